This is an optimization exercise on Yosys and OpenROAD, whose aim is small area, a short achievable clock period and few clock cycles, not a production implementation.
Where RTL was checked, it was by simulation tests only, not by an equivalence proof against the original.
Order is by start time. A run may have started before the one above it ended, and the first run may already hold edits.
Some runs may be left out. An edit can pass the tests and still lose a function that they never use.
For runs 1 to 5, only the layout was checked, not whether the RTL still works.
Power and IR drop assume default switching activity.

==> flow/design.v <==
module dlt645_rx (
    input  wire        clk,
    input  wire        rst,           
    input  wire        strict,        
    input  wire        in_valid,
    output wire        in_ready,
    input  wire [31:0] in_data,
    input  wire [2:0]  in_nbytes,     
    output reg         out_valid,
    input  wire        out_ready,
    output reg         out_is_result,
    output reg  [31:0] out_data,
    output wire [2:0]  out_nbytes,
    output wire        out_ok,
    output reg  [2:0]  out_cause,
    output wire [15:0] out_count,
    output reg  [15:0] out_pre,
    output reg  [47:0] out_addr,
    output reg  [7:0]  out_ctrl,
    output reg  [7:0]  out_len,
    output reg  [7:0]  out_cs,
    output reg  [7:0]  out_end
);
    localparam [7:0] PRE_BYTE   = 8'hFE;
    localparam [7:0] START_BYTE = 8'h68;
    localparam [7:0] END_BYTE   = 8'h16;
    localparam [2:0] C_NONE         = 3'd0;
    localparam [2:0] C_WRONG_START1 = 3'd1;
    localparam [2:0] C_WRONG_START2 = 3'd2;
    localparam [2:0] C_BAD_CHECKSUM = 3'd4;
    localparam [2:0] C_WRONG_END    = 3'd5;
    localparam [1:0] S_PRE  = 2'd0;    
    localparam [1:0] S_HDR  = 2'd1;    
    localparam [1:0] S_BODY = 2'd2;    
    localparam [1:0] S_POST = 2'd3;
    reg        strict_r;
    reg [31:0] buf_d;
    reg [2:0]  buf_n;           
    reg [1:0]  st;
    reg [15:0] cnt;
    reg [7:0]  sum;
    reg [23:0] pack;            
    reg        out_last;        
    wire go = !out_valid || out_ready;
    reg [1:0]  m;               
    reg [3:0]  o;               
    reg [8:0]  e;               
    reg [1:0]  sl;              
    reg [7:0]  ps;              
    reg        recb;            
    reg        stop;
    reg [2:0]  ncons;
    reg [2:0]  nfe;             
    reg        s1_seen;         
    reg [2:0]  s1_lane;
    reg [9:1]  off_wr;          
    reg [3:0]  slot_wr;         
    reg        drec, dlast;
    reg [1:0]  dslot0;          
    reg        rres;
    reg [2:0]  rcause;
    reg        cs_we, end_we;
    reg [7:0]  cs_v, end_v;
    reg        len_seen;
    reg [7:0]  len_v;
    reg [7:0]  b;
    reg        fe, s68;
    reg        emit_d, emit_r, blk, last_d;
    reg [2:0]  cause_i;
    reg [1:0]  m_n;
    integer    i;
    always @* begin
        m = st;
        o = cnt[3:0];
        e = cnt[8:0];
        sl = out_len[1:0] + 2'd1 - cnt[1:0];
        ps = sum;
        recb = 1'b0;
        stop = !go;
        ncons = 3'd0;
        nfe = 3'd0;
        s1_seen = 1'b0;
        s1_lane = 3'd0;
        off_wr = 9'd0;
        slot_wr = 4'd0;
        drec = 1'b0;
        dlast = 1'b0;
        dslot0 = (st == S_BODY) ? sl : 2'd0;
        rres = 1'b0;
        rcause = C_NONE;
        cs_we = 1'b0;
        end_we = 1'b0;
        cs_v = 8'd0;
        end_v = 8'd0;
        len_seen = 1'b0;
        len_v = out_len;
        for (i = 0; i < 4; i = i + 1) begin
            b = buf_d[8*i +: 8];
            fe = (b == PRE_BYTE);
            s68 = (b == START_BYTE);
            emit_d = 1'b0;
            emit_r = 1'b0;
            last_d = 1'b0;
            cause_i = C_NONE;
            blk = 1'b0;
            case (m)
                S_PRE:  if (!fe) begin emit_r = !s68; cause_i = C_WRONG_START1; end
                S_HDR:  if (o == 4'd7 && !s68) begin emit_r = 1'b1; cause_i = C_WRONG_START2; end
                S_BODY: begin
                    if (e == 9'd0) begin
                        emit_r = 1'b1;
                        cause_i = (strict_r && b != END_BYTE) ? C_WRONG_END : C_NONE;
                    end else if (e == 9'd1) begin
                        emit_r = strict_r && (b != ps);
                        cause_i = C_BAD_CHECKSUM;
                    end else begin
                        last_d = (e == 9'd2);
                        emit_d = last_d || (sl == 2'd3);
                    end
                end
                default: blk = !fe;        
            endcase
            if (recb && (emit_d || emit_r || blk ||
                         (m == S_BODY && e == 9'd1 && strict_r)))
                blk = 1'b1;
            if (stop || i >= buf_n || blk) begin
                stop = 1'b1;
            end else begin
                ncons = ncons + 3'd1;
                m_n = m;
                case (m)
                    S_PRE: begin
                        if (fe) nfe = nfe + 3'd1;
                        else begin
                            s1_seen = 1'b1;
                            s1_lane = i[2:0];
                            if (s68) begin
                                m_n = S_HDR;
                                o = 4'd1;
                                ps = START_BYTE;
                            end else begin
                                m_n = S_POST;
                                nfe = 3'd0;
                            end
                        end
                    end
                    S_HDR: begin
                        off_wr[o] = 1'b1;
                        if (emit_r) begin
                            m_n = S_POST;
                            nfe = 3'd0;
                        end else begin
                            ps = ps + b;
                            if (o == 4'd9) begin
                                len_seen = 1'b1;
                                len_v = b;
                                e = {1'b0, b} + 9'd1;
                                sl = 2'd0;
                                m_n = S_BODY;
                            end
                            o = o + 4'd1;
                        end
                    end
                    S_BODY: begin
                        if (e == 9'd0) begin
                            end_we = 1'b1;
                            end_v = b;
                            m_n = S_POST;
                            nfe = 3'd0;
                        end else if (e == 9'd1) begin
                            cs_we = 1'b1;
                            cs_v = b;
                            if (emit_r) begin
                                m_n = S_POST;
                                nfe = 3'd0;
                            end
                        end else begin
                            ps = ps + b;
                            slot_wr[sl] = 1'b1;
                            if (emit_d && !drec) begin
                                drec = 1'b1;
                                dlast = last_d;
                            end
                            sl = sl + 2'd1;
                        end
                        e = e - 9'd1;
                    end
                    default: nfe = nfe + 3'd1;
                endcase
                if (emit_r) begin
                    rres = 1'b1;
                    rcause = cause_i;
                end
                if (emit_d || emit_r) recb = 1'b1;
                m = m_n;
            end
        end
    end
    reg [1:0] f0;
    always @* begin
        case (st)
            S_PRE:   f0 = 2'd0 - s1_lane[1:0];
            S_HDR:   f0 = cnt[1:0];
            default: f0 = out_len[1:0] + 2'd3 - cnt[1:0];
        endcase
    end
    wire [31:0] g;
    genvar gk;
    generate
        for (gk = 0; gk < 4; gk = gk + 1) begin : rot
            wire [1:0] lane = gk[1:0] - f0;
            assign g[8*gk +: 8] = buf_d[8*lane +: 8];
        end
    endgenerate
    assign in_ready = (ncons == buf_n);
    always @(posedge clk) begin
        strict_r <= strict;
        if (rst) begin
            buf_n <= 3'd0;
        end else if (in_valid && in_ready) begin
            buf_d <= in_data;
            buf_n <= in_nbytes;
        end else begin
            buf_n <= buf_n - ncons;
            case (ncons[1:0])
                2'd1: buf_d <= {8'd0,  buf_d[31:8]};
                2'd2: buf_d <= {16'd0, buf_d[31:16]};
                2'd3: buf_d <= {24'd0, buf_d[31:24]};
                default: ;
            endcase
        end
    end
    integer k;
    always @(posedge clk) begin
        if (rst) begin
            out_valid <= 1'b0;
            st        <= S_PRE;
            cnt       <= 16'd0;
        end else if (go) begin
            out_valid <= rres || drec;
            if (rres) begin
                out_is_result <= 1'b1;
                out_cause     <= rcause;
            end else if (drec) begin
                out_is_result <= 1'b0;
                out_last      <= dlast;
                for (k = 0; k < 4; k = k + 1)
                    out_data[8*k +: 8] <= (k < dslot0) ? pack[8*k +: 8]
                                                       : g[8*((k+2)%4) +: 8];
            end
            for (k = 0; k < 3; k = k + 1)
                if (slot_wr[k]) pack[8*k +: 8] <= g[8*((k+2)%4) +: 8];
            for (k = 1; k <= 6; k = k + 1)
                if (off_wr[k]) out_addr[8*(k-1) +: 8] <= g[8*(k%4) +: 8];
            if (off_wr[8]) out_ctrl <= g[7:0];
            if (len_seen)  out_len  <= len_v;
            if (cs_we)     out_cs   <= cs_v;
            if (end_we)    out_end  <= end_v;
            if (s1_seen)   out_pre  <= cnt + {13'd0, s1_lane};
            sum <= ps;
            case (m)
                S_PRE:  begin st <= S_PRE;  cnt <= cnt + {13'd0, nfe}; end
                S_POST: begin st <= S_PRE;  cnt <= {13'd0, nfe}; end
                S_HDR:  begin st <= S_HDR;  cnt <= {12'd0, o}; end
                default: begin st <= S_BODY; cnt <= {7'd0, e}; end
            endcase
        end
    end
    assign out_ok = (out_cause == C_NONE);
    assign out_nbytes = out_last ? {1'b0, out_len[1:0] - 2'd1} + 3'd1 : 3'd4;
    reg [8:0] cnt_off;
    always @* begin
        case (out_cause)
            C_WRONG_START1: cnt_off = 9'd0;
            C_WRONG_START2: cnt_off = 9'd7;
            C_BAD_CHECKSUM: cnt_off = {1'b0, out_len} + 9'd10;
            C_WRONG_END:    cnt_off = {1'b0, out_len} + 9'd11;
            default:        cnt_off = {1'b0, out_len} + 9'd12;
        endcase
    end
    assign out_count = out_pre + {7'd0, cnt_off};
endmodule
==> flow/run.sh <==
#!/bin/bash
# synth_recipe.tcl (not shown) runs the flow's synth.tcl, then flattens the netlist and writes it again
# the make line also repeats each setting of config.mk as NAME=value (left out here)
make -C /OpenROAD-flow-scripts/flow DESIGN_CONFIG=/design/flow/config.mk WORK_HOME=/design/flow/orfs CLKGATE_MAP_FILE= SYNTH_SCRIPT=/design/flow/synth_recipe.tcl finish
==> flow/config.mk <==
export PLATFORM = sky130hd
export DESIGN_NAME = dlt645_rx
export DESIGN_NICKNAME = dlt645_rx
export VERILOG_FILES = /design/flow/design.v
export SDC_FILE = /design/flow/constraint.sdc
export NUM_CORES = 4
export LEC_CHECK = 0
export CAP_MARGIN = 20
export CORE_MARGIN = 2
export CORE_UTILIZATION = 40
export SLEW_MARGIN = 20
==> flow/constraint.sdc <==
create_clock -name core_clock -period 4.0 [get_ports {clk}]
set_input_delay 0.8000 -clock core_clock [delete_from_list [all_inputs] [get_ports {clk}]]
set_output_delay 0.8000 -clock core_clock [all_outputs]
set_load 0.01 [all_outputs]
==> reports/results.ini, run 1 <==
[status]
status=failed layout checks
so.violations=setup timing

[route]
drc=0
ant_nets=0
drt_wl_total_mm=115
detail_route.wl_per_cell_microns=27.1
vias=25500
first_pass_iters=6
drtIter0Drc=2952
vias_per_cell=6.01

[sta]
setup_viol=423
fin_ws_ps=-7120
rsz0062_at_grt=yes
worst_pin_slew_ps=1060
relSlewSlack_pct=27.8
period_share_pct=278
fmax_mhz=89.9
hold_viol_final=0
worst_clock_skew_ps=33.0
min_period_ps=11120
final_max_slew_viol_count=0

[synth]
synth-edff-count=197
seq_area_frac_synth_pct=30.4
netlist_instances=2479
synth_cell_types=110
syn_avg_cell_area_sq_um=8.45
ys.flop_type=edfxtp_1
synth_warnings=2
async_reset_ff_share_pct=0
synth_area_sq_um=21000
ys_ff_latch=220

[critical_path]
cp.required_ps=3200
r2r_slack_ps=-7020
crit_slowest_cell=or4_4
rr_worst_depth=52
end_kind=output pin
slowest_delay_ps=530
critPathMaxFanout=5
rr_startpoint=buf_d[0]
reg2reg_to=cnt[8]
setup.worst_path.class=register to output pin
arrival_ps=10320
start_kind=register
cpMostUsedCell=ha_4

[clocking]
cts_tree=built
cts_max_path_buffers=3
cts_made_buffers=25
path_clk_slew_ps=60
cts_root_buf=clkbuf_16
htreeDepth=1
clk_latency_ps=560
clock-sinks=220

[min_path]
min_to=out_data[11]
hold_path_startpoint=pack[11]
min_path_cells=1
min_path_type=register to register

[finish]
final_common_cell=buf_4
fin_cells=4248
utilization_pct=65.3
nets=3750
seqCellArea_sq_um=6380
finalInstanceArea_sq_um=33700
final_cell_mix=buf_4 (923), nand2_1 (247), nor2_1 (200), edfxtp_1 (197), clkdlybuf4s50_1 (192)
nFillCells=4175
final_layout_size_suffix_gt1_share_pct=37.8
antenna_cells=0
area_growth_pct=60.6
multi_input_area_sq_um=15300

[floorplan]
initial_core_util_pct=40.7
die-area_sq_um=54200
placementRows=83
die_x_microns=233
core-area_sq_um=51500
io_pins=194
fp.dieH_microns=233

[placed_design]
dp_slack_ps=-7620
gp_congestion=1.05
post_dp_cell_area_sq_um=31200
dp_hpwl_mm=90.1
numPlacedInstances=4139
io_buffers=193

[grt]
grt_antenna_before_repair=0
grt_pass1_vias=24900
grt_max_degree=34
globalRouteTotalUtil_pct=40.1
overflow=0
grt_pass1_wl_mm=160

[flow_run]
maxCapViolations=0

cells by family after synthesis:
group / Yosys count / share of synthesized area [%]
DFF: 220 / 30.4
and+or+nand+nor: 931 / 21.9
AOI/OAI and AO/OA: 679 / 22.3
adders and majority gates: 159 / 9.78
buffers and inverters: 251 / 4.81
muxes: 101 / 5.03
xor gates and xnor gates: 138 / 5.77
metal layers:
layer	up-vias	GRT usage, %	part of all wire, %
met5	-	0	0
met3	407	6.18	8.3
met1	12300	48.5	38
li1	11400	-	-
met4	0	25.8	8.1
met2	1482	66.3	46
layout make-up:
type                    count  share of cell area (%)
clock buffers              36                    2.10
clock inverters             8                   0.141
inverters                 115                    1.31
multi-input cells        2008                    45.5
flip-flops and latches    220                    18.9
well taps                 680                    2.53
repair buffers           1181                    29.5
critical path: cells and delay by family (launching register included):
| family | cells | cell delay (ps) |
|---|---|---|
| AO/OA/AOI/OAI | 13 | 2670 |
| buffers and inverters | 10 | 1280 |
| flip-flops | 1 | 440 |
| adder cells (fa/ha/maj) | 5 | 1000 |
| AND/OR/NAND/NOR | 17 | 4350 |
worst max-delay path by stage:
stage,startpoint,end,slack (ps),cells past startpoint
floorplan,buf_d[1],buf_d[0],-6780,45
global placement,out_ready,cnt[14],-7350,49
detailed placement,out_ready,cnt[8],-7620,48
CTS,buf_d[0],in_ready,-7060,43
global route,buf_d[0],cnt[6],-7420,51
finish,buf_d[0],in_ready,-7120,45
flip-flops by register name, indices dropped and copies added (netlist names), 8 cells and up:
signal    count
out_len       8
out_cs        8
out_end       8
out_data     32
buf_d        32
out_addr     48
cnt          16
pack         24
sum           8
out_pre      16
out_ctrl      8
cell usage after synthesis, types with 17 or more instances:
library cell,n,share of area (%)
and2_1,27,0.81
a31oi_1,31,0.93
nand2b_1,23,0.69
nor4_1,30,0.90
nor2_1,228,4.1
nor2b_1,21,0.63
mux2i_1,73,3.5
and3_1,32,0.96
nor3_1,70,1.7
a22o_1,19,0.79
or4_1,17,0.61
ha_1,151,9.0
xnor2_1,86,3.6
nand2_1,259,4.6
a211oi_1,26,0.93
inv_1,110,2.0
a21oi_1,157,3.7
mux2_2,26,1.4
edfxtp_1,197,28
clkbuf_1,101,1.8
a21o_1,28,1.0
o211ai_1,18,0.64
buf_2,21,0.50
o22ai_1,21,0.63
xor2_1,52,2.2
nand3_1,111,2.7
dfxtp_1,23,2.2
o21ai_0,147,3.5
a22oi_1,30,1.1
or3_1,19,0.57
nand4_1,28,0.84
through the flow:
stage,hold slack (ps),TNS (ps)
final,555,-2654160
after global routing,565,-2778860
after CTS,550,-2600020
after detailed placement,534,-2771020
after global placement,525,-2681460
after floorplan,475,-2387190
repair_timing:
action                                  CTS  global route
setup buffers                            31            35
endpoints found under the setup margin  423           423
pin swaps                                65            63
gates resized for setup                 117           133
hold buffers                              0             0
cloned                                    1             1
Power of run 1 is not shown: the default activity estimate is doubtful for this run.
==> run 2, diff against run 1 <==
==> flow/design.v (replaced) <==
module dlt645_rx (
    input  wire        clk,
    input  wire        rst,           
    input  wire        strict,        
    input  wire        in_valid,
    output wire        in_ready,
    input  wire [31:0] in_data,
    input  wire [2:0]  in_nbytes,     
    output reg         out_valid,
    input  wire        out_ready,
    output reg         out_is_result,
    output reg  [31:0] out_data,
    output wire [2:0]  out_nbytes,
    output wire        out_ok,
    output reg  [2:0]  out_cause,
    output wire [15:0] out_count,
    output reg  [15:0] out_pre,
    output reg  [47:0] out_addr,
    output reg  [7:0]  out_ctrl,
    output reg  [7:0]  out_len,
    output reg  [7:0]  out_cs,
    output reg  [7:0]  out_end
);
    localparam [7:0] PRE_BYTE   = 8'hFE;
    localparam [7:0] START_BYTE = 8'h68;
    localparam [7:0] END_BYTE   = 8'h16;
    localparam [2:0] C_NONE         = 3'd0;
    localparam [2:0] C_WRONG_START1 = 3'd1;
    localparam [2:0] C_WRONG_START2 = 3'd2;
    localparam [2:0] C_BAD_CHECKSUM = 3'd4;
    localparam [2:0] C_WRONG_END    = 3'd5;
    localparam [1:0] S_PRE  = 2'd0;    
    localparam [1:0] S_HDR  = 2'd1;    
    localparam [1:0] S_BODY = 2'd2;    
    reg        strict_r;
    reg [31:0] bd;              
    reg [3:0]  bv;              
    reg [1:0]  st;
    reg [15:0] cnt;
    reg [7:0]  sum;
    reg [23:0] pack;            
    reg        out_last;        
    wire go = !out_valid || out_ready;
    wire pre_st  = (st == S_PRE);
    wire hdr_st  = (st == S_HDR);
    wire body_st = (st == S_BODY);
    wire [3:0] o  = cnt[3:0];
    wire [8:0] e0 = cnt[8:0];
    wire [7:0] b [0:3];
    assign b[0] = bd[7:0];
    assign b[1] = bd[15:8];
    assign b[2] = bd[23:16];
    assign b[3] = bd[31:24];
    wire [3:0] v = bv;
    wire [3:0] fe, s68, e16;
    genvar gi;
    generate
        for (gi = 0; gi < 4; gi = gi + 1) begin : cmp
            assign fe[gi]  = (b[gi] == PRE_BYTE);
            assign s68[gi] = (b[gi] == START_BYTE);
            assign e16[gi] = (b[gi] == END_BYTE);
        end
    endgenerate
    wire [3:0] lead  = {lead[2:0] & fe[2:0], 1'b1};      
    wire [3:0] first = lead & ~fe & v;
    wire [3:0] s1    = {4{pre_st}} & first & s68;
    wire [3:0] e1    = {4{pre_st}} & first & ~s68;
    wire [3:0] aft1  = {aft1[2:0] | s1[2:0], 1'b0};      
    reg  [1:0] j;                                         
    always @* begin
        casez (first)
            4'b???1: j = 2'd0;
            4'b??10: j = 2'd1;
            4'b?100: j = 2'd2;
            default: j = 2'd3;
        endcase
    end
    wire [3:0] hd, s2, ln;
    wire [3:0] ofs [0:3];
    generate
        for (gi = 0; gi < 4; gi = gi + 1) begin : hdr
            assign ofs[gi] = pre_st ? (gi[3:0] - {2'b0, j}) : (o + gi[3:0]);
            assign hd[gi]  = hdr_st && (o + gi[3:0] <= 4'd9);
            assign s2[gi]  = hdr_st && (o + gi[3:0] == 4'd7);
            assign ln[gi]  = hdr_st && (o + gi[3:0] == 4'd9);
        end
    endgenerate
    wire [3:0] e2 = s2 & ~s68;
    reg [7:0] lsel;
    always @* begin
        case (o[1:0])
            2'd1:    lsel = b[0];     
            2'd0:    lsel = b[1];     
            2'd3:    lsel = b[2];     
            default: lsel = b[3];     
        endcase
    end
    wire l0 = (lsel == 8'd0), l1 = (lsel == 8'd1), l2 = (lsel == 8'd2), l3 = (lsel == 8'd3);
    wire q0 = (e0 == 9'd0), q1 = (e0 == 9'd1), q2 = (e0 == 9'd2), q3 = (e0 == 9'd3);
    wire q4 = (e0 == 9'd4), q5 = (e0 == 9'd5);
    wire g2 = (e0 >= 9'd2), g3 = (e0 >= 9'd3), g4 = (e0 >= 9'd4), g5 = (e0 >= 9'd5);
    reg [3:0] bdat, blast, bcs, bend;
    integer t;
    always @* begin
        if (body_st) begin
            bdat  = {g5, g4, g3, g2};
            blast = {q5, q4, q3, q2};
            bcs   = {q4, q3, q2, q1};
            bend  = {q3, q2, q1, q0};
        end else begin
            bdat = 4'd0; blast = 4'd0; bcs = 4'd0; bend = 4'd0;
            if (hdr_st) begin
                for (t = 0; t < 4; t = t + 1) begin
                    case (o + t[3:0])
                        4'd10: begin
                            bdat[t] = !l0; blast[t] = l1; bcs[t] = l0;
                        end
                        4'd11: begin
                            bdat[t] = !l0 && !l1; blast[t] = l2; bcs[t] = l1; bend[t] = l0;
                        end
                        4'd12: begin
                            bdat[t] = !l0 && !l1 && !l2; blast[t] = l3; bcs[t] = l2; bend[t] = l1;
                        end
                        default: ;
                    endcase
                end
            end
        end
    end
    reg [1:0] f0;
    always @* begin
        case (st)
            S_PRE:   f0 = 2'd0 - j;
            S_HDR:   f0 = o[1:0];
            default: f0 = out_len[1:0] + 2'd3 - e0[1:0];
        endcase
    end
    wire [1:0] slot [0:3];
    wire [3:0] drec_p;           
    generate
        for (gi = 0; gi < 4; gi = gi + 1) begin : sl
            assign slot[gi] = f0 + gi[1:0] + 2'd2;
            assign drec_p[gi] = bdat[gi] && (slot[gi] == 2'd3 || blast[gi]);
        end
    endgenerate
    wire [3:0] drec_v  = drec_p & v;
    wire [3:0] drec_bf = {drec_bf[2:0] | drec_v[2:0], 1'b0};
    wire [3:0] msk = v & (({4{pre_st}} & (s1 | aft1)) | ({4{hdr_st}} & hd) | bdat)
                       & ~(blast & drec_bf);
    wire [7:0] sbase = pre_st ? 8'd0 : sum;
    wire [7:0] ssum = sbase + (msk[0] ? b[0] : 8'd0) + (msk[1] ? b[1] : 8'd0)
                            + (msk[2] ? b[2] : 8'd0) + (msk[3] ? b[3] : 8'd0);
    wire [7:0] csb  = ({8{bcs[0]}} & b[0]) | ({8{bcs[1]}} & b[1])
                    | ({8{bcs[2]}} & b[2]) | ({8{bcs[3]}} & b[3]);
    wire [7:0] endb = ({8{bend[0]}} & b[0]) | ({8{bend[1]}} & b[1])
                    | ({8{bend[2]}} & b[2]) | ({8{bend[3]}} & b[3]);
    wire cs_bad = strict_r && (csb != ssum);
    wire [3:0] rpos = e1 | e2 | bend | (bcs & {4{cs_bad}});
    wire [3:0] dead = {dead[2:0] | rpos[2:0], 1'b0};
    wire [3:0] res  = rpos & ~dead & v;
    wire [3:0] drec = drec_v & ~dead;
    wire [3:0] rec  = res | drec;
    wire [3:0] recb = {recb[2:0] | rec[2:0], 1'b0};
    wire [3:0] blockable = (dead & ~fe) |
                           (~dead & (drec_p | e2 | bend | (bcs & {4{strict_r}})));
    wire [3:0] cons;
    assign cons[0] = go && v[0] && !(recb[0] && blockable[0]);
    assign cons[1] = cons[0] && v[1] && !(recb[1] && blockable[1]);
    assign cons[2] = cons[1] && v[2] && !(recb[2] && blockable[2]);
    assign cons[3] = cons[2] && v[3] && !(recb[3] && blockable[3]);
    wire [2:0] ncons = {2'd0, cons[0]} + {2'd0, cons[1]} + {2'd0, cons[2]} + {2'd0, cons[3]};
    wire [3:0] frec   = rec & ~recb & cons;        
    wire       emit   = |frec;
    wire       emit_r = |(frec & res);
    wire       rcons  = |(cons & res);
    assign in_ready = ((cons ^ bv) == 4'd0);
    wire [31:0] g;
    generate
        for (gi = 0; gi < 4; gi = gi + 1) begin : rot
            wire [1:0] lane = gi[1:0] - f0;
            assign g[8*gi +: 8] = b[lane];
        end
    endgenerate
    reg [9:1] ofs_we;
    reg [2:0] slot_we;
    integer k;
    always @* begin
        ofs_we = 9'd0;
        slot_we = 3'd0;
        for (k = 0; k < 4; k = k + 1) begin
            if (v[k] && ((pre_st && aft1[k]) || hd[k]))
                case (ofs[k])
                    4'd1: ofs_we[1] = 1'b1;
                    4'd2: ofs_we[2] = 1'b1;
                    4'd3: ofs_we[3] = 1'b1;
                    4'd4: ofs_we[4] = 1'b1;
                    4'd5: ofs_we[5] = 1'b1;
                    4'd6: ofs_we[6] = 1'b1;
                    4'd8: ofs_we[8] = 1'b1;
                    4'd9: ofs_we[9] = 1'b1;
                    default: ;
                endcase
            if (v[k] && bdat[k])
                case (slot[k])
                    2'd0: slot_we[0] = 1'b1;
                    2'd1: slot_we[1] = 1'b1;
                    2'd2: slot_we[2] = 1'b1;
                    default: ;
                endcase
        end
    end
    wire [2:0] n_lead = {2'd0, cons[0] & lead[0] & fe[0]} + {2'd0, cons[1] & lead[1] & fe[1]}
                      + {2'd0, cons[2] & lead[2] & fe[2]} + {2'd0, cons[3] & lead[3] & fe[3]};
    wire [15:0] pcnt = cnt + {13'd0, n_lead};
    wire [3:0] postc = cons & dead;
    wire [2:0] n_post = {2'd0, postc[1]} + {2'd0, postc[2]} + {2'd0, postc[3]};
    wire [3:0] hdrc = cons & (s1 | aft1);
    wire [2:0] n_hdr = {2'd0, hdrc[0]} + {2'd0, hdrc[1]} + {2'd0, hdrc[2]} + {2'd0, hdrc[3]};
    wire s1c  = |(cons & s1);
    wire e1c  = |(cons & e1);
    wire lenc = |(cons & ln);
    always @(posedge clk) begin
        strict_r <= strict;
        if (rst) begin
            bv <= 4'd0;
        end else if (in_valid && in_ready) begin
            bd <= in_data;
            case (in_nbytes)
                3'd1:    bv <= 4'b0001;
                3'd2:    bv <= 4'b0011;
                3'd3:    bv <= 4'b0111;
                default: bv <= 4'b1111;
            endcase
        end else begin
            case (ncons[1:0])
                2'd1: begin bd <= {8'd0,  bd[31:8]};  bv <= {1'b0, bv[3:1]}; end
                2'd2: begin bd <= {16'd0, bd[31:16]}; bv <= {2'b0, bv[3:2]}; end
                2'd3: begin bd <= {24'd0, bd[31:24]}; bv <= {3'b0, bv[3]}; end
                default: if (ncons[2]) bv <= 4'd0;
            endcase
        end
    end
    always @(posedge clk) begin
        if (rst) begin
            out_valid <= 1'b0;
            st        <= S_PRE;
            cnt       <= 16'd0;
        end else if (go) begin
            out_valid <= emit;
            if (emit) begin
                out_is_result <= emit_r;
                out_cause <= {|(frec & (bcs | (bend & ~e16 & {4{strict_r}}))),
                              |(frec & e2),
                              |(frec & (e1 | (bend & ~e16 & {4{strict_r}})))};
                out_last <= |(frec & blast);
            end
            if (emit && !emit_r)
                for (k = 0; k < 4; k = k + 1)
                    out_data[8*k +: 8] <= (body_st && k < slot[0]) ? pack[8*k +: 8]
                                                                 : g[8*((k+2)%4) +: 8];
            for (k = 0; k < 3; k = k + 1)
                if (slot_we[k]) pack[8*k +: 8] <= g[8*((k+2)%4) +: 8];
            for (k = 1; k <= 6; k = k + 1)
                if (ofs_we[k]) out_addr[8*(k-1) +: 8] <= g[8*(k%4) +: 8];
            if (ofs_we[8]) out_ctrl <= g[7:0];
            if (ofs_we[9]) out_len  <= g[15:8];
            if (|(v & bcs))  out_cs  <= csb;
            if (|(v & bend)) out_end <= endb;
            if (s1c || e1c) out_pre <= pcnt;
            sum <= ssum;
            if (rcons) begin
                st  <= S_PRE;
                cnt <= {13'd0, n_post};
            end else if (pre_st) begin
                st  <= s1c ? S_HDR : S_PRE;
                cnt <= s1c ? {13'd0, n_hdr} : pcnt;
            end else if (hdr_st) begin
                st  <= lenc ? S_BODY : S_HDR;
                cnt <= lenc ? {7'd0, {1'b0, lsel} + 9'd11 - {5'd0, o} - {6'd0, ncons}}
                            : {12'd0, o + {1'b0, ncons}};
            end else begin
                cnt <= {7'd0, e0 - {6'd0, ncons}};
            end
        end
    end
    assign out_ok = (out_cause == C_NONE);
    assign out_nbytes = out_last ? {1'b0, out_len[1:0] - 2'd1} + 3'd1 : 3'd4;
    reg [8:0] cnt_off;
    always @* begin
        case (out_cause)
            C_WRONG_START1: cnt_off = 9'd0;
            C_WRONG_START2: cnt_off = 9'd7;
            C_BAD_CHECKSUM: cnt_off = {1'b0, out_len} + 9'd10;
            C_WRONG_END:    cnt_off = {1'b0, out_len} + 9'd11;
            default:        cnt_off = {1'b0, out_len} + 9'd12;
        endcase
    end
    assign out_count = out_pre + {7'd0, cnt_off};
endmodule
==> run 2 against run 1 <==
Still fails the layout checks on setup timing. Worst setup slack gained 110 ps. Register-to-register slack is essentially flat. Clock skew shrank 3.7 ps.
==> reports/results.ini, run 2 <==
[floorplan]
die-area_sq_um=41900  ; was 54200 sq um
die_x_microns=205  ; was 233 microns
placementRows=73  ; was 83
initial_core_util_pct=40.5  ; was 40.7%
core-area_sq_um=39700  ; was 51500 sq um
fp.dieH_microns=205  ; was 233 microns
io_pins=194  ; unchanged

[placed_design]
numPlacedInstances=2787  ; was 4139
io_buffers=193  ; unchanged
gp_congestion=1.00  ; was 1.05
dp_hpwl_mm=51.8  ; was 90.1 mm
post_dp_cell_area_sq_um=22700  ; was 31200 sq um

[synth]
synth-edff-count=197  ; unchanged
synthTopCellsByCount=edfxtp_1 (197), nand2_1 (147), nor2_1 (115), clkbuf_1 (91), a21oi_1 (89)  ; was nand2_1 (259), nor2_1 (228), edfxtp_1 (197), a21oi_1 (157), ha_1 (151)
yosysMostFrequentCell=edfxtp_1  ; was nand2_1
seq_area_frac_synth_pct=39.7  ; was 30.4%
synth_warnings=2  ; unchanged
syn_avg_cell_area_sq_um=9.82  ; was 8.45 sq um
ys_ff_latch=221  ; was 220
synth_area_sq_um=16100  ; was 21000 sq um
async_reset_ff_share_pct=0  ; unchanged
synth_comb_area_leader=compound AO/OA/AOI/OAI gates  ; unchanged
muxShareOfSynthArea_pct=7.21  ; was 5.03%
synth_area_leader_cell=edfxtp_1  ; unchanged
synth-xor-area-share_pct=3.75  ; was 5.77%
synth_cell_types=113  ; was 110
netlist_instances=1639  ; was 2479
synth_compound_area_share_pct=17.6  ; was 22.3%
ys.flop_type=edfxtp_1  ; unchanged
synthDominantCellAreaShare_pct=36.8  ; was 28.2%
ys_top_cells_by_area=edfxtp_1 (37%), mux2i_1 (5.1%), ha_1 (5.1%), fa_1 (4.0%), nand2_1 (3.4%)  ; was edfxtp_1 (28%), ha_1 (9.0%), nand2_1 (4.6%), nor2_1 (4.1%), a21oi_1 (3.7%)
synthAdderAreaFrac_pct=9.16  ; was 9.78%
synth-simple-area-share_pct=17.6  ; was 21.9%

[clocking]
cts_tree=built  ; unchanged
cts_made_buffers=25  ; unchanged
cts_root_buf=clkbuf_16  ; unchanged
clock-sinks=221  ; was 220
path_clk_slew_ps=70  ; was 60 ps
cts_max_path_buffers=3  ; unchanged
clk_latency_ps=580  ; was 560 ps
cts-hold-fix-buffers=0  ; unchanged
htreeDepth=1  ; unchanged

[sta]
final_max_slew_viol_count=0  ; unchanged
fmax_mhz=90.8  ; was 89.9 MHz
setup_viol=192  ; was 423
setup_tns_ps=-891300  ; was -2654160 ps
min_period_ps=11010  ; was 11120 ps
rsz0062_at_grt=yes  ; unchanged
hold_viol_final=0  ; unchanged
worst_pin_slew_ps=778  ; was 1060 ps
period_share_pct=275  ; was 278%
hold_ws_ps=497  ; was 555 ps
relSlewSlack_pct=48.1  ; was 27.8%
fin_ws_ps=-7010  ; was -7120 ps
worst_clock_skew_ps=29.4  ; was 33.0 ps

[grt]
grt_antenna_before_repair=1  ; was 0
globalRouteTotalUtil_pct=31.2  ; was 40.1%
overflow=0  ; unchanged
grt_max_degree=33  ; was 34
grt_pass1_wl_mm=98.2  ; was 160 mm
grt_pass1_vias=16300  ; was 24900

[flow_run]
maxCapViolations=0  ; unchanged

[critical_path]
arrival_ps=11450  ; was 10320 ps
setup.worst_path.class=register to register  ; was register to output pin
cp.required_ps=4440  ; was 3200 ps
end_kind=register  ; was output pin
start_kind=register  ; unchanged
cpMostUsedCell=fa_1  ; was ha_4
critPathMaxFanout=12  ; was 5
slowest_delay_ps=540  ; was 530 ps
crit_slowest_cell=fa_1  ; was or4_4

[finish]
nets=2471  ; was 3750
nFillCells=3298  ; was 4175
finalInstanceArea_sq_um=24600  ; was 33700 sq um
final_common_cell=buf_4  ; unchanged
final_cell_mix=buf_4 (565), edfxtp_1 (197), clkdlybuf4s50_1 (188), nand2_1 (142), nor2_1 (104)  ; was buf_4 (923), nand2_1 (247), nor2_1 (200), edfxtp_1 (197), clkdlybuf4s50_1 (192)
utilization_pct=62.0  ; was 65.3%
fin_cells=2879  ; was 4248
final_layout_size_suffix_gt1_share_pct=37.4  ; was 37.8%
largest_reg_flops=48  ; unchanged
largest-register=out_addr  ; unchanged
reg_top3=out_addr: 48 flops, bd: 32 flops, out_data: 32 flops  ; was out_addr: 48 flops, buf_d: 32 flops, out_data: 32 flops
area_growth_pct=53.1  ; was 60.6%

[power_and_ir_drop]
clkPwrFrac_pct=27.0
power_frac_seq_pct=32.9
p_sw_w=0.00315
vdd_drop_max_mv=0.287
internal_power_w=0.00594
p_per_area_nw_per_um2=369
leakagePower_nw=10.3
swShare_pct=34.7
comb_power_share_pct=40.1

[route]
drt_wl_total_mm=66.2  ; was 115 mm
drtIter0Drc=1443  ; was 2952
detail_route.wl_per_cell_microns=23.0  ; was 27.1 microns
first_pass_iters=7  ; was 6
ant_nets=0  ; unchanged
drc=0  ; unchanged
vias=16400  ; was 25500
vias_per_cell=5.68  ; was 6.01

[status]
so.violations=setup timing  ; unchanged
status=failed layout checks  ; unchanged

[min_path]
min_path_type=register to register  ; unchanged

## run 2: cell types whose count changed in the layout (fill, tap and decap cells not counted), sizes merged, moves of 65 or more
cell and delta:
buf -395, ha -86, nand2 -110, nand3 -65
nor2 -111, o21ai -101
## run 2: layer usage
metal | vias up | track usage (%) | share of wire, %
li1 | 7452 | - | -
met3 | 147 | 4.93 | 8.7
met4 | 0 | 13.7 | 4.8
met1 | 7932 | 41.6 | 41
met5 | - | 0 | 0
met2 | 821 | 50.2 | 46
## run 2: final timing paths
| check | to | slack (ps) | start | depth (start not counted) |
|---|---|---|---|---|
| worst max-delay path | cnt[8] | -7010 | cnt[1] | 53 |
| worst min-delay path | cnt[15] | 500 | cnt[15] | 1 |
| worst max register to register | cnt[8] | -7010 | cnt[1] | 53 |
| worst min register to register | cnt[15] | 500 | cnt[15] | 1 |
## run 2: cell type report
cell class | instances | area (sq um) | share of cell area [%]
multi-input cells | 1224 | 9800 | 39.8
clock buffers | 25 | 626 | 2.54
flip-flops and latches | 221 | 6400 | 26.0
well taps | 525 | 657 | 2.67
repair buffers | 785 | 6600 | 26.8
clock inverters | 21 | 245 | 0.995
inverters | 77 | 300 | 1.22
diodes | 1 | 2.50 | 0.0102
## run 2: power by group through the flow
stage / Combinational (W) / Clock, W / Sequential [W]
final: 0.00365 / 0.00246 / 0.00299
after global routing: 0.00387 / 0.00258 / 0.00301
after CTS: 0.00352 / 0.00249 / 0.00299
after detailed placement: 0.00335 / 0 / 0.00304
after global placement: 0.00331 / 0 / 0.00303
after floorplan: 0.00167 / 0 / 0.00303
## run 2: kinds of logic after synthesis
group | count (synthesis)
compound gates | 392
xor+xnor | 69
fa+ha+maj | 99
buf+inv | 194
flops | 221
mux | 112
simple gates | 552
## run 2: per-stage QoR
| step | total power, W | setup WS [ps] |
|---|---|---|
| finish | 0.00910 | -7010 |
| global route | 0.00945 | -7500 |
| CTS | 0.00900 | -6920 |
| global placement | 0.00634 | -6940 |
| detailed placement | 0.00639 | -7150 |
| floorplan | 0.00470 | -7340 |
## run 2: timing repair
action	CTS	global route
pin swaps	58	38
setup buffers	32	13
resized for setup	95	59
endpoints found under the setup margin	191	207
cloned	2	0
## run 2: worst max-delay path, delay by kind of cell, from the launching register on
| kind | cells | cell delay, ps |
|---|---|---|
| DFF | 1 | 360 |
| buffers and inverters | 11 | 1070 |
| and+or+nand+nor | 7 | 1080 |
| adders and majority gates | 11 | 4000 |
| AOI/OAI and AO/OA | 19 | 3450 |
| xor gates and xnor gates | 3 | 380 |
| muxes | 2 | 500 |
==> run 3, diff against run 2 <==
==> flow/design.v (replaced) <==
module dlt645_rx (
    input  wire        clk,
    input  wire        rst,           
    input  wire        strict,        
    input  wire        in_valid,
    output wire        in_ready,
    input  wire [31:0] in_data,
    input  wire [2:0]  in_nbytes,     
    output reg         out_valid,
    input  wire        out_ready,
    output reg         out_is_result,
    output reg  [31:0] out_data,
    output wire [2:0]  out_nbytes,
    output wire        out_ok,
    output reg  [2:0]  out_cause,
    output wire [15:0] out_count,
    output reg  [15:0] out_pre,
    output reg  [47:0] out_addr,
    output reg  [7:0]  out_ctrl,
    output reg  [7:0]  out_len,
    output reg  [7:0]  out_cs,
    output reg  [7:0]  out_end
);
    localparam [7:0] PRE_BYTE   = 8'hFE;
    localparam [7:0] START_BYTE = 8'h68;
    localparam [7:0] END_BYTE   = 8'h16;
    localparam [2:0] C_NONE         = 3'd0;
    localparam [2:0] C_WRONG_START1 = 3'd1;
    localparam [2:0] C_WRONG_START2 = 3'd2;
    localparam [2:0] C_BAD_CHECKSUM = 3'd4;
    localparam [2:0] C_WRONG_END    = 3'd5;
    localparam [1:0] S_PRE  = 2'd0;    
    localparam [1:0] S_HDR  = 2'd1;    
    localparam [1:0] S_BODY = 2'd2;    
    reg        strict_r;
    reg [31:0] bd;              
    reg [3:0]  bn;              
    reg [3:0]  dm;              
    reg [1:0]  st;
    reg [15:0] cnt;
    reg [7:0]  sum_s, sum_c;    
    reg [23:0] pack;            
    reg        out_last;        
    wire go = !out_valid || out_ready;
    wire pre_st  = (st == S_PRE);
    wire hdr_st  = (st == S_HDR);
    wire body_st = (st == S_BODY);
    wire [3:0] o  = cnt[3:0];
    wire [9:0] ne = cnt[9:0];
    wire [7:0] b [0:3];
    assign b[0] = bd[7:0];
    assign b[1] = bd[15:8];
    assign b[2] = bd[23:16];
    assign b[3] = bd[31:24];
    wire [3:0] v = bn & ~dm;    
    wire [3:0] fe, s68, e16;
    genvar gi;
    generate
        for (gi = 0; gi < 4; gi = gi + 1) begin : cmp
            assign fe[gi]  = (b[gi] == PRE_BYTE);
            assign s68[gi] = (b[gi] == START_BYTE);
            assign e16[gi] = (b[gi] == END_BYTE);
        end
    endgenerate
    wire [3:0] skip  = fe | dm;
    wire [3:0] lead  = {&skip[2:0], &skip[1:0], skip[0], 1'b1};
    wire [3:0] first = {4{pre_st}} & lead & ~fe & v;
    wire [3:0] s1    = first & s68;
    wire [3:0] e1    = first & ~s68;
    wire [3:0] aft1  = {|s1[2:0], |s1[1:0], s1[0], 1'b0};
    wire [1:0] j     = first[1] ? 2'd1 : first[2] ? 2'd2 : first[3] ? 2'd3 : 2'd0;
    function automatic ofs_in(input [3:0] oo, input integer i, input integer lo, input integer hi);
        integer x;
        begin
            ofs_in = 1'b0;
            for (x = 0; x < 16; x = x + 1)
                if (oo == x && ((x + i) % 16) >= lo && ((x + i) % 16) <= hi)
                    ofs_in = 1'b1;
        end
    endfunction
    wire [3:0] hd, s2, ln;
    generate
        for (gi = 0; gi < 4; gi = gi + 1) begin : hdr
            assign hd[gi]   = hdr_st && ofs_in(o, gi, 0, 9);
            assign s2[gi]   = hdr_st && ofs_in(o, gi, 7, 7);
            assign ln[gi]   = hdr_st && ofs_in(o, gi, 9, 9);
        end
    endgenerate
    wire [3:0] e2 = s2 & v & ~s68;
    reg [7:0] lsel;
    always @* begin
        case (o[1:0])
            2'd1:    lsel = b[0];
            2'd0:    lsel = b[1];
            2'd3:    lsel = b[2];
            default: lsel = b[3];
        endcase
    end
    wire [1:0] llane = {o[1], ~o[0]};                
    wire l0 = (lsel == 8'd0), l1 = (lsel == 8'd1), l2 = (lsel == 8'd2), l3 = (lsel == 8'd3);
    wire q0 = (ne == 10'd0),    q1 = (ne == 10'h3FF), q2 = (ne == 10'h3FE);
    wire q3 = (ne == 10'h3FD),  q4 = (ne == 10'h3FC), q5 = (ne == 10'h3FB);
    wire g2 = !q0 && !q1, g3 = g2 && !q2, g4 = g3 && !q3, g5 = g4 && !q4;
    reg [3:0] bdat, blast, bcs, bend;
    integer t;
    always @* begin
        if (body_st) begin
            bdat  = {g5, g4, g3, g2};
            blast = {q5, q4, q3, q2};
            bcs   = {q4, q3, q2, q1};
            bend  = {q3, q2, q1, q0};
        end else begin
            bdat = 4'd0; blast = 4'd0; bcs = 4'd0; bend = 4'd0;
            if (hdr_st)
                for (t = 0; t < 4; t = t + 1)
                    if (ofs_in(o, t, 10, 10)) begin
                            bdat[t] = !l0; blast[t] = l1; bcs[t] = l0;
                    end else if (ofs_in(o, t, 11, 11)) begin
                            bdat[t] = !l0 && !l1; blast[t] = l2; bcs[t] = l1; bend[t] = l0;
                    end else if (ofs_in(o, t, 12, 12)) begin
                            bdat[t] = !l0 && !l1 && !l2; blast[t] = l3; bcs[t] = l2; bend[t] = l1;
                    end
        end
    end
    reg [1:0] f0;
    always @* begin
        case (st)
            S_PRE:   f0 = {j[1] ^ j[0], j[0]};                      
            S_HDR:   f0 = o[1:0];
            default: f0 = fo;
        endcase
    end
    wire [1:0] slot [0:3];
    wire [3:0] drec_p;
    generate
        for (gi = 0; gi < 4; gi = gi + 1) begin : sl
            assign slot[gi]   = f0 + gi[1:0] + 2'd2;
            assign drec_p[gi] = bdat[gi] && (f0 == 2'd1 - gi[1:0] || blast[gi]);
        end
    endgenerate
    wire [3:0] aln;             
    generate
        for (gi = 0; gi < 4; gi = gi + 1) begin : al
            assign aln[gi] = hdr_st && ofs_in(o, gi, 10, 12);
        end
    endgenerate
    wire [3:0] msk = bn & (pre_st ? (s1 | aft1) : hdr_st ? (hd | aln) : bdat);
    wire [7:0] m0 = msk[0] ? b[0] : 8'd0;
    wire [7:0] m1 = msk[1] ? b[1] : 8'd0;
    wire [7:0] m2 = msk[2] ? b[2] : 8'd0;
    wire [7:0] m3 = msk[3] ? b[3] : 8'd0;
    wire [7:0] ss = pre_st ? 8'd0 : sum_s;
    wire [7:0] sc = pre_st ? 8'd0 : sum_c;
    wire [7:0] x1 = ss ^ sc ^ m0;
    wire [7:0] y1 = {(ss[6:0] & sc[6:0]) | (ss[6:0] & m0[6:0]) | (sc[6:0] & m0[6:0]), 1'b0};
    wire [7:0] x2 = m1 ^ m2 ^ m3;
    wire [7:0] y2 = {(m1[6:0] & m2[6:0]) | (m1[6:0] & m3[6:0]) | (m2[6:0] & m3[6:0]), 1'b0};
    wire [7:0] x3 = x1 ^ y1 ^ x2;
    wire [7:0] y3 = {(x1[6:0] & y1[6:0]) | (x1[6:0] & x2[6:0]) | (y1[6:0] & x2[6:0]), 1'b0};
    wire [7:0] x4 = x3 ^ y3 ^ y2;
    wire [7:0] y4 = {(x3[6:0] & y3[6:0]) | (x3[6:0] & y2[6:0]) | (y3[6:0] & y2[6:0]), 1'b0};
    reg  csp;
    wire [7:0] eqx = sum_s ^ sum_c ^ out_cs;
    wire [7:0] eqc = {(sum_s[6:0] & sum_c[6:0]) | ((sum_s[6:0] | sum_c[6:0]) & ~out_cs[6:0]), 1'b0};
    wire csbad = csp && (eqx != eqc);
    wire [3:0] bendv = bend & v;
    wire [3:0] r_nc  = e1 | e2 | bendv;                  
    wire [3:0] dd    = {|r_nc[2:0], |r_nc[1:0], r_nc[0], 1'b0};
    wire [3:0] rec_nc = v & ~dd & (drec_p | r_nc);
    wire [3:0] recb  = {|rec_nc[2:0], |rec_nc[1:0], rec_nc[0], 1'b0};
    wire [3:0] bcsv  = bcs & v;
    wire [3:0] aftcs = {|bcsv[2:0], |bcsv[1:0], bcsv[0], 1'b0};
    wire [3:0] blockable = (dd & ~fe) | (~dd & (drec_p | e2 | bend));
    wire [3:0] sblk = (aftcs | (aln & ~bdat)) & {4{strict_r}};
    wire [3:0] blk = (recb & blockable) | sblk;
    wire [3:0] okl = dm | (v & ~blk & {4{go && !csbad}});
    wire [3:0] cons = v & {&okl[3:0], &okl[2:0], &okl[1:0], okl[0]};
    wire       complete = &(~bn | dm | cons);
    assign in_ready = complete;
    wire       go2     = go && !csbad;
    wire [3:0] frst    = rec_nc & ~recb & ~sblk;
    wire [3:0] resc    = frst & r_nc & {4{go2}};
    wire       emit_n  = go2 && |frst;
    wire       emitr_n = go2 && |resc;
    wire       emit    = emit_n || csbad;
    wire       emit_r  = emitr_n || csbad;
    wire       cstake  = strict_r && |(bcs & cons);
    wire       evs1   = go2 && |s1;
    wire       eve1   = go2 && |e1;
    wire       evlen  = go2 && |(ln & v & ~dd);
    wire [1:0] rl     = resc[1] ? 2'd1 : resc[2] ? 2'd2 : resc[3] ? 2'd3 : 2'd0;
    wire       end_bad = strict_r && |(resc & bend & ~e16);
    wire [31:0] g;
    generate
        for (gi = 0; gi < 4; gi = gi + 1) begin : rot
            wire [1:0] lane = gi[1:0] - f0;
            assign g[8*gi +: 8] = b[lane];
        end
    endgenerate
    reg [9:1] ofs_we;
    reg [2:0] slot_we;
    integer k;
    always @* begin
        ofs_we = 9'd0;
        slot_we = 3'd0;
        for (k = 0; k < 4; k = k + 1) begin
            if (v[k] && (aft1[k] || hd[k]))
                case (pre_st ? k[3:0] - {2'd0, j} : o + k[3:0])
                    4'd1: ofs_we[1] = 1'b1;
                    4'd2: ofs_we[2] = 1'b1;
                    4'd3: ofs_we[3] = 1'b1;
                    4'd4: ofs_we[4] = 1'b1;
                    4'd5: ofs_we[5] = 1'b1;
                    4'd6: ofs_we[6] = 1'b1;
                    4'd8: ofs_we[8] = 1'b1;
                    4'd9: ofs_we[9] = 1'b1;
                    default: ;
                endcase
            if (v[k] && bdat[k])
                case (slot[k])
                    2'd0: slot_we[0] = 1'b1;
                    2'd1: slot_we[1] = 1'b1;
                    2'd2: slot_we[2] = 1'b1;
                    default: ;
                endcase
        end
    end
    wire [1:0] s0 = dm[2] ? 2'd3 : dm[1] ? 2'd2 : dm[0] ? 2'd1 : 2'd0;
    wire [1:0] pc0 = body_st ? f0 + s0 + 2'd2 : 2'd0;
    wire [2:0] n = {bn[3], bn[1] & ~bn[3], (bn[0] & ~bn[1]) | (bn[2] & ~bn[3])};
    wire        anyfirst = |first;
    wire [15:0] cnt_a = cnt + {13'd0, anyfirst ? {1'b0, j} : n};
    wire [9:0]  lenb  = 10'd0 - ({2'd0, lsel} + {8'd0, llane} + 10'd2);
    wire [3:0]  rres_c = {1'b0, n} - {2'b0, rl} - 4'd1;
    wire [3:0]  rres_n = 4'd15 - {2'b0, rl};
    wire [3:0]  rs1_c  = {1'b0, n} - {2'b0, j};
    wire [3:0]  rs1_n  = 4'd0 - {2'b0, j};
    wire [9:0]  lenn_c = lenb + {7'd0, n};
    reg  [15:0] cnt_nx;
    always @* begin
        if (emitr_n)    cnt_nx = complete ? {{12{rres_c[3]}}, rres_c} : {{12{rres_n[3]}}, rres_n};
        else if (evlen) cnt_nx = complete ? {{6{lenn_c[9]}}, lenn_c} : {{6{lenb[9]}}, lenb};
        else if (evs1)  cnt_nx = complete ? {{12{rs1_c[3]}}, rs1_c} : {{12{rs1_n[3]}}, rs1_n};
        else            cnt_nx = complete ? cnt_a : cnt;
    end
    reg  [1:0] fo;
    wire [1:0] fo_b = evs1 ? f0 : hdr_st ? o[1:0] : fo;
    always @(posedge clk) begin
        strict_r <= strict;
        if (rst) begin
            bn <= 4'd0;
            dm <= 4'd0;
        end else if (in_valid && in_ready) begin
            bd <= in_data;
            dm <= 4'd0;
            case (in_nbytes)
                3'd1:    bn <= 4'b0001;
                3'd2:    bn <= 4'b0011;
                3'd3:    bn <= 4'b0111;
                default: bn <= 4'b1111;
            endcase
        end else if (complete) begin
            bn <= 4'd0;
            dm <= 4'd0;
        end else begin
            dm <= dm | cons;
        end
    end
    always @(posedge clk) begin
        if (rst) begin
            out_valid <= 1'b0;
            st        <= S_PRE;
            cnt       <= 16'd0;
            csp       <= 1'b0;
        end else if (go) begin
            out_valid <= emit;
            out_is_result <= emit_r;
            out_cause <= {csbad | end_bad, |(resc & e2), |(resc & e1) | end_bad};
            out_last  <= |(frst & blast);
            if (emit_n && !emitr_n)
                for (k = 0; k < 4; k = k + 1)
                    out_data[8*k +: 8] <= (k < pc0) ? pack[8*k +: 8] : g[8*((k+2)%4) +: 8];
            for (k = 0; k < 3; k = k + 1)
                if (slot_we[k]) pack[8*k +: 8] <= g[8*((k+2)%4) +: 8];
            for (k = 1; k <= 6; k = k + 1)
                if (ofs_we[k]) out_addr[8*(k-1) +: 8] <= g[8*(k%4) +: 8];
            if (ofs_we[8]) out_ctrl <= g[7:0];
            if (ofs_we[9]) out_len  <= g[15:8];
            if (|(v & bcs))  out_cs  <= ({8{bcs[0]}} & b[0]) | ({8{bcs[1]}} & b[1])
                                      | ({8{bcs[2]}} & b[2]) | ({8{bcs[3]}} & b[3]);
            if (|(v & bend)) out_end <= ({8{bend[0]}} & b[0]) | ({8{bend[1]}} & b[1])
                                      | ({8{bend[2]}} & b[2]) | ({8{bend[3]}} & b[3]);
            if (evs1 || eve1) out_pre <= cnt_a;
            if (complete || cstake) begin
                sum_s <= x4;
                sum_c <= y4;
            end else if (evs1) begin
                sum_s <= 8'd0;
                sum_c <= 8'd0;
            end
            if (emit_r)     st <= S_PRE;
            else if (evlen) st <= S_BODY;
            else if (evs1)  st <= S_HDR;
            cnt <= csbad ? {{6{ne[9]}}, ne} : cnt_nx;
            csp <= cstake;
            fo  <= complete ? fo_b + n[1:0] : fo_b;
        end
    end
    assign out_ok = (out_cause == C_NONE);
    assign out_nbytes = out_last ? {1'b0, out_len[1:0] - 2'd1} + 3'd1 : 3'd4;
    wire       use_len = out_cause[2] || !(out_cause[1] || out_cause[0]);
    reg  [3:0] cnt_k;
    always @* begin
        case (out_cause)
            C_WRONG_START1: cnt_k = 4'd0;
            C_WRONG_START2: cnt_k = 4'd7;
            C_BAD_CHECKSUM: cnt_k = 4'd10;
            C_WRONG_END:    cnt_k = 4'd11;
            default:        cnt_k = 4'd12;
        endcase
    end
    assign out_count = out_pre + {8'd0, use_len ? out_len : 8'd0} + {12'd0, cnt_k};
endmodule
==> run 3 against run 2 <==
Still fails the layout checks on setup timing. Non-clock buffer count down 54. First-iteration DRC count up 0.21%. Sequential share of layout area up 2.6 points. Sequential power about the same. Register-to-register slack better by 6400 ps. Cell count down 6.5%. Routed wire length down 2.4%. Critical path depth down 33.
==> reports/results.ini, run 3 <==
[status]
status=failed layout checks  ; unchanged
so.violations=setup timing  ; unchanged

[critical_path]
rr_startpoint=bd[17]  ; was cnt[1]
critPathMaxFanout=6  ; was 12
path_buf_inv=8  ; was 11
r2r_slack_ps=-620  ; was -7010 ps
rr_worst_depth=19  ; was 53
setup.worst_path.class=register to output pin  ; was register to register
slowest_delay_ps=400  ; was 540 ps
arrival_ps=4080  ; was 11450 ps
end_kind=output pin  ; was register
cpLargestDelayFamily=buffers and inverters  ; was adder cells
crit_slowest_cell=dfxtp_4  ; was fa_1
reg2reg_to=cnt[15]  ; was cnt[8]
start_kind=register  ; unchanged
cp.required_ps=3200  ; was 4440 ps
crit_chain=inv_6 -> ha_4 -> buf_12 -> a22oi_2 -> a22oi_2 -> buf_4 -> nor4_4 -> buf_6 -> nand3_4 -> a311oi_4 -> buf_4 -> nor3_4 -> nor4_4 -> buf_4 -> nor2b_4 -> o41ai_4 -> o31ai_4 -> nand2_4 -> inv_4 -> buf_6
cpMostUsedCell=buf_4  ; was fa_1

[route]
first_pass_iters=12  ; was 7
wl_met3_mm=5.09  ; was 5.79 mm
routed.top_layer=met4  ; unchanged
wl_met1_mm=27.1  ; about the same
met2_length_mm=29.2  ; was 30.2 mm
drt_wl_total_mm=64.6  ; was 66.2 mm
vias=15000  ; was 16400
detail_route.wl_per_cell_microns=24.0  ; was 23.0 microns
drtIter0Drc=1446  ; was 1443
drc=0  ; unchanged
vias_per_cell=5.58  ; was 5.68
ant_nets=0  ; unchanged

[synth]
synth_area_leader_cell=edfxtp_1  ; unchanged
ys_top_cells_by_area=edfxtp_1 (40%), fa_1 (5.1%), mux2i_1 (4.6%), dfxtp_1 (3.8%), nand2_1 (3.7%)  ; was edfxtp_1 (37%), mux2i_1 (5.1%), ha_1 (5.1%), fa_1 (4.0%), nand2_1 (3.4%)
synth_cell_types=101  ; was 113
netlist_instances=1487  ; was 1639
async_reset_ff_share_pct=0  ; unchanged
ys.flop_type=edfxtp_1  ; unchanged
synthDominantCellAreaShare_pct=40.1  ; was 36.8%
synth_area_sq_um=15400  ; was 16100 sq um
synthTopCellsByCount=edfxtp_1 (205), nand2_1 (153), nor2_1 (126), inv_1 (79), mux2i_1 (71)  ; was edfxtp_1 (197), nand2_1 (147), nor2_1 (115), clkbuf_1 (91), a21oi_1 (89)
synth_warnings=2  ; unchanged
syn_avg_cell_area_sq_um=10.3  ; was 9.82 sq um
yosysMostFrequentCell=edfxtp_1  ; unchanged
synth-edff-count=205  ; was 197
seq_area_frac_synth_pct=43.8  ; was 39.7%
ys_ff_latch=234  ; was 221

[power_and_ir_drop]
leakagePower_nw=9.55  ; was 10.3 nW
clkPwrFrac_pct=21.8  ; was 27.0%
swShare_pct=36.9  ; was 34.7%
p_per_area_nw_per_um2=430  ; was 369 nW/um^2
power_frac_seq_pct=29.7  ; was 32.9%
internal_power_w=0.00640  ; was 0.00594 W
p_sw_w=0.00374  ; was 0.00315 W
p_total_w=0.0101  ; was 0.00910 W
vdd_drop_max_mv=0.372  ; was 0.287 mV
comb_power_share_pct=48.5  ; was 40.1%

[min_path]
min_path_type=register to register  ; unchanged
min_path_cells=1  ; unchanged
hold_path_startpoint=pack[4]  ; was cnt[15]
min_to=out_data[4]  ; was cnt[15]

[sta]
relSlewSlack_pct=40.3  ; was 48.1%
setup_tns_ps=-43270  ; was -891300 ps
fmax_mhz=205  ; was 90.8 MHz
setup_viol=134  ; was 192
min_period_ps=4880  ; was 11010 ps
worst_clock_skew_ps=21.1  ; was 29.4 ps
final_max_slew_viol_count=0  ; unchanged
fin_ws_ps=-880  ; was -7010 ps
worst_pin_slew_ps=892  ; was 778 ps
hold_viol_final=0  ; unchanged
period_share_pct=122  ; was 275%
rsz0062_at_grt=yes  ; unchanged

[finish]
utilization_pct=62.5  ; was 62.0%
seqCellArea_sq_um=6750  ; was 6400 sq um
largest_reg_flops=48  ; unchanged
nFillCells=3172  ; was 3298
largest-register=out_addr  ; unchanged
final_layout_size_suffix_gt1_share_pct=38.1  ; was 37.4%
final_cell_mix=buf_4 (501), edfxtp_1 (205), clkdlybuf4s50_1 (179), nand2_1 (144), nor2_1 (110)  ; was buf_4 (565), edfxtp_1 (197), clkdlybuf4s50_1 (188), nand2_1 (142), nor2_1 (104)
multi_input_area_sq_um=8930  ; was 9800 sq um
final_common_cell=buf_4  ; unchanged
nets=2281  ; was 2471
antenna_cells=0  ; was 1
reg_top3=out_addr: 48 flops, bd: 32 flops, out_data: 32 flops  ; unchanged
area_growth_pct=53.5  ; was 53.1%

[clocking]
htreeDepth=1  ; unchanged
cts_root_buf=clkbuf_16  ; unchanged
cts_max_path_buffers=3  ; unchanged
cts_made_buffers=26  ; was 25
clock-sinks=234  ; was 221
cts_tree=built  ; unchanged
path_clk_slew_ps=60  ; was 70 ps
clk_latency_ps=560  ; was 580 ps

[flow_run]
maxCapViolations=0  ; unchanged

[floorplan]
core-area_sq_um=37800  ; was 39700 sq um
fp.dieH_microns=200  ; was 205 microns
initial_core_util_pct=40.7  ; was 40.5%
placementRows=71  ; was 73
die_x_microns=200  ; was 205 microns
die-area_sq_um=40000  ; was 41900 sq um
io_pins=194  ; unchanged

[grt]
globalRouteTotalUtil_pct=32.3  ; was 31.2%
grt_antenna_before_repair=2  ; was 1
overflow=0  ; unchanged
grt_pass1_wl_mm=94.3  ; was 98.2 mm
grt_max_degree=45  ; was 33
grt_pass1_vias=15000  ; was 16300

[placed_design]
dp_slack_ps=-915  ; was -7150 ps
io_buffers=193  ; unchanged
gp_congestion=1.07  ; was 1.00
dp_hpwl_mm=51.7  ; was 51.8 mm

run 3: cell count changes after synthesis, sizes merged, moves of 12 or more:
cell    previous run  this run
ha                65        38
nand3             48        35
a21oi            103        71
clkbuf            93        45
a22oi             48        17
mux2i             83        71
and2              38        52
a31oi             28        13
buf               24        38
a222oi             5        17
run 3: power by group through the flow:
stage	clock network [W]	registers, W	logic [W]
6_report	0.00221	0.00301	0.00492
3_5_place_dp	0	0.00305	0.00423
2_1_floorplan	0	0.00302	0.00202
5_1_grt	0.00235	0.00302	0.00519
4_1_cts	0.00226	0.00300	0.00465
3_3_place_gp	0	0.00304	0.00420
run 3: worst max path at each step:
stage | depth (start not counted) | to | slack, ps | startpoint
final | 20 | in_ready | -880 | cnt[1]
after global placement | 22 | cnt[1] | -880 | cnt[0]
after CTS | 19 | in_ready | -860 | cnt[0]
after floorplan | 20 | sum_s[7] | -270 | cnt[0]
after global routing | 20 | in_ready | -1020 | cnt[0]
after detailed placement | 22 | cnt[1] | -920 | cnt[0]
run 3: cells by family (layout without fill, tap and decap cells):
group	Yosys count	count (layout)	share of synthesized area (%)
adder cells (fa/ha/maj)	77	77	8.18
buffers and inverters	166	859	4.56
flip-flops	234	234	43.8
XOR/XNOR	71	71	4.05
AO/OA/AOI/OAI	305	306	14.9
AND/OR/NAND/NOR	536	536	17.9
multiplexers	98	98	6.60
run 3: layout make-up:
class                      instances  share of cell area, %
clock inverter                    14                  0.435
clock buffer                      31                   2.84
tap                              511                   2.71
inverter                          83                   1.41
sequential                       234                   28.6
multi-input combinational       1088                   37.9
timing repair buffer             731                   26.1
run 3: stage by stage:
step	instances	area (sq um)	hold slack (ps)
global placement	2575	21300	529
floorplan	1487	15600	454
global route	2692	23600	562
CTS	2665	23000	543
detailed placement	2575	21300	534
finish	2692	23600	541
run 3: timing repair:
action | CTS | global route
gates resized for setup | 185 | 92
endpoints found under the setup margin | 162 | 191
gates cloned | 2 | 0
setup buffers | 47 | 27
pin swaps | 68 | 54
hold buffers | 0 | 0
run 3: worst reg2reg max path, delay by kind of cell, from the launching register on:
kind	cells	cell delay [ps]
adder cells (fa/ha/maj)	1	270
AO/OA/AOI/OAI	4	860
AND/OR/NAND/NOR	8	2110
flip-flops	1	510
buffers and inverters	6	770
run 3: metal layers:
layer / vias to the layer above / track usage [%]
li1: 6830 / -
met1: 7321 / 43.8
met2: 702 / 51.5
met3: 169 / 5.38
met4: 0 / 13.6
met5: - / 0
==> run 4, diff against run 3 <==
--- a/flow/design.v
+++ b/flow/design.v
@@ -102,25 +102,25 @@
     wire q3 = (ne == 10'h3FD),  q4 = (ne == 10'h3FC), q5 = (ne == 10'h3FB);
     wire g2 = !q0 && !q1, g3 = g2 && !q2, g4 = g3 && !q3, g5 = g4 && !q4;
-    reg [3:0] bdat, blast, bcs, bend;
+    wire [3:0] b_dat  = {g5, g4, g3, g2};
+    wire [3:0] b_last = {q5, q4, q3, q2};
+    wire [3:0] b_cs   = {q4, q3, q2, q1};
+    wire [3:0] b_end  = {q3, q2, q1, q0};
+    reg  [3:0] h_dat, h_last, h_cs, h_end;
     integer t;
     always @* begin
-        if (body_st) begin
-            bdat  = {g5, g4, g3, g2};
-            blast = {q5, q4, q3, q2};
-            bcs   = {q4, q3, q2, q1};
-            bend  = {q3, q2, q1, q0};
-        end else begin
-            bdat = 4'd0; blast = 4'd0; bcs = 4'd0; bend = 4'd0;
-            if (hdr_st)
-                for (t = 0; t < 4; t = t + 1)
-                    if (ofs_in(o, t, 10, 10)) begin
-                            bdat[t] = !l0; blast[t] = l1; bcs[t] = l0;
-                    end else if (ofs_in(o, t, 11, 11)) begin
-                            bdat[t] = !l0 && !l1; blast[t] = l2; bcs[t] = l1; bend[t] = l0;
-                    end else if (ofs_in(o, t, 12, 12)) begin
-                            bdat[t] = !l0 && !l1 && !l2; blast[t] = l3; bcs[t] = l2; bend[t] = l1;
-                    end
-        end
+        h_dat = 4'd0; h_last = 4'd0; h_cs = 4'd0; h_end = 4'd0;
+        for (t = 0; t < 4; t = t + 1)
+            if (ofs_in(o, t, 10, 10)) begin
+                h_dat[t] = !l0; h_last[t] = l1; h_cs[t] = l0;
+            end else if (ofs_in(o, t, 11, 11)) begin
+                h_dat[t] = !l0 && !l1; h_last[t] = l2; h_cs[t] = l1; h_end[t] = l0;
+            end else if (ofs_in(o, t, 12, 12)) begin
+                h_dat[t] = !l0 && !l1 && !l2; h_last[t] = l3; h_cs[t] = l2; h_end[t] = l1;
+            end
     end
+    wire [3:0] bdat  = body_st ? b_dat  : hdr_st ? h_dat  : 4'd0;
+    wire [3:0] blast = body_st ? b_last : hdr_st ? h_last : 4'd0;
+    wire [3:0] bcs   = body_st ? b_cs   : hdr_st ? h_cs   : 4'd0;
+    wire [3:0] bend  = body_st ? b_end  : hdr_st ? h_end  : 4'd0;
     reg [1:0] f0;
     always @* begin
@@ -131,10 +131,11 @@
         endcase
     end
+    wire [1:0] f0d = hdr_st ? o[1:0] : fo;      
     wire [1:0] slot [0:3];
     wire [3:0] drec_p;
     generate
         for (gi = 0; gi < 4; gi = gi + 1) begin : sl
-            assign slot[gi]   = f0 + gi[1:0] + 2'd2;
-            assign drec_p[gi] = bdat[gi] && (f0 == 2'd1 - gi[1:0] || blast[gi]);
+            assign slot[gi]   = f0d + gi[1:0] + 2'd2;
+            assign drec_p[gi] = bdat[gi] && (f0d == 2'd1 - gi[1:0] || blast[gi]);
         end
     endgenerate
@@ -164,20 +165,44 @@
     wire [7:0] eqc = {(sum_s[6:0] & sum_c[6:0]) | ((sum_s[6:0] | sum_c[6:0]) & ~out_cs[6:0]), 1'b0};
     wire csbad = csp && (eqx != eqc);
-    wire [3:0] bendv = bend & v;
-    wire [3:0] r_nc  = e1 | e2 | bendv;                  
-    wire [3:0] dd    = {|r_nc[2:0], |r_nc[1:0], r_nc[0], 1'b0};
-    wire [3:0] rec_nc = v & ~dd & (drec_p | r_nc);
-    wire [3:0] recb  = {|rec_nc[2:0], |rec_nc[1:0], rec_nc[0], 1'b0};
-    wire [3:0] bcsv  = bcs & v;
-    wire [3:0] aftcs = {|bcsv[2:0], |bcsv[1:0], bcsv[0], 1'b0};
-    wire [3:0] blockable = (dd & ~fe) | (~dd & (drec_p | e2 | bend));
-    wire [3:0] sblk = (aftcs | (aln & ~bdat)) & {4{strict_r}};
-    wire [3:0] blk = (recb & blockable) | sblk;
-    wire [3:0] okl = dm | (v & ~blk & {4{go && !csbad}});
-    wire [3:0] cons = v & {&okl[3:0], &okl[2:0], &okl[1:0], okl[0]};
-    wire       complete = &(~bn | dm | cons);
+    function automatic [8:0] blkf(input [3:0] vv, input [3:0] drec, input [3:0] rpos,
+                                  input [3:0] ffe, input [3:0] csl, input [3:0] snd,
+                                  input sm);
+        reg [3:0] r, d, rec, rb, bl, cv, aft, sb, bk, ok, cn, fr;
+        begin
+            r   = rpos & vv;
+            d   = {|r[2:0], |r[1:0], r[0], 1'b0};
+            rec = vv & ~d & (drec | r);
+            rb  = {|rec[2:0], |rec[1:0], rec[0], 1'b0};
+            bl  = (d & ~ffe) | (~d & (drec | rpos));
+            cv  = csl & vv;
+            aft = {|cv[2:0], |cv[1:0], cv[0], 1'b0};
+            sb  = (aft | snd) & {4{sm}};
+            bk  = (rb & bl) | sb;
+            ok  = ~vv | ~bk;
+            cn  = vv & {&ok[3:0], &ok[2:0], &ok[1:0], ok[0]};
+            fr  = rec & ~rb & ~sb;
+            blkf = {fr, cn, |(vv & bk)};
+        end
+    endfunction
+    wire [3:0] p_first = lead & ~fe & v;
+    wire [3:0] p_e1    = p_first & ~s68;
+    wire [3:0] h_e2    = v & ~s68 & {ofs_in(o, 3, 7, 7), ofs_in(o, 2, 7, 7),
+                                     ofs_in(o, 1, 7, 7), ofs_in(o, 0, 7, 7)};
+    wire [3:0] h_aln   = {ofs_in(o, 3, 10, 12), ofs_in(o, 2, 10, 12),
+                          ofs_in(o, 1, 10, 12), ofs_in(o, 0, 10, 12)};
+    wire [3:0] s3_h    = {o[1:0] == 2'd2, o[1:0] == 2'd3, o[1:0] == 2'd0, o[1:0] == 2'd1};
+    wire [3:0] s3_b    = {fo == 2'd2, fo == 2'd3, fo == 2'd0, fo == 2'd1};
+    wire [8:0] bk_p = blkf(v, 4'd0, p_e1, fe, 4'd0, 4'd0, strict_r);
+    wire [8:0] bk_h = blkf(v, h_dat & (s3_h | h_last), h_e2 | h_end, fe, h_cs,
+                           h_aln & ~h_dat, strict_r);
+    wire [8:0] bk_b = blkf(v, b_dat & (s3_b | b_last), b_end, fe, b_cs, 4'd0, strict_r);
+    wire [8:0] bk   = pre_st ? bk_p : hdr_st ? bk_h : bk_b;
+    wire       go2   = go && !csbad;
+    wire [3:0] cons  = bk[4:1] & {4{go2}};
+    wire       complete = !(|v) || (go2 && !bk[0]);
     assign in_ready = complete;
-    wire       go2     = go && !csbad;
-    wire [3:0] frst    = rec_nc & ~recb & ~sblk;
+    wire [3:0] r_nc  = e1 | e2 | (bend & v);             
+    wire [3:0] dd    = {|r_nc[2:0], |r_nc[1:0], r_nc[0], 1'b0};
+    wire [3:0] frst    = bk[8:5];
     wire [3:0] resc    = frst & r_nc & {4{go2}};
     wire       emit_n  = go2 && |frst;
@@ -227,8 +252,9 @@
     end
     wire [1:0] s0 = dm[2] ? 2'd3 : dm[1] ? 2'd2 : dm[0] ? 2'd1 : 2'd0;
-    wire [1:0] pc0 = body_st ? f0 + s0 + 2'd2 : 2'd0;
+    wire [1:0] pc0 = body_st ? fo + s0 + 2'd2 : 2'd0;
     wire [2:0] n = {bn[3], bn[1] & ~bn[3], (bn[0] & ~bn[1]) | (bn[2] & ~bn[3])};
     wire        anyfirst = |first;
-    wire [15:0] cnt_a = cnt + {13'd0, anyfirst ? {1'b0, j} : n};
+    wire [15:0] cnt_a = cnt + {13'd0, n};
+    wire [15:0] cnt_j = cnt + {14'd0, j};
     wire [9:0]  lenb  = 10'd0 - ({2'd0, lsel} + {8'd0, llane} + 10'd2);
     wire [3:0]  rres_c = {1'b0, n} - {2'b0, rl} - 4'd1;
@@ -278,6 +304,5 @@
             out_cause <= {csbad | end_bad, |(resc & e2), |(resc & e1) | end_bad};
             out_last  <= |(frst & blast);
-            if (emit_n && !emitr_n)
-                for (k = 0; k < 4; k = k + 1)
+            for (k = 0; k < 4; k = k + 1)
                     out_data[8*k +: 8] <= (k < pc0) ? pack[8*k +: 8] : g[8*((k+2)%4) +: 8];
             for (k = 0; k < 3; k = k + 1)
@@ -291,5 +316,5 @@
             if (|(v & bend)) out_end <= ({8{bend[0]}} & b[0]) | ({8{bend[1]}} & b[1])
                                       | ({8{bend[2]}} & b[2]) | ({8{bend[3]}} & b[3]);
-            if (evs1 || eve1) out_pre <= cnt_a;
+            if (evs1 || eve1) out_pre <= cnt_j;
             if (complete || cstake) begin
                 sum_s <= x4;
==> run 4 against run 3 <==
First-iteration DRC count up 5.9%. Fmax up 3.5%. Largest cell class unchanged. Final area up 2.5%. Clock skew up 6.6 ps. Flip-flop and latch count unchanged. Still fails the layout checks on setup timing. Power down 21%. Sequential share of layout area down 0.70 points. Worst setup slack better by 160 ps. Global-route usage down 1.5 points. Utilization down 0.23 points. Cell count up 1.7%. Routed wire length up 2.3%.
==> reports/results.ini, run 4 <==
[grt]
grt_pass1_vias=15300  ; was 15000
grt_pass1_wl_mm=95.2  ; was 94.3 mm
grt_antenna_before_repair=0  ; was 2
globalRouteTotalUtil_pct=30.8  ; was 32.3%
grt_max_degree=33  ; was 45
overflow=0  ; unchanged

[finish]
largest_reg_flops=48  ; unchanged
utilization_pct=62.2  ; was 62.5%
nFillCells=3260  ; was 3172
multi_input_area_sq_um=9550  ; was 8930 sq um
final_layout_size_suffix_gt1_share_pct=36.9  ; was 38.1%
area_growth_pct=52.6  ; was 53.5%
nets=2322  ; was 2281
fin_cells=2738  ; was 2692
antenna_cells=0  ; unchanged
largest-register=out_addr  ; unchanged
reg_top3=out_addr: 48 flops, bd: 32 flops, out_data: 32 flops  ; unchanged
seqCellArea_sq_um=6740  ; was 6750 sq um
final_cell_mix=buf_4 (451), edfxtp_1 (205), clkdlybuf4s50_1 (178), nand2_1 (142), nor2_1 (109)  ; was buf_4 (501), edfxtp_1 (205), clkdlybuf4s50_1 (179), nand2_1 (144), nor2_1 (110)
final_common_cell=buf_4  ; unchanged

[clocking]
htreeDepth=1  ; unchanged
clock-sinks=234  ; unchanged
cts_made_buffers=26  ; unchanged
cts_tree=built  ; unchanged
clk_latency_ps=570  ; was 560 ps
path_clk_slew_ps=50  ; was 60 ps
cts_max_path_buffers=3  ; unchanged
cts_root_buf=clkbuf_16  ; unchanged

[synth]
syn_avg_cell_area_sq_um=10.1  ; was 10.3 sq um
ys_top_cells_by_area=edfxtp_1 (39%), mux2i_1 (5.4%), fa_1 (4.9%), dfxtp_1 (3.7%), nand2_1 (3.6%)  ; was edfxtp_1 (40%), fa_1 (5.1%), mux2i_1 (4.6%), dfxtp_1 (3.8%), nand2_1 (3.7%)
synth-edff-count=205  ; unchanged
ys_ff_latch=234  ; unchanged
async_reset_ff_share_pct=0  ; unchanged
synth_cell_types=100  ; was 101
synth_area_sq_um=15800  ; was 15400 sq um
yosysMostFrequentCell=edfxtp_1  ; unchanged
synthTopCellsByCount=edfxtp_1 (205), nand2_1 (153), nor2_1 (124), mux2i_1 (86), inv_1 (83)  ; was edfxtp_1 (205), nand2_1 (153), nor2_1 (126), inv_1 (79), mux2i_1 (71)
synth_warnings=2  ; unchanged
netlist_instances=1572  ; was 1487
seq_area_frac_synth_pct=42.5  ; was 43.8%
synthDominantCellAreaShare_pct=38.9  ; was 40.1%
synth_area_leader_cell=edfxtp_1  ; unchanged
ys.flop_type=edfxtp_1  ; unchanged

[critical_path]
setup.worst_path.class=register to output pin  ; unchanged
end_kind=output pin  ; unchanged
critPathMaxFanout=4  ; was 6
rr_startpoint=cnt[1]  ; was bd[17]
arrival_ps=3920  ; was 4080 ps
slowest_delay_ps=550  ; was 400 ps
rr_worst_depth=21  ; was 19
reg2reg_to=cnt[1]  ; was cnt[15]
r2r_slack_ps=-570  ; was -620 ps
cpLargestDelayFamily=adder cells  ; was buffers and inverters
crit_slowest_cell=fa_1  ; was dfxtp_4
cp.required_ps=3200  ; about the same
start_kind=register  ; unchanged
path_buf_inv=3  ; was 8
crit_chain=mux2_4 -> fa_1 -> ha_2 -> inv_2 -> fa_2 -> inv_2 -> a21oi_2 -> o21ai_2 -> a21oi_2 -> nor2_2 -> o21ai_1 -> nand2b_1 -> a21o_1 -> and2_4 -> nand4_1 -> xnor2_2 -> buf_2  ; was inv_6 -> ha_4 -> buf_12 -> a22oi_2 -> a22oi_2 -> buf_4 -> nor4_4 -> buf_6 -> nand3_4 -> a311oi_4 -> buf_4 -> nor3_4 -> nor4_4 -> buf_4 -> nor2b_4 -> o41ai_4 -> o31ai_4 -> nand2_4 -> inv_4 -> buf_6

[placed_design]
dp_hpwl_mm=51.2  ; was 51.7 mm
gp_congestion=1.03  ; was 1.07
dp_slack_ps=-706  ; was -915 ps
numPlacedInstances=2608  ; was 2575
io_buffers=193  ; unchanged

[sta]
setup_tns_ps=-25120  ; was -43270 ps
final_max_slew_viol_count=0  ; unchanged
worst_clock_skew_ps=27.8  ; was 21.1 ps
setup_viol=89  ; was 134
fin_ws_ps=-717  ; was -880 ps
relSlewSlack_pct=49.8  ; was 40.3%
period_share_pct=118  ; was 122%
hold_ws_ps=487  ; was 541 ps
worst_pin_slew_ps=752  ; was 892 ps
hold_viol_final=0  ; unchanged
min_period_ps=4720  ; was 4880 ps
fmax_mhz=212  ; was 205 MHz
rsz0062_at_grt=yes  ; unchanged

[power_and_ir_drop]
vdd_drop_max_mv=0.274  ; was 0.372 mV
leakagePower_nw=10.1  ; was 9.55 nW
p_per_area_nw_per_um2=331  ; was 430 nW/um^2

[floorplan]
fp.dieH_microns=203  ; was 200 microns
core-area_sq_um=38800  ; was 37800 sq um
die-area_sq_um=41200  ; was 40000 sq um
die_x_microns=203  ; was 200 microns
placementRows=72  ; was 71
initial_core_util_pct=40.8  ; was 40.7%
io_pins=194  ; unchanged

[route]
first_pass_iters=7  ; was 12
detail_route.wl_per_cell_microns=24.1  ; was 24.0 microns
vias_per_cell=5.70  ; was 5.58
vias=15600  ; was 15000
drc=0  ; unchanged
drt_wl_total_mm=66.1  ; was 64.6 mm
ant_nets=0  ; unchanged
drtIter0Drc=1532  ; was 1446

[min_path]
min_path_cells=1  ; unchanged
hold_path_startpoint=dm[3]  ; was pack[4]
min_path_type=register to register  ; unchanged
min_to=dm[3]  ; was out_data[4]

[status]
status=failed layout checks  ; unchanged
so.violations=setup timing  ; unchanged

[flow_run]
maxCapViolations=0  ; unchanged

-- run 4: changes by cell type in the layout (fill, tap and decap cells not counted), moves of 7 or more --
cell	change
buf_4	-50
nand3_1	+18
mux2i_1	+15
a21oi_1	+12
and3_1	-11
buf_6	+10
nand2b_1	+10
o21ai_0	-8
a2bb2oi_2	+7
and2_1	-7
nand2_2	+7
-- run 4: per-stage QoR --
step	power, W	area (sq um)
4_1_cts	0.00775	22900
3_3_place_gp	0.00512	21500
5_1_grt	0.00828	24200
2_1_floorplan	0.00399	16100
3_5_place_dp	0.00513	21500
6_report	0.00801	24200
-- run 4: logic make-up (layout without fill, tap and decap cells) --
family	Yosys count	count (layout)	share of synthesized area, %
AO/OA/AOI/OAI	349	349	16.2
XOR/XNOR	77	77	4.26
adder cells (fa/ha/maj)	79	79	8.09
buffers and inverters	182	829	4.67
flip-flops	234	234	42.5
multiplexers	117	117	7.64
AND/OR/NAND/NOR	534	535	16.6
-- run 4: power by group --
part / leakage [nW] / switching [W] / total [W] / internal [W]
combinational: 7.56 / 0.00143 / 0.00273 / 0.00130
clock: 0.420 / 0.000987 / 0.00244 / 0.00145
sequential: 2.16 / 0.0000876 / 0.00284 / 0.00275
total: 10.1 / 0.00250 / 0.00801 / 0.00551
-- run 4: what timing repair did --
action                     4_1_cts  5_1_grt
hold buffers                     0        0
resized for setup              143      198
gates cloned                     1        4
setup buffers                   32       58
setup endpoints to repair      122      111
pin swaps                       46       94
-- run 4: cell type report --
type / instances / share of cell area [%]
clock buffers: 31 / 2.77
clock inverters: 14 / 0.777
inverters: 86 / 1.44
multi-input cells: 1157 / 39.5
flip-flops and latches: 234 / 27.9
well taps: 518 / 2.68
repair buffers: 698 / 24.9
-- run 4: worst max path at each step --
| stage | to | from | slack (ps) | cells after the start |
|---|---|---|---|---|
| detailed placement | cnt[4] | cnt[1] | -710 | 19 |
| global placement | cnt[13] | cnt[1] | -730 | 20 |
| finish | out_count[15] | out_cause[1] | -720 | 17 |
| floorplan | cnt[1] | cnt[1] | -280 | 19 |
| CTS | in_ready | cnt[1] | -660 | 17 |
| global route | out_count[15] | out_cause[1] | -860 | 17 |
-- run 4: metal layers --
layer | wire, microns | GRT usage [%] | up-vias
li1 | - | - | 7080
met3 | 4990 | 4.27 | 165
met4 | 3030 | 12.5 | 0
met5 | 0 | 0 | -
met1 | 27900 | 42.6 | 7593
met2 | 30200 | 48.7 | 776
==> run 5, diff against run 4 <==
--- a/flow/design.v
+++ b/flow/design.v
@@ -42,4 +42,5 @@
     reg [23:0] pack;            
     reg        out_last;        
+    reg [8:0]  out_off;         
     wire go = !out_valid || out_ready;
     wire pre_st  = (st == S_PRE);
@@ -106,17 +107,5 @@
     wire [3:0] b_cs   = {q4, q3, q2, q1};
     wire [3:0] b_end  = {q3, q2, q1, q0};
-    reg  [3:0] h_dat, h_last, h_cs, h_end;
-    integer t;
-    always @* begin
-        h_dat = 4'd0; h_last = 4'd0; h_cs = 4'd0; h_end = 4'd0;
-        for (t = 0; t < 4; t = t + 1)
-            if (ofs_in(o, t, 10, 10)) begin
-                h_dat[t] = !l0; h_last[t] = l1; h_cs[t] = l0;
-            end else if (ofs_in(o, t, 11, 11)) begin
-                h_dat[t] = !l0 && !l1; h_last[t] = l2; h_cs[t] = l1; h_end[t] = l0;
-            end else if (ofs_in(o, t, 12, 12)) begin
-                h_dat[t] = !l0 && !l1 && !l2; h_last[t] = l3; h_cs[t] = l2; h_end[t] = l1;
-            end
-    end
+    wire [3:0] h_dat = 4'd0, h_last = 4'd0, h_cs = 4'd0, h_end = 4'd0;
     wire [3:0] bdat  = body_st ? b_dat  : hdr_st ? h_dat  : 4'd0;
     wire [3:0] blast = body_st ? b_last : hdr_st ? h_last : 4'd0;
@@ -146,19 +135,28 @@
         end
     endgenerate
-    wire [3:0] msk = bn & (pre_st ? (s1 | aft1) : hdr_st ? (hd | aln) : bdat);
+    wire [3:0] msk  = bn & (hdr_st ? hd : bdat);
+    wire [3:0] pmsk = bn & (s1 | aft1);
     wire [7:0] m0 = msk[0] ? b[0] : 8'd0;
     wire [7:0] m1 = msk[1] ? b[1] : 8'd0;
     wire [7:0] m2 = msk[2] ? b[2] : 8'd0;
     wire [7:0] m3 = msk[3] ? b[3] : 8'd0;
-    wire [7:0] ss = pre_st ? 8'd0 : sum_s;
-    wire [7:0] sc = pre_st ? 8'd0 : sum_c;
-    wire [7:0] x1 = ss ^ sc ^ m0;
-    wire [7:0] y1 = {(ss[6:0] & sc[6:0]) | (ss[6:0] & m0[6:0]) | (sc[6:0] & m0[6:0]), 1'b0};
+    wire [7:0] x1 = sum_s ^ sum_c ^ m0;
+    wire [7:0] y1 = {(sum_s[6:0] & sum_c[6:0]) | (sum_s[6:0] & m0[6:0]) | (sum_c[6:0] & m0[6:0]), 1'b0};
     wire [7:0] x2 = m1 ^ m2 ^ m3;
     wire [7:0] y2 = {(m1[6:0] & m2[6:0]) | (m1[6:0] & m3[6:0]) | (m2[6:0] & m3[6:0]), 1'b0};
     wire [7:0] x3 = x1 ^ y1 ^ x2;
     wire [7:0] y3 = {(x1[6:0] & y1[6:0]) | (x1[6:0] & x2[6:0]) | (y1[6:0] & x2[6:0]), 1'b0};
-    wire [7:0] x4 = x3 ^ y3 ^ y2;
-    wire [7:0] y4 = {(x3[6:0] & y3[6:0]) | (x3[6:0] & y2[6:0]) | (y3[6:0] & y2[6:0]), 1'b0};
+    wire [7:0] xh = x3 ^ y3 ^ y2;
+    wire [7:0] yh = {(x3[6:0] & y3[6:0]) | (x3[6:0] & y2[6:0]) | (y3[6:0] & y2[6:0]), 1'b0};
+    wire [7:0] p0 = pmsk[0] ? b[0] : 8'd0;
+    wire [7:0] p1 = pmsk[1] ? b[1] : 8'd0;
+    wire [7:0] p2 = pmsk[2] ? b[2] : 8'd0;
+    wire [7:0] p3 = pmsk[3] ? b[3] : 8'd0;
+    wire [7:0] xp1 = p0 ^ p1 ^ p2;
+    wire [7:0] yp1 = {(p0[6:0] & p1[6:0]) | (p0[6:0] & p2[6:0]) | (p1[6:0] & p2[6:0]), 1'b0};
+    wire [7:0] xp = xp1 ^ yp1 ^ p3;
+    wire [7:0] yp = {(xp1[6:0] & yp1[6:0]) | (xp1[6:0] & p3[6:0]) | (yp1[6:0] & p3[6:0]), 1'b0};
+    wire [7:0] x4 = pre_st ? xp : xh;
+    wire [7:0] y4 = pre_st ? yp : yh;
     reg  csp;
     wire [7:0] eqx = sum_s ^ sum_c ^ out_cs;
@@ -177,5 +175,5 @@
             cv  = csl & vv;
             aft = {|cv[2:0], |cv[1:0], cv[0], 1'b0};
-            sb  = (aft | snd) & {4{sm}};
+            sb  = (aft & {4{sm}}) | snd;
             bk  = (rb & bl) | sb;
             ok  = ~vv | ~bk;
@@ -194,6 +192,5 @@
     wire [3:0] s3_b    = {fo == 2'd2, fo == 2'd3, fo == 2'd0, fo == 2'd1};
     wire [8:0] bk_p = blkf(v, 4'd0, p_e1, fe, 4'd0, 4'd0, strict_r);
-    wire [8:0] bk_h = blkf(v, h_dat & (s3_h | h_last), h_e2 | h_end, fe, h_cs,
-                           h_aln & ~h_dat, strict_r);
+    wire [8:0] bk_h = blkf(v, 4'd0, h_e2, fe, 4'd0, h_aln, strict_r);
     wire [8:0] bk_b = blkf(v, b_dat & (s3_b | b_last), b_end, fe, b_cs, 4'd0, strict_r);
     wire [8:0] bk   = pre_st ? bk_p : hdr_st ? bk_h : bk_b;
@@ -258,18 +255,41 @@
     wire [15:0] cnt_j = cnt + {14'd0, j};
     wire [9:0]  lenb  = 10'd0 - ({2'd0, lsel} + {8'd0, llane} + 10'd2);
-    wire [3:0]  rres_c = {1'b0, n} - {2'b0, rl} - 4'd1;
-    wire [3:0]  rres_n = 4'd15 - {2'b0, rl};
+    wire [3:0]  rn0 = {1'b0, n} - 4'd1, rn1 = {1'b0, n} - 4'd2;
+    wire [3:0]  rn2 = {1'b0, n} - 4'd3, rn3 = {1'b0, n} - 4'd4;
+    wire [3:0]  rres_c = ({4{resc[0]}} & rn0) | ({4{resc[1]}} & rn1)
+                       | ({4{resc[2]}} & rn2) | ({4{resc[3]}} & rn3);
+    wire [3:0]  rres_n = ({4{resc[0]}} & 4'd15) | ({4{resc[1]}} & 4'd14)
+                       | ({4{resc[2]}} & 4'd13) | ({4{resc[3]}} & 4'd12);
     wire [3:0]  rs1_c  = {1'b0, n} - {2'b0, j};
     wire [3:0]  rs1_n  = 4'd0 - {2'b0, j};
     wire [9:0]  lenn_c = lenb + {7'd0, n};
-    reg  [15:0] cnt_nx;
+    reg  [15:0] cnt_c, cnt_h;    
     always @* begin
-        if (emitr_n)    cnt_nx = complete ? {{12{rres_c[3]}}, rres_c} : {{12{rres_n[3]}}, rres_n};
-        else if (evlen) cnt_nx = complete ? {{6{lenn_c[9]}}, lenn_c} : {{6{lenb[9]}}, lenb};
-        else if (evs1)  cnt_nx = complete ? {{12{rs1_c[3]}}, rs1_c} : {{12{rs1_n[3]}}, rs1_n};
-        else            cnt_nx = complete ? cnt_a : cnt;
+        if (emitr_n) begin
+            cnt_c = {{12{rres_c[3]}}, rres_c};
+            cnt_h = {{12{rres_n[3]}}, rres_n};
+        end else if (evlen) begin
+            cnt_c = {{6{lenn_c[9]}}, lenn_c};
+            cnt_h = {{6{lenb[9]}}, lenb};
+        end else if (evs1) begin
+            cnt_c = {{12{rs1_c[3]}}, rs1_c};
+            cnt_h = {{12{rs1_n[3]}}, rs1_n};
+        end else begin
+            cnt_c = cnt_a;
+            cnt_h = cnt;
+        end
     end
+    wire [15:0] cnt_nx = complete ? cnt_c : cnt_h;
     reg  [1:0] fo;
     wire [1:0] fo_b = evs1 ? f0 : hdr_st ? o[1:0] : fo;
+    wire [8:0] len10 = {1'b0, out_len} + 9'd10;
+    wire [8:0] len11 = {1'b0, out_len} + 9'd11;
+    wire [8:0] len12 = {1'b0, out_len} + 9'd12;
+    wire [8:0] lsl12 = {1'b0, lsel} + 9'd12;
+    wire       r_e2  = |(resc & e2);
+    wire       r_end = |(resc & bend);
+    wire [8:0] off_nx = csbad ? len10 :
+                        r_e2  ? 9'd7 :
+                        r_end ? (end_bad ? len11 : evlen ? lsl12 : len12) : 9'd0;
     always @(posedge clk) begin
         strict_r <= strict;
@@ -304,4 +324,5 @@
             out_cause <= {csbad | end_bad, |(resc & e2), |(resc & e1) | end_bad};
             out_last  <= |(frst & blast);
+            out_off   <= off_nx;
             for (k = 0; k < 4; k = k + 1)
                     out_data[8*k +: 8] <= (k < pc0) ? pack[8*k +: 8] : g[8*((k+2)%4) +: 8];
@@ -334,15 +355,7 @@
     assign out_ok = (out_cause == C_NONE);
     assign out_nbytes = out_last ? {1'b0, out_len[1:0] - 2'd1} + 3'd1 : 3'd4;
-    wire       use_len = out_cause[2] || !(out_cause[1] || out_cause[0]);
-    reg  [3:0] cnt_k;
-    always @* begin
-        case (out_cause)
-            C_WRONG_START1: cnt_k = 4'd0;
-            C_WRONG_START2: cnt_k = 4'd7;
-            C_BAD_CHECKSUM: cnt_k = 4'd10;
-            C_WRONG_END:    cnt_k = 4'd11;
-            default:        cnt_k = 4'd12;
-        endcase
-    end
-    assign out_count = out_pre + {8'd0, use_len ? out_len : 8'd0} + {12'd0, cnt_k};
+    assign out_count = {cnt_lo[9] ? hi2 : cnt_lo[8] ? hi1 : out_pre[15:8], cnt_lo[7:0]};
+    wire [9:0] cnt_lo = {2'd0, out_pre[7:0]} + {1'b0, out_off};
+    wire [7:0] hi1 = out_pre[15:8] + 8'd1;
+    wire [7:0] hi2 = out_pre[15:8] + 8'd2;
 endmodule
==> run 5 against run 4 <==
Still fails the layout checks on setup timing. Critical path depth shrank 7. Sequential power grew 5%. Combinational power grew 4%. Flip-flop and latch count grew 10. Register-to-register slack gained 440 ps. Clock-buffer cell count grew 1. Global-route usage grew 0.66 points. Worst hold slack gained 14 ps. Critical path type unchanged. Critical endpoint is now in_ready.
==> reports/results.ini, run 5 <==
[status]
status=failed layout checks  ; unchanged
so.violations=setup timing  ; unchanged

[floorplan]
core-area_sq_um=41700  ; was 38800 sq um
die-area_sq_um=43600  ; was 41200 sq um
placementRows=75  ; was 72
io_pins=194  ; unchanged
die_x_microns=209  ; was 203 microns
initial_core_util_pct=40.3  ; was 40.8%
fp.dieH_microns=209  ; was 203 microns

[flow_run]
maxCapViolations=0  ; unchanged

[synth]
ys_ff_latch=244  ; was 234
synth_area_sq_um=16800  ; was 15800 sq um
seq_area_frac_synth_pct=41.9  ; was 42.5%
synthTopCellsByCount=edfxtp_1 (215), nand2_1 (176), nor2_1 (117), a21oi_1 (99), clkbuf_1 (98)  ; was edfxtp_1 (205), nand2_1 (153), nor2_1 (124), mux2i_1 (86), inv_1 (83)
ys.flop_type=edfxtp_1  ; unchanged
synth_area_leader_cell=edfxtp_1  ; unchanged
synth-edff-count=215  ; was 205
netlist_instances=1685  ; was 1572
ys_top_cells_by_area=edfxtp_1 (38%), fa_1 (6.0%), mux2i_1 (4.4%), nand2_1 (3.9%), xnor2_1 (3.8%)  ; was edfxtp_1 (39%), mux2i_1 (5.4%), fa_1 (4.9%), dfxtp_1 (3.7%), nand2_1 (3.6%)
yosysMostFrequentCell=edfxtp_1  ; unchanged
synth_warnings=2  ; unchanged
syn_avg_cell_area_sq_um=9.97  ; was 10.1 sq um
synthDominantCellAreaShare_pct=38.5  ; was 38.9%
async_reset_ff_share_pct=0  ; unchanged
synth_cell_types=83  ; was 100

[sta]
setup_viol=41  ; was 89
final_max_slew_viol_count=0  ; unchanged
relSlewSlack_pct=30.6  ; was 49.8%
worst_pin_slew_ps=1040  ; was 752 ps
period_share_pct=110  ; was 118%
min_period_ps=4400  ; was 4720 ps
rsz0062_at_grt=yes  ; unchanged
worst_clock_skew_ps=24.7  ; was 27.8 ps
hold_viol_final=0  ; unchanged
fin_ws_ps=-397  ; was -717 ps
fmax_mhz=227  ; was 212 MHz
setup_tns_ps=-4120  ; was -25120 ps

[critical_path]
slowest_delay_ps=540  ; was 550 ps
start_kind=register  ; unchanged
end_kind=output pin  ; unchanged
arrival_ps=3600  ; was 3920 ps
setup.worst_path.class=register to output pin  ; unchanged
crit_chain=fa_1 -> xnor2_2 -> nor3_4 -> a41o_1 -> o311ai_2 -> or4_4 -> or4_4 -> and2_4 -> clkinv_4 -> buf_6  ; was mux2_4 -> fa_1 -> ha_2 -> inv_2 -> fa_2 -> inv_2 -> a21oi_2 -> o21ai_2 -> a21oi_2 -> nor2_2 -> o21ai_1 -> nand2b_1 -> a21o_1 -> and2_4 -> nand4_1 -> xnor2_2 -> buf_2
crit_slowest_cell=fa_1  ; unchanged
path_buf_inv=2  ; was 3
critPathMaxFanout=2  ; was 4
r2r_slack_ps=-130  ; was -570 ps
cp.required_ps=3200  ; about the same
cpMostUsedCell=or4_4
cpLargestDelayFamily=simple AND/OR/NAND/NOR gates  ; was adder cells

[grt]
grt_antenna_before_repair=1  ; was 0
grt_pass1_wl_mm=102  ; was 95.2 mm
globalRouteTotalUtil_pct=31.4  ; was 30.8%
grt_max_degree=31  ; was 33
grt_pass1_vias=16100  ; was 15300
overflow=0  ; unchanged

[finish]
reg_top3=out_addr: 48 flops, bd: 32 flops, out_data: 32 flops  ; unchanged
utilization_pct=59.4  ; was 62.2%
area_growth_pct=47.5  ; was 52.6%
multi_input_area_sq_um=9890  ; was 9550 sq um
final_common_cell=buf_4  ; unchanged
fin_cells=2851  ; was 2738
final_layout_size_suffix_gt1_share_pct=32.6  ; was 36.9%
largest_reg_flops=48  ; unchanged
seqCellArea_sq_um=7040  ; was 6740 sq um
antenna_cells=0  ; unchanged
final_cell_mix=buf_4 (463), edfxtp_1 (215), clkdlybuf4s50_1 (182), nand2_1 (171), nor2_1 (103)  ; was buf_4 (451), edfxtp_1 (205), clkdlybuf4s50_1 (178), nand2_1 (142), nor2_1 (109)
largest-register=out_addr  ; unchanged
nFillCells=3595  ; was 3260
nets=2429  ; was 2322

[power_and_ir_drop]
p_per_area_nw_per_um2=328  ; was 331 nW/um^2
power_frac_seq_pct=36.8  ; was 35.4%
leakagePower_nw=10.2  ; was 10.1 nW
comb_power_share_pct=35.0  ; was 34.1%
clkPwrFrac_pct=28.2  ; was 30.5%
internal_power_w=0.00556  ; was 0.00551 W
p_sw_w=0.00258  ; was 0.00250 W
vdd_drop_max_mv=0.377  ; was 0.274 mV
p_total_w=0.00814  ; was 0.00801 W
swShare_pct=31.7  ; was 31.2%

[route]
drc=0  ; unchanged
vias_per_cell=5.70  ; about the same
detail_route.wl_per_cell_microns=24.6  ; was 24.1 microns
vias=16300  ; was 15600
drtIter0Drc=1678  ; was 1532
first_pass_iters=6  ; was 7
ant_nets=0  ; unchanged
drt_wl_total_mm=70.2  ; was 66.1 mm

[clocking]
path_clk_slew_ps=60  ; was 50 ps
htreeDepth=1  ; unchanged
cts_tree=built  ; unchanged
clock-sinks=244  ; was 234
cts_made_buffers=26  ; unchanged
cts_max_path_buffers=3  ; unchanged
clk_latency_ps=570  ; about the same
cts_root_buf=clkbuf_16  ; unchanged

[placed_design]
io_buffers=193  ; unchanged
gp_congestion=1.07  ; was 1.03
numPlacedInstances=2728  ; was 2608
dp_hpwl_mm=55.0  ; was 51.2 mm
dp_slack_ps=-491  ; was -706 ps

[min_path]
min_path_type=register to register  ; unchanged

-- run 5: cell families (layout without fill, tap and decap cells) --
family	Yosys count	count (layout)	share of synthesized area, %
and+or+nand+nor	568	568	17.0
AOI/OAI and AO/OA	370	370	15.3
DFF	244	244	41.9
buffers and inverters	205	829	4.90
muxes	104	104	6.42
xor gates and xnor gates	98	98	5.11
adders and majority gates	95	95	9.31
other	1	4	0.0223
-- run 5: timing repair --
item                                    in CTS  in global routing
endpoints found under the setup margin     132                176
hold buffers                                 0                  0
resized for setup                          136                148
pin swaps                                   51                 87
setup buffers                               43                 39
gates cloned                                 1                  2
-- run 5: area by class of cell --
type	instances	share of cell area, %
flip-flops and latches	244	28.4
clock buffers	32	2.76
multi-input cells	1239	39.9
inverters	85	1.34
well taps	539	2.72
repair buffers	698	24.4
clock inverters	14	0.434
-- run 5: stage by stage --
step	cell area (sq um)	hold WS (ps)
2_1_floorplan	16900	460
3_5_place_dp	22300	487
5_1_grt	24800	526
3_3_place_gp	22300	487
6_report	24800	501
4_1_cts	23800	496
-- run 5: layer usage --
| layer | wire length [microns] | track usage (%) | vias to the layer above |
|---|---|---|---|
| met5 | 0 | 0 | - |
| met4 | 3910 | 14.5 | 0 |
| met3 | 4880 | 4.46 | 201 |
| met2 | 33400 | 53.0 | 743 |
| met1 | 28000 | 40.1 | 7935 |
| li1 | - | - | 7376 |
-- run 5: worst paths after layout --
path	cells after the start	from	to
setup / recovery	10	sum_s[6]	in_ready
hold / removal	2	csp	csp
setup reg to reg	14	sum_s[6]	sum_c[1]
hold reg to reg	2	csp	csp
-- run 5: worst register-to-register path, stage by stage (launching register included) --
cell and delay, ps:
edfxtp_1 430, fa_1 540, xnor2_2 180, nor3_4 250
a41o_1 270, o311ai_2 130, or4_4 500, or4_4 430
buf_4 150, buf_6 110, nor3_4 180, o31ai_2 100
and2_4 170, nor2_4 180, clkbuf_16 210
-- run 5: power groups by stage --
stage | logic (W) | registers (W) | clock network, W
2_1_floorplan | 0.00113 | 0.00303 | 0
3_3_place_gp | 0.00234 | 0.00303 | 0
3_5_place_dp | 0.00236 | 0.00304 | 0
4_1_cts | 0.00258 | 0.00299 | 0.00234
5_1_grt | 0.00303 | 0.00300 | 0.00242
6_report | 0.00285 | 0.00299 | 0.00229
==> run 6, diff against run 5 <==
--- a/flow/design.v
+++ b/flow/design.v
@@ -37,4 +37,7 @@
     reg [3:0]  bn;              
     reg [3:0]  dm;              
+    reg [31:0] qd;              
+    reg [3:0]  qn;
+    reg        qf;
     reg [1:0]  st;
     reg [15:0] cnt;
@@ -198,5 +201,5 @@
     wire [3:0] cons  = bk[4:1] & {4{go2}};
     wire       complete = !(|v) || (go2 && !bk[0]);
-    assign in_ready = complete;
+    assign in_ready = !qf;
     wire [3:0] r_nc  = e1 | e2 | (bend & v);             
     wire [3:0] dd    = {|r_nc[2:0], |r_nc[1:0], r_nc[0], 1'b0};
@@ -292,4 +295,14 @@
                         r_e2  ? 9'd7 :
                         r_end ? (end_bad ? len11 : evlen ? lsl12 : len12) : 9'd0;
+    reg [3:0] in_mask;
+    always @* begin
+        case (in_nbytes)
+            3'd1:    in_mask = 4'b0001;
+            3'd2:    in_mask = 4'b0011;
+            3'd3:    in_mask = 4'b0111;
+            default: in_mask = 4'b1111;
+        endcase
+    end
+    wire take = in_valid && !qf;
     always @(posedge clk) begin
         strict_r <= strict;
@@ -297,18 +310,24 @@
             bn <= 4'd0;
             dm <= 4'd0;
-        end else if (in_valid && in_ready) begin
-            bd <= in_data;
-            dm <= 4'd0;
-            case (in_nbytes)
-                3'd1:    bn <= 4'b0001;
-                3'd2:    bn <= 4'b0011;
-                3'd3:    bn <= 4'b0111;
-                default: bn <= 4'b1111;
-            endcase
+            qf <= 1'b0;
         end else if (complete) begin
-            bn <= 4'd0;
             dm <= 4'd0;
+            if (qf) begin
+                bd <= qd;
+                bn <= qn;
+                qf <= 1'b0;
+            end else if (take) begin
+                bd <= in_data;
+                bn <= in_mask;
+            end else begin
+                bn <= 4'd0;
+            end
         end else begin
             dm <= dm | cons;
+            if (take) begin
+                qd <= in_data;
+                qn <= in_mask;
+                qf <= 1'b1;
+            end
         end
     end
==> run 6 against run 5 <==
Still fails the layout checks on setup timing. First-iteration DRC count down 4.9%. Worst setup slack better by 300 ps. Routed wire length down 8.4%. Largest power group unchanged. Register-to-register slack better by 200 ps. Area after synthesis up 8.4%. Highest routed layer unchanged. Critical path depth up 5. Fmax up 7.3%. Clock power up 33%. Die area up 8.2%. Cell count down 1.4%. Clock-buffer cell count up 5.
==> reports/results.ini, run 6 <==
[status]
status=failed layout checks  ; unchanged
so.violations=setup timing  ; unchanged

[min_path]
min_path_type=register to register  ; unchanged
hold_path_startpoint=csp  ; unchanged

[finish]
final_cell_mix=buf_4 (334), edfxtp_1 (250), clkdlybuf4s50_1 (184), nand2_1 (178), nor2_1 (101)  ; was buf_4 (463), edfxtp_1 (215), clkdlybuf4s50_1 (182), nand2_1 (171), nor2_1 (103)
largest-register=out_addr  ; unchanged
finalInstanceArea_sq_um=24800  ; about the same
fin_cells=2810  ; was 2851
final_common_cell=buf_4  ; unchanged
final_layout_size_suffix_gt1_share_pct=27.7  ; was 32.6%
area_growth_pct=36.3  ; was 47.5%
utilization_pct=54.9  ; was 59.4%
largest_reg_flops=48  ; unchanged
antenna_cells=0  ; unchanged
nets=2323  ; was 2429

[power_and_ir_drop]
p_per_area_nw_per_um2=411  ; was 328 nW/um^2
p_total_w=0.0102  ; was 0.00814 W
leakagePower_nw=10.0  ; was 10.2 nW
vdd_drop_max_mv=0.391  ; was 0.377 mV

[placed_design]
post_dp_cell_area_sq_um=23100  ; was 22300 sq um
gp_congestion=1.01  ; was 1.07
dp_slack_ps=-166  ; was -491 ps
dp_hpwl_mm=50.4  ; was 55.0 mm
numPlacedInstances=2730  ; was 2728
io_buffers=193  ; unchanged

[critical_path]
arrival_ps=3300  ; was 3600 ps
crit_slowest_cell=edfxtp_1  ; was fa_1
critPathMaxFanout=4  ; was 2
rr_startpoint=cnt[0]  ; was sum_s[6]
cp.required_ps=3200  ; about the same
crit_chain=ha_2 -> inv_2 -> fa_2 -> nor2b_1 -> o21ai_1 -> a21boi_2 -> o21ai_2 -> a21boi_2 -> o21a_2 -> o21a_1 -> o31ai_2 -> buf_4 -> nand4_1 -> xnor2_1 -> buf_2  ; was fa_1 -> xnor2_2 -> nor3_4 -> a41o_1 -> o311ai_2 -> or4_4 -> or4_4 -> and2_4 -> clkinv_4 -> buf_6
cpLargestDelayFamily=compound AO/OA/AOI/OAI gates  ; was simple AND/OR/NAND/NOR gates
crit_path_start=out_pre[0]  ; was sum_s[6]
path_buf_inv=3  ; was 2
slowest_delay_ps=400  ; was 540 ps
start_kind=register  ; unchanged
cpMostUsedCell=a21boi_2  ; was or4_4
end_kind=output pin  ; unchanged
setup.worst_path.class=register to output pin  ; unchanged

[clocking]
cts_max_path_buffers=3  ; unchanged
cts-hold-fix-buffers=0  ; unchanged
path_clk_slew_ps=60  ; about the same
cts_root_buf=clkbuf_16  ; unchanged
htreeDepth=1  ; unchanged
clock-sinks=280  ; was 244
clk_latency_ps=590  ; was 570 ps
cts_tree=built  ; unchanged
cts_made_buffers=30  ; was 26

[sta]
final_max_slew_viol_count=0  ; unchanged
period_share_pct=102  ; was 110%
hold_viol_final=0  ; unchanged
worst_clock_skew_ps=21.4  ; was 24.7 ps
fin_ws_ps=-99.7  ; was -397 ps
rsz0062_at_grt=yes  ; unchanged
setup_viol=4  ; was 41
worst_pin_slew_ps=926  ; was 1040 ps
min_period_ps=4100  ; was 4400 ps
relSlewSlack_pct=37.5  ; was 30.6%
fmax_mhz=244  ; was 227 MHz

[synth]
seq_area_frac_synth_pct=44.6  ; was 41.9%
synth_warnings=2  ; unchanged
ys.flop_type=edfxtp_1  ; unchanged
synthDominantCellAreaShare_pct=41.3  ; was 38.5%
synthTopCellsByCount=edfxtp_1 (250), nand2_1 (180), nor2_1 (111), mux2i_1 (95), inv_1 (84)  ; was edfxtp_1 (215), nand2_1 (176), nor2_1 (117), a21oi_1 (99), clkbuf_1 (98)
ys_ff_latch=280  ; was 244
netlist_instances=1717  ; was 1685
yosysMostFrequentCell=edfxtp_1  ; unchanged
synth_area_sq_um=18200  ; was 16800 sq um
ys_top_cells_by_area=edfxtp_1 (41%), fa_1 (5.5%), mux2i_1 (5.2%), mux2_2 (3.8%), nand2_1 (3.7%)  ; was edfxtp_1 (38%), fa_1 (6.0%), mux2i_1 (4.4%), nand2_1 (3.9%), xnor2_1 (3.8%)
synth_area_leader_cell=edfxtp_1  ; unchanged
syn_avg_cell_area_sq_um=10.6  ; was 9.97 sq um
async_reset_ff_share_pct=0  ; unchanged
synth_cell_types=99  ; was 83
synth-edff-count=250  ; was 215

[route]
vias_per_cell=5.64  ; was 5.70
ant_nets=0  ; unchanged
first_pass_iters=8  ; was 6
vias=15900  ; was 16300
drc=0  ; unchanged
detail_route.wl_per_cell_microns=22.9  ; was 24.6 microns
drtIter0Drc=1596  ; was 1678
drt_wl_total_mm=64.3  ; was 70.2 mm

[grt]
grt_pass1_wl_mm=95.1  ; was 102 mm
grt.busiest_layer=met2  ; unchanged
use_met2_pct=41.5  ; was 53.0%
overflow=0  ; unchanged
globalRouteTotalUtil_pct=26.7  ; was 31.4%
grt_pass1_vias=15300  ; was 16100
grt_max_degree=47  ; was 31
use_met3_pct=5.07  ; was 4.46%
use_met1_pct=36.6  ; was 40.1%
grt_antenna_before_repair=0  ; was 1

[floorplan]
io_pins=194  ; unchanged
core-area_sq_um=45200  ; was 41700 sq um
die_x_microns=217  ; was 209 microns
fp.dieH_microns=217  ; was 209 microns
die-area_sq_um=47200  ; was 43600 sq um
placementRows=78  ; was 75
initial_core_util_pct=40.3  ; about the same

[flow_run]
maxCapViolations=0  ; unchanged

-- run 6: through the flow --
step	hold WS [ps]	TNS (ps)
CTS	479	-483
floorplan	444	0
finish	478	-217
global route	507	-1350
detailed placement	470	-5480
global placement	466	-5330
-- run 6: cells by family after synthesis --
kind of cell | share of synthesized area [%]
AND/OR/NAND/NOR | 15.2
AO/OA/AOI/OAI | 13.7
flip-flops | 44.6
buffers and inverters | 4.41
multiplexers | 9.00
adder cells (fa/ha/maj) | 8.66
XOR/XNOR | 4.48
other | 0.0206
-- run 6: power breakdown --
group          total [W]  switching, W  internal, W
clock            0.00305       0.00121      0.00184
combinational    0.00356       0.00193      0.00163
sequential       0.00357      0.000179      0.00339
total             0.0102       0.00332      0.00686
-- run 6: worst paths after layout --
| kind | endpoint | slack, ps | cells after the start |
|---|---|---|---|
| min | csp | 480 | 2 |
| min reg2reg | csp | 480 | 2 |
| max | out_count[15] | -100 | 15 |
| max reg2reg | sum_s[7] | 70 | 17 |
-- run 6: worst reg2reg max path: stages, from the launching register on --
cell	delay, ps
dfxtp_4	400
inv_4	60
ha_4	170
nor4b_2	160
and3_4	180
or3_4	410
a21oi_4	180
and2_4	170
fa_1	450
fa_2	420
xor2_2	160
xnor2_1	130
xnor2_1	200
xnor2_1	160
xnor2_1	170
xnor2_1	140
nor2_1	70
a211oi_2	150
-- run 6: timing repair --
item / 4_1_cts / 5_1_grt
pin swaps: 36 / 51
setup endpoints to repair: 110 / 128
setup buffers: 9 / 16
resized for setup: 63 / 83
-- run 6: cell type report --
| class | count | area, sq um |
|---|---|---|
| Timing Repair Buffer | 546 | 4720 |
| Fill cell | 3982 | 20400 |
| Clock inverter | 18 | 258 |
| Inverter | 85 | 324 |
| Tap cell | 600 | 751 |
| Sequential cell | 280 | 8120 |
| Clock buffer | 37 | 850 |
| Multi-Input combinational cell | 1244 | 9780 |
-- run 6: metal layers --
| metal | vias to the layer above | part of all wire [%] |
|---|---|---|
| li1 | 7266 | - |
| met1 | 7675 | 42 |
| met2 | 774 | 44 |
| met3 | 144 | 8.9 |
| met4 | 0 | 4.5 |
| met5 | - | 0 |
Testbench counts for the RTL of run 6, summed over its fixed seeds: cycles 8,100.
==> run 7, diff against run 6 <==
--- a/flow/design.v
+++ b/flow/design.v
@@ -15,5 +15,5 @@
     output reg  [2:0]  out_cause,
     output wire [15:0] out_count,
-    output reg  [15:0] out_pre,
+    output reg  [15:0] out_pre,       
     output reg  [47:0] out_addr,
     output reg  [7:0]  out_ctrl,
@@ -45,5 +45,5 @@
     reg [23:0] pack;            
     reg        out_last;        
-    reg [8:0]  out_off;         
+    reg [15:0] out_n;           
     wire go = !out_valid || out_ready;
     wire pre_st  = (st == S_PRE);
@@ -140,16 +140,15 @@
     wire [3:0] msk  = bn & (hdr_st ? hd : bdat);
     wire [3:0] pmsk = bn & (s1 | aft1);
-    wire [7:0] m0 = msk[0] ? b[0] : 8'd0;
-    wire [7:0] m1 = msk[1] ? b[1] : 8'd0;
-    wire [7:0] m2 = msk[2] ? b[2] : 8'd0;
-    wire [7:0] m3 = msk[3] ? b[3] : 8'd0;
-    wire [7:0] x1 = sum_s ^ sum_c ^ m0;
-    wire [7:0] y1 = {(sum_s[6:0] & sum_c[6:0]) | (sum_s[6:0] & m0[6:0]) | (sum_c[6:0] & m0[6:0]), 1'b0};
-    wire [7:0] x2 = m1 ^ m2 ^ m3;
-    wire [7:0] y2 = {(m1[6:0] & m2[6:0]) | (m1[6:0] & m3[6:0]) | (m2[6:0] & m3[6:0]), 1'b0};
-    wire [7:0] x3 = x1 ^ y1 ^ x2;
-    wire [7:0] y3 = {(x1[6:0] & y1[6:0]) | (x1[6:0] & x2[6:0]) | (y1[6:0] & x2[6:0]), 1'b0};
-    wire [7:0] xh = x3 ^ y3 ^ y2;
-    wire [7:0] yh = {(x3[6:0] & y3[6:0]) | (x3[6:0] & y2[6:0]) | (y3[6:0] & y2[6:0]), 1'b0};
+    wire [7:0] q3x = b[0] ^ b[1] ^ b[2];
+    wire [7:0] q3y = {(b[0][6:0] & b[1][6:0]) | (b[0][6:0] & b[2][6:0]) | (b[1][6:0] & b[2][6:0]), 1'b0};
+    wire [7:0] q4x = q3x ^ q3y ^ b[3];
+    wire [7:0] q4y = {(q3x[6:0] & q3y[6:0]) | (q3x[6:0] & b[3][6:0]) | (q3y[6:0] & b[3][6:0]), 1'b0};
+    wire k1 = msk[0] & ~msk[1], k2 = msk[1] & ~msk[2], k3 = msk[2] & ~msk[3], k4 = msk[3];
+    wire [7:0] pks = ({8{k1 | k2}} & b[0]) | ({8{k3}} & q3x) | ({8{k4}} & q4x);
+    wire [7:0] pkc = ({8{k2}} & b[1]) | ({8{k3}} & q3y) | ({8{k4}} & q4y);
+    wire [7:0] x3 = sum_s ^ sum_c ^ pks;
+    wire [7:0] y3 = {(sum_s[6:0] & sum_c[6:0]) | (sum_s[6:0] & pks[6:0]) | (sum_c[6:0] & pks[6:0]), 1'b0};
+    wire [7:0] xh = x3 ^ y3 ^ pkc;
+    wire [7:0] yh = {(x3[6:0] & y3[6:0]) | (x3[6:0] & pkc[6:0]) | (y3[6:0] & pkc[6:0]), 1'b0};
     wire [7:0] p0 = pmsk[0] ? b[0] : 8'd0;
     wire [7:0] p1 = pmsk[1] ? b[1] : 8'd0;
@@ -286,13 +285,8 @@
     reg  [1:0] fo;
     wire [1:0] fo_b = evs1 ? f0 : hdr_st ? o[1:0] : fo;
-    wire [8:0] len10 = {1'b0, out_len} + 9'd10;
-    wire [8:0] len11 = {1'b0, out_len} + 9'd11;
-    wire [8:0] len12 = {1'b0, out_len} + 9'd12;
-    wire [8:0] lsl12 = {1'b0, lsel} + 9'd12;
     wire       r_e2  = |(resc & e2);
-    wire       r_end = |(resc & bend);
-    wire [8:0] off_nx = csbad ? len10 :
-                        r_e2  ? 9'd7 :
-                        r_end ? (end_bad ? len11 : evlen ? lsl12 : len12) : 9'd0;
+    wire [15:0] pre7  = out_pre + 16'd7;
+    wire [15:0] n_m1  = out_n - 16'd1;
+    wire [15:0] n_m2  = out_n - 16'd2;
     reg [3:0] in_mask;
     always @* begin
@@ -343,5 +337,4 @@
             out_cause <= {csbad | end_bad, |(resc & e2), |(resc & e1) | end_bad};
             out_last  <= |(frst & blast);
-            out_off   <= off_nx;
             for (k = 0; k < 4; k = k + 1)
                     out_data[8*k +: 8] <= (k < pc0) ? pack[8*k +: 8] : g[8*((k+2)%4) +: 8];
@@ -357,4 +350,7 @@
                                       | ({8{bend[2]}} & b[2]) | ({8{bend[3]}} & b[3]);
             if (evs1 || eve1) out_pre <= cnt_j;
+            else if (csbad)   out_pre <= n_m2;
+            else if (r_e2)    out_pre <= pre7;
+            else if (end_bad) out_pre <= n_m1;
             if (complete || cstake) begin
                 sum_s <= x4;
@@ -374,7 +370,5 @@
     assign out_ok = (out_cause == C_NONE);
     assign out_nbytes = out_last ? {1'b0, out_len[1:0] - 2'd1} + 3'd1 : 3'd4;
-    assign out_count = {cnt_lo[9] ? hi2 : cnt_lo[8] ? hi1 : out_pre[15:8], cnt_lo[7:0]};
-    wire [9:0] cnt_lo = {2'd0, out_pre[7:0]} + {1'b0, out_off};
-    wire [7:0] hi1 = out_pre[15:8] + 8'd1;
-    wire [7:0] hi2 = out_pre[15:8] + 8'd2;
+    always @(posedge clk) out_n <= out_pre + {8'd0, out_len} + 16'd12;
+    assign out_count = out_ok ? out_n : out_pre;
 endmodule
--- a/flow/config.mk
+++ b/flow/config.mk
@@ -9,3 +9,5 @@
 export CORE_MARGIN = 2
 export CORE_UTILIZATION = 40
+export CTS_CLUSTER_DIAMETER = 100
+export CTS_CLUSTER_SIZE = 30
 export SLEW_MARGIN = 20
==> run 7 against run 6 <==
The run now finishes clean. Critical path type is now register to register. Global-route usage is 0.28 points higher. Area after synthesis is 5.1% higher. Clock skew is 21 ps higher. Combinational power is 8.1% lower. Non-clock buffer count is 54 lower. Fmax is 5.9% higher. Critical endpoint is now out_pre[8].
==> reports/results.ini, run 7 <==
[status]
status=finished clean  ; was failed layout checks

[clocking]
htreeDepth=1  ; unchanged
path_clk_slew_ps=120  ; was 60 ps
clk_latency_ps=550  ; was 590 ps
cts_made_buffers=17  ; was 30
cts_max_path_buffers=3  ; unchanged
clock-sinks=287  ; was 280
cts_tree=built  ; unchanged
cts-hold-fix-buffers=0  ; unchanged
cts_root_buf=clkbuf_16  ; unchanged

[synth]
synth_area_leader_cell=edfxtp_1  ; unchanged
seq_area_frac_synth_pct=42.6  ; was 44.6%
synth_cell_types=97  ; was 99
ys_ff_latch=287  ; was 280
synthTopCellsByCount=edfxtp_1 (241), nand2_1 (154), nor2_1 (121), a21oi_1 (97), mux2i_1 (85)  ; was edfxtp_1 (250), nand2_1 (180), nor2_1 (111), mux2i_1 (95), inv_1 (84)
synth-edff-count=241  ; was 250
synth_comb_area_leader=compound AO/OA/AOI/OAI gates  ; was simple AND/OR/NAND/NOR gates
synthAdderAreaFrac_pct=8.70  ; was 8.66%
synth_area_sq_um=19100  ; was 18200 sq um
syn_avg_cell_area_sq_um=10.5  ; was 10.6 sq um
yosysMostFrequentCell=edfxtp_1  ; unchanged
synth-simple-area-share_pct=14.5  ; was 15.2%
synth_warnings=2  ; unchanged
netlist_instances=1821  ; was 1717
ys.flop_type=edfxtp_1  ; unchanged
muxShareOfSynthArea_pct=8.63  ; was 9.00%
ys_top_cells_by_area=edfxtp_1 (38%), fa_1 (5.2%), dfxtp_1 (4.8%), mux2i_1 (4.4%), mux2_2 (4.2%)  ; was edfxtp_1 (41%), fa_1 (5.5%), mux2i_1 (5.2%), mux2_2 (3.8%), nand2_1 (3.7%)
synth-xor-area-share_pct=5.45  ; was 4.48%
synthDominantCellAreaShare_pct=37.8  ; was 41.3%
synth_compound_area_share_pct=15.4  ; was 13.7%
async_reset_ff_share_pct=0  ; unchanged

[placed_design]
numPlacedInstances=2776  ; was 2730
io_buffers=193  ; unchanged
gp_congestion=0.962  ; was 1.01
dp_hpwl_mm=53.3  ; was 50.4 mm

[critical_path]
setup.worst_path.class=register to register  ; was register to output pin
slowest_delay_ps=560  ; was 400 ps
rr_startpoint=sum_s[6]  ; was cnt[0]
start_kind=register  ; unchanged
crit_path_start=sum_s[6]  ; was out_pre[0]
crit_slowest_cell=fa_1  ; was edfxtp_1
cpMostUsedCell=buf_4  ; was a21boi_2
cp.required_ps=4240  ; was 3200 ps
critPathMaxFanout=16  ; was 4
rr_worst_depth=13  ; was 17
crit_chain=fa_1 -> xor2_1 -> nand3_1 -> o31a_1 -> nor2_1 -> buf_4 -> and3_1 -> buf_4 -> o311a_1 -> o31ai_2 -> buf_4 -> a31oi_2 -> buf_12  ; was ha_2 -> inv_2 -> fa_2 -> nor2b_1 -> o21ai_1 -> a21boi_2 -> o21ai_2 -> a21boi_2 -> o21a_2 -> o21a_1 -> o31ai_2 -> buf_4 -> nand4_1 -> xnor2_1 -> buf_2
arrival_ps=4110  ; was 3300 ps
end_kind=register  ; was output pin

[finish]
antenna_cells=0  ; unchanged
area_growth_pct=27.9  ; was 36.3%
final_common_cell=buf_4  ; unchanged
nFillCells=4331  ; was 3982
multi_input_area_sq_um=10400  ; was 9780 sq um
largest-register=out_addr  ; unchanged
utilization_pct=51.6  ; was 54.9%
nets=2339  ; was 2323
final_cell_mix=buf_4 (287), edfxtp_1 (241), clkdlybuf4s50_1 (193), nand2_1 (153), nor2_1 (117)  ; was buf_4 (334), edfxtp_1 (250), clkdlybuf4s50_1 (184), nand2_1 (178), nor2_1 (101)
largest_reg_flops=48  ; unchanged
final_layout_size_suffix_gt1_share_pct=22.0  ; was 27.7%
fin_cells=2821  ; was 2810
seqCellArea_sq_um=8170  ; was 8120 sq um

[min_path]
hold_path_startpoint=dm[3]  ; was csp
min_path_cells=1  ; was 2
min_path_type=register to register  ; unchanged

[sta]
setup_viol=0  ; was 4
final_max_slew_viol_count=0  ; unchanged
hold_viol_final=0  ; unchanged
worst_pin_slew_ps=868  ; was 926 ps
fmax_mhz=258  ; was 244 MHz
worst_clock_skew_ps=42.7  ; was 21.4 ps
relSlewSlack_pct=41.3  ; was 37.5%
period_share_pct=96.8  ; was 102%
min_period_ps=3870  ; was 4100 ps

[floorplan]
placementRows=80  ; was 78
die_x_microns=223  ; was 217 microns
die-area_sq_um=49600  ; was 47200 sq um
fp.dieH_microns=223  ; was 217 microns
core-area_sq_um=47400  ; was 45200 sq um
io_pins=194  ; unchanged
initial_core_util_pct=40.3  ; about the same

[grt]
overflow=0  ; unchanged
grt_pass1_vias=16100  ; was 15300
globalRouteTotalUtil_pct=27.0  ; was 26.7%
grt_pass1_wl_mm=102  ; was 95.1 mm
grt_antenna_before_repair=0  ; unchanged
grt_max_degree=38  ; was 47

[route]
vias=16500  ; was 15900
first_pass_iters=6  ; was 8
drt_wl_total_mm=68.2  ; was 64.3 mm
ant_nets=0  ; unchanged
drtIter0Drc=1708  ; was 1596
detail_route.wl_per_cell_microns=24.2  ; was 22.9 microns
drc=0  ; unchanged
vias_per_cell=5.83  ; was 5.64

[power_and_ir_drop]
comb_power_share_pct=36.6  ; was 35.0%
power_frac_seq_pct=40.7  ; was 35.1%
clkPwrFrac_pct=22.7  ; was 29.9%
p_sw_w=0.00316  ; was 0.00332 W
swShare_pct=35.4  ; was 32.6%
p_per_area_nw_per_um2=365  ; was 411 nW/um^2
vdd_drop_max_mv=0.318  ; was 0.391 mV
leakagePower_nw=9.47  ; was 10.0 nW
internal_power_w=0.00577  ; was 0.00686 W

[flow_run]
maxCapViolations=0  ; unchanged

[run 7: cell types whose count changed after synthesis, sizes merged, moves of 16 or more]
cell	change
a21oi	+21
nand2	-27
nor2b	+19
dfxtp	+16
inv	-17
a211oi	+18
xor2	+26
clkbuf	+17
a22oi	-24
and2	-18
[run 7: timing repair]
item / CTS / global route
pin swaps: 2 / 22
gates cloned: 0 / 1
setup endpoints to repair: 12 / 85
gates resized for setup: 4 / 43
setup buffers: 1 / 14
[run 7: final timing paths]
check,end,slack [ps]
max,out_pre[8],130
min,dm[3],510
max reg2reg,out_pre[8],130
min reg2reg,dm[3],510
[run 7: critical path: cells and delay by family (launching register included)]
kind / cells / cell delay, ps
buf+inv: 4 / 720
compound gates: 4 / 1040
xor+xnor: 1 / 140
simple gates: 3 / 560
flops: 1 / 520
fa+ha+maj: 1 / 560
[run 7: through the flow]
stage / worst slack [ps] / power [W] / hold WS [ps] / TNS, ps / area (sq um)
final: 128 / 0.00893 / 507 / 0 / 24500
after CTS: 13.3 / 0.00878 / 505 / 0 / 24200
after floorplan: 1.69 / 0.00540 / 444 / 0 / 19200
after global placement: 25.3 / 0.00673 / 476 / 0 / 23600
after global routing: -4.47 / 0.00932 / 519 / -6.59 / 24500
after detailed placement: -113 / 0.00673 / 490 / -207 / 23600
[run 7: kinds of logic (layout without fill, tap and decap cells)]
kind of cell | count (synthesis) | count (layout)
compound gates | 403 | 403
xor+xnor | 119 | 119
fa+ha+maj | 103 | 103
buf+inv | 207 | 589
flops | 287 | 287
mux | 156 | 156
other cells | 1 | 4
simple gates | 545 | 545
[run 7: metal layers]
metal | part of all wire [%] | global-route usage (%) | wire length, microns
met1 | 43 | 37.3 | 29100
met2 | 46 | 43.0 | 31200
met3 | 7.8 | 4.28 | 5340
met4 | 3.8 | 9.22 | 2580
met5 | 0 | 0 | 0
[run 7: cell type report]
cell class	count	area share [%]
Multi-Input combinational cell	1330	42.3
Sequential cell	287	33.4
Timing Repair Buffer	492	17.7
Tap cell	615	3.14
Clock buffer	21	1.80
Inverter	68	1.06
Clock inverter	8	0.654
[run 7: power by group through the flow]
stage | combinational, W | clock [W] | sequential, W
after floorplan | 0.00176 | 0 | 0.00364
after global placement | 0.00304 | 0 | 0.00369
after detailed placement | 0.00304 | 0 | 0.00369
after CTS | 0.00308 | 0.00207 | 0.00363
after global routing | 0.00351 | 0.00216 | 0.00365
final | 0.00327 | 0.00203 | 0.00363
Testbench counts for the RTL of run 7, summed over its fixed seeds: cycles 8,100.
==> run 8, diff against run 7 <==
--- a/flow/config.mk
+++ b/flow/config.mk
@@ -9,5 +9,3 @@
 export CORE_MARGIN = 2
 export CORE_UTILIZATION = 40
-export CTS_CLUSTER_DIAMETER = 100
-export CTS_CLUSTER_SIZE = 30
 export SLEW_MARGIN = 20
==> run 8 against run 7 <==
Still clean on timing, DRC and antenna. Sequential power barely moved. Synthesized cell count did not move. Final area rose by 1.0%. Routed wire length rose by 0.32%. Utilization rose by 0.54 points. Worst setup slack got worse by 52 ps. Die area did not move. Register-to-register slack got worse by 50 ps. Flip-flop and latch count did not move. Fmax fell by 1.3%. Power rose by 8.4%. First-iteration DRC count fell by 5.4%. Critical endpoint is now out_pre[15]. Largest power group unchanged.
==> reports/results.ini, run 8 <==
[sta]
final_max_slew_viol_count=0  ; unchanged
setup_viol=0  ; unchanged
period_share_pct=98.1  ; was 96.8%
hold_ws_ps=506  ; was 507 ps
rsz0062_at_grt=yes
min_period_ps=3920  ; was 3870 ps
fmax_mhz=255  ; was 258 MHz
hold_viol_final=0  ; unchanged
worst_pin_slew_ps=876  ; was 868 ps
relSlewSlack_pct=40.8  ; was 41.3%
fin_ws_ps=75.3  ; was 128 ps
worst_clock_skew_ps=13.1  ; was 42.7 ps

[finish]
final_cell_mix=buf_4 (281), edfxtp_1 (241), clkdlybuf4s50_1 (193), nand2_1 (154), nor2_1 (117)  ; was buf_4 (287), edfxtp_1 (241), clkdlybuf4s50_1 (193), nand2_1 (153), nor2_1 (117)
largest_reg_flops=48  ; unchanged
nFillCells=4323  ; was 4331
finalInstanceArea_sq_um=24700  ; was 24500 sq um
final_layout_size_suffix_gt1_share_pct=22.2  ; was 22.0%
multi_input_area_sq_um=10300  ; was 10400 sq um
final_common_cell=buf_4  ; unchanged
seqCellArea_sq_um=8170  ; unchanged
area_growth_pct=29.3  ; was 27.9%
utilization_pct=52.1  ; was 51.6%
antenna_cells=0  ; unchanged
largest-register=out_addr  ; unchanged
nets=2346  ; was 2339

[route]
drc=0  ; unchanged
vias_per_cell=5.81  ; was 5.83
drtIter0Drc=1616  ; was 1708
detail_route.wl_per_cell_microns=24.1  ; was 24.2 microns
ant_nets=0  ; unchanged
vias=16500  ; about the same
first_pass_iters=7  ; was 6
drt_wl_total_mm=68.4  ; was 68.2 mm

[min_path]
min_path_type=register to register  ; unchanged
hold_path_startpoint=dm[3]  ; unchanged
min_path_cells=1  ; unchanged

[clocking]
path_clk_slew_ps=70  ; was 120 ps
cts_tree=built  ; unchanged
cts_root_buf=clkbuf_16  ; unchanged
clock-sinks=287  ; unchanged
cts_max_path_buffers=3  ; unchanged
htreeDepth=1  ; unchanged
cts_made_buffers=31  ; was 17
cts-hold-fix-buffers=0  ; unchanged
clk_latency_ps=590  ; was 550 ps

[grt]
overflow=0  ; unchanged
globalRouteTotalUtil_pct=27.1  ; was 27.0%
grt_antenna_before_repair=0  ; unchanged
grt_max_degree=38  ; unchanged
grt_pass1_vias=16200  ; was 16100
grt_pass1_wl_mm=102  ; about the same

[floorplan]
initial_core_util_pct=40.3  ; unchanged
core-area_sq_um=47400  ; unchanged
placementRows=80  ; unchanged
io_pins=194  ; unchanged
die_x_microns=223  ; unchanged
die-area_sq_um=49600  ; unchanged
fp.dieH_microns=223  ; unchanged

[critical_path]
end_kind=register  ; unchanged
start_kind=register  ; unchanged
arrival_ps=4220  ; was 4110 ps
rr_worst_depth=14  ; was 13
rr_startpoint=cnt[0]  ; was sum_s[6]
setup.worst_path.class=register to register  ; unchanged
critPathMaxFanout=16  ; unchanged
cp.required_ps=4290  ; was 4240 ps
crit_path_start=cnt[0]  ; was sum_s[6]

[synth]
synth_area_leader_cell=edfxtp_1  ; unchanged
async_reset_ff_share_pct=0  ; unchanged
synth-edff-count=241  ; unchanged
ys_ff_latch=287  ; unchanged
yosysMostFrequentCell=edfxtp_1  ; unchanged
synth_area_sq_um=19100  ; unchanged
seq_area_frac_synth_pct=42.6  ; unchanged
netlist_instances=1821  ; unchanged
ys_top_cells_by_area=edfxtp_1 (38%), fa_1 (5.2%), dfxtp_1 (4.8%), mux2i_1 (4.4%), mux2_2 (4.2%)  ; unchanged
synth_warnings=2  ; unchanged
synthDominantCellAreaShare_pct=37.8  ; unchanged
ys.flop_type=edfxtp_1  ; unchanged
syn_avg_cell_area_sq_um=10.5  ; unchanged
synthTopCellsByCount=edfxtp_1 (241), nand2_1 (154), nor2_1 (121), a21oi_1 (97), mux2i_1 (85)  ; unchanged
synth_cell_types=97  ; unchanged

[placed_design]
post_dp_cell_area_sq_um=23600  ; unchanged
gp_congestion=0.962  ; unchanged
dp_slack_ps=-113  ; unchanged
dp_hpwl_mm=53.3  ; unchanged
io_buffers=193  ; unchanged

[flow_run]
maxCapViolations=0  ; unchanged

[power_and_ir_drop]
vdd_drop_max_mv=0.332  ; was 0.318 mV
p_total_w=0.00967  ; was 0.00893 W
leakagePower_nw=9.63  ; was 9.47 nW
p_per_area_nw_per_um2=391  ; was 365 nW/um^2

[status]
status=finished clean  ; unchanged

run 8: changes by cell type in the layout (fill, tap and decap cells not counted), sizes merged:
| cell | delta |
|---|---|
| buf | -6 |
| inv | +3 |
| clkbuf | +13 |
| clkinv | +9 |
| bufinv | +2 |
run 8: layout make-up:
| class | instances | area share, % |
|---|---|---|
| well taps | 615 | 3.11 |
| multi-input cells | 1330 | 41.6 |
| clock inverters | 22 | 0.804 |
| flip-flops and latches | 287 | 33.0 |
| clock buffers | 35 | 3.20 |
| inverters | 68 | 1.04 |
| repair buffers | 485 | 17.2 |
run 8: critical path, stage by stage (launching register included):
cell      delay, ps
dfxtp_4         380
inv_2            70
ha_1            310
inv_1           170
nor4_2           80
buf_4           160
a221o_2         420
o32a_1          420
nand3b_1        220
buf_4           200
o21ai_0         440
o31ai_2         160
buf_4           180
a31oi_2         210
buf_12          200
run 8: metrics by stage:
step | setup TNS (ps) | instances
floorplan | 0 | 1824
global placement | 0 | 2776
detailed placement | -207 | 2776
CTS | 0 | 2834
global route | -44.8 | 2842
finish | 0 | 2842
run 8: path summary, 6_finish.rpt:
path                 end  slack (ps)
max reg2reg  out_pre[15]          80
min                dm[3]         510
max          out_pre[15]          80
min reg2reg        dm[3]         510
run 8: routing by layer:
metal,up-vias,wire [microns],global-route usage (%)
li1,7539,-,-
met1,8028,28900,37.1
met2,816,31200,42.9
met3,140,5770,4.91
met4,0,2500,9.66
met5,-,0,0
run 8: report_power, final:
group	internal (W)	switching [W]	total [W]
combinational	0.00143	0.00179	0.00322
sequential	0.00345	0.000193	0.00364
clock	0.00157	0.00124	0.00281
total	0.00644	0.00323	0.00967
run 8: kinds of logic (layout without fill, tap and decap cells):
| logic type | count (synthesis) | after routing | share of synthesized area, % |
|---|---|---|---|
| adder cells (fa/ha/maj) | 103 | 103 | 8.70 |
| AND/OR/NAND/NOR | 545 | 545 | 14.5 |
| AO/OA/AOI/OAI | 403 | 403 | 15.4 |
| multiplexers | 156 | 156 | 8.63 |
| other | 1 | 4 | 0.0196 |
| flip-flops | 287 | 287 | 42.6 |
| XOR/XNOR | 119 | 119 | 5.45 |
| buffers and inverters | 207 | 610 | 4.68 |
run 8: timing repair:
| action | 4_1_cts | 5_1_grt |
|---|---|---|
| pin swaps | 2 | 18 |
| setup buffers | 1 | 8 |
| resized for setup | 4 | 29 |
| setup endpoints to repair | 10 | 115 |
==> run 9, diff against run 8 <==
--- a/flow/config.mk
+++ b/flow/config.mk
@@ -9,3 +9,6 @@
 export CORE_MARGIN = 2
 export CORE_UTILIZATION = 40
+export CTS_CLUSTER_DIAMETER = 100
+export CTS_CLUSTER_SIZE = 30
+export GPL_TIMING_DRIVEN = 0
 export SLEW_MARGIN = 20
==> run 9 against run 8 <==
Now fails the layout checks on setup timing. Clock power fell by 36%. Global-route usage rose by 1.5 points. Clock-buffer cell count fell by 19. Non-clock buffer count fell by 26. Critical path type unchanged. Largest cell class unchanged.
==> reports/results.ini, run 9 <==
[synth]
ys.flop_type=edfxtp_1  ; unchanged
synth_cell_types=97  ; unchanged
synthTopCellsByCount=edfxtp_1 (241), nand2_1 (154), nor2_1 (121), a21oi_1 (97), mux2i_1 (85)  ; unchanged
seq_area_frac_synth_pct=42.6  ; unchanged
syn_avg_cell_area_sq_um=10.5  ; unchanged
synth_area_sq_um=19100  ; unchanged
yosysMostFrequentCell=edfxtp_1  ; unchanged
ys_ff_latch=287  ; unchanged
synth_warnings=2  ; unchanged
synth_area_leader_cell=edfxtp_1  ; unchanged
async_reset_ff_share_pct=0  ; unchanged
netlist_instances=1821  ; unchanged
synthDominantCellAreaShare_pct=37.8  ; unchanged
synth-edff-count=241  ; unchanged
ys_top_cells_by_area=edfxtp_1 (38%), fa_1 (5.2%), dfxtp_1 (4.8%), mux2i_1 (4.4%), mux2_2 (4.2%)  ; unchanged

[clocking]
cts_root_buf=clkbuf_16  ; unchanged
clk_latency_ps=540  ; was 590 ps
cts_max_path_buffers=3  ; unchanged
clock-sinks=287  ; unchanged
path_clk_slew_ps=110  ; was 70 ps
htreeDepth=1  ; unchanged
cts_made_buffers=15  ; was 31
cts_tree=built  ; unchanged

[route]
drt_wl_total_mm=72.5  ; was 68.4 mm
drtIter0Drc=1653  ; was 1616
vias_per_cell=6.01  ; was 5.81
detail_route.wl_per_cell_microns=26.0  ; was 24.1 microns
vias=16800  ; was 16500
first_pass_iters=8  ; was 7
drc=0  ; unchanged
ant_nets=0  ; unchanged

[flow_run]
maxCapViolations=0  ; unchanged

[sta]
fmax_mhz=240  ; was 255 MHz
fin_ws_ps=-165  ; was 75.3 ps
rsz0062_at_grt=yes  ; unchanged
hold_ws_ps=506  ; about the same
worst_pin_slew_ps=1050  ; was 876 ps
setup_viol=28  ; was 0
period_share_pct=104  ; was 98.1%
setup_tns_ps=-1470  ; was 0 ps
final_max_slew_viol_count=0  ; unchanged
worst_clock_skew_ps=18.5  ; was 13.1 ps
min_period_ps=4160  ; was 3920 ps
hold_viol_final=0  ; unchanged
relSlewSlack_pct=29.7  ; was 40.8%

[grt]
grt_antenna_before_repair=1  ; was 0
overflow=0  ; unchanged
grt_pass1_wl_mm=107  ; was 102 mm
grt_pass1_vias=16400  ; was 16200
globalRouteTotalUtil_pct=28.6  ; was 27.1%
grt_max_degree=32  ; was 38

[finish]
nets=2306  ; was 2346
utilization_pct=53.3  ; was 52.1%
area_growth_pct=32.1  ; was 29.3%
largest_reg_flops=48  ; unchanged
multi_input_area_sq_um=11400  ; was 10300 sq um
final_layout_size_suffix_gt1_share_pct=25.8  ; was 22.2%
antenna_cells=0  ; unchanged
seqCellArea_sq_um=8170  ; about the same
final_cell_mix=edfxtp_1 (241), clkdlybuf4s50_1 (193), nand2_1 (148), buf_4 (127), nor2_1 (99)  ; was buf_4 (281), edfxtp_1 (241), clkdlybuf4s50_1 (193), nand2_1 (154), nor2_1 (117)
largest-register=out_addr  ; unchanged
nFillCells=4265  ; was 4323
fin_cells=2785  ; was 2842
final_common_cell=edfxtp_1  ; was buf_4

[power_and_ir_drop]
p_per_area_nw_per_um2=367  ; was 391 nW/um^2
vdd_drop_max_mv=0.316  ; was 0.332 mV
leakagePower_nw=9.30  ; was 9.63 nW
p_total_w=0.00927  ; was 0.00967 W

[critical_path]
crit_slowest_cell=fa_2  ; was o21ai_0
start_kind=register  ; unchanged
critPathMaxFanout=7  ; was 16
setup.worst_path.class=register to register  ; unchanged
cpLargestDelayFamily=compound AO/OA/AOI/OAI gates  ; unchanged
end_kind=register  ; unchanged
arrival_ps=4610  ; was 4220 ps
crit_chain=inv_4 -> ha_4 -> clkbuf_16 -> a222oi_1 -> nand2_1 -> o21ai_2 -> ha_2 -> inv_2 -> fa_2 -> inv_2 -> ha_4 -> a21o_1 -> a21oi_4 -> nor3b_2 -> and4b_2 -> o31ai_4 -> buf_6 -> a21oi_2 -> nor2_1 -> o21ai_1 -> a211oi_2  ; was inv_2 -> ha_1 -> inv_1 -> nor4_2 -> buf_4 -> a221o_2 -> o32a_1 -> nand3b_1 -> buf_4 -> o21ai_0 -> o31ai_2 -> buf_4 -> a31oi_2 -> buf_12
slowest_delay_ps=570  ; was 440 ps
cp.required_ps=4440  ; was 4290 ps
path_buf_inv=5  ; was 6

[placed_design]
gp_congestion=0.984  ; was 0.962
dp_hpwl_mm=53.5  ; was 53.3 mm
numPlacedInstances=2637  ; was 2776
io_buffers=193  ; unchanged

[floorplan]
die-area_sq_um=49600  ; unchanged
io_pins=194  ; unchanged
core-area_sq_um=47400  ; unchanged
die_x_microns=223  ; unchanged
initial_core_util_pct=40.3  ; unchanged
placementRows=80  ; unchanged
fp.dieH_microns=223  ; unchanged

[status]
so.violations=setup timing
status=failed layout checks  ; was finished clean

[min_path]
min_path_type=register to register  ; unchanged

run 9: cell counts after synthesis:
Identical to the previous run, type by type.
run 9: power breakdown:
| part | switching (W) | internal, W | total, W |
|---|---|---|---|
| combinational | 0.00216 | 0.00168 | 0.00383 |
| sequential | 0.000206 | 0.00344 | 0.00365 |
| clock | 0.00105 | 0.000743 | 0.00179 |
| total | 0.00341 | 0.00586 | 0.00927 |
run 9: metrics by stage:
step	worst slack [ps]	cell area, sq um
floorplan	1.69	19200
global placement	-1980	21900
detailed placement	-1790	22000
CTS	-206	24500
global route	-238	25300
finish	-165	25300
run 9: repair_timing:
action / in CTS / in global routing
endpoints found under the setup margin: 347 / 231
setup buffers: 96 / 37
hold endpoints to repair: 0 / 0
cloned: 4 / 2
pin swaps: 77 / 87
gates resized for setup: 297 / 137
hold buffers: 0 / 0
run 9: path summary, 6_finish.rpt:
kind	from	to	slack, ps	cells after the start
setup / recovery	cnt[0]	cnt[12]	-160	21
hold / removal	dm[3]	dm[3]	510	1
setup reg to reg	cnt[0]	cnt[12]	-160	21
hold reg to reg	dm[3]	dm[3]	510	1
run 9: worst reg2reg max path: stages, from the launching register on:
cell,delay [ps]
dfxtp_4,450
inv_4,80
ha_4,180
clkbuf_16,150
a222oi_1,420
nand2_1,120
o21ai_2,90
ha_2,200
inv_2,40
fa_2,570
inv_2,70
ha_4,200
a21o_1,200
a21oi_4,170
nor3b_2,60
and4b_2,260
o31ai_4,180
buf_6,170
a21oi_2,40
nor2_1,130
o21ai_1,90
a211oi_2,230
run 9: per-layer routing:
metal	vias to the layer above	wire [microns]	global-route usage (%)
met3	173	5600	4.34
met2	827	32900	45.0
met4	0	2530	10.2
met5	-	0	0
li1	7453	-	-
met1	8298	31400	40.1
run 9: final cells by class:
type	count	area share [%]
timing repair buffer	334	12.8
clock buffer	16	1.50
clock inverter	8	0.386
buffer	125	3.70
tap	615	3.05
sequential	287	32.3
multi-input combinational	1332	45.2
inverter	68	1.07
run 9: cell families (layout without fill, tap and decap cells):
group | after synthesis | after routing | share of synthesized area (%)
AO/OA/AOI/OAI | 403 | 403 | 15.4
adder cells (fa/ha/maj) | 103 | 103 | 8.70
multiplexers | 156 | 156 | 8.63
buffers and inverters | 207 | 551 | 4.68
XOR/XNOR | 119 | 119 | 5.45
AND/OR/NAND/NOR | 545 | 547 | 14.5
other | 1 | 4 | 0.0196
flip-flops | 287 | 287 | 42.6
==> run 10, diff against run 9 <==
--- a/flow/config.mk
+++ b/flow/config.mk
@@ -8,7 +8,6 @@
 export CAP_MARGIN = 20
 export CORE_MARGIN = 2
-export CORE_UTILIZATION = 40
+export CORE_UTILIZATION = 55
 export CTS_CLUSTER_DIAMETER = 100
 export CTS_CLUSTER_SIZE = 30
-export GPL_TIMING_DRIVEN = 0
 export SLEW_MARGIN = 20
==> run 10 against run 9 <==
Now clean on timing, DRC and antenna. Fmax up 5.6%. Utilization is 17 points higher. Cell count down 4.8%. Area after synthesis stayed put. Critical path depth is 8 lower. Global-route usage rose by 6.3 points. Clock skew rose by 21 ps.
==> reports/results.ini, run 10 <==
[clocking]
cts_max_path_buffers=3  ; unchanged
clk_latency_ps=540  ; about the same
cts_tree=built  ; unchanged
cts_root_buf=clkbuf_16  ; unchanged
path_clk_slew_ps=110  ; about the same
cts_made_buffers=15  ; unchanged
htreeDepth=1  ; unchanged
clock-sinks=287  ; unchanged

[sta]
setup_viol=0  ; was 28
relSlewSlack_pct=16.9  ; was 29.7%
hold_viol_final=0  ; unchanged
rsz0062_at_grt=yes  ; unchanged
period_share_pct=98.6  ; was 104%
final_max_slew_viol_count=0  ; unchanged
worst_pin_slew_ps=1230  ; was 1050 ps
setup_tns_ps=0  ; was -1470 ps
fmax_mhz=253  ; was 240 MHz
worst_clock_skew_ps=40.0  ; was 18.5 ps
min_period_ps=3940  ; was 4160 ps

[min_path]
min_path_cells=1  ; unchanged
min_path_type=register to register  ; unchanged

[synth]
ys_top_cells_by_area=edfxtp_1 (38%), fa_1 (5.2%), dfxtp_1 (4.8%), mux2i_1 (4.4%), mux2_2 (4.2%)  ; unchanged
synthDominantCellAreaShare_pct=37.8  ; unchanged
synth_comb_area_leader=compound AO/OA/AOI/OAI gates  ; unchanged
ys_ff_latch=287  ; unchanged
synth_area_leader_cell=edfxtp_1  ; unchanged
synth-xor-area-share_pct=5.45  ; unchanged
synth_warnings=2  ; unchanged
synthTopCellsByCount=edfxtp_1 (241), nand2_1 (154), nor2_1 (121), a21oi_1 (97), mux2i_1 (85)  ; unchanged
synth_compound_area_share_pct=15.4  ; unchanged
synth-edff-count=241  ; unchanged
synth_cell_types=97  ; unchanged
yosysMostFrequentCell=edfxtp_1  ; unchanged
muxShareOfSynthArea_pct=8.63  ; unchanged
ys.flop_type=edfxtp_1  ; unchanged
synth_area_sq_um=19100  ; unchanged
syn_avg_cell_area_sq_um=10.5  ; unchanged
seq_area_frac_synth_pct=42.6  ; unchanged
synth-simple-area-share_pct=14.5  ; unchanged
netlist_instances=1821  ; unchanged
synthAdderAreaFrac_pct=8.70  ; unchanged
async_reset_ff_share_pct=0  ; unchanged

[power_and_ir_drop]
clkPwrFrac_pct=21.1  ; was 19.3%
vdd_drop_max_mv=0.374  ; was 0.316 mV
internal_power_w=0.00558  ; was 0.00586 W
p_per_area_nw_per_um2=355  ; was 367 nW/um^2
p_sw_w=0.00299  ; was 0.00341 W
comb_power_share_pct=36.3  ; was 41.3%
leakagePower_nw=9.41  ; was 9.30 nW
swShare_pct=34.9  ; was 36.8%
power_frac_seq_pct=42.6  ; was 39.3%

[critical_path]
setup.worst_path.class=register to register  ; unchanged
crit_chain=fa_1 -> xor2_1 -> nand4_1 -> o31a_1 -> buf_4 -> nor2_1 -> buf_4 -> nand3b_1 -> buf_4 -> o21ai_0 -> o31ai_1 -> a31oi_2 -> buf_12  ; was inv_4 -> ha_4 -> clkbuf_16 -> a222oi_1 -> nand2_1 -> o21ai_2 -> ha_2 -> inv_2 -> fa_2 -> inv_2 -> ha_4 -> a21o_1 -> a21oi_4 -> nor3b_2 -> and4b_2 -> o31ai_4 -> buf_6 -> a21oi_2 -> nor2_1 -> o21ai_1 -> a211oi_2
rr_worst_depth=13  ; was 21
arrival_ps=4190  ; was 4610 ps
end_kind=register  ; unchanged
cpMostUsedCell=buf_4
cp.required_ps=4250  ; was 4440 ps
crit_slowest_cell=fa_1  ; was fa_2
slowest_delay_ps=550  ; was 570 ps
start_kind=register  ; unchanged
critPathMaxFanout=16  ; was 7

[route]
detail_route.wl_per_cell_microns=24.2  ; was 26.0 microns
drtIter0Drc=1822  ; was 1653
drt_wl_total_mm=64.2  ; was 72.5 mm
drc=0  ; unchanged
vias_per_cell=6.32  ; was 6.01
ant_nets=0  ; unchanged
first_pass_iters=8  ; unchanged
vias=16800  ; about the same

[status]
status=finished clean  ; was failed layout checks

[finish]
final_cell_mix=buf_4 (279), edfxtp_1 (241), clkdlybuf4s50_1 (193), nand2_1 (154), nor2_1 (118)  ; was edfxtp_1 (241), clkdlybuf4s50_1 (193), nand2_1 (148), buf_4 (127), nor2_1 (99)
finalInstanceArea_sq_um=24100  ; was 25300 sq um
nets=2329  ; was 2306
largest_reg_flops=48  ; unchanged
largest-register=out_addr  ; unchanged
final_common_cell=buf_4  ; was edfxtp_1
final_layout_size_suffix_gt1_share_pct=21.6  ; was 25.8%
area_growth_pct=26.0  ; was 32.1%
antenna_cells=0  ; unchanged

[floorplan]
initial_core_util_pct=55.7  ; was 40.3%
placementRows=68  ; was 80
io_pins=194  ; unchanged
die_x_microns=191  ; was 223 microns
fp.dieH_microns=191  ; was 223 microns
die-area_sq_um=36300  ; was 49600 sq um
core-area_sq_um=34400  ; was 47400 sq um

[flow_run]
maxCapViolations=0  ; unchanged

[grt]
grt_max_degree=40  ; was 32
grt_pass1_wl_mm=96.5  ; was 107 mm
grt_pass1_vias=16200  ; was 16400
overflow=0  ; unchanged
globalRouteTotalUtil_pct=34.9  ; was 28.6%
grt_antenna_before_repair=0  ; was 1

[placed_design]
io_buffers=193  ; unchanged
dp_hpwl_mm=50.1  ; was 53.5 mm
gp_congestion=1.04  ; was 0.984
post_dp_cell_area_sq_um=23300  ; was 22000 sq um

[run 10: layout make-up]
type / instances / area (sq um)
Clock buffer: 20 / 394
Clock inverter: 6 / 95.1
Fill cell: 2621 / 10300
Inverter: 68 / 263
Multi-Input combinational cell: 1330 / 10400
Sequential cell: 287 / 8170
Tap cell: 455 / 569
Timing Repair Buffer: 484 / 4260
[run 10: stage by stage]
step | power (W) | util (%) | hold slack [ps] | std cells | setup slack [ps]
after floorplan | 0.00540 | - | 444 | 1824 | 1.69
after global placement | 0.00650 | 67.7 | 471 | 2607 | -2.81
after detailed placement | 0.00655 | 67.7 | 483 | 2607 | -145
after CTS | 0.00840 | 69.4 | 505 | 2636 | 0.728
after global routing | 0.00892 | 70.1 | 521 | 2650 | -25.6
final | 0.00857 | 70.1 | 501 | 2650 | 55.0
[run 10: worst max-delay path: cells and delay by family (launching register included)]
kind	cells	cell delay, ps
AOI/OAI and AO/OA	4	1340
adders and majority gates	1	550
xor gates and xnor gates	1	150
DFF	1	490
and+or+nand+nor	3	420
buffers and inverters	4	690
[run 10: power groups by stage]
stage | clock network [W] | logic [W] | registers (W)
floorplan | 0 | 0.00176 | 0.00364
global placement | 0 | 0.00280 | 0.00370
detailed placement | 0 | 0.00284 | 0.00371
CTS | 0.00184 | 0.00292 | 0.00364
global route | 0.00194 | 0.00332 | 0.00367
finish | 0.00181 | 0.00311 | 0.00365
[run 10: worst paths after layout]
| check | slack [ps] | from | to |
|---|---|---|---|
| worst min register to register | 500 | dm[3] | dm[3] |
| worst min-delay path | 500 | dm[3] | dm[3] |
| worst max register to register | 60 | sum_s[5] | out_pre[6] |
| worst max-delay path | 60 | sum_s[5] | out_pre[6] |
[run 10: cell families after synthesis]
| family | Yosys count |
|---|---|
| and+or+nand+nor | 545 |
| adders and majority gates | 103 |
| xor gates and xnor gates | 119 |
| buffers and inverters | 207 |
| DFF | 287 |
| other | 1 |
| AOI/OAI and AO/OA | 403 |
| muxes | 156 |
[run 10: metal layers]
| layer | GRT usage (%) | up-vias | wire (microns) |
|---|---|---|---|
| met1 | 46.1 | 8124 | 25200 |
| met2 | 56.9 | 948 | 29900 |
| met5 | 0 | - | 0 |
| met4 | 15.6 | 0 | 3200 |
| met3 | 5.48 | 207 | 5950 |
| li1 | - | 7482 | - |
[run 10: timing repair]
action,in CTS,in global routing
pin swaps,7,21
setup buffers,3,14
endpoints found under the setup margin,51,129
hold buffers,0,0
hold endpoints to repair,0,0
resized for setup,13,31

[re-timing with driven ports]
In the flow no input, the clock included, has a driving cell. The finished layouts below were timed again as built, in two steps.
Step 1 sets driving cells, clkbuf_16 on the clock port and buf_2 on the other inputs (assumed; they add their load-dependent delay and slew).
Step 2 adds t to the input delays and takes it off the output delays; t is the mean of the earliest and latest rising clock arrival at the registers after step 1. Input paths then give back, and output paths get back, about the clock's delay inside the block.
Slacks: no drivers / after step 1 / after step 2; pairs: no drivers / after step 1.
| run | shift t [ns] | slack for setup (ns) | hold WS [ns] | latest minus earliest clock arrival (ns) | worst register clock-pin slew, ns |
|---|---|---|---|---|---|
| run 1 | 0.605 | -7.123 / -7.183 / -7.189 | 0.555 / 0.555 / 0.555 | 0.033 / 0.033 | 0.07 / 0.07 |
| run 2 | 0.619 | -7.008 / -7.008 / -7.008 | 0.497 / 0.497 / 0.497 | 0.030 / 0.029 | 0.08 / 0.08 |
| run 3 | 0.605 | -0.880 / -0.935 / -0.620 | 0.541 / 0.541 / 0.541 | 0.024 / 0.024 | 0.06 / 0.06 |
| run 4 | 0.613 | -0.717 / -0.778 / -0.571 | 0.487 / 0.487 / 0.487 | 0.028 / 0.027 | 0.07 / 0.07 |
| run 5 | 0.613 | -0.397 / -0.452 / -0.196 | 0.501 / 0.501 / 0.501 | 0.024 / 0.024 | 0.07 / 0.07 |
| run 6 | 0.636 | -0.100 / -0.153 / 0.068 | 0.478 / 0.478 / 0.478 | 0.022 / 0.022 | 0.07 / 0.07 |
| run 7 | 0.583 | 0.128 / 0.128 / 0.128 | 0.507 / 0.507 / 0.507 | 0.042 / 0.043 | 0.12 / 0.12 |
| run 8 | 0.639 | 0.075 / 0.075 / 0.075 | 0.506 / 0.506 / 0.506 | 0.014 / 0.013 | 0.07 / 0.07 |
| run 9 | 0.584 | -0.165 / -0.165 / -0.165 | 0.506 / 0.506 / 0.506 | 0.018 / 0.018 | 0.11 / 0.11 |
| run 10 | 0.571 | 0.055 / 0.055 / 0.055 | 0.501 / 0.501 / 0.501 | 0.040 / 0.040 | 0.12 / 0.12 |
For run 1, which loses most, drivers alone change the setup slack by -0.060 ns; drivers and shift together by -0.066 ns.
